From an optimization exercise on the open Yosys and OpenROAD flow, aimed at small area, a short achievable clock period and few clock cycles; shortcuts taken in it are not production practice. In this exercise RTL edits were held to simulation tests only and were not proved equivalent to the original. The runs stand in the order in which they began. Some may have run side by side, so a run need not build on the results above it, and the first need not be the original design. Not every run is shown, and edits may drop behaviour that the tests do not exercise. No activity file was given, so power comes from the tool's default toggle rates.

File: flow/config.mk
export PLATFORM = sky130hd
export DESIGN_NAME = rzx50_scaler
export DESIGN_NICKNAME = rzx50_scaler
export VERILOG_FILES = /design/flow/design.v
export SDC_FILE = /design/flow/constraint.sdc
export NUM_CORES = 4
export LEC_CHECK = 0
export CAP_MARGIN = 20
export CORE_MARGIN = 2
export CORE_UTILIZATION = 40
export PLACE_DENSITY = 0.6
export SLEW_MARGIN = 20
File: flow/constraint.sdc
create_clock -name core_clock -period 6.0 [get_ports {clk}]
set_input_delay 1.2000 -clock core_clock [delete_from_list [all_inputs] [get_ports {clk}]]
set_output_delay 1.2000 -clock core_clock [all_outputs]
set_load 0.01 [all_outputs]
File: flow/design.v
module rzx50_scaler (
    input  wire        clk,
    input  wire        rst,
    input  wire        start,
    input  wire [1:0]  geom,        
    input  wire        scale_en,
    input  wire [31:0] src_base,
    input  wire [31:0] dst_base,
    input  wire [7:0]  topskip,
    input  wire [8:0]  vinc,
    input  wire [2:0]  thr,
    output wire        busy,
    output wire        rd_req_valid,
    input  wire        rd_req_ready,
    output wire [31:0] rd_addr,
    input  wire        rd_resp_valid,
    input  wire [31:0] rd_resp_data,
    output wire        wr_valid,
    input  wire        wr_ready,
    output wire [31:0] wr_addr,
    output wire [31:0] wr_data
);
    localparam [1:0] ROUTE_NATIVE = 2'd0;
    localparam [1:0] ROUTE_H54    = 2'd1;
    localparam [1:0] ROUTE_H32    = 2'd2;
    localparam [31:0] EVEN32 = 32'hF7DEF7DE;
    localparam [31:0] SRC_PITCH = 32'd640;
    localparam [2:0] S_IDLE    = 3'd0;
    localparam [2:0] S_LINE    = 3'd1;
    localparam [2:0] S_RD_REQ  = 3'd2;
    localparam [2:0] S_RD_WAIT = 3'd3;
    localparam [2:0] S_WR      = 3'd4;
    localparam [2:0] S_STEP    = 3'd5;
    function [31:0] average;
        input [31:0] z;
        input [31:0] x;
        begin
            average = ((z & EVEN32) >> 1) + ((x & EVEN32) >> 1);
        end
    endfunction
    function [31:0] averagehi;
        input [31:0] w;
        begin
            averagehi = ((w & 32'hF7DE0000) >> 1) + ((w & 32'h0000F7DE) << 15);
        end
    endfunction
    function [31:0] averagelo;
        input [31:0] w;
        begin
            averagelo = ((w & 32'h0000F7DE) >> 1) + ((w & 32'hF7DE0000) >> 17);
        end
    endfunction
    reg  [2:0]  state;
    reg  [1:0]  route;
    reg  [31:0] r_src_base;
    reg  [7:0]  r_topskip;
    reg  [8:0]  r_vinc;
    reg  [8:0]  r_dh;         
    reg  [8:0]  r_midh;       
    reg  [9:0]  r_pitch;      
    wire        cmd_scaled = scale_en && (geom != 2'd0);
    wire [1:0]  cmd_route  = !cmd_scaled ? ROUTE_NATIVE :
                             (geom == 2'd1) ? ROUTE_H54 : ROUTE_H32;
    wire [8:0]  cmd_dh     = (cmd_route == ROUTE_H32) ? 9'd272 : 9'd240;
    wire [11:0] cmd_dh_thr = cmd_dh * thr;
    wire [9:0]  cmd_pitch  = (geom == 2'd2) ? 10'd960 :
                             (geom == 2'd1) ? 10'd800 : 10'd640;
    reg  [8:0]  e_acc;        
    reg  [8:0]  src_dh;       
    reg  [8:0]  y;            
    reg         blend;        
    reg  [31:0] src_line_addr;
    reg  [31:0] dst_line_addr;
    reg  [7:0]  k;            
    reg  [1:0]  wi;           
    reg         second;       
    reg  [2:0]  oi;           
    reg  [7:0]  dcol;         
    reg  [31:0] w0, w1, w2, w3;
    wire [2:0]  group_words = (route == ROUTE_H54) ? 3'd4 :
                              (route == ROUTE_H32) ? 3'd2 : 3'd1;
    wire [2:0]  group_outs  = (route == ROUTE_H54) ? 3'd5 :
                              (route == ROUTE_H32) ? 3'd3 : 3'd1;
    wire [8:0]  line_words  = (route == ROUTE_H54) ? 9'd200 :
                              (route == ROUTE_H32) ? 9'd240 : 9'd160;
    wire [9:0]  e_next   = {1'b0, e_acc} + {1'b0, r_vinc};
    wire [8:0]  cur_line = (route == ROUTE_NATIVE) ? y : ({1'b0, r_topskip} + src_dh);
    assign rd_req_valid = (state == S_RD_REQ);
    assign rd_addr      = src_line_addr + (second ? SRC_PITCH : 32'd0) + {22'd0, k, 2'b00};
    wire [31:0] first_word  = (route == ROUTE_NATIVE) ? rd_resp_data : (rd_resp_data & EVEN32);
    reg  [31:0] cur_w;
    always @(*) begin
        case (wi)
            2'd0:    cur_w = w0;
            2'd1:    cur_w = w1;
            2'd2:    cur_w = w2;
            default: cur_w = w3;
        endcase
    end
    wire [31:0] blend_word = average(cur_w, rd_resp_data) & EVEN32;
    wire [31:0] new_word   = second ? blend_word : first_word;
    reg  [31:0] out_word;
    always @(*) begin
        out_word = w0;
        if (route == ROUTE_H54) begin
            case (oi)
                3'd0:    out_word = w0;
                3'd1:    out_word = (w0 >> 17) + ((w1 & 32'h0000FFFF) >> 1) + (w1 << 16);
                3'd2:    out_word = (w1 >> 16) + (w2 << 16);
                3'd3:    out_word = (w2 >> 16) + ((w2 & 32'hFFFF0000) >> 1) + ((w3 & 32'h0000FFFF) << 15);
                default: out_word = w3;
            endcase
        end else if (route == ROUTE_H32) begin
            case (oi)
                3'd0:    out_word = (w0 & 32'h0000FFFF) + averagehi(w0);
                3'd1:    out_word = (w0 >> 16) + ((w1 & 32'h0000FFFF) << 16);
                default: out_word = (w1 & 32'hFFFF0000) + averagelo(w1);
            endcase
        end
    end
    assign wr_valid = (state == S_WR);
    assign wr_addr  = dst_line_addr + {22'd0, dcol, 2'b00};
    assign wr_data  = out_word;
    assign busy     = (state != S_IDLE);
    always @(posedge clk) begin
        if (rst) begin
            state         <= S_IDLE;
            route         <= ROUTE_NATIVE;
            r_src_base    <= 32'd0;
            r_topskip     <= 8'd0;
            r_vinc        <= 9'd0;
            r_dh          <= 9'd0;
            r_midh        <= 9'd0;
            r_pitch       <= 10'd0;
            e_acc         <= 9'd0;
            src_dh        <= 9'd0;
            y             <= 9'd0;
            blend         <= 1'b0;
            src_line_addr <= 32'd0;
            dst_line_addr <= 32'd0;
            k             <= 8'd0;
            wi            <= 2'd0;
            second        <= 1'b0;
            oi            <= 3'd0;
            dcol          <= 8'd0;
            w0            <= 32'd0;
            w1            <= 32'd0;
            w2            <= 32'd0;
            w3            <= 32'd0;
        end else begin
            case (state)
                S_IDLE: begin
                    if (start) begin
                        route         <= cmd_route;
                        r_src_base    <= src_base;
                        r_topskip     <= topskip;
                        r_vinc        <= vinc;
                        r_dh          <= cmd_dh;
                        r_midh        <= cmd_dh_thr[10:2];
                        r_pitch       <= cmd_pitch;
                        dst_line_addr <= dst_base;
                        e_acc         <= 9'd0;
                        src_dh        <= 9'd0;
                        y             <= 9'd0;
                        state         <= S_LINE;
                    end
                end
                S_LINE: begin
                    src_line_addr <= r_src_base + cur_line * SRC_PITCH;
                    blend         <= (route != ROUTE_NATIVE) && (e_acc >= r_midh);
                    k             <= 8'd0;
                    wi            <= 2'd0;
                    second        <= 1'b0;
                    dcol          <= 8'd0;
                    state         <= S_RD_REQ;
                end
                S_RD_REQ: begin
                    if (rd_req_ready)
                        state <= S_RD_WAIT;
                end
                S_RD_WAIT: begin
                    if (rd_resp_valid) begin
                        case (wi)
                            2'd0:    w0 <= new_word;
                            2'd1:    w1 <= new_word;
                            2'd2:    w2 <= new_word;
                            default: w3 <= new_word;
                        endcase
                        if (blend && !second) begin
                            second <= 1'b1;
                            state  <= S_RD_REQ;
                        end else begin
                            second <= 1'b0;
                            k      <= k + 8'd1;
                            if ({1'b0, wi} == group_words - 3'd1) begin
                                wi    <= 2'd0;
                                oi    <= 3'd0;
                                state <= S_WR;
                            end else begin
                                wi    <= wi + 2'd1;
                                state <= S_RD_REQ;
                            end
                        end
                    end
                end
                S_WR: begin
                    if (wr_ready) begin
                        dcol <= dcol + 8'd1;
                        if (oi == group_outs - 3'd1) begin
                            if ({1'b0, dcol} == line_words - 9'd1)
                                state <= S_STEP;
                            else
                                state <= S_RD_REQ;
                        end else begin
                            oi <= oi + 3'd1;
                        end
                    end
                end
                S_STEP: begin
                    dst_line_addr <= dst_line_addr + {22'd0, r_pitch};
                    y             <= y + 9'd1;
                    if (e_next >= {1'b0, r_dh}) begin
                        e_acc  <= e_next[8:0] - r_dh;
                        src_dh <= src_dh + 9'd1;
                    end else begin
                        e_acc  <= e_next[8:0];
                    end
                    if (y == r_dh - 9'd1)
                        state <= S_IDLE;
                    else
                        state <= S_LINE;
                end
                default: state <= S_IDLE;
            endcase
        end
    end
endmodule
File: flow/run.sh
#!/bin/bash
# synth_recipe.tcl (not shown) runs the flow's synth.tcl, then flattens the netlist and writes it again
# the make line also repeats each setting of config.mk as NAME=value (left out here)
make -C /OpenROAD-flow-scripts/flow DESIGN_CONFIG=/design/flow/config.mk WORK_HOME=/design/flow/orfs CLKGATE_MAP_FILE= SYNTH_SCRIPT=/design/flow/synth_recipe.tcl finish
==> results.yml, run 1 <==
run_status:
  status: "no timing/DRC/antenna violations"
power:
  sequential_share_of_power: 0.369
  pwr_density_cell_nw_per_um2: 238
  power.switching_mw: 2.00
  power_mw: 6.33
  clockPowerShare: 0.397
  max-vdd-ir-drop_uv: 192
  p_comb_frac: 0.234
  switching_share: 0.316
  internal_power_mw: 4.33
  p_leak_nw: 10.4
drt:
  routed_wirelength_um: 78000
  top_layer: "met4"
  antenna_left: 0
  post-route-drc-count: 0
  drt_pass_1_iters: 7
  detailroute.wirelength.met2_um: 37700
  wl_cell_um: 20.6
  wl_met3_um: 3770
  met1Wirelength_um: 32300
  drtIter0Drc: 2107
  num_vias: 22300
  viasPerCell: 5.87
floorplanning:
  die_height_um: 241
  dieArea_sq_um: 58300
  io_pins: 224
  core_area_sq_um: 56100
  die-width_um: 241
  initial_utilization: 0.402
  rows: 87
global_route:
  antenna_found_initial: 1
  first_global_vias: 21800
  track_usage: 0.263
  largest_net_degree_at_the_start_of_global_routing: 115
  wire_length_of_the_first_global_routing_pass_um: 121000
  gr-total-overflow: 0
critical_path:
  worst-endpoint-arrival_ns: 5.97
  start_kind: "flop"
  endpoint_kind: "flop"
  rrSetupSlack_ns: 0.55
  path_common_cell: "o21ai_0"
  cp_data_required_time_ns: 6.52
  r2r-end: "src_line_addr[19]$_SDFFE_PP0P_"
  worst_path_largest_cell_delay_ns: 0.48
  timing.critical_path.fanout_max: 8
  ff2ff_path_depth: 22
  crit_start: "src_dh[0]$_SDFFE_PP0P_"
  timing_worst_setup_path_type: "reg -> reg"
  critical_path.slowest_cell: "fa_1"
  critical_path.cell_chain: "ha_1, fa_1, a21oi_1, o21ai_0, xnor2_1, o21ai_0, xnor2_1, fa_1, nor2b_1, o21ai_0, a21boi_0, o21ai_0, a21boi_0, o21a_1, ha_1, a21o_1, or2_2, a221oi_1, buf_4, nor2_1, nor4b_1, a211o_1"
  worst_r2r_startpoint: "src_dh[0]$_SDFFE_PP0P_"
final_layout:
  post_route_cells_drive_above_1_share: 0.0478
  seqCellArea_sq_um: 6190
  filler_cell_count: 5522
  syn_to_final_growth_pct: 18.1
  nets: 3358
  final_cells: 3793
  multiInputGateArea_sq_um: 15300
hold_path:
  worst_hold_startpoint: "r_midh[6]$_SDFFE_PP0P_"
  hold_path_class: "reg -> reg"
  min_delay_path_depth: 2
  capture_endpoint_of_the_worst_hold_path: "r_midh[6]$_SDFFE_PP0P_"
synthesis:
  number_of_enable_type_register_cells_in_the_synthesized_netlist: 0
  yosys_most_used_dff: "dfxtp_1"
  synth.distinct_cells: 77
  synth_top_area_share: 0.274
  synth.most_common_cell: "nand2_1"
  cell_count_after_synthesis: 2895
  synth_commonest_cells: "nand2_1, dfxtp_1, a21oi_1"
  synth_warnings: 1
  number_of_register_bits_inferred_by_synthesis: 309
  yosys-top-cells-area: "dfxtp_1, ha_1, nand2_1"
  avgSynthCellArea_sq_um: 7.79
  syn_area_sq_um: 22500
  synth_async_sr_flop_share: 0
  synth_top_area_cell: "dfxtp_1"
  synth_seq_area_share: 0.274
clock_tree:
  clock_tree_from_tritoncts: "built"
  htreeDepth: 2
  numCtsBuffers: 37
  post_cts_resized: 0
  ctsHoldBuffers: 0
  clock_sink_count: 309
  clk-insertion-delay-late_ns: 0.58
  clk_transition_reported_paths_ns: 0.06
  clock_tree.buffer_depth: 3
  number_of_setup_buffers_added_after_cts: 0
  clock_tree.root_cell: "clkbuf_16"
placement:
  post-dp-hpwl_um: 57000
  place.port_buffers: 223
  dp_cells: 3724
  place_congestion: 0.967
timing:
  hold-worst-slack_ns: 0.452
  timing.clock.skew_ns: 0.0190
  setup_viol_count_final: 0
  worst_slew_margin_rel: 0.287
  timing.final.crit_period_ns: 5.45
  setup_tns_ns: 0
  report.final.slew_viol_count: 0
  worst-slew-pin-transition_ns: 1.07
  hold_viol: 0
  achievable-frequency_mhz: 184
  rsz0062_at_grt: "false"
  timing.final.crit_share: 0.908
job:
  drv_cap: 0
## critical path: cells and delay by family (launching register included)
| kind | cells | cell delay (ns) |
|---|---|---|
| buffers and inverters | 1 | 0.22 |
| xor gates and xnor gates | 2 | 0.33 |
| and+or+nand+nor | 4 | 0.77 |
| AOI/OAI and AO/OA | 11 | 2.34 |
| adders and majority gates | 4 | 1.39 |
| DFF | 1 | 0.35 |
## metal layers
layer	track usage	vias to the layer above
met3	0.0279	182
met1	0.317	10600
met5	0	-
met2	0.458	751
li1	-	10700
met4	0.143	0
## power groups by stage
stage                     Clock (mW)  Sequential (mW)  Combinational (mW)
final                           2.51             2.34                1.48
after global routing            2.64             2.36                1.63
after CTS                       2.55             2.34                1.49
after detailed placement           0             2.38                1.48
after global placement             0             2.38                1.46
after floorplan                    0             2.31               0.970
## area by class of cell
cell class,instances,share of cell area
multi-input combinational,2313,0.576
sequential,309,0.232
timing repair buffer,253,0.0925
clock buffer,52,0.0407
tap,756,0.0355
inverter,93,0.0131
clock inverter,16,0.00991
antenna,1,0.0000940
## cell families (layout without fill, tap and decap cells)
kind of cell    Yosys count  after routing  share of synthesized area
compound gates          855            855                      0.250
xor+xnor                155            155                     0.0602
fa+ha+maj               226            226                      0.135
buf+inv                 273            414                     0.0474
flops                   309            309                      0.274
mux                      66             66                     0.0300
other cells               0              1                          0
simple gates           1011           1011                      0.202
## cells in the final DEF, fill, tap and decap left out, types with 12 or more instances in the layout
master	instances
nand4_1	28
or3_1	29
mux2i_1	53
inv_1	92
a311oi_1	23
a221oi_1	22
dfxtp_1	308
or2_2	14
clkdlybuf4s50_1	222
mux2_2	13
a222oi_1	44
a211oi_1	75
a31oi_1	45
a21oi_1	289
xor2_1	72
ha_1	195
nor2b_1	29
a21o_1	39
and2_1	21
o21ai_0	116
a22oi_1	35
nand3_1	78
nor3_1	47
buf_4	30
fa_1	29
and3_1	19
nand3b_1	13
nor2_1	231
o211ai_1	45
clkbuf_16	38
nand2b_1	15
o21a_1	12
xnor2_1	83
nand2_1	443
## state kept, by name, indices dropped and copies added (netlist names)
register / count
blend: 1
dcol: 8
dst_line_addr: 32
e_acc: 9
k: 8
oi: 3
r_dh: 2
r_midh: 7
r_pitch: 4
r_src_base: 32
r_topskip: 8
r_vinc: 9
route: 2
second: 1
src_dh: 9
src_line_addr: 32
state: 3
w0: 32
w1: 32
w2: 32
w3: 32
wi: 2
y: 9
## worst max-delay path by stage
stage	endpoint	slack (ns)	depth (start not counted)
2_1_floorplan	src_line_addr[21]$_SDFFE_PP0P_	0.97	21
3_3_place_gp	src_line_addr[25]$_SDFFE_PP0P_	0.79	22
3_5_place_dp	src_line_addr[29]$_SDFFE_PP0P_	0.65	22
4_1_cts	src_line_addr[19]$_SDFFE_PP0P_	0.60	22
5_1_grt	src_line_addr[19]$_SDFFE_PP0P_	0.07	22
6_report	src_line_addr[19]$_SDFFE_PP0P_	0.55	22
## through the flow
step	instance area, sq um	util	setup slack [ns]
after global routing	26600	0.475	0.0681
after detailed placement	25300	0.451	0.647
final	26600	0.475	0.553
after global placement	25300	0.451	0.789
after floorplan	22500	-	0.974
after CTS	26600	0.475	0.605
Testbench counts, summed over its fixed seeds: cycles 5,194,295.
==> run 2: changes to the inputs <==
==> flow/design.v (replaced) <==
module rzx50_scaler (
    input  wire        clk,
    input  wire        rst,
    input  wire        start,
    input  wire [1:0]  geom,        
    input  wire        scale_en,
    input  wire [31:0] src_base,
    input  wire [31:0] dst_base,
    input  wire [7:0]  topskip,
    input  wire [8:0]  vinc,
    input  wire [2:0]  thr,
    output wire        busy,
    output wire        rd_req_valid,
    input  wire        rd_req_ready,
    output wire [31:0] rd_addr,
    input  wire        rd_resp_valid,
    input  wire [31:0] rd_resp_data,
    output wire        wr_valid,
    input  wire        wr_ready,
    output wire [31:0] wr_addr,
    output wire [31:0] wr_data
);
    parameter integer D = 6;             
    localparam [31:0] EVEN32 = 32'hF7DEF7DE;
    function [15:0] avg16;
        input [15:0] a;
        input [15:0] b;
        begin
            avg16[4:0]   = {1'b0, a[4:1]}   + {1'b0, b[4:1]};
            avg16[10:5]  = {1'b0, a[10:6]}  + {1'b0, b[10:6]};
            avg16[15:11] = {1'b0, a[15:12]} + {1'b0, b[15:12]};
        end
    endfunction
    reg         r_busy;
    reg         r_scaled;
    reg         r_h32;
    reg  [1:0]  r_extra;      
    reg  [8:0]  r_vinc;
    reg  [2:0]  r_thr;
    wire        cmd_scaled = scale_en && (geom != 2'd0);
    wire        cmd_h32    = cmd_scaled && (geom != 2'd1);
    wire [8:0]  dh_m1 = r_h32 ? 9'd271 : 9'd239;
    wire [9:0]  dh    = r_h32 ? 10'd272 : 10'd240;
    wire [8:0]  midh  = r_h32 ? ({r_thr, 6'd0} + {2'd0, r_thr, 2'd0})         
                              : ({r_thr, 6'd0} - {2'd0, r_thr, 2'd0});        
    reg         rd_skip;      
    reg         rd_run;       
    reg  [29:0] ra;           
    reg  [7:0]  k;
    reg         half;         
    reg         blend;
    reg  [8:0]  y;
    reg  [8:0]  e_acc;
    wire [9:0]  e_sum  = {1'b0, e_acc} + {1'b0, r_vinc};
    wire        n_adv  = (e_sum >= dh);
    wire [8:0]  n_e    = n_adv ? (e_sum[8:0] - dh[8:0]) : e_sum[8:0];
    wire        n_blend = r_scaled && (n_e >= midh);
    localparam integer CW = (D < 8) ? 3 : 4;
    reg  [CW-1:0] alloc;      
    wire        slot_read = !(blend && !half);    
    wire        k_last    = (k == 8'd159);
    wire        line_last = k_last && slot_read;
    wire        frame_last = line_last && (y == (r_scaled ? dh_m1 : 9'd239));
    assign rd_req_valid = rd_run && (alloc != D[CW-1:0]);
    wire        issue = rd_req_valid && rd_req_ready;
    reg  [11:0] ra_inc;
    always @(*) begin
        if (rd_skip)
            ra_inc = 12'd160;
        else if (!slot_read)
            ra_inc = 12'd160;                        
        else if (!line_last)
            ra_inc = blend ? -12'd159 : 12'd1;
        else if (!r_scaled || n_adv)
            ra_inc = blend ? -12'd159 : 12'd1;
        else
            ra_inc = blend ? -12'd319 : -12'd159;
    end
    wire [29:0] ra_next = ra + {{18{ra_inc[11]}}, ra_inc};
    assign rd_addr = {ra, 2'b00};
    reg  [7:0]  r_k;
    reg         r_half;
    reg         r_blend;
    reg  [31:0] a_w;          
    localparam integer PW = (D <= 2) ? 1 : (D <= 4) ? 2 : (D <= 8) ? 3 : 4;
    reg  [31:0] slot [0:D-1];
    reg  [PW-1:0] wp, rp;
    reg  [CW-1:0] avail;
    wire [31:0] resp_m = rd_resp_data & EVEN32;
    wire [31:0] blended = {avg16(a_w[31:16], resp_m[31:16]), avg16(a_w[15:0], resp_m[15:0])} & EVEN32;
    wire [31:0] s_in   = r_blend ? blended : (r_scaled ? resp_m : rd_resp_data);
    wire        push   = rd_resp_valid && !(r_blend && !r_half);
    reg         w_valid;
    reg  [31:0] w_data;
    reg  [29:0] wa;
    reg  [2:0]  ph;
    reg  [15:0] hold;         
    reg  [7:0]  wcol;
    wire [31:0] s      = slot[rp];
    wire        s_ok   = (avail != {CW{1'b0}});
    wire        out_free = !w_valid || wr_ready;
    wire        load   = out_free && s_ok;
    wire        ph_peek = r_scaled && (r_h32 ? (ph == 3'd1) : (ph == 3'd3));
    wire        pop    = load && !ph_peek;
    wire        ph_end = r_h32 ? (ph == 3'd2) : (ph == 3'd4);
    wire [15:0] avg_x  = r_h32 ? s[31:16] : hold;
    wire [15:0] avg_o  = avg16(avg_x, s[15:0]);
    reg  [15:0] o_lo, o_hi;
    always @(*) begin
        o_lo = s[15:0];
        o_hi = s[31:16];
        if (r_scaled) begin
            if (r_h32) begin
                case (ph)
                    3'd0:    begin o_lo = s[15:0]; o_hi = avg_o;    end
                    3'd1:    begin o_lo = hold;    o_hi = s[15:0];  end
                    default: begin o_lo = avg_o;   o_hi = s[31:16]; end
                endcase
            end else begin
                case (ph)
                    3'd1:    begin o_lo = avg_o;   o_hi = s[15:0];  end
                    3'd2:    begin o_lo = hold;    o_hi = s[15:0];  end
                    3'd3:    begin o_lo = hold;    o_hi = avg_o;    end
                    default: begin o_lo = s[15:0]; o_hi = s[31:16]; end
                endcase
            end
        end
    end
    wire        wr_acc  = w_valid && wr_ready;
    wire        col_end = (wcol == 8'd159);
    wire [6:0]  wa_inc  = (col_end && r_extra == 2'd1) ? 7'd41 :
                          (col_end && r_extra == 2'd2) ? 7'd81 : 7'd1;
    assign wr_valid = w_valid;
    assign wr_data  = w_data;
    assign wr_addr  = {wa, 2'b00};
    assign busy     = r_busy;
    wire        drained = !rd_run && !rd_skip && (alloc == {CW{1'b0}}) && (!w_valid || wr_ready);
    always @(posedge clk) begin
        if (rst) begin
            r_busy  <= 1'b0;
            rd_skip <= 1'b0;
            rd_run  <= 1'b0;
            alloc   <= {CW{1'b0}};
            avail   <= {CW{1'b0}};
            wp      <= {PW{1'b0}};
            rp      <= {PW{1'b0}};
            w_valid <= 1'b0;
        end else begin
            if (!r_busy) begin
                if (start) begin
                    r_busy   <= 1'b1;
                    rd_skip  <= 1'b1;
                    rd_run   <= 1'b0;
                    r_scaled <= cmd_scaled;
                    r_h32    <= cmd_h32;
                    r_extra  <= cmd_scaled ? 2'd0 : geom;
                    r_vinc   <= vinc;
                    r_thr    <= thr;
                    ra       <= src_base[31:2];
                    wa       <= dst_base[31:2];
                    k        <= cmd_scaled ? ~topskip : 8'hFF;
                    half     <= 1'b0;
                    blend    <= cmd_scaled && (thr == 3'd0);
                    y        <= 9'd0;
                    e_acc    <= 9'd0;
                    r_k      <= 8'd0;
                    r_half   <= 1'b0;
                    r_blend  <= cmd_scaled && (thr == 3'd0);
                    ph       <= 3'd0;
                    wcol     <= 8'd0;
                end
            end else if (drained) begin
                r_busy <= 1'b0;
            end
            if (rd_skip) begin
                if (k == 8'hFF) begin
                    rd_skip <= 1'b0;
                    rd_run  <= 1'b1;
                end else begin
                    ra <= ra_next;
                end
                k <= k + 8'd1;
            end else if (issue) begin
                ra <= ra_next;
                if (!slot_read) begin
                    half <= 1'b1;
                end else begin
                    half <= 1'b0;
                    if (!k_last) begin
                        k <= k + 8'd1;
                    end else begin
                        k     <= 8'd0;
                        y     <= y + 9'd1;
                        e_acc <= n_e;
                        blend <= n_blend;
                        if (frame_last)
                            rd_run <= 1'b0;
                    end
                end
            end
            alloc <= alloc + {{(CW-1){1'b0}}, issue && slot_read} - {{(CW-1){1'b0}}, pop};
            if (rd_resp_valid) begin
                if (r_blend && !r_half) begin
                    a_w    <= resp_m;
                    r_half <= 1'b1;
                end else begin
                    slot[wp] <= s_in;
                    wp       <= (wp == D - 1) ? {PW{1'b0}} : wp + 1'b1;
                    r_half   <= 1'b0;
                    if (r_k == 8'd159) begin
                        r_k     <= 8'd0;
                        r_blend <= blend;
                    end else begin
                        r_k <= r_k + 8'd1;
                    end
                end
            end
            avail <= avail + {{(CW-1){1'b0}}, push} - {{(CW-1){1'b0}}, pop};
            if (load) begin
                w_valid <= 1'b1;
                w_data  <= {o_hi, o_lo};
                if (pop)
                    rp <= (rp == D - 1) ? {PW{1'b0}} : rp + 1'b1;
                hold    <= s[31:16] & 16'hF7DE;
                ph      <= (!r_scaled || ph_end) ? 3'd0 : ph + 3'd1;
            end else if (wr_ready) begin
                w_valid <= 1'b0;
            end
            if (wr_acc) begin
                wa   <= wa + {23'd0, wa_inc};
                wcol <= col_end ? 8'd0 : wcol + 8'd1;
            end
        end
    end
endmodule
==> run 2 against run 1 <==
  * Clock power is 16% higher
  * Hold slack improved by 0.052 ns
  * Combinational power up 85%
  * Synthesized area is 5.5% lower
  * Critical path type unchanged
  * Clock skew grew 0.029 ns
  * Via count down 34%
  * Still clean
  * Largest cell class is now flip-flops and latches
  * Final area is 1.2% lower
  * Sequential power grew about 60%
  * Register-to-register slack got worse by 0.40 ns
  * Critical path depth grew 5
==> results.yml, run 2 <==
final_layout:
  post_route_cells_drive_above_1_share: 0.128
  final_cells: 2725
  layout_top_registers: "slot (192), w_data (32)"
  filler_cell_count: 4632
  registers.top_by_ff_count: "slot"
  layout_commonest_cell: "edfxtp_1"
  nets: 2242
  insertedDiodeCount: 0
  syn_to_final_growth_pct: 23.5
  top_library_cells_by_usage_in_the_layout_fill_and_taps_aside: "edfxtp_1, clkdlybuf4s50_1, nand2_1"
  largest_reg_flops: 192
synthesis:
  cell_count_after_synthesis: 1747
  yosys_most_used_dff: "edfxtp_1"
  yosys-mux-area-fraction: 0.0706
  synth.distinct_cells: 81
  synth_commonest_cells: "edfxtp_1, nand2_1, nor2_1"
  post_synth_fa_ha_maj_area_fraction: 0.0733
  synth_compound_gate_area_share: 0.119
  syn_area_sq_um: 21300
  number_of_enable_type_register_cells_in_the_synthesized_netlist: 388
  synth-xor-area-share: 0.0407
  synth.most_common_cell: "edfxtp_1"
  synth_top_area_share: 0.547
  synth_warnings: 1
  number_of_register_bits_inferred_by_synthesis: 407
  synth_top_area_cell: "edfxtp_1"
  avgSynthCellArea_sq_um: 12.2
  synth_seq_area_share: 0.565
  synth_async_sr_flop_share: 0
  synth-simple-area-share: 0.105
  yosys-top-cells-area: "edfxtp_1, ha_1, mux4_2"
  synth_comb_area_leader: "compound AO/OA/AOI/OAI gates"
global_route:
  track_usage: 0.187
  wire_length_of_the_first_global_routing_pass_um: 81200
  largest_net_degree_at_the_start_of_global_routing: 69
  first_global_vias: 14400
  gr-total-overflow: 0
  antenna_found_initial: 0
clock_tree:
  clock_tree_from_tritoncts: "built"
  clock_sink_count: 407
  ctsHoldBuffers: 0
  clk_transition_reported_paths_ns: 0.06
  clock_tree.buffer_depth: 3
  clock_tree.root_cell: "clkbuf_16"
  numCtsBuffers: 46
  htreeDepth: 2
  clk-insertion-delay-late_ns: 0.61
drt:
  routed_wirelength_um: 52900
  viasPerCell: 5.40
  drtIter0Drc: 1042
  drt_pass_1_iters: 5
  wl_cell_um: 19.4
  antenna_left: 0
  post-route-drc-count: 0
  num_vias: 14700
hold_path:
  capture_endpoint_of_the_worst_hold_path: "rd_run$_SDFF_PP0_"
  worst_hold_startpoint: "rd_run$_SDFF_PP0_"
  hold_path_class: "reg -> reg"
  min_delay_path_depth: 2
critical_path:
  cp_data_required_time_ns: 6.35
  ff2ff_path_depth: 27
  rrSetupSlack_ns: 0.16
  critical_path.slowest_cell: "edfxtp_1"
  worst_r2r_startpoint: "e_acc[0]$_DFFE_PN_"
  worst-endpoint-arrival_ns: 6.19
  endpoint_kind: "flop"
  start_kind: "flop"
  r2r-end: "ra[29]$_DFFE_PN_"
  timing.critical_path.fanout_max: 6
  worst_path_largest_cell_delay_ns: 0.39
  timing_worst_setup_path_type: "reg -> reg"
floorplanning:
  rows: 84
  initial_utilization: 0.405
  io_pins: 224
  dieArea_sq_um: 55100
  core_area_sq_um: 52700
  die-width_um: 235
  die_height_um: 235
timing:
  worst_slew_margin_rel: 0.307
  timing.final.crit_share: 0.974
  timing.clock.skew_ns: 0.0475
  hold-worst-slack_ns: 0.504
  setup_tns_ns: 0
  report.final.slew_viol_count: 0
  worst-slew-pin-transition_ns: 1.03
  timing.final.crit_period_ns: 5.84
  achievable-frequency_mhz: 171
  hold_viol: 0
  rsz0062_at_grt: "true"
  setup_viol_count_final: 0
placement:
  dp_cells: 2629
  place_congestion: 0.849
  post-dp-hpwl_um: 35400
  place.port_buffers: 215
power:
  p_leak_nw: 9.71
  power_mw: 9.38
  pwr_density_cell_nw_per_um2: 356
  max-vdd-ir-drop_uv: 248
job:
  drv_cap: 0
run_status:
  status: "no timing/DRC/antenna violations"
==> run 2: cell count changes after synthesis, sizes merged, moves of 31 or more <==
cell / previous run / this run
nand2: 444 / 172
edfxtp: 0 / 388
xor2: 72 / 39
nor2: 232 / 139
a21oi: 289 / 113
o211ai: 45 / 9
clkbuf: 147 / 42
ha: 197 / 104
a222oi: 44 / 13
mux4: 0 / 32
a211oi: 77 / 7
nand3: 78 / 45
dfxtp: 309 / 19
==> run 2: cell families (layout without fill, tap and decap cells) <==
group                    after synthesis  count (layout)
multiplexers                         107             107
AO/OA/AOI/OAI                        388             388
other                                  1               4
XOR/XNOR                              99              99
buffers and inverters                146             433
adder cells (fa/ha/maj)              117             117
flip-flops                           407             407
AND/OR/NAND/NOR                      482             482
==> run 2: worst max path at each step <==
stage / startpoint / end / slack, ns / cells after the start
finish: e_acc[0]$_DFFE_PN_ / ra[29]$_DFFE_PN_ / 0.16 / 27
global placement: r_vinc[0]$_DFFE_PP_ / ra[28]$_DFFE_PN_ / 0.02 / 27
global route: e_acc[0]$_DFFE_PN_ / ra[22]$_DFFE_PN_ / -0.09 / 25
floorplan: e_acc[0]$_DFFE_PN_ / ra[28]$_DFFE_PN_ / 0.1 / 26
CTS: r_vinc[0]$_DFFE_PP_ / ra[29]$_DFFE_PN_ / 0.01 / 26
detailed placement: e_acc[0]$_DFFE_PN_ / ra[28]$_DFFE_PN_ / -0.03 / 27
==> run 2: cell type report <==
class | count | area (sq um) | share of cell area
Tap cell | 688 | 861 | 0.0327
Timing Repair Buffer | 273 | 2620 | 0.0994
Inverter | 75 | 282 | 0.0107
Sequential cell | 407 | 12000 | 0.457
Clock buffer | 52 | 1170 | 0.0446
Multi-Input combinational cell | 1197 | 8960 | 0.340
Clock inverter | 33 | 389 | 0.0148
==> run 2: per-stage QoR <==
| stage | util | instance area [sq um] | setup slack (ns) |
|---|---|---|---|
| final | 0.500 | 26300 | 0.157 |
| after global routing | 0.500 | 26300 | -0.0925 |
| after CTS | 0.495 | 26000 | 0.00955 |
| after detailed placement | 0.465 | 24500 | -0.0278 |
| after global placement | 0.465 | 24500 | 0.0171 |
| after floorplan | - | 21300 | 0.0994 |
==> run 2: per-layer routing <==
metal	up-vias	routed length, um	GRT usage
met5	-	0	0
met4	0	1440	0.0600
met3	83	2390	0.0325
met2	337	25100	0.304
met1	7204	23900	0.254
li1	7099	-	-
==> run 2: where the power goes <==
group / switching, mW / internal (mW) / total, mW
registers: 0.243 / 3.50 / 3.75
logic: 1.47 / 1.27 / 2.74
clock network: 1.21 / 1.69 / 2.90
total: 2.92 / 6.46 / 9.38
==> run 2: worst max-delay path: cells and delay by family (launching register included) <==
| kind | cells | cell delay, ns |
|---|---|---|
| AO/OA/AOI/OAI | 11 | 2.06 |
| adder cells (fa/ha/maj) | 5 | 1.27 |
| AND/OR/NAND/NOR | 6 | 1.03 |
| buffers and inverters | 3 | 0.46 |
| flip-flops | 1 | 0.39 |
| XOR/XNOR | 2 | 0.37 |
==> run 2: repair_timing <==
item	CTS	global route
resized for setup	2	37
setup endpoints to repair	3	16
setup buffers	0	11
pin swaps	2	17
cloned	0	0
hold endpoints to repair	0	0
Testbench counts for the RTL of run 2, summed over its fixed seeds: cycles 1,108,131.
==> run 3: changes to the inputs <==
==> flow/design.v (replaced) <==
module rzx50_scaler (
    input  wire        clk,
    input  wire        rst,
    input  wire        start,
    input  wire [1:0]  geom,        
    input  wire        scale_en,
    input  wire [31:0] src_base,
    input  wire [31:0] dst_base,
    input  wire [7:0]  topskip,
    input  wire [8:0]  vinc,
    input  wire [2:0]  thr,
    output wire        busy,
    output wire        rd_req_valid,
    input  wire        rd_req_ready,
    output wire [31:0] rd_addr,
    input  wire        rd_resp_valid,
    input  wire [31:0] rd_resp_data,
    output wire        wr_valid,
    input  wire        wr_ready,
    output wire [31:0] wr_addr,
    output wire [31:0] wr_data
);
    parameter integer D = 6;             
    localparam integer CW = (D < 8) ? 3 : 4;
    localparam integer PW = (D <= 2) ? 1 : (D <= 4) ? 2 : (D <= 8) ? 3 : 4;
    localparam [31:0] EVEN32 = 32'hF7DEF7DE;
    function [15:0] avg16;
        input [15:0] a;
        input [15:0] b;
        begin
            avg16[4:0]   = {1'b0, a[4:1]}   + {1'b0, b[4:1]};
            avg16[10:5]  = {1'b0, a[10:6]}  + {1'b0, b[10:6]};
            avg16[15:11] = {1'b0, a[15:12]} + {1'b0, b[15:12]};
        end
    endfunction
    function [19:0] inc20;
        input [19:0] w;
        integer i;
        begin
            inc20[0] = ~w[0];
            for (i = 1; i < 20; i = i + 1)
                inc20[i] = w[i] ^ (&(w | ~((20'd1 << i) - 20'd1)));
        end
    endfunction
    function [19:0] dec20;
        input [19:0] w;
        integer i;
        begin
            dec20[0] = ~w[0];
            for (i = 1; i < 20; i = i + 1)
                dec20[i] = w[i] ^ ~(|(w & ((20'd1 << i) - 20'd1)));
        end
    endfunction
    function [22:0] inc23;
        input [22:0] w;
        integer i;
        begin
            inc23[0] = ~w[0];
            for (i = 1; i < 23; i = i + 1)
                inc23[i] = w[i] ^ (&(w | ~((23'd1 << i) - 23'd1)));
        end
    endfunction
    reg         r_busy;
    reg         r_scaled;
    reg         r_h32;
    reg  [1:0]  r_extra;      
    reg  [8:0]  r_vinc;
    reg  [2:0]  r_thr;
    wire        cmd_scaled = scale_en && (geom != 2'd0);
    wire        cmd_h32    = cmd_scaled && (geom != 2'd1);
    wire [9:0]  dh    = r_h32 ? 10'd272 : 10'd240;
    wire [8:0]  midh  = r_h32 ? ({r_thr, 6'd0} + {2'd0, r_thr, 2'd0})         
                              : ({r_thr, 6'd0} - {2'd0, r_thr, 2'd0});        
    reg         rd_skip;      
    reg         rd_run;       
    reg         rqv;          
    reg  [29:0] ra;           
    reg  [7:0]  k;
    reg         k_last;       
    reg         lastx;        
    reg         p160;         
    reg         half;         
    reg         blend;
    reg  [8:0]  y;
    reg  [9:0]  e_acc;        
    reg  [1:0]  vph;          
    reg         adv_r;        
    reg         nblend_r;     
    reg  [CW-1:0] alloc;      
    wire        slot_read = !(blend && !half);    
    wire        line_last = k_last && slot_read;
    wire        frame_last = line_last && (y == (!r_scaled ? 9'd239 : r_h32 ? 9'd271 : 9'd239));
    wire        issue = rqv && rd_req_ready;
    reg  [9:0]  ra_inc;
    always @(*) begin
        if (p160)
            ra_inc = 10'd160;
        else if (!lastx)
            ra_inc = blend ? -10'd159 : 10'd1;
        else
            ra_inc = blend ? -10'd319 : -10'd159;
    end
    wire [10:0] ra_lo = {1'b0, ra[9:0]} + {1'b0, ra_inc};
    wire [19:0] ra_hp = inc20(ra[29:10]);
    wire [19:0] ra_hm = dec20(ra[29:10]);
    wire [19:0] ra_hi = (ra_lo[10] && !ra_inc[9]) ? ra_hp :
                        (!ra_lo[10] && ra_inc[9]) ? ra_hm : ra[29:10];
    wire [29:0] ra_next = {ra_hi, ra_lo[9:0]};
    assign rd_addr      = {ra, 2'b00};
    assign rd_req_valid = rqv;
    reg  [7:0]  r_k;
    reg         r_half;
    reg         r_blend;
    reg  [31:0] a_w;          
    reg  [31:0] slot [0:D-1];
    reg  [PW-1:0] wp, rp;
    reg  [CW-1:0] avail;
    reg         ne;           
    wire [31:0] resp_m  = rd_resp_data & EVEN32;
    wire [31:0] blended = {avg16(a_w[31:16], resp_m[31:16]), avg16(a_w[15:0], resp_m[15:0])} & EVEN32;
    wire [31:0] s_in    = r_blend ? blended : (r_scaled ? resp_m : rd_resp_data);
    wire        push    = rd_resp_valid && !(r_blend && !r_half);
    reg         w_valid;
    reg  [31:0] w_data;
    reg  [29:0] wa;
    reg  [7:0]  wc;           
    reg         col_last;     
    reg         j41, j81;     
    reg  [15:0] hold;         
    reg         f_lo_avg, f_lo_hold, f_hi_lo, f_hi_avg, f_peek, f_end;
    wire [31:0] s       = slot[rp];
    wire        out_free = !w_valid || wr_ready;
    wire        load    = out_free && ne;
    wire        pop     = load && !f_peek;
    wire [15:0] avg_x   = r_h32 ? s[31:16] : hold;
    wire [15:0] avg_o   = avg16(avg_x, s[15:0]);
    wire [15:0] o_lo    = f_lo_avg ? avg_o : f_lo_hold ? hold : s[15:0];
    wire [15:0] o_hi    = f_hi_avg ? avg_o : f_hi_lo ? s[15:0] : s[31:16];
    wire [2:0]  ph_n    = f_end ? 3'd0 : wc[2:0] + 3'd1;
    reg         n_lo_avg, n_lo_hold, n_hi_lo, n_hi_avg, n_peek, n_end;
    always @(*) begin
        n_lo_avg = 1'b0; n_lo_hold = 1'b0; n_hi_lo = 1'b0; n_hi_avg = 1'b0;
        n_peek = 1'b0; n_end = 1'b0;
        if (r_h32) begin
            case (ph_n)
                3'd0:    n_hi_avg = 1'b1;
                3'd1:    begin n_lo_hold = 1'b1; n_hi_lo = 1'b1; n_peek = 1'b1; end
                default: begin n_lo_avg = 1'b1; n_end = 1'b1; end
            endcase
        end else begin
            case (ph_n)
                3'd1:    begin n_lo_avg = 1'b1; n_hi_lo = 1'b1; end
                3'd2:    begin n_lo_hold = 1'b1; n_hi_lo = 1'b1; end
                3'd3:    begin n_lo_hold = 1'b1; n_hi_avg = 1'b1; n_peek = 1'b1; end
                3'd4:    n_end = 1'b1;
                default: ;
            endcase
        end
    end
    wire        wr_acc  = w_valid && wr_ready;
    wire [6:0]  wa_inc  = {j81, j41, j81, j41, 2'b00, 1'b1};    
    wire [7:0]  wa_lo   = {1'b0, wa[6:0]} + {1'b0, wa_inc};
    wire [22:0] wa_hp   = inc23(wa[29:7]);
    wire [29:0] wa_next = {wa_lo[7] ? wa_hp : wa[29:7], wa_lo[6:0]};
    assign wr_valid = w_valid;
    assign wr_data  = w_data;
    assign wr_addr  = {wa, 2'b00};
    assign busy     = r_busy;
    wire        run_next   = rd_skip ? (k == 8'hFF) : (rd_run && !(issue && frame_last));
    wire [CW-1:0] alloc_next = alloc + {{(CW-1){1'b0}}, issue && slot_read} - {{(CW-1){1'b0}}, pop};
    wire [CW-1:0] avail_next = avail + {{(CW-1){1'b0}}, push} - {{(CW-1){1'b0}}, pop};
    wire        drained    = !rd_run && !rd_skip && (alloc == {CW{1'b0}}) && out_free;
    wire        go      = !r_busy && start;
    wire        skip_end = rd_skip && (k == 8'hFF);
    always @(posedge clk) begin
        if (rst) begin
            r_busy  <= 1'b0;
            rd_skip <= 1'b0;
            rd_run  <= 1'b0;
            rqv     <= 1'b0;
            alloc   <= {CW{1'b0}};
            avail   <= {CW{1'b0}};
            ne      <= 1'b0;
            wp      <= {PW{1'b0}};
            rp      <= {PW{1'b0}};
            w_valid <= 1'b0;
            vph     <= 2'd0;
        end else begin
            alloc <= alloc_next;
            avail <= avail_next;
            ne    <= (avail_next != {CW{1'b0}});
            rqv   <= run_next && (alloc_next != D[CW-1:0]);
            if (go)
                r_busy <= 1'b1;
            else if (r_busy && drained)
                r_busy <= 1'b0;
            if (go)
                rd_skip <= 1'b1;
            else if (skip_end)
                rd_skip <= 1'b0;
            rd_run <= run_next;
            if (go || (issue && slot_read && k_last))
                vph <= 2'd1;
            else if (vph != 2'd0)
                vph <= vph + 2'd1;
            if (push)
                wp <= (wp == D - 1) ? {PW{1'b0}} : wp + 1'b1;
            if (pop)
                rp <= (rp == D - 1) ? {PW{1'b0}} : rp + 1'b1;
            if (load)
                w_valid <= 1'b1;
            else if (wr_ready)
                w_valid <= 1'b0;
        end
    end
    always @(posedge clk) begin
        if (go) begin
            r_scaled <= cmd_scaled;
            r_h32    <= cmd_h32;
            r_extra  <= cmd_scaled ? 2'd0 : geom;
            r_vinc   <= vinc;
            r_thr    <= thr;
        end
        if (go) begin
            ra     <= src_base[31:2];
            k      <= cmd_scaled ? ~topskip : 8'hFF;
            p160   <= 1'b1;
            half   <= 1'b0;
            blend  <= cmd_scaled && (thr == 3'd0);
            y      <= 9'd0;
        end else if (rd_skip) begin
            if (skip_end)
                p160 <= blend;
            else
                ra <= ra_next;
            k      <= k + 8'd1;
            k_last <= 1'b0;
            lastx  <= 1'b0;
        end else if (issue) begin
            ra <= ra_next;
            if (!slot_read) begin
                half <= 1'b1;
                p160 <= 1'b0;
            end else begin
                half <= 1'b0;
                if (!k_last) begin
                    k      <= k + 8'd1;
                    k_last <= (k == 8'd158);
                    lastx  <= (k == 8'd158) && r_scaled && !adv_r;
                    p160   <= blend;
                end else begin
                    k      <= 8'd0;
                    k_last <= 1'b0;
                    lastx  <= 1'b0;
                    p160   <= nblend_r;
                    y      <= y + 9'd1;
                    blend  <= nblend_r;
                end
            end
        end
        if (go)
            e_acc <= 10'd0;
        else if (vph == 2'd1)
            e_acc <= e_acc + {1'b0, r_vinc};
        else if (vph == 2'd2 && e_acc >= dh)
            e_acc <= e_acc - dh;
        if (vph == 2'd2)
            adv_r <= (e_acc >= dh);
        if (vph == 2'd3)
            nblend_r <= r_scaled && (e_acc >= {1'b0, midh});
        if (go) begin
            r_k     <= 8'd0;
            r_half  <= 1'b0;
            r_blend <= cmd_scaled && (thr == 3'd0);
        end else if (rd_resp_valid) begin
            if (r_blend && !r_half) begin
                a_w    <= resp_m;
                r_half <= 1'b1;
            end else begin
                r_half <= 1'b0;
                if (r_k == 8'd159) begin
                    r_k     <= 8'd0;
                    r_blend <= blend;
                end else begin
                    r_k <= r_k + 8'd1;
                end
            end
        end
        if (push)
            slot[wp] <= s_in;
        if (go) begin
            wa        <= dst_base[31:2];
            wc        <= 8'd0;
            col_last  <= 1'b0;
            j41       <= 1'b0;
            j81       <= 1'b0;
            f_lo_avg  <= 1'b0;
            f_lo_hold <= 1'b0;
            f_hi_lo   <= 1'b0;
            f_hi_avg  <= cmd_h32;
            f_peek    <= 1'b0;
            f_end     <= 1'b0;
        end else begin
            if (load) begin
                w_data <= {o_hi, o_lo};
                hold   <= s[31:16] & 16'hF7DE;
                if (r_scaled) begin
                    wc        <= {5'd0, ph_n};
                    f_lo_avg  <= n_lo_avg;
                    f_lo_hold <= n_lo_hold;
                    f_hi_lo   <= n_hi_lo;
                    f_hi_avg  <= n_hi_avg;
                    f_peek    <= n_peek;
                    f_end     <= n_end;
                end
            end
            if (wr_acc) begin
                wa <= wa_next;
                if (!r_scaled) begin
                    wc       <= col_last ? 8'd0 : wc + 8'd1;
                    col_last <= (wc == 8'd158);
                    j41      <= (wc == 8'd158) && (r_extra == 2'd1);
                    j81      <= (wc == 8'd158) && (r_extra == 2'd2);
                end
            end
        end
    end
endmodule
--- a/flow/config.mk
+++ b/flow/config.mk
@@ -9,4 +9,5 @@
 export CORE_MARGIN = 2
 export CORE_UTILIZATION = 40
 export PLACE_DENSITY = 0.6
+export SETUP_SLACK_MARGIN = 3
 export SLEW_MARGIN = 20
==> run 3 against run 2 <==
  * Clock skew down 0.0081 ns
  * Largest power group unchanged
  * Sequential power up 8.3%
  * Combinational power up 15%
  * Clock power down 3%
  * Critical path type unchanged
  * Hold slack worse by 0.029 ns
==> results.yml, run 3 <==
clock_tree:
  clock_tree_from_tritoncts: "built"
  htreeDepth: 2
  numCtsBuffers: 47
  clock_sink_count: 423
  clk_transition_reported_paths_ns: 0.06
  clock_tree.root_cell: "clkbuf_16"
  clock_tree.buffer_depth: 3
  clk-insertion-delay-late_ns: 0.61
final_layout:
  layout_top_registers: "slot (192), w_data (32)"
  top_library_cells_by_usage_in_the_layout_fill_and_taps_aside: "edfxtp_1, clkdlybuf4s50_1, nand2_1"
  nets: 2174
  layout_commonest_cell: "edfxtp_1"
  registers.top_by_ff_count: "slot"
  post_route_cells_drive_above_1_share: 0.127
  largest_reg_flops: 192
  syn_to_final_growth_pct: 24.3
global_route:
  gr-total-overflow: 0
  track_usage: 0.173
  grt_use_met1: 0.246
  global_route.usage.met2: 0.273
  wire_length_of_the_first_global_routing_pass_um: 73500
  grt_most_used_layer: "met2"
  first_global_vias: 13500
  largest_net_degree_at_the_start_of_global_routing: 99
  met3_track_demand_over_resource_in_global_routing: 0.0289
  antenna_found_initial: 3
timing:
  timing.final.crit_period_ns: 2.98
  timing.clock.skew_ns: 0.0393
  worst-slew-pin-transition_ns: 1.02
  worst_slew_margin_rel: 0.314
  hold_viol: 0
  timing.final.crit_share: 0.496
  rsz0062_at_grt: "true"
  timing.final.ws_setup_ns: 3.02
  report.final.slew_viol_count: 0
  setup_tns_ns: 0
  setup_viol_count_final: 0
  achievable-frequency_mhz: 336
drt:
  post-route-drc-count: 0
  wl_cell_um: 17.7
  num_vias: 13800
  routed_wirelength_um: 47200
  viasPerCell: 5.16
  antenna_left: 0
  drtIter0Drc: 859
  drt_pass_1_iters: 5
critical_path:
  critical_path.cell_chain: "buf_4, mux4_2, nor2_1, a21oi_1, mux2_4, ha_2, fa_2, a21oi_1, nor2_1, nor2_1, xnor2_1, nand2_1, o21ai_0"
  endpoint_kind: "flop"
  timing_worst_setup_path_type: "reg -> reg"
  ff2ff_path_depth: 13
  path_common_cell: "nor2_1"
  start_kind: "flop"
  critical_path.slowest_cell: "mux4_2"
  cp_data_required_time_ns: 6.30
  worst_path_largest_cell_delay_ns: 0.47
  worst-endpoint-arrival_ns: 3.28
  timing.critical_path.fanout_max: 6
floorplanning:
  rows: 83
  dieArea_sq_um: 53800
  io_pins: 224
  die-width_um: 232
  core_area_sq_um: 51300
  die_height_um: 232
  initial_utilization: 0.405
run_status:
  status: "no timing/DRC/antenna violations"
synthesis:
  yosys_most_used_dff: "edfxtp_1"
  synth_top_area_share: 0.511
  avgSynthCellArea_sq_um: 12.3
  synth_async_sr_flop_share: 0
  synth_seq_area_share: 0.578
  yosys-top-cells-area: "edfxtp_1, dfxtp_1, ha_1"
  synth_warnings: 1
  number_of_enable_type_register_cells_in_the_synthesized_netlist: 354
  synth_top_area_cell: "edfxtp_1"
  synth_commonest_cells: "edfxtp_1, nand2_1, nor2_1"
  synth.distinct_cells: 70
  syn_area_sq_um: 20800
  synth.most_common_cell: "edfxtp_1"
  number_of_register_bits_inferred_by_synthesis: 423
  cell_count_after_synthesis: 1689
power:
  max-vdd-ir-drop_uv: 192
  pwr_density_cell_nw_per_um2: 388
  p_leak_nw: 9.41
placement:
  place_ws_ns: 1.89
  post-dp-hpwl_um: 31500
  place.port_buffers: 215
  place_congestion: 0.815
job:
  drv_cap: 0
hold_path:
  hold_path_class: "reg -> reg"
  min_delay_path_depth: 2
-- run 3: cell types whose count changed in the layout (fill, tap and decap cells not counted), moves of 14 or more --
cell,delta
dfxtp_1,+48
mux2i_1,+41
edfxtp_1,-34
a31oi_1,-20
nand3_1,-20
and3_1,-14
-- run 3: power by group --
part	internal, mW	switching [mW]
Sequential	3.72	0.341
Combinational	1.53	1.62
Clock	1.61	1.20
Total	6.86	3.17
-- run 3: worst max-delay path: cells and delay by family, from the launching register on --
| kind | cells | cell delay [ns] |
|---|---|---|
| buf+inv | 1 | 0.13 |
| flops | 1 | 0.42 |
| xor+xnor | 1 | 0.10 |
| compound gates | 3 | 0.35 |
| simple gates | 4 | 0.36 |
| mux | 2 | 0.79 |
| fa+ha+maj | 2 | 0.55 |
-- run 3: logic make-up (layout without fill, tap and decap cells) --
group / Yosys count / after routing / share of synthesized area
compound gates: 297 / 298 / 0.0832
xor+xnor: 111 / 111 / 0.0468
fa+ha+maj: 103 / 103 / 0.0667
buf+inv: 143 / 433 / 0.0283
flops: 423 / 423 / 0.578
mux: 146 / 146 / 0.0908
other cells: 1 / 5 / 0.000180
simple gates: 465 / 465 / 0.106
-- run 3: cell type report --
type / instances / area [sq um]
inverter: 70 / 268
clock buffer: 71 / 1380
antenna: 1 / 2.50
multi-input combinational: 1127 / 8430
timing repair buffer: 277 / 2740
tap: 680 / 851
clock inverter: 15 / 156
sequential: 423 / 12000
fill: 4451 / 25500
-- run 3: layer usage --
metal,vias up,wire [um]
met5,-,0
met4,0,863
met3,61,2520
met2,302,21300
met1,6685,22500
li1,6705,-
-- run 3: final timing paths --
path | from | end | slack [ns]
max reg2reg | flop | w_data[25]$_DFFE_PP_ | 3.02
min | rp[2]$_SDFFE_PP0P_ | flop | 0.48
max | flop | w_data[25]$_DFFE_PP_ | 3.02
min reg2reg | rp[2]$_SDFFE_PP0P_ | flop | 0.48
-- run 3: through the flow --
stage	instance area [sq um]	std cells	power (mW)	util	hold WS [ns]
after global placement	23700	2534	6.98	0.462	0.456
final	25800	2664	10.0	0.504	0.476
after global routing	25800	2664	10.6	0.504	0.513
after floorplan	20900	1692	6.05	-	0.441
after detailed placement	23700	2534	7.06	0.462	0.475
after CTS	25500	2632	10.0	0.496	0.483
-- run 3: repair_timing --
action	4_1_cts	5_1_grt
resized for setup	16	31
endpoints found under the setup margin	193	96
pin swaps	5	7
hold buffers	0	0
setup buffers	11	29
cloned	1	1
Testbench counts for the RTL of run 3, summed over its fixed seeds: cycles 1,108,131.
==> run 4: changes to the inputs <==
--- a/flow/design.v
+++ b/flow/design.v
@@ -112,14 +112,15 @@
     reg         r_half;
     reg         r_blend;
     reg  [31:0] a_w;          
-    reg  [31:0] slot [0:D-1];
-    reg  [PW-1:0] wp, rp;
+    reg  [31:0] slot [0:D-1];    
     reg  [CW-1:0] avail;
     reg         ne;           
     wire [31:0] resp_m  = rd_resp_data & EVEN32;
     wire [31:0] blended = {avg16(a_w[31:16], resp_m[31:16]), avg16(a_w[15:0], resp_m[15:0])} & EVEN32;
     wire [31:0] s_in    = r_blend ? blended : (r_scaled ? resp_m : rd_resp_data);
     wire        push    = rd_resp_valid && !(r_blend && !r_half);
+    wire [31:0] s_byp   = r_scaled ? resp_m : rd_resp_data;
+    wire        byp_ok  = rd_resp_valid && !r_blend;
     reg         w_valid;
     reg  [31:0] w_data;
     reg  [29:0] wa;
@@ -128,10 +129,13 @@
     reg         j41, j81;     
     reg  [15:0] hold;         
     reg         f_lo_avg, f_lo_hold, f_hi_lo, f_hi_avg, f_peek, f_end;
-    wire [31:0] s       = slot[rp];
+    wire [31:0] s       = ne ? slot[0] : s_byp;
     wire        out_free = !w_valid || wr_ready;
-    wire        load    = out_free && ne;
+    wire        load    = out_free && (ne || byp_ok);
     wire        pop     = load && !f_peek;
+    wire        shift   = pop && ne;                  
+    wire        put     = push && !(pop && !ne);      
+    wire [CW-1:0] put_at = avail - {{(CW-1){1'b0}}, shift};
     wire [15:0] avg_x   = r_h32 ? s[31:16] : hold;
     wire [15:0] avg_o   = avg16(avg_x, s[15:0]);
     wire [15:0] o_lo    = f_lo_avg ? avg_o : f_lo_hold ? hold : s[15:0];
@@ -181,8 +185,6 @@
             alloc   <= {CW{1'b0}};
             avail   <= {CW{1'b0}};
             ne      <= 1'b0;
-            wp      <= {PW{1'b0}};
-            rp      <= {PW{1'b0}};
             w_valid <= 1'b0;
             vph     <= 2'd0;
         end else begin
@@ -203,16 +205,13 @@
                 vph <= 2'd1;
             else if (vph != 2'd0)
                 vph <= vph + 2'd1;
-            if (push)
-                wp <= (wp == D - 1) ? {PW{1'b0}} : wp + 1'b1;
-            if (pop)
-                rp <= (rp == D - 1) ? {PW{1'b0}} : rp + 1'b1;
             if (load)
                 w_valid <= 1'b1;
             else if (wr_ready)
                 w_valid <= 1'b0;
         end
     end
+    integer i;
     always @(posedge clk) begin
         if (go) begin
             r_scaled <= cmd_scaled;
@@ -286,8 +285,12 @@
                 end
             end
         end
-        if (push)
-            slot[wp] <= s_in;
+        for (i = 0; i < D; i = i + 1) begin
+            if (put && put_at == i)
+                slot[i] <= s_in;
+            else if (shift && i < D - 1)
+                slot[i] <= slot[i + 1];
+        end
         if (go) begin
             wa        <= dst_base[31:2];
             wc        <= 8'd0;
==> run 4 against run 3 <==
  * Clock skew fell by 0.0041 ns
  * Register-to-register slack hardly changed
  * Via count increased by 13%
  * Still clean on timing, DRC and antenna
  * Synthesized cell count up 18%
  * Sequential power grew 18%
  * Die area grew 1.4%
==> results.yml, run 4 <==
drt:
  viasPerCell: 5.24
  drtIter0Drc: 936
  wl_cell_um: 18.4
  post-route-drc-count: 0
  num_vias: 15500
  antenna_left: 0
  drt_pass_1_iters: 5
  routed_wirelength_um: 54300
final_layout:
  registers.top_by_ff_count: "slot"
  post_route_cells_drive_above_1_share: 0.122
  largest_reg_flops: 192
  layout_commonest_cell: "edfxtp_1"
  layout_top_registers: "slot (192), w_data (32)"
  top_library_cells_by_usage_in_the_layout_fill_and_taps_aside: "edfxtp_1, nand2_1, clkdlybuf4s50_1"
  nets: 2461
  design_area_sq_um: 26800
  insertedDiodeCount: 0
  syn_to_final_growth_pct: 27.0
power:
  internal_power_mw: 7.68
  sequential_share_of_power: 0.410
  p_comb_frac: 0.364
  clockPowerShare: 0.226
  max-vdd-ir-drop_uv: 282
  p_leak_nw: 10.4
  switching_share: 0.342
  pwr_density_cell_nw_per_um2: 436
  power.switching_mw: 3.99
floorplanning:
  die_height_um: 234
  io_pins: 224
  rows: 84
  die-width_um: 234
  initial_utilization: 0.403
  dieArea_sq_um: 54600
  core_area_sq_um: 52300
clock_tree:
  clock_tree.root_cell: "clkbuf_16"
  htreeDepth: 2
  ctsHoldBuffers: 0
  clk_transition_reported_paths_ns: 0.06
  clk-insertion-delay-late_ns: 0.60
  numCtsBuffers: 46
  clock_tree.buffer_depth: 3
  clock_tree_from_tritoncts: "built"
  clock_sink_count: 414
critical_path:
  worst-endpoint-arrival_ns: 3.33
  endpoint_kind: "flop"
  ff2ff_path_depth: 14
  timing_worst_setup_path_type: "in -> reg"
  cp_data_required_time_ns: 6.33
  critical_path.slowest_cell: "o311a_4"
  critical_path.cell_chain: "buf_8, nor2b_4, o21ai_4, nor2_4, nand2_8, inv_4, ha_4, ha_4, xnor2_4, o311a_4, nor2b_4, buf_12, nand2_8, buf_12, buf_16, nand2_1, o21ai_1"
  timing.critical_path.fanout_max: 7
  worst_path_largest_cell_delay_ns: 0.21
  start_kind: "input pin"
global_route:
  largest_net_degree_at_the_start_of_global_routing: 65
  antenna_found_initial: 5
  wire_length_of_the_first_global_routing_pass_um: 83100
  track_usage: 0.196
  first_global_vias: 15000
  gr-total-overflow: 0
placement:
  place_congestion: 0.860
  placedInstanceArea_sq_um: 24100
  place.port_buffers: 215
  post-dp-hpwl_um: 35500
synthesis:
  yosys_most_used_dff: "edfxtp_1"
  number_of_enable_type_register_cells_in_the_synthesized_netlist: 354
  synth_async_sr_flop_share: 0
  yosys-top-cells-area: "edfxtp_1, nand2_1, dfxtp_1"
  number_of_register_bits_inferred_by_synthesis: 414
  synth.most_common_cell: "edfxtp_1"
  synth_warnings: 2
  syn_area_sq_um: 21100
  synth_commonest_cells: "edfxtp_1, nand2_1, o21ai_0"
  synth.distinct_cells: 63
  synth_top_area_cell: "edfxtp_1"
  avgSynthCellArea_sq_um: 10.6
  synth_top_area_share: 0.504
  synth_seq_area_share: 0.561
  cell_count_after_synthesis: 1986
timing:
  achievable-frequency_mhz: 334
  hold-worst-slack_ns: 0.480
  timing.final.crit_share: 0.499
  timing.final.crit_period_ns: 3.00
  worst-slew-pin-transition_ns: 0.937
  timing.clock.skew_ns: 0.0353
  worst_slew_margin_rel: 0.374
  setup_viol_count_final: 0
  hold_viol: 0
  report.final.slew_viol_count: 0
  rsz0062_at_grt: "true"
  setup_tns_ns: 0
run_status:
  status: "no timing/DRC/antenna violations"
hold_path:
  min_delay_path_depth: 2
  hold_path_class: "reg -> reg"
job:
  drv_cap: 0
run 4: cell count changes after synthesis, moves of 9 or more:
cell / change
dfxtp_1: -9
nand2_1: +161
mux2_2: +11
a21oi_1: -23
o21ai_0: +94
clkbuf_1: +41
inv_1: +38
mux2i_1: -33
o21ai_1: +66
mux4_2: -32
run 4: power by group through the flow:
| stage | combinational (mW) | clock, mW | sequential (mW) |
|---|---|---|---|
| detailed placement | 3.69 | 0 | 4.84 |
| CTS | 4.14 | 2.69 | 4.79 |
| global placement | 3.58 | 0 | 4.81 |
| global route | 4.71 | 2.78 | 4.88 |
| finish | 4.25 | 2.63 | 4.79 |
| floorplan | 2.47 | 0 | 4.77 |
run 4: through the flow:
step	setup WS, ns	instances	util	total power [mW]
2_1_floorplan	2.12	1989	-	7.23
3_3_place_gp	1.14	2815	0.460	8.40
3_5_place_dp	1.04	2815	0.460	8.53
4_1_cts	2.87	2949	0.505	11.6
5_1_grt	2.89	2957	0.512	12.4
6_report	3.00	2957	0.512	11.7
run 4: final cells by class:
class / instances / area [sq um]
Fill cell: 4551 / 25500
Sequential cell: 414 / 11800
Multi-Input combinational cell: 1376 / 9220
Timing Repair Buffer: 284 / 3070
Clock buffer: 68 / 1270
Tap cell: 688 / 861
Inverter: 109 / 418
Clock inverter: 18 / 126
run 4: worst max-delay path: cells and delay by family:
kind,cells,cell delay [ns]
AOI/OAI and AO/OA,3,0.43
xor gates and xnor gates,1,0.14
adders and majority gates,2,0.32
buffers and inverters,5,0.56
and+or+nand+nor,6,0.65
run 4: layer usage:
| metal | share of wire | GRT usage | vias to the layer above | wire (um) |
|---|---|---|---|---|
| met4 | 0.025 | 0.0566 | 0 | 1340 |
| li1 | - | - | 7517 | - |
| met3 | 0.059 | 0.0364 | 87 | 3190 |
| met1 | 0.44 | 0.259 | 7488 | 24000 |
| met2 | 0.47 | 0.327 | 390 | 25800 |
| met5 | 0 | 0 | - | 0 |
run 4: path summary, 6_finish.rpt:
kind | slack, ns | from | to
hold / removal | 0.48 | half$_SDFFE_PP0P_ | half$_SDFFE_PP0P_
setup reg to reg | 3.03 | blend$_DFFE_PP_ | ra[15]$_DFFE_PP_
setup / recovery | 3.00 | rd_resp_valid | slot[2][4]$_DFFE_PP_
hold reg to reg | 0.48 | half$_SDFFE_PP0P_ | half$_SDFFE_PP0P_
run 4: logic make-up (layout without fill, tap and decap cells):
| group | Yosys count | in the layout | synth area share |
|---|---|---|---|
| AO/OA/AOI/OAI | 435 | 436 | 0.114 |
| XOR/XNOR | 110 | 110 | 0.0457 |
| adder cells (fa/ha/maj) | 105 | 105 | 0.0669 |
| buffers and inverters | 205 | 479 | 0.0374 |
| flip-flops | 414 | 414 | 0.561 |
| multiplexers | 92 | 92 | 0.0456 |
| other | 1 | 4 | 0.000178 |
| AND/OR/NAND/NOR | 624 | 629 | 0.129 |
run 4: what timing repair did:
item	in CTS	in global routing
setup endpoints to repair	407	214
resized for setup	88	72
cloned	14	1
setup buffers	34	6
pin swaps	18	19
Testbench counts for the RTL of run 4, summed over its fixed seeds: cycles 1,069,644.
==> run 5: changes to the inputs <==
--- a/flow/design.v
+++ b/flow/design.v
@@ -86,7 +86,7 @@
     reg  [1:0]  vph;          
     reg         adv_r;        
     reg         nblend_r;     
-    reg  [CW-1:0] alloc;      
+    reg  [D-1:0] res;         
     wire        slot_read = !(blend && !half);    
     wire        line_last = k_last && slot_read;
     wire        frame_last = line_last && (y == (!r_scaled ? 9'd239 : r_h32 ? 9'd271 : 9'd239));
@@ -113,8 +113,8 @@
     reg         r_blend;
     reg  [31:0] a_w;          
     reg  [31:0] slot [0:D-1];    
-    reg  [CW-1:0] avail;
-    reg         ne;           
+    reg  [D-1:0] occ;         
+    wire        ne      = occ[0];
     wire [31:0] resp_m  = rd_resp_data & EVEN32;
     wire [31:0] blended = {avg16(a_w[31:16], resp_m[31:16]), avg16(a_w[15:0], resp_m[15:0])} & EVEN32;
     wire [31:0] s_in    = r_blend ? blended : (r_scaled ? resp_m : rd_resp_data);
@@ -135,7 +135,9 @@
     wire        pop     = load && !f_peek;
     wire        shift   = pop && ne;                  
     wire        put     = push && !(pop && !ne);      
-    wire [CW-1:0] put_at = avail - {{(CW-1){1'b0}}, shift};
+    wire [D-1:0] occ_up = {1'b0, occ[D-1:1]};
+    wire [D-1:0] occ_dn = {occ[D-2:0], 1'b1};
+    wire [D-1:0] put_here = shift ? (occ & ~occ_up) : (~occ & occ_dn);
     wire [15:0] avg_x   = r_h32 ? s[31:16] : hold;
     wire [15:0] avg_o   = avg16(avg_x, s[15:0]);
     wire [15:0] o_lo    = f_lo_avg ? avg_o : f_lo_hold ? hold : s[15:0];
@@ -171,9 +173,12 @@
     assign wr_addr  = {wa, 2'b00};
     assign busy     = r_busy;
     wire        run_next   = rd_skip ? (k == 8'hFF) : (rd_run && !(issue && frame_last));
-    wire [CW-1:0] alloc_next = alloc + {{(CW-1){1'b0}}, issue && slot_read} - {{(CW-1){1'b0}}, pop};
-    wire [CW-1:0] avail_next = avail + {{(CW-1){1'b0}}, push} - {{(CW-1){1'b0}}, pop};
-    wire        drained    = !rd_run && !rd_skip && (alloc == {CW{1'b0}}) && out_free;
+    wire        res_inc    = issue && slot_read;
+    wire [D-1:0] res_next  = (res_inc && !pop) ? {res[D-2:0], 1'b1} :
+                             (!res_inc && pop) ? {1'b0, res[D-1:1]} : res;
+    wire [D-1:0] occ_next  = (put && !shift) ? {occ[D-2:0], 1'b1} :
+                             (!put && shift) ? {1'b0, occ[D-1:1]} : occ;
+    wire        drained    = !rd_run && !rd_skip && !res[0] && out_free;
     wire        go      = !r_busy && start;
     wire        skip_end = rd_skip && (k == 8'hFF);
     always @(posedge clk) begin
@@ -182,16 +187,14 @@
             rd_skip <= 1'b0;
             rd_run  <= 1'b0;
             rqv     <= 1'b0;
-            alloc   <= {CW{1'b0}};
-            avail   <= {CW{1'b0}};
-            ne      <= 1'b0;
+            res     <= {D{1'b0}};
+            occ     <= {D{1'b0}};
             w_valid <= 1'b0;
             vph     <= 2'd0;
         end else begin
-            alloc <= alloc_next;
-            avail <= avail_next;
-            ne    <= (avail_next != {CW{1'b0}});
-            rqv   <= run_next && (alloc_next != D[CW-1:0]);
+            res   <= res_next;
+            occ   <= occ_next;
+            rqv   <= run_next && !res_next[D-1];
             if (go)
                 r_busy <= 1'b1;
             else if (r_busy && drained)
@@ -286,7 +289,7 @@
             end
         end
         for (i = 0; i < D; i = i + 1) begin
-            if (put && put_at == i)
+            if (put && put_here[i])
                 slot[i] <= s_in;
             else if (shift && i < D - 1)
                 slot[i] <= slot[i + 1];
==> flow/flow/run.sh (new file) <==
#!/bin/bash
# The standard layout (standard.sh, standard synthesis included), with
# one change: the input and output ports are buffered with buf_2 cells instead
# of the cell buffer_ports picks by default (a slow clkdlybuf4s50 delay cell).
set -euo pipefail
bash standard.sh "BUFFER_PORTS_ARGS=-buffer_cell sky130_fd_sc_hd__buf_2" finish > standard_flow.log 2>&1
==> flow/standard.sh (new file) <==
#!/bin/bash
# synth_recipe.tcl (not shown) runs the flow's synth.tcl, then flattens the netlist and writes it again
# the make line also repeats each setting of config.mk as NAME=value (left out here)
make -C /OpenROAD-flow-scripts/flow DESIGN_CONFIG=/design/flow/config.mk WORK_HOME=/design/flow/orfs CLKGATE_MAP_FILE= SYNTH_SCRIPT=/design/flow/synth_recipe.tcl "${@:-finish}"
--- a/flow/config.mk
+++ b/flow/config.mk
@@ -5,9 +5,11 @@
 export SDC_FILE = /design/flow/constraint.sdc
 export NUM_CORES = 4
 export LEC_CHECK = 0
+export ABC_AREA = 1
 export CAP_MARGIN = 20
 export CORE_MARGIN = 2
 export CORE_UTILIZATION = 40
+export CTS_BUF_LIST = sky130_fd_sc_hd__clkbuf_8
 export PLACE_DENSITY = 0.6
-export SETUP_SLACK_MARGIN = 3
+export SETUP_SLACK_MARGIN = 3.4
 export SLEW_MARGIN = 20
removed: flow/run.sh
==> run 5 against run 4 <==
  * Setup slack better by 0.44 ns
  * Sequential power decreased by 15%
  * Critical path depth is 16 lower
  * Final area is 0.72% lower
  * Synthesized cell count grew 24%
  * Register-to-register slack improved by 0.43 ns
  * Routed wire length rose by 21%
  * Total power shrank 19%
  * Final cell count grew 19%
  * Fmax rose by 17%
  * Combinational power decreased by 34%
  * Count of clock-buffer cells in the layout is 15 higher
  * Critical path type is now reg -> out
  * Highest routed layer unchanged
==> results.yml, run 5 <==
run_status:
  status: "no timing/DRC/antenna violations"
clock_tree:
  htreeDepth: 3
  clock_sink_count: 419
  numCtsBuffers: 79
  clock_tree.root_cell: "clkbuf_8"
  clock_tree_from_tritoncts: "built"
  clk_transition_reported_paths_ns: 0.06
  clk-insertion-delay-late_ns: 0.69
  clock_tree.buffer_depth: 3
  ctsHoldBuffers: 0
final_layout:
  syn_to_final_growth_pct: 21.4
  largest_reg_flops: 192
  layout_commonest_cell: "nand2_1"
  post_route_cells_drive_above_1_share: 0.177
  registers.top_by_ff_count: "slot"
  top_library_cells_by_usage_in_the_layout_fill_and_taps_aside: "nand2_1, edfxtp_1, o21ai_0"
  final_cells: 3512
  layout_top_registers: "slot (192), w_data (32)"
  nets: 2978
global_route:
  gr-total-overflow: 0
  track_usage: 0.223
  first_global_vias: 17800
  wire_length_of_the_first_global_routing_pass_um: 98500
  largest_net_degree_at_the_start_of_global_routing: 88
  antenna_found_initial: 1
critical_path:
  top_cell_family_by_delay_on_the_critical_path: "flip-flops"
  rrSetupSlack_ns: 3.46
  worst_path_largest_cell_delay_ns: 0.48
  critical_path.slowest_cell: "edfxtp_1"
  endpoint_kind: "primary output"
  critical_path.cell_chain: "buf_2"
  cp_data_required_time_ns: 4.80
  start_kind: "flop"
  timing_worst_setup_path_type: "reg -> out"
  worst-endpoint-arrival_ns: 1.36
  worst-path-buf-inv: 1
  timing.critical_path.fanout_max: 5
synthesis:
  syn_area_sq_um: 21900
  synth.distinct_cells: 53
  synth_top_area_cell: "edfxtp_1"
  cell_count_after_synthesis: 2461
  synth_seq_area_share: 0.544
  yosys-top-cells-area: "edfxtp_1, nand2_1, o21ai_0"
  synth_async_sr_flop_share: 0
  yosys_most_used_dff: "edfxtp_1"
  synth_warnings: 2
  synth_commonest_cells: "nand2_1, edfxtp_1, o21ai_0"
  avgSynthCellArea_sq_um: 8.91
  number_of_enable_type_register_cells_in_the_synthesized_netlist: 354
  synth_top_area_share: 0.485
  synth.most_common_cell: "nand2_1"
  number_of_register_bits_inferred_by_synthesis: 419
power:
  max-vdd-ir-drop_uv: 163
  p_leak_nw: 11.4
  pwr_density_cell_nw_per_um2: 356
drt:
  antenna_left: 0
  wl_cell_um: 18.7
  num_vias: 18800
  post-route-drc-count: 0
  viasPerCell: 5.34
  drt_pass_1_iters: 5
  routed_wirelength_um: 65700
  drtIter0Drc: 1551
timing:
  report.final.slew_viol_count: 0
  timing.clock.skew_ns: 0.0586
  rsz0062_at_grt: "true"
  achievable-frequency_mhz: 391
  setup_tns_ns: 0
  hold_viol: 0
  timing.final.crit_share: 0.426
  worst_slew_margin_rel: 0.362
  setup_viol_count_final: 0
  timing.final.crit_period_ns: 2.56
  worst-slew-pin-transition_ns: 0.956
placement:
  post-dp-hpwl_um: 40300
  dp_cells: 3295
  place_congestion: 0.849
  place.port_buffers: 215
floorplanning:
  core_area_sq_um: 54000
  dieArea_sq_um: 56700
  io_pins: 224
  die-width_um: 238
  die_height_um: 238
  initial_utilization: 0.406
  rows: 85
job:
  drv_cap: 0
hold_path:
  hold_path_class: "reg -> reg"
## run 5: timing repair
item	CTS	global route
resized for setup	63	54
pin swaps	16	21
cloned	15	7
endpoints found under the setup margin	446	239
setup buffers	30	21
## run 5: cell families after synthesis
group / share of synthesized area
AOI/OAI and AO/OA: 0.126
xor gates and xnor gates: 0.0148
adders and majority gates: 0.0608
buffers and inverters: 0.0634
DFF: 0.544
other: 0.000171
and+or+nand+nor: 0.190
## run 5: cell type report
| cell class | instances | area (sq um) |
|---|---|---|
| Antenna cell | 1 | 2.50 |
| Clock buffer | 83 | 1140 |
| Clock inverter | 60 | 315 |
| Fill cell | 5067 | 27400 |
| Inverter | 262 | 1090 |
| Multi-Input combinational cell | 1698 | 9290 |
| Sequential cell | 419 | 11900 |
| Tap cell | 696 | 871 |
| Timing Repair Buffer | 286 | 1900 |
| Timing Repair inverter | 7 | 60.1 |
## run 5: per-layer routing
metal,global-route usage,wire [um]
met2,0.380,31500
met5,0,0
met1,0.283,27000
met3,0.0422,5190
met4,0.0773,1970
## run 5: worst paths after layout
kind                             from                   to  cells past startpoint
setup / recovery     ra[20]$_DFFE_PP_          rd_addr[22]                      1
hold / removal    r_half$_SDFFE_PP0P_  r_half$_SDFFE_PP0P_                      2
setup reg to reg  lastx$_SDFFCE_PP0P_     ra[19]$_DFFE_PP_                     14
hold reg to reg   r_half$_SDFFE_PP0P_  r_half$_SDFFE_PP0P_                      2
## run 5: where the power goes
group          switching, mW  leakage [nW]  internal [mW]
clock                   1.28         0.865           1.33
combinational           1.82          6.72          0.970
sequential             0.258          3.83           3.80
## run 5: through the flow
step / worst slack, ns / instance area (sq um) / util / power, mW / hold WS (ns)
after global placement: 2.18 / 23900 / 0.442 / 6.40 / 0.450
after floorplan: 2.95 / 22300 / - / 5.71 / 0.428
final: 3.44 / 26600 / 0.492 / 9.47 / 0.469
after CTS: 3.40 / 26100 / 0.483 / 9.37 / 0.473
after detailed placement: 2.14 / 23900 / 0.442 / 6.48 / 0.465
after global routing: 3.37 / 26600 / 0.492 / 9.99 / 0.489
Testbench counts for the RTL of run 5, summed over its fixed seeds: cycles 1,069,644.
==> run 6: changes to the inputs <==
--- a/flow/config.mk
+++ b/flow/config.mk
@@ -9,7 +9,9 @@
 export CAP_MARGIN = 20
 export CORE_MARGIN = 2
 export CORE_UTILIZATION = 40
-export CTS_BUF_LIST = sky130_fd_sc_hd__clkbuf_8
+export CTS_BUF_LIST = sky130_fd_sc_hd__clkbuf_16
+export CTS_CLUSTER_DIAMETER = 80
+export CTS_CLUSTER_SIZE = 24
 export PLACE_DENSITY = 0.6
 export SETUP_SLACK_MARGIN = 3.4
 export SLEW_MARGIN = 20
==> run 6 against run 5 <==
  * Routed wire length fell by 2.5%
  * Total power fell by 5.8%
  * Combinational power barely moved
  * Critical path type is now in -> reg
  * Critical path depth rose by 10
  * Via count fell by 2.5%
  * Highest routed layer unchanged
  * Largest power group unchanged
  * Still clean on timing, DRC and antenna
  * First-iteration DRC count fell by 6.1%
  * Synthesized area did not move
  * Register-to-register slack barely moved
==> results.yml, run 6 <==
run_status:
  status: "no timing/DRC/antenna violations"
clock_tree:
  clk_transition_reported_paths_ns: 0.09
  clk-insertion-delay-late_ns: 0.60
  clock_tree.buffer_depth: 3
  clock_tree_from_tritoncts: "built"
  htreeDepth: 1
  clock_sink_count: 419
  clock_tree.root_cell: "clkbuf_16"
  numCtsBuffers: 28
global_route:
  track_usage: 0.217
  gr-total-overflow: 0
  first_global_vias: 17300
  largest_net_degree_at_the_start_of_global_routing: 88
  antenna_found_initial: 1
  wire_length_of_the_first_global_routing_pass_um: 97200
synthesis:
  synth_top_area_cell: "edfxtp_1"
  yosys-top-cells-area: "edfxtp_1, nand2_1, o21ai_0"
  avgSynthCellArea_sq_um: 8.91
  yosys_most_used_dff: "edfxtp_1"
  synth_top_area_share: 0.485
  cell_count_after_synthesis: 2461
  synth_warnings: 2
  synth_seq_area_share: 0.544
  synth_commonest_cells: "nand2_1, edfxtp_1, o21ai_0"
  synth.distinct_cells: 53
  number_of_register_bits_inferred_by_synthesis: 419
  synth_async_sr_flop_share: 0
  number_of_enable_type_register_cells_in_the_synthesized_netlist: 354
  syn_area_sq_um: 21900
  synth.most_common_cell: "nand2_1"
placement:
  dp_cells: 3295
  place.port_buffers: 215
  place_ws_ns: 2.14
  post-dp-hpwl_um: 40300
  place_congestion: 0.849
final_layout:
  largest_reg_flops: 192
  filler_cell_count: 5072
  nets: 2912
  final_design_utilization: 0.483
  layout_top_registers: "slot (192), w_data (32)"
  final_cells: 3401
  syn_to_final_growth_pct: 19.0
  post_route_cells_drive_above_1_share: 0.164
  seqCellArea_sq_um: 11900
  top_library_cells_by_usage_in_the_layout_fill_and_taps_aside: "nand2_1, edfxtp_1, o21ai_0"
  multiInputGateArea_sq_um: 9310
  registers.top_by_ff_count: "slot"
  layout_commonest_cell: "nand2_1"
drt:
  antenna_left: 0
  post-route-drc-count: 0
  routed_wirelength_um: 64000
  drt_pass_1_iters: 5
  num_vias: 18300
  wl_cell_um: 18.8
  viasPerCell: 5.38
  drtIter0Drc: 1457
critical_path:
  worst-endpoint-arrival_ns: 2.84
  timing.critical_path.fanout_max: 3
  timing_worst_setup_path_type: "in -> reg"
  cp_data_required_time_ns: 6.28
  ff2ff_path_depth: 9
  endpoint_kind: "flop"
  start_kind: "input pin"
power:
  pwr_density_cell_nw_per_um2: 342
  p_leak_nw: 11.0
  max-vdd-ir-drop_uv: 249
timing:
  timing.final.crit_share: 0.427
  rsz0062_at_grt: "true"
  worst-slew-pin-transition_ns: 0.968
  report.final.slew_viol_count: 0
  timing.final.crit_period_ns: 2.56
  worst_slew_margin_rel: 0.354
  achievable-frequency_mhz: 390
  setup_viol_count_final: 0
  timing.clock.skew_ns: 0.0314
  hold-worst-slack_ns: 0.474
  setup_tns_ns: 0
  timing.final.ws_setup_ns: 3.44
  hold_viol: 0
floorplanning:
  initial_utilization: 0.406
  die_height_um: 238
  dieArea_sq_um: 56700
  die-width_um: 238
  rows: 85
  io_pins: 224
  core_area_sq_um: 54000
job:
  drv_cap: 0
hold_path:
  min_delay_path_depth: 2
  hold_path_class: "reg -> reg"
==> run 6: cell counts after synthesis <==
No cell type changed its count.
==> run 6: report_power, final <==
| part | leakage [nW] | switching, mW | total [mW] | internal, mW |
|---|---|---|---|---|
| logic | 6.68 | 1.80 | 2.76 | 0.960 |
| registers | 3.83 | 0.268 | 4.06 | 3.79 |
| clock network | 0.470 | 1.16 | 2.10 | 0.947 |
==> run 6: what timing repair did <==
item / 4_1_cts / 5_1_grt
endpoints found under the setup margin: 464 / 338
endpoints found under the hold margin: 0 / 0
cloned: 12 / 4
hold buffers: 0 / 0
pin swaps: 16 / 21
setup buffers: 31 / 11
resized for setup: 70 / 65
==> run 6: critical path, stage by stage <==
cell and delay [ns]:
buf_2 0.14, inv_1 0.08, o21ai_0 0.40, nand2_1 0.08
o21ai_0 0.10, ha_1 0.29, inv_1 0.08, o21ai_1 0.08
xor2_1 0.16, nand2_1 0.06, o21ai_0 0.15
==> run 6: worst paths after layout <==
kind,from,to,slack [ns]
max,rd_resp_data[30],w_data[14]$_DFFE_PP_,3.44
min,r_half$_SDFFE_PP0P_,r_half$_SDFFE_PP0P_,0.47
max reg2reg,occ[0]$_SDFFE_PP0P_,w_data[15]$_DFFE_PP_,3.47
min reg2reg,r_half$_SDFFE_PP0P_,r_half$_SDFFE_PP0P_,0.47
==> run 6: through the flow <==
stage / power, mW / area, sq um
finish: 8.92 / 26100
global route: 9.41 / 26100
CTS: 8.84 / 25700
detailed placement: 6.48 / 23900
global placement: 6.40 / 23900
floorplan: 5.71 / 22300
==> run 6: cell type report <==
type / instances / area share
Timing Repair Buffer: 276 / 0.0717
Timing Repair inverter: 4 / 0.00134
Clock buffer: 29 / 0.0278
Antenna cell: 1 / 0.0000959
Sequential cell: 419 / 0.457
Inverter: 262 / 0.0427
Multi-Input combinational cell: 1696 / 0.357
Clock inverter: 18 / 0.00854
Tap cell: 696 / 0.0334
==> run 6: kinds of logic (layout without fill, tap and decap cells) <==
family	count (synthesis)	in the layout	synth area share
AND/OR/NAND/NOR	1034	1039	0.190
flip-flops	419	419	0.544
other	1	5	0.000171
buffers and inverters	356	589	0.0634
AO/OA/AOI/OAI	514	516	0.126
adder cells (fa/ha/maj)	100	100	0.0608
XOR/XNOR	37	37	0.0148
==> run 6: routing by layer <==
metal  part of all wire  routed length, um  track usage  up-vias
met5                  0                  0            0        -
met3              0.069               4450       0.0257       99
li1                   -                  -            -     8808
met4              0.028               1810       0.0591        0
met2               0.48              31000        0.381      691
met1               0.42              26800        0.284     8693
==> run 7: changes to the inputs <==
--- a/flow/config.mk
+++ b/flow/config.mk
@@ -8,10 +8,10 @@
 export ABC_AREA = 1
 export CAP_MARGIN = 20
 export CORE_MARGIN = 2
-export CORE_UTILIZATION = 40
+export CORE_UTILIZATION = 70
 export CTS_BUF_LIST = sky130_fd_sc_hd__clkbuf_16
 export CTS_CLUSTER_DIAMETER = 80
 export CTS_CLUSTER_SIZE = 24
-export PLACE_DENSITY = 0.6
+export PLACE_DENSITY = 0.8
 export SETUP_SLACK_MARGIN = 3.4
 export SLEW_MARGIN = 20
==> run 7 against run 6 <==
  * Setup slack got worse by 0.091 ns
  * Synthesized area did not move
  * Critical endpoint is now ra[26]$_DFFE_PP_
  * Count of clock-buffer cells in the layout fell by 6
  * Final area fell by 2.6%
  * Routed wire length fell by 8.6%
  * Still clean
==> results.yml, run 7 <==
drt:
  routed_wirelength_um: 58500
  antenna_left: 0
  num_vias: 18800
  post-route-drc-count: 0
  viasPerCell: 6.08
  wl_cell_um: 19.0
  drtIter0Drc: 1983
  drt_pass_1_iters: 8
floorplanning:
  die-width_um: 181
  die_height_um: 181
  initial_utilization: 0.713
  io_pins: 224
  dieArea_sq_um: 32800
  core_area_sq_um: 30700
  rows: 64
global_route:
  gr-total-overflow: 0
  antenna_found_initial: 3
  track_usage: 0.333
  grt_use_met1: 0.422
  grt_most_used_layer: "met2"
  wire_length_of_the_first_global_routing_pass_um: 88000
  global_route.usage.met2: 0.593
  largest_net_degree_at_the_start_of_global_routing: 70
  met3_track_demand_over_resource_in_global_routing: 0.0365
  first_global_vias: 17600
final_layout:
  layout_top_registers: "slot (192), w_data (32)"
  syn_to_final_growth_pct: 16.0
  nets: 2898
  layout_commonest_cell: "nand2_1"
  registers.top_by_ff_count: "slot"
  post_route_cells_drive_above_1_share: 0.169
  design_area_sq_um: 25400
  largest_reg_flops: 192
  top_library_cells_by_usage_in_the_layout_fill_and_taps_aside: "nand2_1, edfxtp_1, o21ai_0"
timing:
  hold_viol: 0
  achievable-frequency_mhz: 377
  timing.clock.skew_ns: 0.0337
  timing.final.crit_period_ns: 2.66
  setup_viol_count_final: 0
  rsz0062_at_grt: "true"
  timing.final.crit_share: 0.443
  worst-slew-pin-transition_ns: 0.945
  setup_tns_ns: 0
  report.final.slew_viol_count: 0
  worst_slew_margin_rel: 0.363
hold_path:
  capture_endpoint_of_the_worst_hold_path: "f_peek$_SDFFE_PP0P_"
  worst_hold_startpoint: "f_peek$_SDFFE_PP0P_"
  min_delay_path_depth: 2
  hold_path_class: "reg -> reg"
placement:
  place.port_buffers: 215
  place_congestion: 0.875
  placedInstanceArea_sq_um: 23500
  post-dp-hpwl_um: 37400
power:
  pwr_density_cell_nw_per_um2: 332
  power_mw: 8.45
  max-vdd-ir-drop_uv: 287
  p_leak_nw: 10.8
clock_tree:
  clk_transition_reported_paths_ns: 0.10
  clock_tree.root_cell: "clkbuf_16"
  htreeDepth: 1
  clock_tree_from_tritoncts: "built"
  clock_tree.buffer_depth: 3
  clk-insertion-delay-late_ns: 0.57
  numCtsBuffers: 22
  clock_sink_count: 419
critical_path:
  timing.critical_path.fanout_max: 8
  endpoint_kind: "flop"
  r2r-end: "ra[26]$_DFFE_PP_"
  worst_r2r_startpoint: "blend$_DFFE_PP_"
  worst-endpoint-arrival_ns: 2.97
  cp_data_required_time_ns: 6.32
  start_kind: "flop"
  ff2ff_path_depth: 13
  rrSetupSlack_ns: 3.34
  timing_worst_setup_path_type: "reg -> reg"
synthesis:
  synth_top_area_cell: "edfxtp_1"
  yosys_most_used_dff: "edfxtp_1"
  synth.distinct_cells: 53
  number_of_register_bits_inferred_by_synthesis: 419
  syn_area_sq_um: 21900
  synth_async_sr_flop_share: 0
  synth_seq_area_share: 0.544
  synth.most_common_cell: "nand2_1"
  synth_commonest_cells: "nand2_1, edfxtp_1, o21ai_0"
  synth_top_area_share: 0.485
  cell_count_after_synthesis: 2461
  synth_warnings: 2
  yosys-top-cells-area: "edfxtp_1, nand2_1, o21ai_0"
  avgSynthCellArea_sq_um: 8.91
  number_of_enable_type_register_cells_in_the_synthesized_netlist: 354
run_status:
  status: "no timing/DRC/antenna violations"
job:
  drv_cap: 0
-- run 7: changes by cell type in the layout (fill, tap and decap cells not counted), moves of 6 or more --
cell / previous run / this run
nand2_1: 661 / 644
nand3_1: 119 / 103
nand3_2: 3 / 15
nand2_4: 6 / 17
nand2_2: 13 / 21
buf_12: 15 / 8
inv_1: 242 / 248
inv_8: 6 / 0
-- run 7: worst max-delay path, cell delays in order (launching register included) --
cell,delay [ns]
edfxtp_1,0.42
inv_2,0.08
ha_4,0.17
nor2_4,0.26
ha_4,0.28
nand2_4,0.09
inv_2,0.05
a21oi_4,0.17
nand3_4,0.18
nand2_8,0.15
nand2_4,0.06
o21ai_4,0.21
clkinvlp_4,0.15
buf_6,0.16
-- run 7: area by class of cell --
cell class	count	area (sq um)
sequential	419	11900
timing repair inverter	4	28.8
timing repair buffer	265	1650
multi-input combinational	1699	9540
clock buffer	23	576
antenna	3	7.51
clock inverter	16	96.3
inverter	262	1090
fill	1881	5330
tap	396	495
-- run 7: layer usage --
metal / share of wire / vias to the layer above / wire length, um
met5: 0 / - / 0
met4: 0.046 / 0 / 2700
met3: 0.085 / 198 / 4960
met2: 0.50 / 961 / 29200
met1: 0.37 / 8856 / 21700
li1: - / 8761 / -
-- run 7: how the worst max path moves through the flow --
stage                          startpoint               endpoint  slack (ns)  depth (start not counted)
after global routing      blend$_DFFE_PP_       ra[28]$_DFFE_PP_        3.27                         13
after detailed placement  blend$_DFFE_PP_       ra[25]$_DFFE_PP_        2.01                         13
after global placement    blend$_DFFE_PP_       ra[25]$_DFFE_PP_        2.06                         13
after floorplan                     start     hold[10]$_DFFE_PP_        2.95                          4
final                     blend$_DFFE_PP_       ra[26]$_DFFE_PP_        3.34                         13
after CTS                   rd_resp_valid  slot[3][19]$_DFFE_PP_        3.31                         10
-- run 7: cell families (layout without fill, tap and decap cells) --
logic type / Yosys count / in the layout / share of synthesized area
AND/OR/NAND/NOR: 1034 / 1041 / 0.190
AO/OA/AOI/OAI: 514 / 517 / 0.126
flip-flops: 419 / 419 / 0.544
buffers and inverters: 356 / 570 / 0.0634
adder cells (fa/ha/maj): 100 / 100 / 0.0608
XOR/XNOR: 37 / 37 / 0.0148
other: 1 / 7 / 0.000171
-- run 7: report_power, final --
part           total, mW  switching, mW  internal (mW)
Clock               1.66          0.948          0.714
Combinational       2.73           1.79          0.943
Sequential          4.06          0.263           3.79
-- run 7: stage by stage --
stage                     instances  hold slack (ns)   util  setup WS (ns)
after global placement         2993            0.449  0.764           2.06
after global routing           3087            0.522  0.827           3.27
final                          3087            0.478  0.827           3.34
after floorplan                2464            0.428      -           2.95
after CTS                      3063            0.478  0.800           3.31
after detailed placement       2993            0.452  0.764           2.01
-- run 7: what timing repair did --
| action | 4_1_cts | 5_1_grt |
|---|---|---|
| gates cloned | 9 | 8 |
| pin swaps | 11 | 40 |
| hold buffers | 0 | 0 |
| gates resized for setup | 47 | 141 |
| endpoints found under the setup margin | 486 | 365 |
| setup buffers | 22 | 13 |
| endpoints found under the hold margin | 0 | 0 |
==> run 8: changes to the inputs <==
--- a/flow/config.mk
+++ b/flow/config.mk
@@ -13,5 +13,5 @@
 export CTS_CLUSTER_DIAMETER = 80
 export CTS_CLUSTER_SIZE = 24
 export PLACE_DENSITY = 0.8
-export SETUP_SLACK_MARGIN = 3.4
+export SETUP_SLACK_MARGIN = 3.6
 export SLEW_MARGIN = 20
==> run 8 against run 7 <==
  * Non-clock buffer count up 96
  * Final area up 7.2%
  * Highest routed layer is now met5
  * Routed wire length up 28%
  * Combinational power up 26%
  * Critical endpoint is now ra[29]$_DFFE_PP_
==> results.yml, run 8 <==
synthesis:
  cell_count_after_synthesis: 2461
  yosys-top-cells-area: "edfxtp_1, nand2_1, o21ai_0"
  synth_top_area_cell: "edfxtp_1"
  yosys_most_used_dff: "edfxtp_1"
  synth_seq_area_share: 0.544
  synth-xor-area-share: 0.0148
  synth-simple-area-share: 0.190
  number_of_register_bits_inferred_by_synthesis: 419
  number_of_enable_type_register_cells_in_the_synthesized_netlist: 354
  synth_top_area_share: 0.485
  synth.distinct_cells: 53
  synth_warnings: 2
  synth_comb_area_leader: "simple AND/OR/NAND/NOR gates"
  synth_compound_gate_area_share: 0.126
  yosys-mux-area-fraction: 0
  synth.most_common_cell: "nand2_1"
  synth_commonest_cells: "nand2_1, edfxtp_1, o21ai_0"
  avgSynthCellArea_sq_um: 8.91
  post_synth_fa_ha_maj_area_fraction: 0.0608
  syn_area_sq_um: 21900
  synth_async_sr_flop_share: 0
floorplanning:
  initial_utilization: 0.713
  dieArea_sq_um: 32800
  core_area_sq_um: 30700
  die-width_um: 181
  io_pins: 224
  rows: 64
  die_height_um: 181
final_layout:
  post_route_cells_drive_above_1_share: 0.234
  filler_cell_count: 1456
  syn_to_final_growth_pct: 24.3
  final_cells: 3191
  registers.top_by_ff_count: "slot"
  nets: 2998
  top_library_cells_by_usage_in_the_layout_fill_and_taps_aside: "nand2_1, edfxtp_1, inv_1"
  largest_reg_flops: 192
  layout_commonest_cell: "nand2_1"
  layout_top_registers: "slot (192), w_data (32)"
drt:
  top_layer: "met5"
  detailroute.wirelength.met2_um: 35300
  drtIter0Drc: 3342
  antenna_left: 0
  viasPerCell: 6.65
  num_vias: 21200
  wl_cell_um: 23.5
  drt_pass_1_iters: 12
  met1Wirelength_um: 23600
  post-route-drc-count: 0
  routed_wirelength_um: 75100
  wl_met3_um: 9510
placement:
  place_congestion: 0.925
  post-dp-hpwl_um: 38100
  place.port_buffers: 215
  dp_cells: 2994
timing:
  worst_slew_margin_rel: 0.258
  worst-slew-pin-transition_ns: 1.11
  achievable-frequency_mhz: 331
  setup_viol_count_final: 0
  setup_tns_ns: 0
  report.final.slew_viol_count: 0
  rsz0062_at_grt: "true"
  timing.final.crit_share: 0.503
  hold_viol: 0
  timing.clock.skew_ns: 0.0248
  timing.final.crit_period_ns: 3.02
global_route:
  first_global_vias: 18700
  antenna_found_initial: 7
  track_usage: 0.361
  wire_length_of_the_first_global_routing_pass_um: 94400
  gr-total-overflow: 0
  largest_net_degree_at_the_start_of_global_routing: 63
critical_path:
  critical_path.cell_chain: "nor2_1, nand3_1, nor2_1, nand2_1, nor2_1, nand2_4, nand2_1, nand2_1, nand3_2, nand2_1"
  critical_path.slowest_cell: "nor2_1"
  endpoint_kind: "flop"
  start_kind: "flop"
  worst_path_largest_cell_delay_ns: 0.67
  timing.critical_path.fanout_max: 7
  timing_worst_setup_path_type: "reg -> reg"
  worst-endpoint-arrival_ns: 3.34
  path_common_cell: "nand2_1"
  top_cell_family_by_delay_on_the_critical_path: "simple AND/OR/NAND/NOR gates"
  cp_data_required_time_ns: 6.32
  worst-path-buf-inv: 0
power:
  switching_share: 0.380
  internal_power_mw: 5.70
  sequential_share_of_power: 0.442
  p_comb_frac: 0.375
  max-vdd-ir-drop_uv: 348
  pwr_density_cell_nw_per_um2: 337
  clockPowerShare: 0.183
  p_leak_nw: 11.6
  power.switching_mw: 3.49
hold_path:
  hold_path_class: "reg -> reg"
run_status:
  status: "no timing/DRC/antenna violations"
clock_tree:
  clock_tree.buffer_depth: 3
  clock_tree_from_tritoncts: "built"
  htreeDepth: 1
  clock_tree.root_cell: "clkbuf_16"
  clock_sink_count: 419
  clk_transition_reported_paths_ns: 0.09
  numCtsBuffers: 22
  clk-insertion-delay-late_ns: 0.58
job:
  drv_cap: 0
[run 8: what timing repair did]
item                       4_1_cts  5_1_grt
cloned                          16       19
resized for setup              123      179
hold buffers                     0        0
setup buffers                   50       66
setup endpoints to repair      473      440
pin swaps                       32       85
[run 8: worst paths after layout]
check / startpoint / to / slack [ns] / depth (start not counted)
max: ra[11]$_DFFE_PP_ / ra[29]$_DFFE_PP_ / 2.98 / 10
max reg2reg: ra[11]$_DFFE_PP_ / ra[29]$_DFFE_PP_ / 2.98 / 10
min: e_acc[0]$_SDFFE_PP0P_ / e_acc[0]$_SDFFE_PP0P_ / 0.49 / 2
min reg2reg: e_acc[0]$_SDFFE_PP0P_ / e_acc[0]$_SDFFE_PP0P_ / 0.49 / 2
[run 8: power groups by stage]
stage,registers [mW],clock network [mW],logic [mW]
after global placement,4.08,0,2.30
after global routing,4.10,1.75,3.65
after CTS,4.03,1.64,2.76
final,4.07,1.68,3.45
after floorplan,4.07,0,1.76
after detailed placement,4.11,0,2.42
[run 8: kinds of logic (layout without fill, tap and decap cells)]
| group | count (synthesis) | after routing |
|---|---|---|
| adder cells (fa/ha/maj) | 100 | 100 |
| XOR/XNOR | 37 | 37 |
| other | 1 | 10 |
| AO/OA/AOI/OAI | 514 | 518 |
| buffers and inverters | 356 | 668 |
| flip-flops | 419 | 419 |
| AND/OR/NAND/NOR | 1034 | 1043 |
[run 8: through the flow]
step	utilization	setup slack, ns	cell area, sq um	total power, mW	hold WS (ns)
2_1_floorplan	-	2.95	22800	5.84	0.428
3_3_place_gp	0.773	2.16	23800	6.38	0.450
3_5_place_dp	0.773	2.10	23800	6.52	0.453
4_1_cts	0.831	3.46	25500	8.43	0.471
5_1_grt	0.886	2.92	27200	9.49	0.514
6_report	0.886	2.98	27200	9.19	0.489
[run 8: per-layer routing]
layer	global-route usage	vias up
li1	-	8986
met1	0.438	9803
met2	0.625	1852
met3	0.0546	573
met4	0.194	4
met5	0	-
[run 8: cell type report]
cell class / count / area [sq um] / share of cell area
diodes: 6 / 15.0 / 0.000551
well taps: 396 / 495 / 0.0182
multi-input cells: 1702 / 10200 / 0.373
clock inverters: 18 / 108 / 0.00395
flip-flops and latches: 419 / 11900 / 0.438
repair inverters: 5 / 33.8 / 0.00124
repair buffers: 361 / 2830 / 0.104
inverters: 262 / 1110 / 0.0409
clock buffers: 22 / 551 / 0.0202
[run 8: tightest hold or removal path, delay by kind of cell, from the launching register on]
family,cells,cell delay [ns]
DFF,1,0.33
and+or+nand+nor,1,0.06
AOI/OAI and AO/OA,1,0.05
==> run 9: changes to the inputs <==
--- a/flow/design.v
+++ b/flow/design.v
@@ -101,16 +101,21 @@
             ra_inc = blend ? -10'd319 : -10'd159;
     end
     wire [10:0] ra_lo = {1'b0, ra[9:0]} + {1'b0, ra_inc};
+    wire        s_p1   = !p160 && !blend && !lastx;       
+    wire        s_m159 = !p160 && (blend != lastx);        
+    wire        s_m319 = !p160 && blend && lastx;          
+    wire        hi_up  = (s_p1 && (ra[9:0] == 10'd1023)) || (p160 && (ra[9:0] >= 10'd864));
+    wire        hi_dn  = (s_m159 && (ra[9:0] < 10'd159)) || (s_m319 && (ra[9:0] < 10'd319));
     wire [19:0] ra_hp = inc20(ra[29:10]);
     wire [19:0] ra_hm = dec20(ra[29:10]);
-    wire [19:0] ra_hi = (ra_lo[10] && !ra_inc[9]) ? ra_hp :
-                        (!ra_lo[10] && ra_inc[9]) ? ra_hm : ra[29:10];
+    wire [19:0] ra_hi = hi_up ? ra_hp : hi_dn ? ra_hm : ra[29:10];
     wire [29:0] ra_next = {ra_hi, ra_lo[9:0]};
     assign rd_addr      = {ra, 2'b00};
     assign rd_req_valid = rqv;
     reg  [7:0]  r_k;
-    reg         r_half;
+    reg         r_first;      
     reg         r_blend;
+    reg         r_byp;        
     reg  [31:0] a_w;          
     reg  [31:0] slot [0:D-1];    
     reg  [D-1:0] occ;         
@@ -118,9 +123,9 @@
     wire [31:0] resp_m  = rd_resp_data & EVEN32;
     wire [31:0] blended = {avg16(a_w[31:16], resp_m[31:16]), avg16(a_w[15:0], resp_m[15:0])} & EVEN32;
     wire [31:0] s_in    = r_blend ? blended : (r_scaled ? resp_m : rd_resp_data);
-    wire        push    = rd_resp_valid && !(r_blend && !r_half);
+    wire        push    = rd_resp_valid && !r_first;
     wire [31:0] s_byp   = r_scaled ? resp_m : rd_resp_data;
-    wire        byp_ok  = rd_resp_valid && !r_blend;
+    wire        byp_ok  = rd_resp_valid && r_byp;
     reg         w_valid;
     reg  [31:0] w_data;
     reg  [29:0] wa;
@@ -137,7 +142,9 @@
     wire        put     = push && !(pop && !ne);      
     wire [D-1:0] occ_up = {1'b0, occ[D-1:1]};
     wire [D-1:0] occ_dn = {occ[D-2:0], 1'b1};
-    wire [D-1:0] put_here = shift ? (occ & ~occ_up) : (~occ & occ_dn);
+    wire [D-1:0] last_full  = occ & ~occ_up;
+    wire [D-1:0] first_free = ~occ & occ_dn;
+    wire [D-1:0] take_in = shift ? last_full : first_free;    
     wire [15:0] avg_x   = r_h32 ? s[31:16] : hold;
     wire [15:0] avg_o   = avg16(avg_x, s[15:0]);
     wire [15:0] o_lo    = f_lo_avg ? avg_o : f_lo_hold ? hold : s[15:0];
@@ -174,10 +181,10 @@
     assign busy     = r_busy;
     wire        run_next   = rd_skip ? (k == 8'hFF) : (rd_run && !(issue && frame_last));
     wire        res_inc    = issue && slot_read;
-    wire [D-1:0] res_next  = (res_inc && !pop) ? {res[D-2:0], 1'b1} :
-                             (!res_inc && pop) ? {1'b0, res[D-1:1]} : res;
-    wire [D-1:0] occ_next  = (put && !shift) ? {occ[D-2:0], 1'b1} :
-                             (!put && shift) ? {1'b0, occ[D-1:1]} : occ;
+    wire [D-1:0] res_next  = pop ? (res_inc ? res : {1'b0, res[D-1:1]})
+                                 : (res_inc ? {res[D-2:0], 1'b1} : res);
+    wire [D-1:0] occ_next  = shift ? (put ? occ : occ_up)
+                                   : (put ? occ_dn : occ);
     wire        drained    = !rd_run && !rd_skip && !res[0] && out_free;
     wire        go      = !r_busy && start;
     wire        skip_end = rd_skip && (k == 8'hFF);
@@ -272,27 +279,26 @@
             nblend_r <= r_scaled && (e_acc >= {1'b0, midh});
         if (go) begin
             r_k     <= 8'd0;
-            r_half  <= 1'b0;
+            r_first <= cmd_scaled && (thr == 3'd0);
             r_blend <= cmd_scaled && (thr == 3'd0);
+            r_byp   <= !(cmd_scaled && (thr == 3'd0));
         end else if (rd_resp_valid) begin
-            if (r_blend && !r_half) begin
-                a_w    <= resp_m;
-                r_half <= 1'b1;
+            if (r_first) begin
+                a_w     <= resp_m;
+                r_first <= 1'b0;
+            end else if (r_k == 8'd159) begin
+                r_k     <= 8'd0;
+                r_first <= blend;
+                r_blend <= blend;
+                r_byp   <= !blend;
             end else begin
-                r_half <= 1'b0;
-                if (r_k == 8'd159) begin
-                    r_k     <= 8'd0;
-                    r_blend <= blend;
-                end else begin
-                    r_k <= r_k + 8'd1;
-                end
+                r_k     <= r_k + 8'd1;
+                r_first <= r_blend;
             end
         end
         for (i = 0; i < D; i = i + 1) begin
-            if (put && put_here[i])
-                slot[i] <= s_in;
-            else if (shift && i < D - 1)
-                slot[i] <= slot[i + 1];
+            if (shift || (put && first_free[i]))
+                slot[i] <= (take_in[i] || i == D - 1) ? s_in : slot[(i + 1) % D];
         end
         if (go) begin
             wa        <= dst_base[31:2];
--- a/flow/config.mk
+++ b/flow/config.mk
@@ -8,10 +8,10 @@
 export ABC_AREA = 1
 export CAP_MARGIN = 20
 export CORE_MARGIN = 2
-export CORE_UTILIZATION = 70
+export CORE_UTILIZATION = 40
 export CTS_BUF_LIST = sky130_fd_sc_hd__clkbuf_16
 export CTS_CLUSTER_DIAMETER = 80
 export CTS_CLUSTER_SIZE = 24
-export PLACE_DENSITY = 0.8
-export SETUP_SLACK_MARGIN = 3.6
+export PLACE_DENSITY = 0.6
+export SETUP_SLACK_MARGIN = 3.4
 export SLEW_MARGIN = 20
==> run 9 against run 8 <==
  * Still clean
  * Via count is 15% lower
  * Sequential share of layout area up 3.1 points
  * Flip-flop and latch count up 1
  * Critical endpoint is now w_data[31]$_DFFE_PP_
  * Largest power group unchanged
==> results.yml, run 9 <==
placement:
  post-dp-hpwl_um: 41100
  place_congestion: 0.897
  placedInstanceArea_sq_um: 24200
  place.port_buffers: 215
  dp_cells: 3474
power:
  max-vdd-ir-drop_uv: 233
  power_mw: 7.88
  p_leak_nw: 11.1
  pwr_density_cell_nw_per_um2: 309
final_layout:
  design_area_sq_um: 25500
  top_library_cells_by_usage_in_the_layout_fill_and_taps_aside: "nand2_1, edfxtp_1, buf_2"
  layout_commonest_cell: "nand2_1"
  multiInputGateArea_sq_um: 9440
  filler_cell_count: 5243
  nets: 2998
  registers.top_by_ff_count: "slot"
  seqCellArea_sq_um: 12000
  syn_to_final_growth_pct: 14.2
  largest_reg_flops: 192
  final_cells: 3545
  layout_top_registers: "slot (192), w_data (32)"
  post_route_cells_drive_above_1_share: 0.132
clock_tree:
  clock_tree.root_cell: "clkbuf_16"
  clock_tree.buffer_depth: 3
  ctsHoldBuffers: 0
  htreeDepth: 1
  clock_tree_from_tritoncts: "built"
  clk_transition_reported_paths_ns: 0.10
  clock_sink_count: 420
  numCtsBuffers: 25
  clk-insertion-delay-late_ns: 0.59
synthesis:
  yosys_most_used_dff: "edfxtp_1"
  synth.most_common_cell: "nand2_1"
  synth_warnings: 2
  cell_count_after_synthesis: 2590
  synth_top_area_cell: "edfxtp_1"
  avgSynthCellArea_sq_um: 8.63
  synth_comb_area_leader: "simple AND/OR/NAND/NOR gates"
  synth_compound_gate_area_share: 0.0821
  synth_commonest_cells: "nand2_1, edfxtp_1, inv_1"
  synth_async_sr_flop_share: 0
  synth.distinct_cells: 52
  number_of_register_bits_inferred_by_synthesis: 420
  synth-xor-area-share: 0.0161
  post_synth_fa_ha_maj_area_fraction: 0.0574
  yosys-top-cells-area: "edfxtp_1, nand2_1, dfxtp_1"
  synth-simple-area-share: 0.250
  synth_top_area_share: 0.478
  number_of_enable_type_register_cells_in_the_synthesized_netlist: 356
  syn_area_sq_um: 22400
  synth_seq_area_share: 0.536
  yosys-mux-area-fraction: 0
floorplanning:
  rows: 86
  die-width_um: 240
  dieArea_sq_um: 57800
  core_area_sq_um: 55200
  io_pins: 224
  die_height_um: 240
  initial_utilization: 0.405
hold_path:
  hold_path_class: "reg -> reg"
drt:
  drt_pass_1_iters: 5
  top_layer: "met5"
  routed_wirelength_um: 59400
  detailroute.wirelength.met2_um: 28000
  antenna_left: 0
  drtIter0Drc: 1517
  viasPerCell: 5.10
  wl_met3_um: 3630
  wl_cell_um: 16.8
  met1Wirelength_um: 26700
  num_vias: 18100
  post-route-drc-count: 0
critical_path:
  critical_path.slowest_cell: "fa_1"
  timing.critical_path.fanout_max: 3
  start_kind: "input pin"
  endpoint_kind: "flop"
  critical_path.cell_chain: "buf_2, inv_1, o21ai_1, inv_1, fa_1, o21ai_0, a21oi_1, o21ai_0"
  cp_data_required_time_ns: 6.40
  timing_worst_setup_path_type: "in -> reg"
  worst-path-buf-inv: 3
  worst_path_largest_cell_delay_ns: 0.49
  top_cell_family_by_delay_on_the_critical_path: "compound AO/OA/AOI/OAI gates"
  worst-endpoint-arrival_ns: 2.93
timing:
  worst-slew-pin-transition_ns: 0.975
  report.final.slew_viol_count: 0
  worst_slew_margin_rel: 0.349
  timing.final.crit_share: 0.423
  setup_tns_ns: 0
  hold_viol: 0
  achievable-frequency_mhz: 394
  setup_viol_count_final: 0
  rsz0062_at_grt: "true"
  timing.final.crit_period_ns: 2.54
  timing.clock.skew_ns: 0.0182
  hold-worst-slack_ns: 0.464
run_status:
  status: "no timing/DRC/antenna violations"
global_route:
  wire_length_of_the_first_global_routing_pass_um: 91700
  largest_net_degree_at_the_start_of_global_routing: 92
  first_global_vias: 16900
  antenna_found_initial: 10
  track_usage: 0.200
  gr-total-overflow: 0
job:
  drv_cap: 0
==> run 9: cell count changes in the layout (fill, tap and decap cells not counted), sizes merged, moves of 13 or more <==
cell,previous run,this run
inv,264,221
o21ai,344,196
buf,347,245
a31oi,28,6
nand2,693,1047
nor2,166,153
==> run 9: kinds of logic (layout without fill, tap and decap cells) <==
family	Yosys count	in the layout
other cells	1	9
fa+ha+maj	96	96
buf+inv	307	502
simple gates	1386	1389
compound gates	339	340
flops	420	420
xor+xnor	41	41
==> run 9: path summary, 6_finish.rpt <==
check,end,cells after the start,startpoint,slack [ns]
setup / recovery,w_data[31]$_DFFE_PP_,8,rd_resp_data[13],3.46
setup reg to reg,ra[22]$_DFFE_PP_,9,ra[7]$_DFFE_PP_,3.58
hold reg to reg,r_k[4]$_SDFFE_PP0P_,2,r_k[4]$_SDFFE_PP0P_,0.46
hold / removal,r_k[4]$_SDFFE_PP0P_,2,r_k[4]$_SDFFE_PP0P_,0.46
==> run 9: repair_timing <==
| item | 4_1_cts | 5_1_grt |
|---|---|---|
| pin swaps | 6 | 5 |
| gates cloned | 3 | 1 |
| setup endpoints to repair | 332 | 229 |
| resized for setup | 25 | 22 |
| setup buffers | 4 | 13 |
==> run 9: cell type report <==
cell class,count,area share
Sequential cell,420,0.469
Multi-Input combinational cell,1870,0.370
Timing Repair Buffer,245,0.0574
Tap cell,748,0.0367
Inverter,215,0.0345
Clock buffer,25,0.0245
Clock inverter,17,0.00789
Antenna cell,5,0.000490
==> run 9: worst register-to-register path: stages (launching register included) <==
cell and delay, ns:
edfxtp_1 0.53, nor2_1 0.14, nand3_1 0.07, nand2_1 0.08, nand2_2 0.22, nand2_4 0.33, inv_1 0.20, nand2_1 0.11
nor2_2 0.09, nor2_4 0.32
==> run 9: routing by layer <==
metal,vias to the layer above,GRT usage
li1,8966,-
met3,64,0.0274
met5,-,0
met2,512,0.340
met4,6,0.0472
met1,8516,0.269
==> run 9: per-stage QoR <==
step / setup slack [ns] / util
6_report: 3.46 / 0.463
2_1_floorplan: 3.31 / -
4_1_cts: 3.19 / 0.457
3_3_place_gp: 2.15 / 0.438
5_1_grt: 3.34 / 0.462
3_5_place_dp: 2.13 / 0.439
==> run 9: where the power goes <==
| group | total, mW | switching, mW | internal [mW] |
|---|---|---|---|
| Combinational | 2.11 | 1.42 | 0.687 |
| Sequential | 3.84 | 0.211 | 3.63 |
| Clock | 1.94 | 1.05 | 0.888 |
Testbench counts for the RTL of run 9, summed over its fixed seeds: cycles 1,069,644.
==> run 10: changes to the inputs <==
--- a/flow/design.v
+++ b/flow/design.v
@@ -65,12 +65,12 @@
     reg         r_h32;
     reg  [1:0]  r_extra;      
     reg  [8:0]  r_vinc;
-    reg  [2:0]  r_thr;
+    reg  [8:0]  r_midh;       
     wire        cmd_scaled = scale_en && (geom != 2'd0);
     wire        cmd_h32    = cmd_scaled && (geom != 2'd1);
     wire [9:0]  dh    = r_h32 ? 10'd272 : 10'd240;
-    wire [8:0]  midh  = r_h32 ? ({r_thr, 6'd0} + {2'd0, r_thr, 2'd0})         
-                              : ({r_thr, 6'd0} - {2'd0, r_thr, 2'd0});        
+    wire [8:0]  cmd_midh = cmd_h32 ? ({thr, 6'd0} + {2'd0, thr, 2'd0})      
+                                   : ({thr, 6'd0} - {2'd0, thr, 2'd0});     
     reg         rd_skip;      
     reg         rd_run;       
     reg         rqv;          
@@ -113,6 +113,7 @@
     assign rd_addr      = {ra, 2'b00};
     assign rd_req_valid = rqv;
     reg  [7:0]  r_k;
+    reg         r_klast;      
     reg         r_first;      
     reg         r_blend;
     reg         r_byp;        
@@ -228,7 +229,7 @@
             r_h32    <= cmd_h32;
             r_extra  <= cmd_scaled ? 2'd0 : geom;
             r_vinc   <= vinc;
-            r_thr    <= thr;
+            r_midh   <= cmd_midh;
         end
         if (go) begin
             ra     <= src_base[31:2];
@@ -276,9 +277,10 @@
         if (vph == 2'd2)
             adv_r <= (e_acc >= dh);
         if (vph == 2'd3)
-            nblend_r <= r_scaled && (e_acc >= {1'b0, midh});
+            nblend_r <= r_scaled && (e_acc >= {1'b0, r_midh});
         if (go) begin
             r_k     <= 8'd0;
+            r_klast <= 1'b0;
             r_first <= cmd_scaled && (thr == 3'd0);
             r_blend <= cmd_scaled && (thr == 3'd0);
             r_byp   <= !(cmd_scaled && (thr == 3'd0));
@@ -286,13 +288,15 @@
             if (r_first) begin
                 a_w     <= resp_m;
                 r_first <= 1'b0;
-            end else if (r_k == 8'd159) begin
+            end else if (r_klast) begin
                 r_k     <= 8'd0;
+                r_klast <= 1'b0;
                 r_first <= blend;
                 r_blend <= blend;
                 r_byp   <= !blend;
             end else begin
                 r_k     <= r_k + 8'd1;
+                r_klast <= (r_k == 8'd158);
                 r_first <= r_blend;
             end
         end
--- a/flow/config.mk
+++ b/flow/config.mk
@@ -13,5 +13,5 @@
 export CTS_CLUSTER_DIAMETER = 80
 export CTS_CLUSTER_SIZE = 24
 export PLACE_DENSITY = 0.6
-export SETUP_SLACK_MARGIN = 3.4
+export SETUP_SLACK_MARGIN = 3.5
 export SLEW_MARGIN = 20
==> run 10 against run 9 <==
  * Global-route usage is 0.71 points lower
  * Setup slack better by 0.042 ns
  * Die area hardly changed
  * Utilization is 0.94 points higher
  * Final cell count is 0.85% lower
==> results.yml, run 10 <==
floorplanning:
  io_pins: 224
  die_height_um: 240
  dieArea_sq_um: 57800
  die-width_um: 240
  core_area_sq_um: 55200
  initial_utilization: 0.405
  rows: 86
critical_path:
  r2r-end: "w_data[14]$_DFFE_PP_"
  critical_path.slowest_cell: "o21ai_1"
  ff2ff_path_depth: 10
  endpoint_kind: "flop"
  worst_path_largest_cell_delay_ns: 0.37
  worst_r2r_startpoint: "occ[0]$_SDFFE_PP0P_"
  timing.critical_path.fanout_max: 3
  cp_data_required_time_ns: 6.32
  start_kind: "input pin"
  critical_path.cell_chain: "buf_2, inv_2, o21ai_1, o21ai_1, inv_1, ha_1, a21oi_1, o21ai_1, xor2_1, nand2_1, o21ai_0"
  rrSetupSlack_ns: 3.59
  timing_worst_setup_path_type: "in -> reg"
  path_common_cell: "o21ai_1"
  worst-endpoint-arrival_ns: 2.81
timing:
  timing.final.ws_setup_ns: 3.50
  hold_viol: 0
  worst_slew_margin_rel: 0.403
  rsz0062_at_grt: "true"
  report.final.slew_viol_count: 0
  setup_tns_ns: 0
  worst-slew-pin-transition_ns: 0.895
  timing.clock.skew_ns: 0.0405
  timing.final.crit_period_ns: 2.50
  setup_viol_count_final: 0
  achievable-frequency_mhz: 401
  timing.final.crit_share: 0.416
synthesis:
  cell_count_after_synthesis: 2522
  synth_compound_gate_area_share: 0.116
  synth_async_sr_flop_share: 0
  synth_warnings: 2
  synth_top_area_cell: "edfxtp_1"
  number_of_enable_type_register_cells_in_the_synthesized_netlist: 360
  number_of_register_bits_inferred_by_synthesis: 425
  avgSynthCellArea_sq_um: 8.86
  post_synth_fa_ha_maj_area_fraction: 0.0580
  yosys_most_used_dff: "edfxtp_1"
  syn_area_sq_um: 22300
  synth-xor-area-share: 0.0145
  synth_commonest_cells: "nand2_1, edfxtp_1, inv_1"
  synth_comb_area_leader: "simple AND/OR/NAND/NOR gates"
  synth_seq_area_share: 0.542
  yosys-top-cells-area: "edfxtp_1, nand2_1, o21ai_0"
  synth.most_common_cell: "nand2_1"
  yosys-mux-area-fraction: 0
  synth-simple-area-share: 0.204
  synth_top_area_share: 0.484
  synth.distinct_cells: 52
drt:
  viasPerCell: 5.11
  top_layer: "met5"
  antenna_left: 0
  wl_cell_um: 16.4
  detailroute.wirelength.met2_um: 27600
  met1Wirelength_um: 25700
  drtIter0Drc: 1295
  drt_pass_1_iters: 5
  wl_met3_um: 3190
  post-route-drc-count: 0
  routed_wirelength_um: 57500
  num_vias: 18000
clock_tree:
  numCtsBuffers: 24
  clk-insertion-delay-late_ns: 0.60
  clk_transition_reported_paths_ns: 0.10
  clock_tree.root_cell: "clkbuf_16"
  ctsHoldBuffers: 0
  clock_tree_from_tritoncts: "built"
  htreeDepth: 1
  clock_sink_count: 425
  clock_tree.buffer_depth: 3
hold_path:
  worst_hold_startpoint: "half$_SDFFE_PP0P_"
  capture_endpoint_of_the_worst_hold_path: "half$_SDFFE_PP0P_"
  min_delay_path_depth: 2
  hold_path_class: "reg -> reg"
final_layout:
  syn_to_final_growth_pct: 16.6
  registers.top_by_ff_count: "slot"
  design_area_sq_um: 26100
  largest_reg_flops: 192
  post_route_cells_drive_above_1_share: 0.155
  layout_top_registers: "slot (192), w_data (32)"
  nets: 2968
  final_cells: 3515
  top_library_cells_by_usage_in_the_layout_fill_and_taps_aside: "nand2_1, edfxtp_1, inv_1"
  layout_commonest_cell: "nand2_1"
run_status:
  status: "no timing/DRC/antenna violations"
placement:
  post-dp-hpwl_um: 39200
  place_ws_ns: 2.28
  place.port_buffers: 215
  dp_cells: 3414
  placedInstanceArea_sq_um: 24500
  place_congestion: 0.880
power:
  pwr_density_cell_nw_per_um2: 313
  internal_power_mw: 5.42
  power_mw: 8.15
  p_leak_nw: 11.0
  p_comb_frac: 0.281
  max-vdd-ir-drop_uv: 225
  clockPowerShare: 0.241
  switching_share: 0.335
  sequential_share_of_power: 0.479
  power.switching_mw: 2.73
global_route:
  first_global_vias: 16800
  wire_length_of_the_first_global_routing_pass_um: 89200
  antenna_found_initial: 8
  gr-total-overflow: 0
  track_usage: 0.193
  largest_net_degree_at_the_start_of_global_routing: 90
job:
  drv_cap: 0
## run 10: changes by cell type in the layout (fill, tap and decap cells not counted), moves of 8 or more
cell | before | now
inv_1 | 196 | 253
nand2_1 | 1026 | 731
o21ai_1 | 34 | 95
xnor2_1 | 19 | 11
nand3b_1 | 4 | 15
o21ai_0 | 149 | 223
nor2_1 | 141 | 156
buf_4 | 18 | 57
## run 10: worst max-delay path by stage
stage | to | start | cells past startpoint
floorplan | hold[10]$_DFFE_PP_ | start | 5
global placement | slot[4][24]$_DFFE_PP_ | rd_resp_valid | 13
detailed placement | slot[2][8]$_DFFE_PP_ | rd_resp_valid | 12
CTS | rd_addr[7] | ra[5]$_DFFE_PP_ | 1
global route | w_data[14]$_DFFE_PP_ | rd_resp_data[29] | 11
finish | w_data[14]$_DFFE_PP_ | rd_resp_data[29] | 11
## run 10: critical path, delay by kind of cell
kind / cells / cell delay [ns]
AOI/OAI and AO/OA: 5 / 0.90
buffers and inverters: 3 / 0.26
adders and majority gates: 1 / 0.23
xor gates and xnor gates: 1 / 0.15
and+or+nand+nor: 1 / 0.06
## run 10: layer usage
metal | track usage | up-vias
li1 | - | 8954
met1 | 0.265 | 8494
met2 | 0.329 | 450
met3 | 0.0191 | 66
met4 | 0.0444 | 2
met5 | 0 | -
## run 10: power groups by stage
stage	Clock (mW)	Combinational (mW)	Sequential (mW)
final	1.96	2.29	3.90
after global routing	2.11	2.59	3.94
after CTS	2.02	2.18	3.90
after detailed placement	0	2.08	3.97
after global placement	0	2.02	3.96
after floorplan	0	1.51	3.94
## run 10: final cells by class
class                      count  area (sq um)
fill                        5194         29200
sequential                   425         12100
multi-input combinational   1748          9420
timing repair buffer         279          1630
inverter                     267          1080
tap                          748           936
clock buffer                  24           601
clock inverter                20           248
timing repair inverter         1          7.51
antenna                        3          7.51
## run 10: timing repair
action                     4_1_cts  5_1_grt
gates resized for setup         32       30
setup buffers                   16       30
cloned                           3        5
pin swaps                        6        6
setup endpoints to repair      261      189
## run 10: cell families after synthesis
kind of cell | count (synthesis)
and+or+nand+nor | 1110
AOI/OAI and AO/OA | 494
DFF | 425
buffers and inverters | 358
adders and majority gates | 97
xor gates and xnor gates | 37
other | 1
## run 10: per-stage QoR
step           hold slack [ns]   util
6_report                 0.483  0.472
5_1_grt                  0.500  0.472
4_1_cts                  0.479  0.464
3_5_place_dp             0.463  0.444
3_3_place_gp             0.457  0.444
2_1_floorplan            0.443      -
Testbench counts for the RTL of run 10, summed over its fixed seeds: cycles 1,069,644.
==> run 11: changes to the inputs <==
--- a/flow/design.v
+++ b/flow/design.v
@@ -112,8 +112,8 @@
     wire [29:0] ra_next = {ra_hi, ra_lo[9:0]};
     assign rd_addr      = {ra, 2'b00};
     assign rd_req_valid = rqv;
-    reg  [7:0]  r_k;
-    reg         r_klast;      
+    reg  [7:0]  lc;
+    reg         lc_last;      
     reg         r_first;      
     reg         r_blend;
     reg         r_byp;        
@@ -130,8 +130,7 @@
     reg         w_valid;
     reg  [31:0] w_data;
     reg  [29:0] wa;
-    reg  [7:0]  wc;           
-    reg         col_last;     
+    reg  [2:0]  ph;           
     reg         j41, j81;     
     reg  [15:0] hold;         
     reg         f_lo_avg, f_lo_hold, f_hi_lo, f_hi_avg, f_peek, f_end;
@@ -150,7 +149,7 @@
     wire [15:0] avg_o   = avg16(avg_x, s[15:0]);
     wire [15:0] o_lo    = f_lo_avg ? avg_o : f_lo_hold ? hold : s[15:0];
     wire [15:0] o_hi    = f_hi_avg ? avg_o : f_hi_lo ? s[15:0] : s[31:16];
-    wire [2:0]  ph_n    = f_end ? 3'd0 : wc[2:0] + 3'd1;
+    wire [2:0]  ph_n    = f_end ? 3'd0 : ph + 3'd1;
     reg         n_lo_avg, n_lo_hold, n_hi_lo, n_hi_avg, n_peek, n_end;
     always @(*) begin
         n_lo_avg = 1'b0; n_lo_hold = 1'b0; n_hi_lo = 1'b0; n_hi_avg = 1'b0;
@@ -279,8 +278,6 @@
         if (vph == 2'd3)
             nblend_r <= r_scaled && (e_acc >= {1'b0, r_midh});
         if (go) begin
-            r_k     <= 8'd0;
-            r_klast <= 1'b0;
             r_first <= cmd_scaled && (thr == 3'd0);
             r_blend <= cmd_scaled && (thr == 3'd0);
             r_byp   <= !(cmd_scaled && (thr == 3'd0));
@@ -288,26 +285,28 @@
             if (r_first) begin
                 a_w     <= resp_m;
                 r_first <= 1'b0;
-            end else if (r_klast) begin
-                r_k     <= 8'd0;
-                r_klast <= 1'b0;
+            end else if (lc_last) begin
                 r_first <= blend;
                 r_blend <= blend;
                 r_byp   <= !blend;
             end else begin
-                r_k     <= r_k + 8'd1;
-                r_klast <= (r_k == 8'd158);
                 r_first <= r_blend;
             end
         end
+        if (go) begin
+            lc      <= 8'd0;
+            lc_last <= 1'b0;
+        end else if (r_scaled ? (rd_resp_valid && !r_first) : wr_acc) begin
+            lc      <= lc_last ? 8'd0 : lc + 8'd1;
+            lc_last <= (lc == 8'd158);
+        end
         for (i = 0; i < D; i = i + 1) begin
             if (shift || (put && first_free[i]))
                 slot[i] <= (take_in[i] || i == D - 1) ? s_in : slot[(i + 1) % D];
         end
         if (go) begin
             wa        <= dst_base[31:2];
-            wc        <= 8'd0;
-            col_last  <= 1'b0;
+            ph        <= 3'd0;
             j41       <= 1'b0;
             j81       <= 1'b0;
             f_lo_avg  <= 1'b0;
@@ -321,7 +320,7 @@
                 w_data <= {o_hi, o_lo};
                 hold   <= s[31:16] & 16'hF7DE;
                 if (r_scaled) begin
-                    wc        <= {5'd0, ph_n};
+                    ph        <= ph_n;
                     f_lo_avg  <= n_lo_avg;
                     f_lo_hold <= n_lo_hold;
                     f_hi_lo   <= n_hi_lo;
@@ -333,10 +332,8 @@
             if (wr_acc) begin
                 wa <= wa_next;
                 if (!r_scaled) begin
-                    wc       <= col_last ? 8'd0 : wc + 8'd1;
-                    col_last <= (wc == 8'd158);
-                    j41      <= (wc == 8'd158) && (r_extra == 2'd1);
-                    j81      <= (wc == 8'd158) && (r_extra == 2'd2);
+                    j41 <= (lc == 8'd158) && (r_extra == 2'd1);
+                    j81 <= (lc == 8'd158) && (r_extra == 2'd2);
                 end
             end
         end
==> run 11 against run 10 <==
  * Still clean
  * First-iteration DRC count up 2.8%
  * Critical path depth down 9
  * Synthesized area down 1.2%
  * Critical path type is now reg -> out
  * Largest power group unchanged
==> results.yml, run 11 <==
placement:
  place_ws_ns: 2.31
  dp_cells: 3311
  post-dp-hpwl_um: 40100
  place_congestion: 0.897
  place.port_buffers: 215
final_layout:
  syn_to_final_growth_pct: 15.6
  layout_commonest_cell: "nand2_1"
  registers.top_by_ff_count: "slot"
  nets: 2890
  multiInputGateArea_sq_um: 9300
  layout_top_registers: "slot (192), w_data (32)"
  seqCellArea_sq_um: 12000
  final_cells: 3400
  final_design_utilization: 0.465
  top_library_cells_by_usage_in_the_layout_fill_and_taps_aside: "nand2_1, edfxtp_1, inv_1"
  filler_cell_count: 5219
  largest_reg_flops: 192
  post_route_cells_drive_above_1_share: 0.155
synthesis:
  cell_count_after_synthesis: 2465
  synth_top_area_share: 0.490
  synth.distinct_cells: 56
  yosys_most_used_dff: "edfxtp_1"
  synth_seq_area_share: 0.543
  yosys-top-cells-area: "edfxtp_1, nand2_1, o21ai_0"
  synth.most_common_cell: "nand2_1"
  synth_commonest_cells: "nand2_1, edfxtp_1, o21ai_0"
  number_of_register_bits_inferred_by_synthesis: 419
  synth_warnings: 2
  avgSynthCellArea_sq_um: 8.96
  synth_async_sr_flop_share: 0
  synth_top_area_cell: "edfxtp_1"
  number_of_enable_type_register_cells_in_the_synthesized_netlist: 360
  syn_area_sq_um: 22100
critical_path:
  critical_path.slowest_cell: "edfxtp_1"
  worst_path_largest_cell_delay_ns: 0.43
  worst-path-buf-inv: 2
  cp_data_required_time_ns: 4.80
  timing.critical_path.fanout_max: 2
  timing_worst_setup_path_type: "reg -> out"
  worst-endpoint-arrival_ns: 1.30
  start_kind: "flop"
  endpoint_kind: "primary output"
  top_cell_family_by_delay_on_the_critical_path: "flip-flops"
  critical_path.cell_chain: "buf_4, buf_2"
hold_path:
  hold_path_class: "reg -> reg"
clock_tree:
  clk_transition_reported_paths_ns: 0.10
  numCtsBuffers: 23
  clock_tree_from_tritoncts: "built"
  htreeDepth: 1
  clock_tree.buffer_depth: 3
  clock_tree.root_cell: "clkbuf_16"
  ctsHoldBuffers: 0
  clk-insertion-delay-late_ns: 0.58
  clock_sink_count: 419
floorplanning:
  dieArea_sq_um: 57100
  die_height_um: 239
  initial_utilization: 0.402
  core_area_sq_um: 54900
  die-width_um: 239
  io_pins: 224
  rows: 86
timing:
  timing.clock.skew_ns: 0.0286
  hold_viol: 0
  setup_tns_ns: 0
  report.final.slew_viol_count: 0
  timing.final.ws_setup_ns: 3.50
  setup_viol_count_final: 0
  worst-slew-pin-transition_ns: 0.928
  achievable-frequency_mhz: 401
  worst_slew_margin_rel: 0.380
  timing.final.crit_period_ns: 2.50
  rsz0062_at_grt: "true"
  timing.final.crit_share: 0.416
drt:
  post-route-drc-count: 0
  drt_pass_1_iters: 5
  wl_cell_um: 17.8
  top_layer: "met5"
  wl_met3_um: 3780
  viasPerCell: 5.27
  met1Wirelength_um: 26900
  antenna_left: 0
  drtIter0Drc: 1331
  routed_wirelength_um: 60500
  num_vias: 17900
  detailroute.wirelength.met2_um: 28700
power:
  p_leak_nw: 10.7
  max-vdd-ir-drop_uv: 216
  pwr_density_cell_nw_per_um2: 326
run_status:
  status: "no timing/DRC/antenna violations"
global_route:
  wire_length_of_the_first_global_routing_pass_um: 89200
  antenna_found_initial: 8
  gr-total-overflow: 0
  first_global_vias: 16500
  track_usage: 0.195
  largest_net_degree_at_the_start_of_global_routing: 68
job:
  drv_cap: 0
-- run 11: changes by cell type in the layout (fill, tap and decap cells not counted), sizes merged, moves of 3 or more --
| cell | before | now |
|---|---|---|
| nand3b | 15 | 11 |
| buf | 278 | 254 |
| diode | 3 | 10 |
| nand2 | 759 | 745 |
| inv | 273 | 264 |
| nor2 | 163 | 155 |
| o21ai | 339 | 344 |
| a21oi | 99 | 93 |
| nand3 | 118 | 109 |
| o21bai | 4 | 1 |
| nor3 | 30 | 24 |
| dfxtp | 65 | 59 |
-- run 11: layer usage --
metal / GRT usage / up-vias
li1: - / 8734
met1: 0.272 / 8607
met2: 0.323 / 498
met3: 0.0239 / 58
met4: 0.0475 / 4
met5: 0 / -
-- run 11: area by class of cell --
class / instances / area share
Timing Repair inverter: 1 / 0.000294
Inverter: 257 / 0.0420
Tap cell: 704 / 0.0345
Antenna cell: 10 / 0.000981
Multi-Input combinational cell: 1711 / 0.364
Clock buffer: 23 / 0.0226
Timing Repair Buffer: 256 / 0.0583
Sequential cell: 419 / 0.470
Clock inverter: 19 / 0.00687
-- run 11: worst paths after layout --
check                           slack (ns)  cells past startpoint                   to           startpoint
worst max-delay path                  3.50                      2          wr_addr[10]      wa[8]$_DFFE_PP_
worst min-delay path                  0.48                      2  occ[5]$_SDFFE_PP0P_  occ[5]$_SDFFE_PP0P_
worst max register to register        3.59                     12  w_data[9]$_DFFE_PP_      r_h32$_DFFE_PP_
worst min register to register        0.48                      2  occ[5]$_SDFFE_PP0P_  occ[5]$_SDFFE_PP0P_
-- run 11: cell families after synthesis --
kind of cell    count (synthesis)  share of synthesized area
compound gates                493                      0.118
flops                         419                      0.543
xor+xnor                       39                     0.0155
other cells                     1                   0.000170
fa+ha+maj                      96                     0.0582
buf+inv                       347                     0.0650
simple gates                 1070                      0.200
-- run 11: tightest hold or removal path, delay by kind of cell (launching register included) --
family	cells	cell delay (ns)
AO/OA/AOI/OAI	1	0.05
flip-flops	1	0.33
AND/OR/NAND/NOR	1	0.06
-- run 11: timing repair --
action / CTS / global route
setup buffers: 3 / 23
resized for setup: 32 / 41
pin swaps: 0 / 7
endpoints found under the setup margin: 497 / 283
cloned: 1 / 10
-- run 11: metrics by stage --
step / power, mW / cell area (sq um) / hold slack (ns)
floorplan: 5.67 / 22600 / 0.441
global placement: 6.28 / 24100 / 0.455
detailed placement: 6.37 / 24100 / 0.456
CTS: 8.21 / 25000 / 0.472
global route: 8.80 / 25500 / 0.505
finish: 8.32 / 25500 / 0.476
-- run 11: power by group --
part	internal, mW	switching [mW]
Sequential	3.75	0.234
Combinational	0.817	1.70
Clock	0.815	1.00
Total	5.38	2.94
Testbench counts for the RTL of run 11, summed over its fixed seeds: cycles 1,069,644.
==> run 12: changes to the inputs <==
--- a/flow/config.mk
+++ b/flow/config.mk
@@ -13,5 +13,5 @@
 export CTS_CLUSTER_DIAMETER = 80
 export CTS_CLUSTER_SIZE = 24
 export PLACE_DENSITY = 0.6
-export SETUP_SLACK_MARGIN = 3.5
+export SETUP_SLACK_MARGIN = 3.6
 export SLEW_MARGIN = 20
==> run 12 against run 11 <==
  * Still clean
  * Synthesized area unchanged
  * Routed wire length up 2.7%
  * Critical path depth down 1
  * Clock skew down 0.0048 ns
  * Synthesized cell count unchanged
  * First-iteration DRC count up 8.6%
  * Fmax up 3.9%
  * Combinational power up 12%
  * Register-to-register slack better by 0.05 ns
  * Clock power about the same
  * Critical path type unchanged
  * Largest cell class unchanged
  * Largest power group unchanged
==> results.yml, run 12 <==
synthesis:
  yosys_most_used_dff: "edfxtp_1"
  synth_top_area_cell: "edfxtp_1"
  synth_commonest_cells: "nand2_1, edfxtp_1, o21ai_0"
  number_of_enable_type_register_cells_in_the_synthesized_netlist: 360
  avgSynthCellArea_sq_um: 8.96
  synth.most_common_cell: "nand2_1"
  syn_area_sq_um: 22100
  cell_count_after_synthesis: 2465
  synth.distinct_cells: 56
  yosys-top-cells-area: "edfxtp_1, nand2_1, o21ai_0"
  synth_top_area_share: 0.490
  number_of_register_bits_inferred_by_synthesis: 419
  synth_async_sr_flop_share: 0
  synth_seq_area_share: 0.543
  synth_warnings: 2
final_layout:
  filler_cell_count: 5033
  registers.top_by_ff_count: "slot"
  final_cells: 3471
  top_library_cells_by_usage_in_the_layout_fill_and_taps_aside: "nand2_1, edfxtp_1, inv_1"
  post_route_cells_drive_above_1_share: 0.194
  final_design_utilization: 0.487
  seqCellArea_sq_um: 12000
  design_area_sq_um: 26700
  nets: 2963
  syn_to_final_growth_pct: 21.1
  layout_top_registers: "slot (192), w_data (32)"
  multiInputGateArea_sq_um: 9650
  layout_commonest_cell: "nand2_1"
  largest_reg_flops: 192
drt:
  drt_pass_1_iters: 6
  viasPerCell: 5.23
  drtIter0Drc: 1445
  num_vias: 18100
  post-route-drc-count: 0
  wl_cell_um: 17.9
  routed_wirelength_um: 62100
  antenna_left: 0
timing:
  setup_tns_ns: 0
  setup_viol_count_final: 0
  timing.final.ws_setup_ns: 3.60
  timing.final.crit_share: 0.400
  hold-worst-slack_ns: 0.476
  timing.final.crit_period_ns: 2.40
  achievable-frequency_mhz: 416
  report.final.slew_viol_count: 0
  worst_slew_margin_rel: 0.427
  timing.clock.skew_ns: 0.0238
  worst-slew-pin-transition_ns: 0.859
  hold_viol: 0
  rsz0062_at_grt: "true"
placement:
  place.port_buffers: 215
  post-dp-hpwl_um: 39300
  dp_cells: 3312
  place_congestion: 0.876
  place_ws_ns: 2.15
  placedInstanceArea_sq_um: 24300
job:
  drv_cap: 0
global_route:
  first_global_vias: 16700
  largest_net_degree_at_the_start_of_global_routing: 62
  antenna_found_initial: 10
  gr-total-overflow: 0
  track_usage: 0.206
  wire_length_of_the_first_global_routing_pass_um: 92200
power:
  max-vdd-ir-drop_uv: 194
  internal_power_mw: 5.54
  p_comb_frac: 0.328
  sequential_share_of_power: 0.460
  power_mw: 8.60
  power.switching_mw: 3.06
  clockPowerShare: 0.213
  p_leak_nw: 11.3
  pwr_density_cell_nw_per_um2: 322
  switching_share: 0.355
critical_path:
  timing_worst_setup_path_type: "reg -> out"
  cp_data_required_time_ns: 4.80
  start_kind: "flop"
  top_cell_family_by_delay_on_the_critical_path: "flip-flops"
  critical_path.slowest_cell: "edfxtp_1"
  worst-path-buf-inv: 1
  worst-endpoint-arrival_ns: 1.20
  critical_path.cell_chain: "buf_2"
  worst_path_largest_cell_delay_ns: 0.46
  endpoint_kind: "primary output"
  timing.critical_path.fanout_max: 3
floorplanning:
  core_area_sq_um: 54900
  initial_utilization: 0.402
  rows: 86
  die_height_um: 239
  dieArea_sq_um: 57100
  io_pins: 224
  die-width_um: 239
clock_tree:
  clock_tree.buffer_depth: 3
  htreeDepth: 1
  clk_transition_reported_paths_ns: 0.10
  clock_tree.root_cell: "clkbuf_16"
  clock_sink_count: 419
  ctsHoldBuffers: 0
  clock_tree_from_tritoncts: "built"
  numCtsBuffers: 24
  clk-insertion-delay-late_ns: 0.58
hold_path:
  hold_path_class: "reg -> reg"
run_status:
  status: "no timing/DRC/antenna violations"
[run 12: cell type report]
| type | count | area share |
|---|---|---|
| timing repair buffer | 324 | 0.0868 |
| clock inverter | 19 | 0.00519 |
| timing repair inverter | 4 | 0.00117 |
| inverter | 257 | 0.0403 |
| antenna | 7 | 0.000655 |
| clock buffer | 25 | 0.0234 |
| tap | 704 | 0.0329 |
| sequential | 419 | 0.449 |
| multi-input combinational | 1712 | 0.361 |
[run 12: logic make-up (layout without fill, tap and decap cells)]
family | after synthesis | after routing | synth area share
XOR/XNOR | 39 | 39 | 0.0155
buffers and inverters | 347 | 629 | 0.0650
AO/OA/AOI/OAI | 493 | 494 | 0.118
adder cells (fa/ha/maj) | 96 | 96 | 0.0582
AND/OR/NAND/NOR | 1070 | 1079 | 0.200
flip-flops | 419 | 419 | 0.543
other | 1 | 11 | 0.000170
[run 12: power by group through the flow]
stage	combinational, mW	clock [mW]	sequential, mW
floorplan	1.69	0	4.01
global placement	2.27	0	4.04
detailed placement	2.33	0	4.05
CTS	2.63	1.88	3.95
global route	3.13	1.97	3.99
finish	2.82	1.83	3.95
[run 12: final timing paths]
| check | start | endpoint | cells past startpoint | slack [ns] |
|---|---|---|---|---|
| max | ra[10]$_DFFE_PP_ | rd_addr[12] | 1 | 3.60 |
| min | occ[5]$_SDFFE_PP0P_ | occ[5]$_SDFFE_PP0P_ | 2 | 0.48 |
| max reg2reg | occ[0]$_SDFFE_PP0P_ | w_data[26]$_DFFE_PP_ | 12 | 3.64 |
| min reg2reg | occ[5]$_SDFFE_PP0P_ | occ[5]$_SDFFE_PP0P_ | 2 | 0.48 |
[run 12: worst min-delay path: cells and delay by family, from the launching register on]
family          cells  cell delay, ns
flops               1            0.33
compound gates      1            0.05
simple gates        1            0.06
[run 12: routing by layer]
layer,track usage,part of all wire,up-vias
li1,-,-,8891
met1,0.278,0.44,8650
met2,0.340,0.47,505
met3,0.0307,0.064,97
met4,0.0706,0.031,2
met5,0,0.00018,-
[run 12: repair_timing]
action,CTS,global route
gates cloned,14,8
pin swaps,6,23
setup endpoints to repair,554,467
gates resized for setup,75,68
setup buffers,59,27
==> run 13: changes to the inputs <==
--- a/flow/design.v
+++ b/flow/design.v
@@ -20,7 +20,7 @@
     output wire [31:0] wr_addr,
     output wire [31:0] wr_data
 );
-    parameter integer D = 6;             
+    parameter integer D = 5;             
     localparam integer CW = (D < 8) ? 3 : 4;
     localparam integer PW = (D <= 2) ? 1 : (D <= 4) ? 2 : (D <= 8) ? 3 : 4;
     localparam [31:0] EVEN32 = 32'hF7DEF7DE;
--- a/flow/config.mk
+++ b/flow/config.mk
@@ -13,5 +13,5 @@
 export CTS_CLUSTER_DIAMETER = 80
 export CTS_CLUSTER_SIZE = 24
 export PLACE_DENSITY = 0.6
-export SETUP_SLACK_MARGIN = 3.6
+export SETUP_SLACK_MARGIN = 3.5
 export SLEW_MARGIN = 20
==> run 13 against run 12 <==
  * Synthesized cell count fell by 4.7%
  * Hold slack got worse by 0.0096 ns
  * Final area decreased by 9.9%
  * Utilization fell by 1.7 points
  * Fmax down 3.4%
  * Die area decreased by 6.1%
  * Largest cell class unchanged
==> results.yml, run 13 <==
floorplanning:
  io_pins: 224
  dieArea_sq_um: 53600
  initial_utilization: 0.404
  core_area_sq_um: 51200
  rows: 83
  die-width_um: 232
  die_height_um: 232
final_layout:
  seqCellArea_sq_um: 11000
  nets: 2782
  layout_top_registers: "slot (160), w_data (32)"
  syn_to_final_growth_pct: 16.4
  filler_cell_count: 4874
  top_library_cells_by_usage_in_the_layout_fill_and_taps_aside: "nand2_1, edfxtp_1, inv_1"
  multiInputGateArea_sq_um: 8850
  registers.top_by_ff_count: "slot"
  post_route_cells_drive_above_1_share: 0.155
  layout_commonest_cell: "nand2_1"
  largest_reg_flops: 160
synthesis:
  synth_top_area_cell: "edfxtp_1"
  yosys-top-cells-area: "edfxtp_1, nand2_1, o21ai_0"
  synth_commonest_cells: "nand2_1, edfxtp_1, o21ai_0"
  synth.distinct_cells: 53
  avgSynthCellArea_sq_um: 8.81
  synth_async_sr_flop_share: 0
  synth_warnings: 2
  number_of_enable_type_register_cells_in_the_synthesized_netlist: 328
  cell_count_after_synthesis: 2350
  synth_top_area_share: 0.476
  number_of_register_bits_inferred_by_synthesis: 385
  syn_area_sq_um: 20700
  synth.most_common_cell: "nand2_1"
  synth_seq_area_share: 0.531
  yosys_most_used_dff: "edfxtp_1"
global_route:
  grt_most_used_layer: "met2"
  grt_use_met1: 0.271
  global_route.usage.met2: 0.343
  gr-total-overflow: 0
  track_usage: 0.199
  met3_track_demand_over_resource_in_global_routing: 0.0219
  antenna_found_initial: 3
  largest_net_degree_at_the_start_of_global_routing: 77
  wire_length_of_the_first_global_routing_pass_um: 85200
  first_global_vias: 15900
timing:
  report.final.slew_viol_count: 0
  achievable-frequency_mhz: 402
  timing.final.crit_share: 0.414
  worst-slew-pin-transition_ns: 0.843
  setup_tns_ns: 0
  rsz0062_at_grt: "true"
  worst_slew_margin_rel: 0.438
  hold_viol: 0
  setup_viol_count_final: 0
  timing.final.ws_setup_ns: 3.51
  timing.final.crit_period_ns: 2.49
  timing.clock.skew_ns: 0.0693
  hold-worst-slack_ns: 0.467
drt:
  drt_pass_1_iters: 6
  routed_wirelength_um: 55500
  post-route-drc-count: 0
  wl_cell_um: 17.0
  drtIter0Drc: 1293
  antenna_left: 0
  viasPerCell: 5.19
  num_vias: 16900
power:
  clockPowerShare: 0.241
  max-vdd-ir-drop_uv: 206
  p_comb_frac: 0.295
  internal_power_mw: 5.09
  p_leak_nw: 10.2
  power.switching_mw: 2.75
  sequential_share_of_power: 0.465
  switching_share: 0.351
  power_mw: 7.84
  pwr_density_cell_nw_per_um2: 325
placement:
  place.port_buffers: 215
  post-dp-hpwl_um: 36900
  place_ws_ns: 2.29
  place_congestion: 0.873
run_status:
  status: "no timing/DRC/antenna violations"
hold_path:
  hold_path_class: "reg -> reg"
critical_path:
  worst-endpoint-arrival_ns: 2.86
  endpoint_kind: "flop"
  timing.critical_path.fanout_max: 61
  timing_worst_setup_path_type: "in -> reg"
  cp_data_required_time_ns: 6.37
  start_kind: "input pin"
clock_tree:
  clock_sink_count: 385
  htreeDepth: 1
  clock_tree.root_cell: "clkbuf_16"
  clk_transition_reported_paths_ns: 0.10
  clock_tree_from_tritoncts: "built"
  numCtsBuffers: 27
  clock_tree.buffer_depth: 3
  clk-insertion-delay-late_ns: 0.61
job:
  drv_cap: 0
==> run 13: cell types whose count changed in the layout (fill, tap and decap cells not counted), moves of 10 or more <==
| cell | change |
|---|---|
| edfxtp_1 | -32 |
| nand3_1 | +14 |
| nand2_1 | -35 |
| buf_12 | -10 |
| o21ai_1 | -53 |
| o21ai_0 | +36 |
| buf_4 | -52 |
==> run 13: worst max-delay path, cell delays in order <==
cell     delay (ns)
buf_2          0.10
inv_1          0.04
nand2_1        0.15
nand2_4        0.12
nor2_8         0.14
inv_4          0.08
nand2_1        0.20
nand2_1        0.19
nand2_8        0.31
inv_1          0.15
nand2_1        0.09
nand2_1        0.05
==> run 13: worst paths after layout <==
kind,from,slack (ns),to,cells after the start
worst max-delay path,wr_ready,3.51,slot[1][26]$_DFFE_PP_,12
worst min-delay path,occ[4]$_SDFFE_PP0P_,0.47,occ[4]$_SDFFE_PP0P_,2
worst max register to register,wa[7]$_DFFE_PP_,3.62,wa[24]$_DFFE_PP_,11
worst min register to register,occ[4]$_SDFFE_PP0P_,0.47,occ[4]$_SDFFE_PP0P_,2
==> run 13: routing by layer <==
| layer | part of all wire | up-vias |
|---|---|---|
| li1 | - | 8337 |
| met1 | 0.44 | 8075 |
| met2 | 0.48 | 466 |
| met3 | 0.057 | 66 |
| met4 | 0.018 | 2 |
| met5 | 0.00029 | - |
==> run 13: power by group through the flow <==
stage          logic (mW)  clock network, mW  registers (mW)
3_3_place_gp         2.09                  0            3.69
2_1_floorplan        1.54                  0            3.67
3_5_place_dp         2.14                  0            3.71
4_1_cts              2.23               1.94            3.65
6_report             2.31               1.89            3.64
5_1_grt              2.59               2.03            3.68
==> run 13: cells by family (layout without fill, tap and decap cells) <==
logic type      count (synthesis)  in the layout  share of synthesized area
fa+ha+maj                      96             96                     0.0620
simple gates                 1037           1043                      0.208
flops                         385            385                      0.531
other cells                     1              6                   0.000181
xor+xnor                       39             39                     0.0165
buf+inv                       338            561                     0.0672
compound gates                454            454                      0.115
==> run 13: through the flow <==
stage          utilization  std cells  cell area (sq um)
2_1_floorplan            -       2353              21100
3_3_place_gp         0.443       3177              22700
3_5_place_dp         0.443       3177              22700
4_1_cts              0.464       3237              23800
5_1_grt              0.471       3263              24100
6_report             0.471       3264              24100
==> run 13: repair_timing <==
action,4_1_cts,5_1_grt
hold buffers,0,0
gates cloned,6,3
pin swaps,4,4
endpoints found under the setup margin,322,156
setup buffers,4,22
gates resized for setup,35,22
==> run 13: final cells by class <==
type                       instances  area share
clock buffer                      27      0.0280
inverter                         255      0.0433
timing repair buffer             255      0.0620
sequential                       385       0.456
antenna                            2    0.000208
tap                              680      0.0353
multi-input combinational       1636       0.367
timing repair inverter             1    0.000312
clock inverter                    23     0.00743
Testbench counts for the RTL of run 13, summed over its fixed seeds: cycles 1,125,322.
==> run 14: changes to the inputs <==
--- a/flow/design.v
+++ b/flow/design.v
@@ -86,7 +86,7 @@
     reg  [1:0]  vph;          
     reg         adv_r;        
     reg         nblend_r;     
-    reg  [D-1:0] res;         
+    reg  [D:0]  res;          
     wire        slot_read = !(blend && !half);    
     wire        line_last = k_last && slot_read;
     wire        frame_last = line_last && (y == (!r_scaled ? 9'd239 : r_h32 ? 9'd271 : 9'd239));
@@ -119,7 +119,7 @@
     reg         r_byp;        
     reg  [31:0] a_w;          
     reg  [31:0] slot [0:D-1];    
-    reg  [D-1:0] occ;         
+    reg  [D:0]  occ;          
     wire        ne      = occ[0];
     wire [31:0] resp_m  = rd_resp_data & EVEN32;
     wire [31:0] blended = {avg16(a_w[31:16], resp_m[31:16]), avg16(a_w[15:0], resp_m[15:0])} & EVEN32;
@@ -140,11 +140,11 @@
     wire        pop     = load && !f_peek;
     wire        shift   = pop && ne;                  
     wire        put     = push && !(pop && !ne);      
-    wire [D-1:0] occ_up = {1'b0, occ[D-1:1]};
-    wire [D-1:0] occ_dn = {occ[D-2:0], 1'b1};
-    wire [D-1:0] last_full  = occ & ~occ_up;
-    wire [D-1:0] first_free = ~occ & occ_dn;
-    wire [D-1:0] take_in = shift ? last_full : first_free;    
+    wire [D:0]  occ_up = {1'b0, occ[D:1]};
+    wire [D:0]  occ_dn = {occ[D-1:0], 1'b1};
+    wire [D:0]  last_full  = occ & ~occ_up;
+    wire [D:0]  first_free = ~occ & occ_dn;
+    wire [D:0]  take_in = shift ? last_full : first_free;     
     wire [15:0] avg_x   = r_h32 ? s[31:16] : hold;
     wire [15:0] avg_o   = avg16(avg_x, s[15:0]);
     wire [15:0] o_lo    = f_lo_avg ? avg_o : f_lo_hold ? hold : s[15:0];
@@ -181,9 +181,9 @@
     assign busy     = r_busy;
     wire        run_next   = rd_skip ? (k == 8'hFF) : (rd_run && !(issue && frame_last));
     wire        res_inc    = issue && slot_read;
-    wire [D-1:0] res_next  = pop ? (res_inc ? res : {1'b0, res[D-1:1]})
-                                 : (res_inc ? {res[D-2:0], 1'b1} : res);
-    wire [D-1:0] occ_next  = shift ? (put ? occ : occ_up)
+    wire [D:0]  res_next   = pop ? (res_inc ? res : {1'b0, res[D:1]})
+                                 : (res_inc ? {res[D-1:0], 1'b1} : res);
+    wire [D:0]  occ_next   = shift ? (put ? occ : occ_up)
                                    : (put ? occ_dn : occ);
     wire        drained    = !rd_run && !rd_skip && !res[0] && out_free;
     wire        go      = !r_busy && start;
@@ -194,14 +194,14 @@
             rd_skip <= 1'b0;
             rd_run  <= 1'b0;
             rqv     <= 1'b0;
-            res     <= {D{1'b0}};
-            occ     <= {D{1'b0}};
+            res     <= {(D+1){1'b0}};
+            occ     <= {(D+1){1'b0}};
             w_valid <= 1'b0;
             vph     <= 2'd0;
         end else begin
             res   <= res_next;
             occ   <= occ_next;
-            rqv   <= run_next && !res_next[D-1];
+            rqv   <= run_next && !(r_scaled ? res_next[D-1] : res_next[D]);
             if (go)
                 r_busy <= 1'b1;
             else if (r_busy && drained)
@@ -283,7 +283,6 @@
             r_byp   <= !(cmd_scaled && (thr == 3'd0));
         end else if (rd_resp_valid) begin
             if (r_first) begin
-                a_w     <= resp_m;
                 r_first <= 1'b0;
             end else if (lc_last) begin
                 r_first <= blend;
@@ -293,6 +292,8 @@
                 r_first <= r_blend;
             end
         end
+        if (r_scaled ? (rd_resp_valid && r_first) : (shift || (put && first_free[D])))
+            a_w <= s_byp;
         if (go) begin
             lc      <= 8'd0;
             lc_last <= 1'b0;
@@ -302,7 +303,7 @@
         end
         for (i = 0; i < D; i = i + 1) begin
             if (shift || (put && first_free[i]))
-                slot[i] <= (take_in[i] || i == D - 1) ? s_in : slot[(i + 1) % D];
+                slot[i] <= take_in[i] ? s_in : (i == D - 1) ? a_w : slot[(i + 1) % D];
         end
         if (go) begin
             wa        <= dst_base[31:2];
==> run 14 against run 13 <==
  * Still clean
  * Synthesized area is 2.0% higher
  * Fmax increased by 1.3%
  * Total power up 4.3%
==> results.yml, run 14 <==
synthesis:
  yosys-top-cells-area: "edfxtp_1, nand2_1, o21ai_0"
  synth_commonest_cells: "nand2_1, edfxtp_1, o21ai_0"
  yosys_most_used_dff: "edfxtp_1"
  syn_area_sq_um: 21100
  cell_count_after_synthesis: 2431
  synth_warnings: 2
  synth_async_sr_flop_share: 0
  synth_seq_area_share: 0.531
  synth_top_area_share: 0.475
  number_of_register_bits_inferred_by_synthesis: 393
  synth.distinct_cells: 46
  synth.most_common_cell: "nand2_1"
  number_of_enable_type_register_cells_in_the_synthesized_netlist: 334
  synth_top_area_cell: "edfxtp_1"
  avgSynthCellArea_sq_um: 8.69
floorplanning:
  die_height_um: 234
  dieArea_sq_um: 54700
  initial_utilization: 0.404
  io_pins: 224
  die-width_um: 234
  rows: 84
  core_area_sq_um: 52300
global_route:
  track_usage: 0.205
  antenna_found_initial: 2
  largest_net_degree_at_the_start_of_global_routing: 84
  gr-total-overflow: 0
  first_global_vias: 16600
  wire_length_of_the_first_global_routing_pass_um: 88800
clock_tree:
  clock_sink_count: 393
  clock_tree.buffer_depth: 3
  clk-insertion-delay-late_ns: 0.60
  ctsHoldBuffers: 0
  htreeDepth: 1
  numCtsBuffers: 28
  clk_transition_reported_paths_ns: 0.09
  clock_tree_from_tritoncts: "built"
  clock_tree.root_cell: "clkbuf_16"
timing:
  setup_tns_ns: 0
  timing.clock.skew_ns: 0.0300
  report.final.slew_viol_count: 0
  hold-worst-slack_ns: 0.475
  timing.final.crit_period_ns: 2.45
  setup_viol_count_final: 0
  timing.final.crit_share: 0.409
  hold_viol: 0
  worst-slew-pin-transition_ns: 0.928
  rsz0062_at_grt: "true"
  worst_slew_margin_rel: 0.380
  achievable-frequency_mhz: 407
critical_path:
  critical_path.slowest_cell: "nor2_4"
  worst_path_largest_cell_delay_ns: 0.24
  critical_path.cell_chain: "clkbuf_4, nand2_4, nand2_2, nand2_4, nor2_4, nand2_8, buf_12, o21ai_4, buf_4, buf_4, o21ai_0"
  worst-endpoint-arrival_ns: 2.80
  start_kind: "input pin"
  cp-endpoint: "slot[4][0]$_DFFE_PP_"
  endpoint_kind: "flop"
  timing.critical_path.fanout_max: 9
  crit_start: "rd_resp_valid"
  worst_r2r_startpoint: "occ[0]$_SDFFE_PP0P_"
  rrSetupSlack_ns: 3.62
  ff2ff_path_depth: 12
  cp_data_required_time_ns: 6.35
  r2r-end: "w_data[4]$_DFFE_PP_"
  timing_worst_setup_path_type: "in -> reg"
drt:
  antenna_left: 0
  drt_pass_1_iters: 5
  drtIter0Drc: 1599
  wl_cell_um: 17.0
  post-route-drc-count: 0
  routed_wirelength_um: 57500
  viasPerCell: 5.22
  num_vias: 17600
final_layout:
  largest_reg_flops: 160
  registers.top_by_ff_count: "slot"
  layout_commonest_cell: "nand2_1"
  top_library_cells_by_usage_in_the_layout_fill_and_taps_aside: "nand2_1, edfxtp_1, o21ai_0"
  layout_top_registers: "slot (160), a_w (32), w_data (32)"
  filler_cell_count: 5011
  post_route_cells_drive_above_1_share: 0.166
  syn_to_final_growth_pct: 18.0
  nets: 2882
power:
  pwr_density_cell_nw_per_um2: 328
  max-vdd-ir-drop_uv: 205
  p_leak_nw: 10.6
placement:
  post-dp-hpwl_um: 38200
  place_congestion: 0.868
  place.port_buffers: 215
run_status:
  status: "no timing/DRC/antenna violations"
job:
  drv_cap: 0
hold_path:
  hold_path_class: "reg -> reg"
run 14: worst min-delay path by stage:
stage / start / to / slack, ns / depth (start not counted)
6_report: half$_SDFFE_PP0P_ / half$_SDFFE_PP0P_ / 0.48 / 2
5_1_grt: half$_SDFFE_PP0P_ / half$_SDFFE_PP0P_ / 0.51 / 2
4_1_cts: half$_SDFFE_PP0P_ / half$_SDFFE_PP0P_ / 0.48 / 2
3_5_place_dp: half$_SDFFE_PP0P_ / half$_SDFFE_PP0P_ / 0.47 / 2
3_3_place_gp: half$_SDFFE_PP0P_ / half$_SDFFE_PP0P_ / 0.44 / 2
2_1_floorplan: half$_SDFFE_PP0P_ / half$_SDFFE_PP0P_ / 0.43 / 2
run 14: critical path, delay by kind of cell:
kind            cells  cell delay [ns]
compound gates      2             0.32
buf+inv             4             0.70
simple gates        5             0.57
run 14: kinds of logic (layout without fill, tap and decap cells):
logic type,Yosys count,count (layout),synth area share
AND/OR/NAND/NOR,1086,1089,0.209
AO/OA/AOI/OAI,497,499,0.125
flip-flops,393,393,0.531
buffers and inverters,324,567,0.0607
adder cells (fa/ha/maj),96,96,0.0608
XOR/XNOR,34,34,0.0141
other,1,5,0.000178
run 14: stage by stage:
step	instances	worst slack (ns)	area [sq um]	utilization	total power, mW
after floorplan	2434	3.15	21500	-	5.24
after global placement	3266	2.29	23100	0.442	5.85
after detailed placement	3266	2.23	23100	0.442	5.92
after CTS	3340	3.50	24500	0.468	8.13
after global routing	3371	3.50	24900	0.476	8.67
final	3371	3.55	24900	0.476	8.18
run 14: routing by layer:
layer	up-vias	GRT usage	routed length, um
met5	-	0	0
met2	527	0.349	27500
met4	0	0.0514	1240
met1	8314	0.274	24900
li1	8682	-	-
met3	75	0.0288	3760
run 14: area by class of cell:
cell class,count,area (sq um),area share
multi-input cells,1722,9190,0.369
inverters,235,940,0.0377
repair inverters,1,7.51,0.000301
clock inverters,22,260,0.0104
clock buffers,29,726,0.0291
diodes,1,2.50,0.000100
flip-flops and latches,393,11200,0.450
well taps,688,861,0.0345
repair buffers,280,1730,0.0695
run 14: what timing repair did:
action / in CTS / in global routing
resized for setup: 44 / 45
setup endpoints to repair: 302 / 310
cloned: 5 / 2
setup buffers: 18 / 28
pin swaps: 7 / 9
run 14: power breakdown:
| part | total, mW | switching (mW) | leakage, nW | internal (mW) |
|---|---|---|---|---|
| sequential | 3.70 | 0.207 | 3.62 | 3.49 |
| combinational | 2.38 | 1.57 | 6.54 | 0.810 |
| clock | 2.09 | 1.08 | 0.481 | 1.02 |
| total | 8.18 | 2.86 | 10.6 | 5.32 |
Testbench counts for the RTL of run 14, summed over its fixed seeds: cycles 1,092,297.

## separate check: timing with driven ports
In the flow no input, the clock included, has a driving cell. The finished layouts below were timed again as built, in two steps.
Step 1: set_driving_cell puts a clkbuf_16 on clk and a buf_2 on each other input, an assumption about the parent block.
Step 2 times the ports against the registers' clock, not the clock port: input delays grow and output delays shrink by t, the midpoint of the rising clock arrivals with the driver on.
Three values: ideal ports, drivers, drivers and shift; two values: the first two.
run | t (ns) | setup slack, ns | latest minus earliest clock arrival (ns) | cell pins on the clock port's net
run 1 | 0.629 | 0.553 / 0.553 / 0.553 | 0.021 / 0.022 | 1
run 2 | 0.647 | 0.157 / 0.157 / 0.157 | 0.051 / 0.051 | 1
run 3 | 0.642 | 3.023 / 3.023 / 2.391 | 0.042 / 0.042 | 1
run 4 | 0.643 | 3.004 / 2.993 / 2.350 | 0.037 / 0.037 | 1
run 5 | 0.721 | 3.441 / 3.383 / 2.782 | 0.068 / 0.068 | 1
run 6 | 0.639 | 3.436 / 3.430 / 2.791 | 0.043 / 0.042 | 1
run 7 | 0.607 | 3.345 / 3.345 / 2.868 | 0.036 / 0.036 | 1
run 8 | 0.623 | 2.982 / 2.982 / 2.889 | 0.030 / 0.029 | 1
run 9 | 0.637 | 3.463 / 3.409 / 2.792 | 0.023 / 0.023 | 1
run 10 | 0.631 | 3.505 / 3.490 / 2.860 | 0.052 / 0.052 | 1
run 11 | 0.628 | 3.505 / 3.442 / 2.907 | 0.036 / 0.036 | 1
run 12 | 0.626 | 3.597 / 3.540 / 2.923 | 0.033 / 0.034 | 1
run 13 | 0.639 | 3.514 / 3.460 / 2.878 | 0.072 / 0.071 | 1
run 14 | 0.641 | 3.546 / 3.492 / 2.876 | 0.031 / 0.031 | 1
After both steps every run listed still meets setup and hold. For run 12, which loses most, drivers alone change the setup slack by -0.057 ns; drivers and shift together by -0.674 ns.
